This is an optimization exercise on Yosys and OpenROAD, whose aim is small area, a short achievable clock period and few clock cycles per item, not a production implementation.
Where RTL was checked, it was by simulation tests only, not by an equivalence proof against the original.
The runs stand in the order in which they began. Some may have run side by side, so a run need not build on the results above it, and the first need not be the original design.
Some runs may be left out. An edit can pass the tests and still lose a function that they never use.
For runs 4, 5 and 7, only the layout was checked, not whether the RTL still works.

$ cat design.v
module swar_conv (
    input  wire         clk,
    input  wire         rst,
    input  wire         cmd_valid,
    output wire         cmd_ready,
    input  wire [31:0]  cmd,
    input  wire [63:0]  a,
    input  wire [63:0]  b,
    input  wire [7:0]   c,
    input  wire [167:0] sin,
    output reg          done,
    output reg          err,
    output reg  [63:0]  res,
    output reg  [167:0] sout
);
    localparam [7:0] OP_HASZERO = 8'h01, OP_HASBYTE = 8'h02, OP_MEMCHR8 = 8'h03,
                     OP_TRIM8   = 8'h04,
                     OP_ATOU4   = 8'h10, OP_ATOU8   = 8'h11, OP_ATOU    = 8'h12,
                     OP_ATOI    = 8'h13, OP_HTOU8   = 8'h14, OP_HTOU    = 8'h15,
                     OP_UTOA2P  = 8'h20, OP_UTOAP   = 8'h21, OP_ITOA8   = 8'h22,
                     OP_ITOA    = 8'h23;
    localparam [2:0] S_IDLE = 3'd0, S_WORD = 3'd1, S_PARSE = 3'd2,
                     S_DD   = 3'd3, S_FMT  = 3'd4;
    reg [2:0] state;
    assign cmd_ready = (state == S_IDLE);
    wire fire = cmd_valid && cmd_ready;
    wire [7:0] in_opc = cmd[7:0];
    wire       in_p   = cmd[8];
    wire       in_e   = cmd[9];
    wire       in_r   = cmd[10];
    wire       in_k   = cmd[11];
    wire [4:0] in_n   = cmd[20:16];
    reg in_known;
    always @* begin
        case (in_opc)
            OP_HASZERO, OP_HASBYTE, OP_MEMCHR8, OP_TRIM8,
            OP_ATOU4, OP_ATOU8, OP_ATOU, OP_ATOI, OP_HTOU8, OP_HTOU,
            OP_UTOA2P, OP_UTOAP, OP_ITOA8, OP_ITOA: in_known = 1'b1;
            default: in_known = 1'b0;
        endcase
    end
    wire in_legal = in_known
                 && (cmd[15:12] == 4'd0) && (cmd[31:21] == 11'd0)
                 && (!in_p || in_opc == OP_MEMCHR8 || in_opc == OP_TRIM8)
                 && (!in_e || in_opc == OP_MEMCHR8 || in_opc == OP_TRIM8)
                 && (!in_r || in_opc == OP_MEMCHR8)
                 && !in_k
                 && ((in_opc == OP_UTOAP) ? (in_n >= 5'd1 && in_n <= 5'd20)
                                          : (in_n == 5'd0));
    reg [7:0]   opc_q;
    reg         r_q;
    reg [4:0]   n_q;
    reg [63:0]  a_q;
    reg [7:0]   c_q;
    reg [167:0] sin_q;
    reg [4:0]   len_q;
    reg [7:0]  zlane;       
    reg [7:0]  mlane;       
    reg [2:0]  first_pos, last_pos;
    reg [63:0] keep_mask;
    integer    i;
    always @* begin
        for (i = 0; i < 8; i = i + 1) begin
            zlane[i] = (a_q[8*i +: 8] == 8'h00);
            mlane[i] = (a_q[8*i +: 8] == c_q);
        end
        first_pos = 3'd0;
        for (i = 7; i >= 0; i = i - 1)
            if (mlane[i]) first_pos = i[2:0];
        last_pos = 3'd0;
        for (i = 0; i < 8; i = i + 1)
            if (mlane[i]) last_pos = i[2:0];
        keep_mask = 64'd0;
        for (i = 0; i < 8; i = i + 1)
            if (i < first_pos) keep_mask[8*i +: 8] = 8'hFF;
    end
    reg [15:0] lut_out;
    reg [5:0]  lut_idx;
    reg        lut_ge;
    integer    j;
    always @* begin
        lut_ge  = (a_q[6:0] >= 7'd50);
        lut_idx = lut_ge ? (a_q[5:0] - 6'd50) : a_q[5:0];
        lut_out = 16'd0;
        for (j = 0; j < 50; j = j + 1)
            if (lut_idx == j[5:0])
                lut_out = {8'h30 + j[7:0] % 8'd10, 8'h30 + j[7:0] / 8'd10};
        lut_out = lut_out + (lut_ge ? 16'd5 : 16'd0);
    end
    reg [63:0] word_res;
    always @* begin
        case (opc_q)
            OP_HASZERO: word_res = {63'd0, |zlane};
            OP_HASBYTE: word_res = {63'd0, |mlane};
            OP_MEMCHR8:
                if (mlane == 8'd0) word_res = 64'h0000_0000_FFFF_FFFF;
                else               word_res = {61'd0, r_q ? last_pos : first_pos};
            OP_TRIM8:
                if (mlane == 8'd0) word_res = a_q;
                else               word_res = a_q & keep_mask;
            default:    word_res = {48'd0, lut_out};    
        endcase
    end
    reg [63:0] acc;
    reg [4:0]  idx;
    reg        neg_q;
    wire       is_hex  = (opc_q == OP_HTOU8) || (opc_q == OP_HTOU);
    wire [7:0] pbyte   = sin_q[8*idx +: 8];
    wire [3:0] hexv    = pbyte[3:0] + (pbyte[6] ? 4'd9 : 4'd0);
    wire [63:0] acc_next = is_hex ? {acc[59:0], hexv}
                                  : (acc * 64'd10) + {60'd0, pbyte[3:0]};
    wire       in_sign = (b[31:0] != 32'd0) && (sin[7:0] == 8'h2B || sin[7:0] == 8'h2D);
    reg [63:0] bin;
    reg [79:0] bcd;
    reg [6:0]  cnt;
    reg [79:0] bcd_adj;
    integer    k;
    always @* begin
        for (k = 0; k < 20; k = k + 1)
            bcd_adj[4*k +: 4] = (bcd[4*k +: 4] >= 4'd5) ? bcd[4*k +: 4] + 4'd3
                                                       : bcd[4*k +: 4];
    end
    wire        in_neg = (in_opc == OP_ITOA || in_opc == OP_ITOA8) && b[63];
    wire [63:0] in_mag = in_neg ? (64'd0 - b) : b;
    reg [4:0] ndig;
    integer   n;
    always @* begin
        ndig = 5'd1;
        for (n = 0; n < 20; n = n + 1)
            if (bcd[4*n +: 4] != 4'd0) ndig = n[4:0] + 5'd1;
    end
    wire        fmt_utoap = (opc_q == OP_UTOAP);
    wire [4:0]  fmt_n     = fmt_utoap ? n_q : ndig;
    wire [4:0]  fmt_s     = neg_q ? 5'd1 : 5'd0;
    reg [167:0] fmt_str;
    reg [4:0]   pos;
    reg [4:0]   didx;
    integer     f;
    always @* begin
        fmt_str = 168'd0;
        pos     = 5'd0;
        didx    = 5'd0;
        for (f = 0; f < 21; f = f + 1) begin
            if (f < fmt_s) begin
                fmt_str[8*f +: 8] = 8'h2D;
            end else begin
                pos  = f[4:0] - fmt_s;
                didx = fmt_n - 5'd1 - pos;
                if (pos < fmt_n)
                    fmt_str[8*f +: 8] = {4'h3, bcd[4*didx +: 4]};
            end
        end
    end
    always @(posedge clk) begin
        done <= 1'b0;
        if (rst) begin
            state <= S_IDLE;
            err   <= 1'b0;
        end else begin
            case (state)
                S_IDLE:
                    if (fire) begin
                        opc_q <= in_opc;
                        r_q   <= in_r;
                        n_q   <= in_n;
                        a_q   <= a;
                        c_q   <= c;
                        sin_q <= sin;
                        len_q <= b[4:0];
                        acc   <= 64'd0;
                        idx   <= (in_opc == OP_ATOI && in_sign) ? 5'd1 : 5'd0;
                        neg_q <= (in_opc == OP_ATOI) ? (in_sign && sin[7:0] == 8'h2D) : in_neg;
                        bin   <= in_mag;
                        bcd   <= 80'd0;
                        cnt   <= 7'd0;
                        if (!in_legal) begin
                            done  <= 1'b1;
                            err   <= 1'b1;
                        end else begin
                            case (in_opc)
                                OP_ATOU4, OP_ATOU8, OP_ATOU, OP_ATOI,
                                OP_HTOU8, OP_HTOU:              state <= S_PARSE;
                                OP_UTOAP, OP_ITOA8, OP_ITOA:    state <= S_DD;
                                default:                        state <= S_WORD;
                            endcase
                        end
                    end
                S_WORD: begin
                    res   <= word_res;
                    err   <= 1'b0;
                    done  <= 1'b1;
                    state <= S_IDLE;
                end
                S_PARSE:
                    if (idx == len_q) begin
                        res   <= neg_q ? (64'd0 - acc) : acc;
                        err   <= 1'b0;
                        done  <= 1'b1;
                        state <= S_IDLE;
                    end else begin
                        acc <= acc_next;
                        idx <= idx + 5'd1;
                    end
                S_DD: begin
                    {bcd, bin} <= {bcd_adj, bin} << 1;
                    cnt <= cnt + 7'd1;
                    if (cnt == 7'd63) state <= S_FMT;
                end
                S_FMT: begin
                    sout  <= fmt_str;
                    res   <= {59'd0, fmt_n} + {59'd0, fmt_s};
                    err   <= 1'b0;
                    done  <= 1'b1;
                    state <= S_IDLE;
                end
                default: state <= S_IDLE;
            endcase
        end
    end
endmodule
$ cat run.sh
#!/bin/bash
# synth_recipe.tcl (not shown) runs the flow's synth.tcl, then flattens the netlist and writes it again
# the make line also repeats each setting of config.mk as NAME=value (left out here)
make -C /OpenROAD-flow-scripts/flow DESIGN_CONFIG=/design/flow/config.mk WORK_HOME=/design/flow/orfs CLKGATE_MAP_FILE= SYNTH_SCRIPT=/design/flow/synth_recipe.tcl finish
$ cat config.mk
export PLATFORM = sky130hd
export DESIGN_NAME = swar_conv
export DESIGN_NICKNAME = swar_conv
export VERILOG_FILES = /design/flow/design.v
export SDC_FILE = /design/flow/constraint.sdc
export NUM_CORES = 4
export LEC_CHECK = 0
export CAP_MARGIN = 20
export CORE_MARGIN = 2
export CORE_UTILIZATION = 40
export SLEW_MARGIN = 20
$ cat constraint.sdc
create_clock -name core_clock -period 8.0 [get_ports {clk}]
set_input_delay 1.6000 -clock core_clock [delete_from_list [all_inputs] [get_ports {clk}]]
set_output_delay 1.6000 -clock core_clock [all_outputs]
set_load 0.01 [all_outputs]
==> run_results.csv, run 1 <==
group,metric,value,unit
cts,post_cts_buffers,0,
worst_setup_path,end_kind,"flip-flop",
synth,yosysSeqAreaShare,43.7,%
layout,final_common_cell,"edfxtp_1",
detailed_routing,drt-vias-per-instance,5.67,
layout,fillers,9200,
floorplanning,die_h,323,µm
synth,ys_seq_elements,592,
floorplanning,core_area,100000,µm²
floorplanning,die_w,323,µm
detailed_routing,vias,32300,
synth,syn_inst,3883,
synth,synth_warnings,1,
floorplanning,rows,116,
detailed_routing,initialDrtViolationCount,2976,
timing,final_hold_viol_count,0,
timing,maxSlewViolCount,0,
worst_setup_path,path_class,"reg -> reg",
global_routing,grt_overflow,0,
cts,clockBufferDepth,3,
worst_hold_path,holdCritStartpoint,"bin[55]",
worst_setup_path,cp.arrival,6.98,ns
layout,register_area,17700,µm²
worst_hold_path,hold_path_class,"reg -> reg",
floorplanning,boundaryPins,574,
layout,multi_input_area,21600,µm²
worst_setup_path,cp_max_fo,17,
floorplanning,initial_core_util,40.5,%
timing,slew_headroom,24.1,%
global_routing,grt_first_pass_wirelength,186000,µm
cts,htreeDepth,3,
place,routabilityCongestion,0.916,
timing,skew,0.0382,ns
cts,ctsRootBufferMaster,"clkbuf_16",
synth,synth_edf_count,587,
synth,synth_cell_types,110,
layout,stdcell_area,48900,µm²
timing,post-route-min-period,6.64,ns
layout,fin_nets,4823,
place,dp_worst_setup_slack,1.57,ns
layout,layout_common_cells,"587 x edfxtp_1, 471 x clkdlybuf4s50_1, 391 x nand2_1",
cts,cts_made_buffers,71,
detailed_routing,drt-total-wl,124000,µm
global_routing,grt_antenna_before_repair,6,
global_routing,grt_max_degree,152,
timing,worstMarginPinSlew,1.13,ns
detailed_routing,drcViolationCount,0,
cts,cts_resized,0,
run,max-cap-violations,0,
place,place_area,46500,µm²
timing,worst_slack,1.36,ns
worst_setup_path,r2r-start,"bcd[16]",
place,io_buffers,471,
status,run_status,"finished clean",
synth,syn-mean-instance-area,10.5,µm²
global_routing,grt_pass1_vias,30200,
cts,clkSinkCount,592,
global_routing,grt_use_total,23.3,%
detailed_routing,first_pass_iters,7,
timing,setup_tns,0,ns
timing,post-route-period-util,83.0,%
cts,ctsHoldBuffers,0,
timing,setup_viol,0,
floorplanning,die_area,104000,µm²
detailed_routing,detail_route.wl_per_cell,21.8,µm
synth,async_flop_share,0,%
synth,netlist_area,40600,µm²
cts,worstSkewPairLatency,0.66,ns
detailed_routing,ant_nets,0,
worst_setup_path,startpoint,"bcd[16]",
timing,grt_setup_unrepaired,"no",
layout,area_growth,20.4,%
layout,drive_gt1_share,8.39,%
cts,cts_tree,"done",
cts,clk_pin_slew,0.06,ns
timing,max_freq,151,MHz
synth,synthFlopType,"edfxtp_1",
timing,whs,0.522,ns
place,hpwlAfterDp,94100,µm
worst_setup_path,worstPathRequired,8.34,ns
worst_setup_path,cp-start-kind,"flip-flop",
-- Yosys cell counts, types with 22 or more instances --
cell / count / area (µm²)
edfxtp_1: 587 / 17600
o22ai_1: 47 / 294
nor3b_1: 22 / 165
buf_4: 66 / 495
a21o_1: 31 / 233
nand4_1: 38 / 238
a22o_1: 32 / 280
nand3_1: 83 / 415
mux4_2: 110 / 2480
nand2_1: 392 / 1470
xnor2_1: 177 / 1550
clkbuf_1: 134 / 503
nand2b_1: 39 / 244
o21ai_0: 268 / 1340
nor2_1: 319 / 1200
and2_1: 34 / 213
ha_1: 196 / 2450
or3_1: 36 / 225
a31oi_1: 23 / 144
inv_1: 105 / 394
nor4_1: 48 / 300
and3_1: 27 / 169
mux2i_1: 97 / 971
o31ai_1: 38 / 285
nor2b_1: 28 / 175
a21oi_1: 229 / 1150
xor2_1: 204 / 1790
nor3_1: 95 / 475
a211oi_1: 53 / 398
-- worst paths after layout --
path	end	slack, ns	cells past startpoint
worst max register to register	sout[33]	1.36	21
worst min-delay path	bin[56]	0.52	2
worst min register to register	bin[56]	0.52	2
worst max-delay path	sout[33]	1.36	21
-- kinds of logic after synthesis --
family | synth area share [%]
compound gates | 13.9
other cells | 0.00924
simple gates | 14.9
fa+ha+maj | 6.24
xor+xnor | 8.57
mux | 8.91
flops | 43.7
buf+inv | 3.82
-- metrics by stage --
stage / utilization (%) / cells
floorplan: - / 3924
global placement: 46.3 / 5568
detailed placement: 46.3 / 5568
CTS: 48.7 / 5695
global route: 48.7 / 5695
finish: 48.7 / 5697
-- registers in the layout, summed over array words and instances, names as in the netlist, 7 cells and up --
name   count
res       64
bcd       80
bin       64
sin_q    105
sout     106
acc       64
opc_q      8
c_q        8
cnt        7
a_q       64
-- critical path, stage by stage (launching register included) --
cell and delay, ns:
edfxtp_1 0.50, inv_1 0.14, ha_1 0.22, nor3b_1 0.48, o211ai_1 0.18, a31oi_1 0.21, o211ai_1 0.11, a311o_1 0.40
a41oi_1 0.21, a21o_1 0.20, inv_1 0.12, ha_1 0.23, nand2_1 0.10, and2b_1 0.55, inv_2 0.33, ha_1 0.44
xnor2_1 0.77, buf_4 0.31, mux2i_1 0.41, mux2i_1 0.20, nand2_1 0.11, a21oi_1 0.08
-- metal layers --
layer  part of all wire (%)  wire length [µm]  GRT usage [%]
met5                  0.061                76              0
met2                     45             56600           36.7
met4                    2.6              3240           6.78
met3                    7.0              8750           3.97
met1                     45             55800           33.0
-- cell type report --
class                   count  area share, %
multi-input cells        2992           44.2
repair buffers            519           10.4
flip-flops and latches    592           36.3
inverters                 108          0.829
clock buffers              87           3.80
clock inverters            40           1.04
diodes                      2         0.0102
well taps                1357           3.47
Testbench counts, summed over its fixed seeds: cycles 80,694, commands 2,400.
Power of run 1 is not shown: the default activity estimate is doubtful for this run.
==> run 2: changes to the inputs <==
==> design.v (replaced) <==
module swar_conv (
    input  wire         clk,
    input  wire         rst,
    input  wire         cmd_valid,
    output wire         cmd_ready,
    input  wire [31:0]  cmd,
    input  wire [63:0]  a,
    input  wire [63:0]  b,
    input  wire [7:0]   c,
    input  wire [167:0] sin,
    output reg          done,
    output reg          err,
    output wire [63:0]  res,
    output reg  [167:0] sout
);
    localparam [7:0] OP_HASZERO = 8'h01, OP_HASBYTE = 8'h02, OP_MEMCHR8 = 8'h03,
                     OP_TRIM8   = 8'h04,
                     OP_ATOU4   = 8'h10, OP_ATOU8   = 8'h11, OP_ATOU    = 8'h12,
                     OP_ATOI    = 8'h13, OP_HTOU8   = 8'h14, OP_HTOU    = 8'h15,
                     OP_UTOA2P  = 8'h20, OP_UTOAP   = 8'h21, OP_ITOA8   = 8'h22,
                     OP_ITOA    = 8'h23;
    wire [7:0] opc  = cmd[7:0];
    wire       in_p = cmd[8];
    wire       in_e = cmd[9];
    wire       in_r = cmd[10];
    wire       in_k = cmd[11];
    wire [4:0] in_n = cmd[20:16];
    reg known;
    always @* begin
        case (opc)
            OP_HASZERO, OP_HASBYTE, OP_MEMCHR8, OP_TRIM8,
            OP_ATOU4, OP_ATOU8, OP_ATOU, OP_ATOI, OP_HTOU8, OP_HTOU,
            OP_UTOA2P, OP_UTOAP, OP_ITOA8, OP_ITOA: known = 1'b1;
            default: known = 1'b0;
        endcase
    end
    wire legal = known
              && (cmd[15:12] == 4'd0) && (cmd[31:21] == 11'd0)
              && (!in_p || opc == OP_MEMCHR8 || opc == OP_TRIM8)
              && (!in_e || opc == OP_MEMCHR8 || opc == OP_TRIM8)
              && (!in_r || opc == OP_MEMCHR8)
              && !in_k
              && ((opc == OP_UTOAP) ? (in_n >= 5'd1 && in_n <= 5'd20)
                                    : (in_n == 5'd0));
    wire multi = cmd[4] | (cmd[5] & (cmd[1] | cmd[0]));
    wire is_fmt = cmd[5];                
    wire is_hex = cmd[2];                
    reg  busy;       
    reg  last;       
    reg  fmt_q;      
    reg  neg_q;      
    reg  utoap_q;    
    reg  hex_q;
    reg  [4:0] n_q;
    assign cmd_ready = busy ? last : !multi;
    wire accept = cmd_valid && cmd_ready;
    wire start  = !busy && cmd_valid && multi;
    reg [7:0]  zlane, mlane;
    reg [2:0]  first_pos, last_pos;
    reg [63:0] keep_mask;
    reg [63:0] word_res;
    reg [7:0]  d2;           
    integer    i;
    always @* begin
        for (i = 0; i < 8; i = i + 1) begin
            zlane[i] = (a[8*i +: 8] == 8'h00);
            mlane[i] = (a[8*i +: 8] == c);
        end
        first_pos = 3'd0;
        for (i = 7; i >= 0; i = i - 1)
            if (mlane[i]) first_pos = i[2:0];
        last_pos = 3'd0;
        for (i = 0; i < 8; i = i + 1)
            if (mlane[i]) last_pos = i[2:0];
        keep_mask = 64'd0;
        for (i = 0; i < 8; i = i + 1)
            keep_mask[8*i +: 8] = (i == 0) ? {8{!mlane[0]}}
                                           : keep_mask[8*(i-1) +: 8] & {8{!mlane[i]}};
        d2 = 8'd0;
        for (i = 6; i >= 0; i = i - 1) begin
            if (d2[3:0] >= 4'd5) d2[3:0] = d2[3:0] + 4'd3;
            if (d2[7:4] >= 4'd5) d2[7:4] = d2[7:4] + 4'd3;
            d2 = {d2[6:0], a[i]};
        end
        case (opc)
            OP_HASZERO: word_res = {63'd0, |zlane};
            OP_HASBYTE: word_res = {63'd0, |mlane};
            OP_MEMCHR8:
                if (mlane == 8'd0) word_res = 64'h0000_0000_FFFF_FFFF;
                else               word_res = {61'd0, in_r ? last_pos : first_pos};
            OP_TRIM8:   word_res = a & keep_mask;
            default:    word_res = {48'd0, 4'h3, d2[3:0], 4'h3, d2[7:4]};    
        endcase
    end
    wire [4:0] len   = b[4:0];
    wire       sgn   = (opc == OP_ATOI) && (len != 5'd0)
                    && (sin[7:0] == 8'h2B || sin[7:0] == 8'h2D);
    wire [4:0] ndig  = len - {4'd0, sgn};
    reg  [3:0] ei_q;
    wire [3:0] ei0   = {3'd0, len[0] & sgn};
    wire [3:0] ei    = busy ? ei_q : ei0;
    wire [3:0] oi    = ei - {3'd0, len[0]};
    reg  [7:0] ebyte, obyte;
    integer    q;
    always @* begin
        ebyte = 8'd0;
        for (q = 0; q < 11; q = q + 1)
            if (ei == q) ebyte = sin[16*q +: 8];
        obyte = 8'd0;
        for (q = 0; q < 10; q = q + 1)
            if (oi == q) obyte = sin[16*q + 8 +: 8];
    end
    wire [7:0] hi_b = len[0] ? obyte : ebyte;
    wire [7:0] lo_b = len[0] ? ebyte : obyte;
    wire [3:0] hi_v = hi_b[3:0] + (hi_b[6] ? 4'd9 : 4'd0);
    wire [3:0] lo_v = lo_b[3:0] + (lo_b[6] ? 4'd9 : 4'd0);
    wire       nzero = (ndig == 5'd0);
    wire       mhi   = nzero || (!busy && ndig[0]);
    wire [7:0] pfetch = {mhi ? 4'd0 : hi_v, nzero ? 4'd0 : lo_v};
    wire       plast = nzero || (ei == len[4:1] - {3'd0, !len[0]});
    wire       fneg = cmd[1] && b[63];       
    reg  [7:0] bz, bf, cy, nzb;
    reg  [2:0] j0;
    always @* begin
        for (i = 0; i < 8; i = i + 1) begin
            bz[i] = (b[8*i +: 8] == 8'h00);
            bf[i] = (b[8*i +: 8] == 8'hFF);
        end
        cy[0] = 1'b1;                        
        for (i = 1; i < 8; i = i + 1)
            cy[i] = cy[i-1] & bz[i-1];
        for (i = 0; i < 8; i = i + 1)
            nzb[i] = fneg ? !((bz[i] & cy[i]) | (bf[i] & !cy[i])) : !bz[i];
        j0 = 3'd0;
        for (i = 1; i < 8; i = i + 1)
            if (nzb[i]) j0 = i[2:0];
    end
    reg  [2:0] fi_q;
    wire [2:0] fi   = busy ? fi_q : j0;
    wire [7:0] fsel = b[8*fi +: 8];
    wire       fcy  = cy[fi];
    wire [7:0] ffetch = fneg ? (~fsel + {7'd0, fcy}) : fsel;
    wire       flast = (fi == 3'd0);
    reg  [7:0] fb;       
    reg  [63:0] acc;     
    reg  [79:0] bcd;     
    wire [6:0]  pval = {3'd0, fb[7:4]} * 7'd10 + {3'd0, fb[3:0]};
    wire [63:0] dsum = (acc << 6) + (acc << 5) + (acc << 2)
                     + (neg_q ? (64'd0 - {57'd0, pval}) : {57'd0, pval});
    wire [63:0] acc_next = hex_q ? {acc[55:0], fb} : dsum;
    reg [79:0] dd;
    integer    k, t;
    always @* begin
        dd = bcd;
        for (t = 7; t >= 0; t = t - 1) begin
            for (k = 0; k < 20; k = k + 1)
                if (dd[4*k +: 4] >= 4'd5) dd[4*k +: 4] = dd[4*k +: 4] + 4'd3;
            dd = {dd[78:0], fb[t]};
        end
    end
    always @(posedge clk) begin
        done <= 1'b0;
        if (rst) begin
            busy <= 1'b0;
            last <= 1'b0;
        end else begin
            if (accept) begin
                done <= 1'b1;
                err  <= !legal;
            end
            if (!busy) begin
                if (accept) begin
                    acc   <= word_res;
                    fmt_q <= 1'b0;
                end
                if (start) begin
                    busy    <= 1'b1;
                    acc     <= 64'd0;
                    bcd     <= 80'd0;
                    fmt_q   <= is_fmt;
                    hex_q   <= is_hex;
                    utoap_q <= !cmd[1];
                    n_q     <= in_n;
                    neg_q   <= is_fmt ? fneg : (sgn && sin[2]);
                    fb      <= is_fmt ? ffetch : pfetch;
                    ei_q    <= ei0 + 4'd1;
                    fi_q    <= j0 - 3'd1;
                    last    <= !legal || (is_fmt ? flast : plast);
                end
            end else begin
                if (fmt_q) bcd <= dd;
                else       acc <= acc_next;
                if (last) begin
                    busy <= 1'b0;
                    last <= 1'b0;
                end else begin
                    fb   <= fmt_q ? ffetch : pfetch;
                    ei_q <= ei_q + 4'd1;
                    fi_q <= fi_q - 3'd1;
                    last <= fmt_q ? flast : plast;
                end
            end
        end
    end
    reg  [4:0] nd;           
    always @* begin
        nd = 5'd1;
        for (k = 1; k < 20; k = k + 1)
            if (bcd[4*k +: 4] != 4'd0) nd = k[4:0] + 5'd1;
    end
    wire [4:0] flen = utoap_q ? n_q : nd;
    wire       fs   = neg_q;
    wire [4:0] ls   = flen + {4'd0, fs};           
    wire [4:0] sh   = 5'd20 - ls;                  
    reg  [79:0] rev;
    always @* begin
        for (k = 0; k < 20; k = k + 1)
            rev[4*k +: 4] = bcd[4*(19-k) +: 4];
    end
    wire [79:0] sdig = rev >> {sh, 2'b00};
    always @* begin
        for (k = 0; k < 21; k = k + 1) begin
            if (k == 0 && fs)
                sout[8*k +: 8] = 8'h2D;
            else if (k < ls)
                sout[8*k +: 8] = {4'h3, (k < 20) ? sdig[4*(k % 20) +: 4] : 4'h0};
            else
                sout[8*k +: 8] = 8'h00;
        end
    end
    assign res = {acc[63:5], fmt_q ? ls : acc[4:0]};
endmodule
==> run 2 against run 1 <==
Compared with the run above:
- via count grew 44%
- sequential share of layout area shrank 26 points
- setup slack lost 1.1 ns
- synthesized cell count grew 51%
- final area grew 2.6%
- hold slack lost 0.0078 ns
- wire length grew 25%
- count of clock-buffer cells in the layout shrank 68
- die area grew 6.0%
==> run_results.csv, run 2 <==
group,metric,value,unit
place,hpwlAfterDp,125000,µm
worst_setup_path,crit_path_end,"sout[18]",
timing,post-route-period-util,97.3,%
detailed_routing,initialDrtViolationCount,4139,
timing,slew_headroom,29.7,%
worst_setup_path,path_class,"reg -> out",
cts,ctsHoldBuffers,0,
synth,synth_top_area_share,11.8,%
cts,clkSinkCount,172,
cts,worstSkewPairLatency,0.53,ns
synth,async_flop_share,0,%
timing,worstMarginPinSlew,1.05,ns
place,routabilityCongestion,0.999,
timing,maxSlewViolCount,0,
synth,yosys.area.top_type,"edfxtp_1",
synth,synth.most_common_cell,"nor2_1",
synth,synth_edf_count,169,
detailed_routing,drt-total-wl,156000,µm
timing,setup_viol,0,
global_routing,grt_pass1_vias,43000,
floorplanning,core_area,107000,µm²
layout,largest_reg_flops,80,
worst_setup_path,worstReg2RegEnd,"bcd[40]",
global_routing,grt_max_degree,87,
floorplanning,boundaryPins,574,
detailed_routing,ant_nets,0,
status,run_status,"finished clean",
layout,stdcell_count,7597,
floorplanning,die_w,332,µm
cts,clockBufferDepth,2,
detailed_routing,vias,46600,
detailed_routing,first_pass_iters,6,
cts,htreeDepth,4,
cts,ctsRootBufferMaster,"clkbuf_16",
synth,syn-mean-instance-area,7.33,µm²
timing,max_freq,128,MHz
detailed_routing,wl_met1,68500,µm
worst_setup_path,r2r_cells,31,
detailed_routing,top_layer,"met5",
detailed_routing,drcViolationCount,0,
synth,yosys-top-cells-count,"596 x nor2_1, 564 x nand2_1, 495 x a21oi_1",
synth,yosysSeqAreaShare,11.9,%
layout,final_common_cell,"nor2_1",
timing,whs,0.514,ns
worst_setup_path,cp_max_fo,16,
synth,syn_inst,5873,
floorplanning,die_h,332,µm
place,io_buffers,467,
synth,synth_cell_types,135,
place,dp_worst_setup_slack,0.199,ns
timing,worst_slack,0.213,ns
worst_setup_path,worstPathRequired,6.40,ns
worst_setup_path,cp-start-kind,"flip-flop",
global_routing,grt_use_total,27.0,%
global_routing,grt_first_pass_wirelength,242000,µm
floorplanning,initial_core_util,40.3,%
synth,synthTopCellsByArea,"edfxtp_1 12%, ha_1 6.5%, a21oi_1 5.8%",
synth,synth_warnings,1,
layout,final_core_util,46.9,%
worst_hold_path,hold_path_class,"reg -> reg",
detailed_routing,drt-vias-per-instance,6.13,
global_routing,grt_overflow,0,
run,max-cap-violations,0,
timing,post-route-min-period,7.79,ns
layout,fin_nets,6859,
layout,top_regs,"bcd x80, acc x64, fb x8",
cts,cts_tree,"done",
synth,synthFlopType,"edfxtp_1",
worst_setup_path,r2r-start,"bcd[29]",
synth,netlist_area,43100,µm²
detailed_routing,detail_route.wl_per_cell,20.5,µm
layout,layout_common_cells,"581 x nor2_1, 564 x nand2_1, 478 x a21oi_1",
cts,cts_made_buffers,17,
timing,skew,0.0223,ns
worst_setup_path,end_kind,"output port",
cts,clk_pin_slew,0.08,ns
detailed_routing,met3_length,10300,µm
detailed_routing,wl_met2,71900,µm
place,post-place-cells,7539,
timing,final_hold_viol_count,0,
layout,area_growth,16.4,%
worst_setup_path,r2r_slack,0.51,ns
floorplanning,die_area,110000,µm²
layout,regMostFlops,"bcd",
worst_setup_path,cp.arrival,6.19,ns
synth,ys_seq_elements,172,
floorplanning,rows,120,
global_routing,grt_antenna_before_repair,12,
worst_setup_path,startpoint,"bcd[29]",
worst_hold_path,holdPathStages,2,
layout,drive_gt1_share,9.63,%
-- run 2: changes by cell type in the layout (fill, tap and decap cells not counted), moves of 74 or more --
cell and delta:
o21ai_0 +79, a21oi_1 +251, nand3_1 +95, nor2_1 +265, xor2_1 -128, mux2i_1 +74, o21ai_1 +81, inv_1 +97
o211ai_1 +88, edfxtp_1 -418, fa_1 +115, buf_4 +127, mux4_2 -88, nand2_1 +173
-- run 2: cell families (layout without fill, tap and decap cells) --
kind of cell | Yosys count | in the layout | synth area share, %
AO/OA/AOI/OAI | 2082 | 2082 | 32.7
XOR/XNOR | 258 | 258 | 5.57
adder cells (fa/ha/maj) | 367 | 367 | 12.6
buffers and inverters | 636 | 908 | 6.86
flip-flops | 172 | 172 | 11.9
multiplexers | 269 | 269 | 7.18
other | 1 | 50 | 0.00871
AND/OR/NAND/NOR | 2088 | 2088 | 23.1
-- run 2: worst min path at each step --
| stage | startpoint | to | slack, ns |
|---|---|---|---|
| after floorplan | last | last | 0.48 |
| after global placement | last | last | 0.49 |
| after detailed placement | last | last | 0.50 |
| after CTS | last | last | 0.51 |
| after global routing | last | last | 0.57 |
| final | last | last | 0.51 |
-- run 2: cell type report --
class / count / area, µm²
diodes: 4 / 10.0
well taps: 1403 / 1760
fillers: 10800 / 56800
inverters: 224 / 846
multi-input cells: 5110 / 35600
clock inverters: 13 / 178
clock buffers: 19 / 443
repair buffers: 652 / 6150
flip-flops and latches: 172 / 5140
-- run 2: through the flow --
step                      area, µm²  TNS [ns]
final                         50100         0
after CTS                     49600   -0.0581
after detailed placement      48900         0
after floorplan               43200         0
after global routing          50100    -0.365
after global placement        48900         0
-- run 2: critical path: stages, from the launching register on --
cell and delay [ns]:
edfxtp_1 0.49, inv_1 0.14, ha_1 0.28, nor3b_1 0.36, o21ai_1 0.17, a21oi_2 0.24, o21ai_0 0.14, a31oi_1 0.21
o21ai_0 0.10, a21oi_1 0.16, o21ai_1 0.09, o21ai_1 0.27, ha_4 0.18, ha_1 0.25, inv_2 0.11, ha_4 0.27
buf_6 0.17, buf_6 0.17, buf_4 0.16, nor2_1 0.35, nand2_1 0.28, or3_1 0.36, a21oi_1 0.16, clkdlybuf4s50_1 0.57
-- run 2: repair_timing --
| action | in CTS | in global routing |
|---|---|---|
| setup buffers | 1 | 20 |
| pin swaps | 1 | 6 |
| gates resized for setup | 9 | 94 |
| endpoints found under the setup margin | 37 | 131 |
-- run 2: metal layers --
layer	global-route usage, %	vias up
met1	36.0	22100
met3	3.91	239
li1	-	22600
met2	44.8	1703
met4	8.52	10
met5	0	-
Testbench counts for the RTL of run 2, summed over its fixed seeds: cycles 9,822, commands 2,400.
Power of run 2 is not shown: default switching activity piles up to over one toggle a cycle in this logic, so the estimate is an artifact.
==> run 3: changes to the inputs <==
--- a/design.v
+++ b/design.v
@@ -52,7 +52,12 @@
     reg  utoap_q;    
     reg  hex_q;
     reg  [4:0] n_q;
-    assign cmd_ready = busy ? last : !multi;
+    reg        first;    
+    reg        fin;      
+    reg        out_fmt;  
+    reg        out_s;    
+    reg  [4:0] ls_q;     
+    assign cmd_ready = busy ? last : (!multi && !fin);
     wire accept = cmd_valid && cmd_ready;
     wire start  = !busy && cmd_valid && multi;
     reg [7:0]  zlane, mlane;
@@ -148,35 +153,74 @@
     wire [63:0] dsum = (acc << 6) + (acc << 5) + (acc << 2)
                      + (neg_q ? (64'd0 - {57'd0, pval}) : {57'd0, pval});
     wire [63:0] acc_next = hex_q ? {acc[55:0], fb} : dsum;
+    function [4:0] dstep;
+        input [3:0] d;
+        input       cin;
+        begin
+            dstep[4] = d[3] | (d[2] & (d[1] | d[0]));
+            dstep[3] = (d[2] & ~d[1] & ~d[0]) | (d[3] & d[0]);
+            dstep[2] = (d[1] & ~d[2]) | (d[1] & d[0]) | (d[3] & ~d[0]);
+            dstep[1] = (d[0] & ~d[2] & ~d[3]) | (d[2] & d[1] & ~d[0]) | (d[3] & ~d[0]);
+            dstep[0] = cin;
+        end
+    endfunction
     reg [79:0] dd;
+    reg        dcy;
+    reg [4:0]  dso;
     integer    k, t;
     always @* begin
-        dd = bcd;
+        dd = first ? 80'd0 : bcd;
         for (t = 7; t >= 0; t = t - 1) begin
-            for (k = 0; k < 20; k = k + 1)
-                if (dd[4*k +: 4] >= 4'd5) dd[4*k +: 4] = dd[4*k +: 4] + 4'd3;
-            dd = {dd[78:0], fb[t]};
-        end
-    end
+            dcy = fb[t];
+            for (k = 0; k < 20; k = k + 1) begin
+                dso = dstep(dd[4*k +: 4], dcy);
+                dd[4*k +: 4] = dso[3:0];
+                dcy = dso[4];
+            end
+        end
+    end
+    reg  [4:0] nd;           
+    always @* begin
+        nd = 5'd1;
+        for (k = 1; k < 20; k = k + 1)
+            if (bcd[4*k +: 4] != 4'd0) nd = k[4:0] + 5'd1;
+    end
+    wire [4:0]  ls  = (utoap_q ? n_q : nd) + {4'd0, neg_q};
+    wire [4:0]  sh  = 5'd20 - ls;
+    reg  [79:0] rev;
+    always @* begin
+        for (k = 0; k < 20; k = k + 1)
+            rev[4*k +: 4] = bcd[4*(19-k) +: 4];
+    end
+    wire [79:0] aligned = rev >> {sh, 2'b00};
     always @(posedge clk) begin
-        done <= 1'b0;
+        done <= fin;
+        fin  <= 1'b0;
         if (rst) begin
             busy <= 1'b0;
             last <= 1'b0;
+            done <= 1'b0;
         end else begin
             if (accept) begin
-                done <= 1'b1;
-                err  <= !legal;
+                err <= !legal;
+                if (busy && fmt_q && legal) fin <= 1'b1;
+                else                        done <= 1'b1;
+            end
+            if (fin) begin
+                bcd     <= aligned;
+                ls_q    <= ls;
+                out_s   <= neg_q;
+                out_fmt <= 1'b1;
             end
             if (!busy) begin
                 if (accept) begin
-                    acc   <= word_res;
-                    fmt_q <= 1'b0;
+                    acc     <= word_res;
+                    out_fmt <= 1'b0;
                 end
                 if (start) begin
                     busy    <= 1'b1;
+                    first   <= 1'b1;
                     acc     <= 64'd0;
-                    bcd     <= 80'd0;
                     fmt_q   <= is_fmt;
                     hex_q   <= is_hex;
                     utoap_q <= !cmd[1];
@@ -188,8 +232,10 @@
                     last    <= !legal || (is_fmt ? flast : plast);
                 end
             end else begin
+                first <= 1'b0;
                 if (fmt_q) bcd <= dd;
                 else       acc <= acc_next;
+                if (accept) out_fmt <= 1'b0;
                 if (last) begin
                     busy <= 1'b0;
                     last <= 1'b0;
@@ -202,31 +248,11 @@
             end
         end
     end
-    reg  [4:0] nd;           
-    always @* begin
-        nd = 5'd1;
-        for (k = 1; k < 20; k = k + 1)
-            if (bcd[4*k +: 4] != 4'd0) nd = k[4:0] + 5'd1;
-    end
-    wire [4:0] flen = utoap_q ? n_q : nd;
-    wire       fs   = neg_q;
-    wire [4:0] ls   = flen + {4'd0, fs};           
-    wire [4:0] sh   = 5'd20 - ls;                  
-    reg  [79:0] rev;
     always @* begin
         for (k = 0; k < 20; k = k + 1)
-            rev[4*k +: 4] = bcd[4*(19-k) +: 4];
-    end
-    wire [79:0] sdig = rev >> {sh, 2'b00};
-    always @* begin
-        for (k = 0; k < 21; k = k + 1) begin
-            if (k == 0 && fs)
-                sout[8*k +: 8] = 8'h2D;
-            else if (k < ls)
-                sout[8*k +: 8] = {4'h3, (k < 20) ? sdig[4*(k % 20) +: 4] : 4'h0};
-            else
-                sout[8*k +: 8] = 8'h00;
-        end
-    end
-    assign res = {acc[63:5], fmt_q ? ls : acc[4:0]};
+            sout[8*k +: 8] = (k == 0 && out_s) ? 8'h2D
+                           : {2'b00, {2{k < ls_q}}, bcd[4*k +: 4]};
+        sout[167:160] = 8'h00;
+    end
+    assign res = {acc[63:5], out_fmt ? ls_q : acc[4:0]};
 endmodule
==> flow/run.sh (new file) <==
#!/bin/bash
# Standard layout, run whole; output in std.log
bash standard.sh > std.log 2>&1
==> standard.sh (new file) <==
#!/bin/bash
# synth_recipe.tcl (not shown) runs the flow's synth.tcl, then flattens the netlist and writes it again
# the make line also repeats each setting of config.mk as NAME=value (left out here)
make -C /OpenROAD-flow-scripts/flow DESIGN_CONFIG=/design/flow/config.mk WORK_HOME=/design/flow/orfs CLKGATE_MAP_FILE= SYNTH_SCRIPT=/design/flow/synth_recipe.tcl "${@:-finish}"
--- a/config.mk
+++ b/config.mk
@@ -5,7 +5,9 @@
 export SDC_FILE = /design/flow/constraint.sdc
 export NUM_CORES = 4
 export LEC_CHECK = 0
+export ABC_AREA = 1
 export CAP_MARGIN = 20
 export CORE_MARGIN = 2
 export CORE_UTILIZATION = 40
+export SETUP_SLACK_MARGIN = 3
 export SLEW_MARGIN = 20
removed: run.sh
==> run 3 against run 2 <==
Compared with the run above:
- first-iteration DRC count grew 23%
- still clean on timing, DRC and antenna
- die area shrank 9.2%
- non-clock buffer count grew 78
- synthesized cell count grew 18%
==> run_results.csv, run 3 <==
group,metric,value,unit
layout,drive_gt1_share,14.4,%
global_routing,grt_use_total,31.9,%
timing,post-route-min-period,5.57,ns
cts,htreeDepth,4,
synth,synth.most_common_cell,"nand2_1",
floorplanning,core_area,96700,µm²
synth,yosysSeqAreaShare,13.8,%
global_routing,grt_max_degree,87,
detailed_routing,ant_nets,0,
timing,grt_setup_unrepaired,"yes",
cts,clkSinkCount,181,
run,max-cap-violations,0,
detailed_routing,met3_length,13900,µm
timing,setup_viol,0,
synth,synthTopCellsByArea,"nand2_1 21%, edfxtp_1 14%, nor2_1 9.0%",
worst_setup_path,critPathBufInv,6,
worst_setup_path,r2r_cells,23,
timing,skew,0.0169,ns
floorplanning,boundaryPins,574,
synth,synth_xor_area_share,2.06,%
worst_setup_path,cp.arrival,5.85,ns
worst_setup_path,cpMaxStageDelayCell,"fa_2",
worst_hold_path,holdPathStages,1,
timing,max_freq,179,MHz
layout,largest_reg_flops,80,
synth,async_flop_share,0,%
timing,post-route-period-util,69.6,%
detailed_routing,drt-vias-per-instance,5.59,
status,run_status,"finished clean",
place,routabilityCongestion,1.08,
worst_setup_path,cp_max_fo,6,
detailed_routing,drt-total-wl,169000,µm
cts,worstSkewPairLatency,0.54,ns
synth,synth_warnings,1,
synth,synth_top_area_share,20.9,%
synth,synth_cell_types,65,
layout,fin_nets,7947,
synth,syn_inst,6952,
global_routing,grt_antenna_before_repair,14,
synth,yosys-top-cells-count,"2,173 x nand2_1, 933 x nor2_1, 696 x nand3_1",
synth,yosys.area.top_type,"nand2_1",
detailed_routing,wl_met1,67900,µm
cts,ctsRootBufferMaster,"clkbuf_16",
floorplanning,rows,114,
worst_setup_path,cp_slowest_stage_delay,0.60,ns
synth,netlist_area,39100,µm²
detailed_routing,top_layer,"met5",
timing,final_hold_viol_count,0,
synth,synth_edf_count,177,
layout,area_growth,26.7,%
global_routing,grt_first_pass_wirelength,248000,µm
synth,synth_comb_area_leader,"simple AND/OR/NAND/NOR gates",
timing,slew_headroom,16.0,%
detailed_routing,initialDrtViolationCount,5079,
global_routing,grt_pass1_vias,44300,
floorplanning,die_h,317,µm
worst_hold_path,hold_path_class,"reg -> reg",
worst_setup_path,end_kind,"flip-flop",
layout,stdcell_count,8684,
worst_setup_path,path_class,"reg -> reg",
detailed_routing,wl_met2,78200,µm
timing,whs,0.535,ns
cts,clockBufferDepth,2,
worst_setup_path,crit_cells,23,
place,hpwlAfterDp,130000,µm
layout,layout_common_cells,"2,109 x nand2_1, 872 x nor2_1, 670 x nand3_1",
synth,synth_compound_area_share,17.5,%
synth,ys_seq_elements,181,
synth,syn-mean-instance-area,5.62,µm²
detailed_routing,drcViolationCount,0,
floorplanning,die_area,100000,µm²
cts,ctsHoldBuffers,0,
timing,worstMarginPinSlew,1.25,ns
worst_setup_path,crit_path_cell_trace,"ha_1 > ha_2 > fa_2 > nand3_2 > xor2_2 > a41oi_4 > buf_12 > buf_8 > buf_8 > fa_1 > ha_4 > buf_4 > nand2_4 > nor2_4 > inv_1 > nor4_4 > a21oi_4 > nor3_1 > o21ai_0 > inv_1 > o21ai_0 > o211ai_1 > nand2_1",
worst_setup_path,cp-start-kind,"flip-flop",
layout,regMostFlops,"bcd",
detailed_routing,first_pass_iters,6,
layout,final_common_cell,"nand2_1",
synth,synth.area.mux_share,0.102,%
floorplanning,die_w,317,µm
place,post-place-cells,8415,
cts,cts_made_buffers,17,
layout,final_core_util,51.2,%
cts,clk_pin_slew,0.08,ns
timing,maxSlewViolCount,0,
synth,synthSimpleGateAreaFrac,44.3,%
cts,cts_tree,"done",
worst_setup_path,worstPathRequired,8.28,ns
timing,setup_tns,0,ns
global_routing,grt_overflow,0,
floorplanning,initial_core_util,40.4,%
detailed_routing,detail_route.wl_per_cell,19.5,µm
worst_setup_path,cpLargestDelayFamily,"adder cells",
synth,synth_fa_ha_area_share,9.35,%
layout,top_regs,"bcd x80, acc x64, fb x8",
synth,synthFlopType,"edfxtp_1",
place,io_buffers,465,
detailed_routing,vias,48500,
-- run 3: final cells by class --
class	instances	area, µm²
Multi-Input combinational cell	5719	31800
Tap cell	1276	1600
Sequential cell	181	5400
Fill cell	9920	47200
Timing Repair Buffer	730	7150
Clock inverter	13	195
Antenna cell	8	20.0
Clock buffer	19	443
Timing Repair inverter	3	22.5
Inverter	735	2840
-- run 3: metal layers --
metal  vias up  global-route usage, %
li1      23500                      -
met1     22400                   39.7
met2      2108                   53.3
met3       445                   5.38
met4         6                   15.3
met5         -                      0
-- run 3: logic make-up after synthesis --
group | after synthesis
AO/OA/AOI/OAI | 1211
flip-flops | 181
multiplexers | 4
adder cells (fa/ha/maj) | 221
XOR/XNOR | 92
AND/OR/NAND/NOR | 4140
buffers and inverters | 1102
other | 1
-- run 3: timing repair --
item	in CTS	in global routing
gates resized for setup	452	298
setup buffers	138	75
endpoints found under the setup margin	146	142
cloned	10	6
pin swaps	146	151
-- run 3: final timing paths --
kind                            startpoint  endpoint  slack (ns)
worst max-delay path                 fb[7]   acc[39]        2.43
worst min-delay path                  last      busy        0.54
worst max register to register       fb[7]   acc[39]        2.43
worst min register to register        last      busy        0.54
-- run 3: through the flow --
| stage | instance area (µm²) | setup slack [ns] |
|---|---|---|
| floorplan | 39800 | 1.87 |
| global placement | 44100 | 1.22 |
| detailed placement | 44100 | 1.03 |
| CTS | 47800 | 2.60 |
| global route | 49500 | 2.25 |
| finish | 49500 | 2.43 |
Testbench counts for the RTL of run 3, summed over its fixed seeds: cycles 10,067, commands 2,400.
Power of run 3 is not shown: the default activity estimate is doubtful for this run.
==> run 4: changes to the inputs <==
--- a/design.v
+++ b/design.v
@@ -19,6 +19,7 @@
                      OP_ATOI    = 8'h13, OP_HTOU8   = 8'h14, OP_HTOU    = 8'h15,
                      OP_UTOA2P  = 8'h20, OP_UTOAP   = 8'h21, OP_ITOA8   = 8'h22,
                      OP_ITOA    = 8'h23;
+    integer i, k, t;
     wire [7:0] opc  = cmd[7:0];
     wire       in_p = cmd[8];
     wire       in_e = cmd[9];
@@ -42,18 +43,18 @@
               && !in_k
               && ((opc == OP_UTOAP) ? (in_n >= 5'd1 && in_n <= 5'd20)
                                     : (in_n == 5'd0));
-    wire multi = cmd[4] | (cmd[5] & (cmd[1] | cmd[0]));
+    wire multi  = cmd[4] | (cmd[5] & (cmd[1] | cmd[0]));
     wire is_fmt = cmd[5];                
     wire is_hex = cmd[2];                
-    reg  busy;       
-    reg  last;       
-    reg  fmt_q;      
-    reg  neg_q;      
-    reg  utoap_q;    
-    reg  hex_q;
-    reg  [4:0] n_q;
+    reg        busy;     
+    reg        last;     
     reg        first;    
     reg        fin;      
+    reg        fmt_q;    
+    reg        hex_q;    
+    reg        neg_q;    
+    reg        utoap_q;  
+    reg  [4:0] n_q;
     reg        out_fmt;  
     reg        out_s;    
     reg  [4:0] ls_q;     
@@ -65,7 +66,6 @@
     reg [63:0] keep_mask;
     reg [63:0] word_res;
     reg [7:0]  d2;           
-    integer    i;
     always @* begin
         for (i = 0; i < 8; i = i + 1) begin
             zlane[i] = (a[8*i +: 8] == 8'h00);
@@ -101,58 +101,68 @@
     wire       sgn   = (opc == OP_ATOI) && (len != 5'd0)
                     && (sin[7:0] == 8'h2B || sin[7:0] == 8'h2D);
     wire [4:0] ndig  = len - {4'd0, sgn};
-    reg  [3:0] ei_q;
-    wire [3:0] ei0   = {3'd0, len[0] & sgn};
-    wire [3:0] ei    = busy ? ei_q : ei0;
-    wire [3:0] oi    = ei - {3'd0, len[0]};
+    reg  [3:0] ei_q, oi_q;
     reg  [7:0] ebyte, obyte;
-    integer    q;
     always @* begin
         ebyte = 8'd0;
-        for (q = 0; q < 11; q = q + 1)
-            if (ei == q) ebyte = sin[16*q +: 8];
+        for (i = 0; i < 11; i = i + 1)
+            if (ei_q == i) ebyte = sin[16*i +: 8];
         obyte = 8'd0;
-        for (q = 0; q < 10; q = q + 1)
-            if (oi == q) obyte = sin[16*q + 8 +: 8];
-    end
-    wire [7:0] hi_b = len[0] ? obyte : ebyte;
-    wire [7:0] lo_b = len[0] ? ebyte : obyte;
-    wire [3:0] hi_v = hi_b[3:0] + (hi_b[6] ? 4'd9 : 4'd0);
-    wire [3:0] lo_v = lo_b[3:0] + (lo_b[6] ? 4'd9 : 4'd0);
-    wire       nzero = (ndig == 5'd0);
-    wire       mhi   = nzero || (!busy && ndig[0]);
-    wire [7:0] pfetch = {mhi ? 4'd0 : hi_v, nzero ? 4'd0 : lo_v};
-    wire       plast = nzero || (ei == len[4:1] - {3'd0, !len[0]});
+        for (i = 0; i < 10; i = i + 1)
+            if (oi_q == i) obyte = sin[16*i + 8 +: 8];
+    end
+    wire [7:0] hi0_b = (len[0] && sgn) ? sin[15:8] : sin[7:0];
+    wire [7:0] lo0_b = len[0] ? (sgn ? sin[23:16] : sin[7:0]) : sin[15:8];
+    wire       mhi0  = (ndig == 5'd0) || ndig[0];
+    wire       mlo0  = (ndig == 5'd0);
+    wire [7:0] hi_b  = busy ? (len[0] ? obyte : ebyte) : hi0_b;
+    wire [7:0] lo_b  = busy ? (len[0] ? ebyte : obyte) : lo0_b;
+    wire [3:0] hi_v  = hi_b[3:0] + (hi_b[6] ? 4'd9 : 4'd0);
+    wire [3:0] lo_v  = lo_b[3:0] + (lo_b[6] ? 4'd9 : 4'd0);
+    wire [7:0] pfetch = {(!busy && mhi0) ? 4'd0 : hi_v, (!busy && mlo0) ? 4'd0 : lo_v};
+    wire [3:0] elast = len[4:1] - {3'd0, !len[0]};
+    wire [3:0] e0    = {3'd0, len[0] & sgn};
+    wire       plast = busy ? (ei_q == elast) : ((ndig <= 5'd2) || (e0 == elast));
     wire       fneg = cmd[1] && b[63];       
-    reg  [7:0] bz, bf, cy, nzb;
-    reg  [2:0] j0;
+    reg  [7:0] bz, bf, cy, tnz, top;
+    reg  [7:0] ftop, fsel;
+    reg        cytop, cysel;
     always @* begin
         for (i = 0; i < 8; i = i + 1) begin
             bz[i] = (b[8*i +: 8] == 8'h00);
             bf[i] = (b[8*i +: 8] == 8'hFF);
         end
-        cy[0] = 1'b1;                        
+        cy[0] = 1'b1;
         for (i = 1; i < 8; i = i + 1)
             cy[i] = cy[i-1] & bz[i-1];
         for (i = 0; i < 8; i = i + 1)
-            nzb[i] = fneg ? !((bz[i] & cy[i]) | (bf[i] & !cy[i])) : !bz[i];
-        j0 = 3'd0;
-        for (i = 1; i < 8; i = i + 1)
-            if (nzb[i]) j0 = i[2:0];
-    end
-    reg  [2:0] fi_q;
-    wire [2:0] fi   = busy ? fi_q : j0;
-    wire [7:0] fsel = b[8*fi +: 8];
-    wire       fcy  = cy[fi];
-    wire [7:0] ffetch = fneg ? (~fsel + {7'd0, fcy}) : fsel;
-    wire       flast = (fi == 3'd0);
-    reg  [7:0] fb;       
+            tnz[i] = fneg ? !bf[i] : !bz[i];
+        for (i = 0; i < 8; i = i + 1)
+            top[i] = (i == 0 || tnz[i]) && ((tnz >> (i + 1)) == 8'd0);
+        ftop = 8'd0; cytop = 1'b0;
+        fsel = 8'd0; cysel = 1'b0;
+        for (i = 0; i < 8; i = i + 1) begin
+            ftop  = ftop  | ({8{top[i]}} & b[8*i +: 8]);
+            cytop = cytop | (top[i] & cy[i]);
+            fsel  = fsel  | ({8{fi_q[i]}} & b[8*i +: 8]);
+            cysel = cysel | (fi_q[i] & cy[i]);
+        end
+    end
+    reg  [7:0] fi_q;     
+    wire [7:0] ffetch = (busy ? fsel : ftop) ^ {8{neg_sel}};
+    wire       neg_sel = busy ? neg_q : fneg;
+    wire       fcy    = neg_sel & (busy ? cysel : cytop);
+    wire       fovf   = fcy & (busy ? 1'b0 : (ftop == 8'h00));    
+    wire       flast  = busy ? fi_q[0] : top[0];
+    reg  [7:0]  fb;      
+    reg         fb_cy;   
+    reg         fb_ovf;  
     reg  [63:0] acc;     
     reg  [79:0] bcd;     
-    wire [6:0]  pval = {3'd0, fb[7:4]} * 7'd10 + {3'd0, fb[3:0]};
-    wire [63:0] dsum = (acc << 6) + (acc << 5) + (acc << 2)
-                     + (neg_q ? (64'd0 - {57'd0, pval}) : {57'd0, pval});
-    wire [63:0] acc_next = hex_q ? {acc[55:0], fb} : dsum;
+    wire [6:0]  pq   = {fb[7:4], 3'b000} + {2'd0, fb[7:4], 1'b0} + {3'd0, fb[3:0]};
+    wire [63:0] dsum = {acc[57:0], 6'd0} + {acc[58:0], 5'd0} + {acc[61:0], 1'b0, neg_q}
+                     + {{57{neg_q}}, pq ^ {7{neg_q}}};
+    wire [63:0] hsum = {acc[55:0], fb};
     function [4:0] dstep;
         input [3:0] d;
         input       cin;
@@ -164,14 +174,14 @@
             dstep[0] = cin;
         end
     endfunction
+    wire [7:0] fbyte = fb + {7'd0, fb_cy};
     reg [79:0] dd;
     reg        dcy;
     reg [4:0]  dso;
-    integer    k, t;
-    always @* begin
-        dd = first ? 80'd0 : bcd;
+    always @* begin
+        dd = first ? {79'd0, fb_ovf} : bcd;
         for (t = 7; t >= 0; t = t - 1) begin
-            dcy = fb[t];
+            dcy = fbyte[t];
             for (k = 0; k < 20; k = k + 1) begin
                 dso = dstep(dd[4*k +: 4], dcy);
                 dd[4*k +: 4] = dso[3:0];
@@ -216,34 +226,40 @@
                 if (accept) begin
                     acc     <= word_res;
                     out_fmt <= 1'b0;
-                end
+                    end
                 if (start) begin
                     busy    <= 1'b1;
                     first   <= 1'b1;
-                    acc     <= 64'd0;
                     fmt_q   <= is_fmt;
                     hex_q   <= is_hex;
                     utoap_q <= !cmd[1];
                     n_q     <= in_n;
                     neg_q   <= is_fmt ? fneg : (sgn && sin[2]);
+                    acc     <= 64'd0;
                     fb      <= is_fmt ? ffetch : pfetch;
-                    ei_q    <= ei0 + 4'd1;
-                    fi_q    <= j0 - 3'd1;
+                    fb_cy   <= fcy;
+                    fb_ovf  <= fovf;
+                    ei_q    <= e0 + 4'd1;
+                    oi_q    <= e0 + 4'd1 - {3'd0, len[0]};
+                    fi_q    <= top >> 1;
                     last    <= !legal || (is_fmt ? flast : plast);
                 end
             end else begin
                 first <= 1'b0;
-                if (fmt_q) bcd <= dd;
-                else       acc <= acc_next;
+                if (fmt_q)      bcd <= dd;
+                else if (hex_q) acc <= hsum;
+                else            acc <= dsum;
                 if (accept) out_fmt <= 1'b0;
                 if (last) begin
                     busy <= 1'b0;
                     last <= 1'b0;
                 end else begin
-                    fb   <= fmt_q ? ffetch : pfetch;
-                    ei_q <= ei_q + 4'd1;
-                    fi_q <= fi_q - 3'd1;
-                    last <= fmt_q ? flast : plast;
+                    fb    <= fmt_q ? ffetch : pfetch;
+                    fb_cy <= fcy;
+                    ei_q  <= ei_q + 4'd1;
+                    oi_q  <= oi_q + 4'd1;
+                    fi_q  <= fi_q >> 1;
+                    last  <= fmt_q ? flast : plast;
                 end
             end
         end
==> run.sh (new file) <==
#!/bin/bash
# synth_recipe.tcl (not shown) runs the flow's synth.tcl, then flattens the netlist and writes it again
# the make line also repeats each setting of config.mk as NAME=value (left out here)
make -C /OpenROAD-flow-scripts/flow DESIGN_CONFIG=/design/flow/config.mk WORK_HOME=/design/flow/orfs CLKGATE_MAP_FILE= SYNTH_SCRIPT=/design/flow/synth_recipe.tcl finish
--- a/config.mk
+++ b/config.mk
@@ -9,5 +9,5 @@
 export CAP_MARGIN = 20
 export CORE_MARGIN = 2
 export CORE_UTILIZATION = 40
-export SETUP_SLACK_MARGIN = 3
+export SETUP_SLACK_MARGIN = 4
 export SLEW_MARGIN = 20
removed: flow/run.sh
removed: standard.sh
==> run 4 against run 3 <==
Compared with the run above:
- count of clock-buffer cells in the layout fell by 1
- still clean on timing, DRC and antenna
- highest routed layer unchanged
- flip-flop and latch count rose by 10
- final area rose by 11%
- hold slack improved by 0.058 ns
- cell count rose by 4.3%
- sequential share of layout area fell by 0.49 points
- setup slack improved by 0.41 ns
- wire length rose by 12%
- utilization rose by 3.6 points
==> run_results.csv, run 4 <==
group,metric,value,unit
status,run_status,"finished clean",
worst_setup_path,crit_cells,23,
synth,yosys-top-cells-count,"2,275 x nand2_1, 997 x nor2_1, 721 x inv_1",
worst_hold_path,holdPathStages,1,
synth,synth_top_area_share,21.2,%
global_routing,grt_use_total,33.8,%
synth,synth_edf_count,187,
timing,worstMarginPinSlew,1.15,ns
cts,htreeDepth,4,
worst_setup_path,cp_slowest_stage_delay,0.57,ns
floorplanning,die_h,321,µm
timing,setup_viol,0,
run,max-cap-violations,0,
detailed_routing,ant_nets,0,
timing,max_freq,194,MHz
synth,synth.most_common_cell,"nand2_1",
timing,setup_tns,0,ns
worst_setup_path,cp_max_fo,63,
place,dp_worst_setup_slack,1.75,ns
global_routing,grt_first_pass_wirelength,272000,µm
cts,ctsRootBufferMaster,"clkbuf_16",
worst_setup_path,cpLargestDelayFamily,"simple AND/OR/NAND/NOR gates",
cts,worstSkewPairLatency,0.54,ns
worst_setup_path,end_kind,"flip-flop",
global_routing,grt_antenna_before_repair,11,
timing,slew_headroom,23.0,%
layout,final_core_util,54.8,%
cts,clk_pin_slew,0.08,ns
detailed_routing,detail_route.wl_per_cell,21.0,µm
layout,drive_gt1_share,18.6,%
timing,post-route-period-util,64.5,%
global_routing,grt_pass1_vias,47500,
layout,layout_common_cells,"2,102 x nand2_1, 913 x nor2_1, 666 x inv_1",
detailed_routing,drt-vias-per-instance,5.67,
worst_setup_path,cpMaxStageDelayCell,"edfxtp_1",
worst_setup_path,r2r_cells,23,
floorplanning,die_area,103000,µm²
worst_setup_path,crit_path_cell_trace,"nor2_1 > nand2_1 > nor2_2 > nor2_1 > o21ai_1 > a21oi_2 > o31ai_4 > a21oi_2 > o21ai_1 > nand2_1 > ha_4 > buf_12 > o21ai_0 > inv_1 > o21ai_1 > inv_1 > nor2_2 > nand2_1 > o21ai_2 > nand2_2 > nand2_1 > nand2_1 > inv_1",
worst_setup_path,cp-start-kind,"flip-flop",
timing,final_hold_viol_count,0,
floorplanning,boundaryPins,574,
cts,clkSinkCount,191,
synth,synthTopCellsByArea,"nand2_1 21%, edfxtp_1 14%, nor2_1 9.3%",
synth,yosys.area.top_type,"nand2_1",
layout,regMostFlops,"bcd",
synth,synth_cell_types,63,
detailed_routing,drt-total-wl,190000,µm
layout,top_regs,"bcd x80, acc x64, fb x8",
cts,cts_tree,"done",
synth,netlist_area,40300,µm²
synth,syn-mean-instance-area,5.62,µm²
detailed_routing,initialDrtViolationCount,5089,
worst_setup_path,path_class,"reg -> reg",
layout,largest_reg_flops,80,
synth,ys_seq_elements,191,
timing,maxSlewViolCount,0,
cts,ctsHoldBuffers,0,
place,io_buffers,465,
timing,post-route-min-period,5.16,ns
cts,cts_made_buffers,17,
synth,yosysSeqAreaShare,14.1,%
global_routing,grt_overflow,0,
place,routabilityCongestion,0.985,
place,hpwlAfterDp,137000,µm
timing,skew,0.0234,ns
layout,final_common_cell,"nand2_1",
worst_hold_path,hold_path_class,"reg -> reg",
synth,synthFlopType,"edfxtp_1",
timing,grt_setup_unrepaired,"yes",
layout,fin_nets,8312,
timing,worst_slack,2.84,ns
layout,area_growth,35.9,%
worst_setup_path,worstPathRequired,8.40,ns
global_routing,grt_max_degree,91,
detailed_routing,vias,51300,
worst_setup_path,crit_top_cell,"nand2_1",
floorplanning,rows,116,
synth,synth_warnings,1,
worst_setup_path,critPathBufInv,4,
detailed_routing,drcViolationCount,0,
worst_setup_path,cp.arrival,5.56,ns
floorplanning,core_area,100000,µm²
detailed_routing,first_pass_iters,10,
floorplanning,die_w,321,µm
floorplanning,initial_core_util,40.3,%
synth,async_flop_share,0,%
synth,syn_inst,7174,
cts,clockBufferDepth,2,
[run 4: repair_timing]
item,4_1_cts,5_1_grt
pin swaps,268,287
gates cloned,41,6
gates resized for setup,847,472
setup buffers,229,103
endpoints found under the setup margin,256,214
[run 4: final timing paths]
| kind | slack, ns | endpoint | startpoint |
|---|---|---|---|
| setup / recovery | 2.84 | bcd[5] | bcd[32] |
| hold / removal | 0.59 | busy | last |
| setup reg to reg | 2.84 | bcd[5] | bcd[32] |
| hold reg to reg | 0.59 | busy | last |
[run 4: logic make-up after synthesis]
logic type,count (synthesis),synth area share (%)
AO/OA/AOI/OAI,1306,18.6
XOR/XNOR,89,1.93
adder cells (fa/ha/maj),230,9.32
buffers and inverters,1147,12.8
flip-flops,191,14.1
other,1,0.00930
AND/OR/NAND/NOR,4210,43.2
[run 4: stage by stage]
| step | cell area [µm²] | instances | hold slack, ns |
|---|---|---|---|
| 6_report | 54800 | 9060 | 0.593 |
| 3_3_place_gp | 45400 | 8643 | 0.543 |
| 4_1_cts | 51900 | 8945 | 0.578 |
| 5_1_grt | 54800 | 9056 | 0.609 |
| 2_1_floorplan | 41600 | 7221 | 0.483 |
| 3_5_place_dp | 45400 | 8643 | 0.565 |
[run 4: routing by layer]
layer | part of all wire [%] | global-route usage [%] | wire length [µm]
met5 | 0.082 | 0 | 155
met4 | 6.3 | 16.4 | 12000
met3 | 10 | 9.16 | 19100
met2 | 45 | 55.9 | 85400
met1 | 39 | 40.4 | 73300
[run 4: cell type report]
class / count / area (µm²)
multi-input cells: 5885 / 34100
inverters: 778 / 3090
clock buffers: 18 / 429
repair buffers: 854 / 9270
well taps: 1298 / 1620
flip-flops and latches: 191 / 5700
diodes: 6 / 15.0
clock inverters: 14 / 120
repair inverters: 16 / 379
fillers: 9617 / 45200
Power of run 4 is not shown: the default activity estimate is doubtful for this run.
==> run 5: changes to the inputs <==
--- a/design.v
+++ b/design.v
@@ -46,21 +46,22 @@
     wire multi  = cmd[4] | (cmd[5] & (cmd[1] | cmd[0]));
     wire is_fmt = cmd[5];                
     wire is_hex = cmd[2];                
-    reg        busy;     
-    reg        last;     
-    reg        first;    
+    reg        fbusy;    
+    reg        rdy_q;    
+    reg        nf_q;     
+    reg        f_neg;    
+    reg        cv;       
+    reg        c_first, c_last, c_fmt, c_hex, c_neg;
     reg        fin;      
-    reg        fmt_q;    
-    reg        hex_q;    
-    reg        neg_q;    
     reg        utoap_q;  
     reg  [4:0] n_q;
     reg        out_fmt;  
     reg        out_s;    
     reg  [4:0] ls_q;     
-    assign cmd_ready = busy ? last : (!multi && !fin);
+    wire blk    = fin || (cv && c_last && !c_fmt);
+    assign cmd_ready = fbusy ? rdy_q : (!multi && !blk);
     wire accept = cmd_valid && cmd_ready;
-    wire start  = !busy && cmd_valid && multi;
+    wire start  = !fbusy && cmd_valid && multi;
     reg [7:0]  zlane, mlane;
     reg [2:0]  first_pos, last_pos;
     reg [63:0] keep_mask;
@@ -100,29 +101,50 @@
     wire [4:0] len   = b[4:0];
     wire       sgn   = (opc == OP_ATOI) && (len != 5'd0)
                     && (sin[7:0] == 8'h2B || sin[7:0] == 8'h2D);
-    wire [4:0] ndig  = len - {4'd0, sgn};
-    reg  [3:0] ei_q, oi_q;
-    reg  [7:0] ebyte, obyte;
-    always @* begin
-        ebyte = 8'd0;
-        for (i = 0; i < 11; i = i + 1)
-            if (ei_q == i) ebyte = sin[16*i +: 8];
-        obyte = 8'd0;
-        for (i = 0; i < 10; i = i + 1)
-            if (oi_q == i) obyte = sin[16*i + 8 +: 8];
-    end
-    wire [7:0] hi0_b = (len[0] && sgn) ? sin[15:8] : sin[7:0];
-    wire [7:0] lo0_b = len[0] ? (sgn ? sin[23:16] : sin[7:0]) : sin[15:8];
-    wire       mhi0  = (ndig == 5'd0) || ndig[0];
-    wire       mlo0  = (ndig == 5'd0);
-    wire [7:0] hi_b  = busy ? (len[0] ? obyte : ebyte) : hi0_b;
-    wire [7:0] lo_b  = busy ? (len[0] ? ebyte : obyte) : lo0_b;
-    wire [3:0] hi_v  = hi_b[3:0] + (hi_b[6] ? 4'd9 : 4'd0);
-    wire [3:0] lo_v  = lo_b[3:0] + (lo_b[6] ? 4'd9 : 4'd0);
-    wire [7:0] pfetch = {(!busy && mhi0) ? 4'd0 : hi_v, (!busy && mlo0) ? 4'd0 : lo_v};
-    wire [3:0] elast = len[4:1] - {3'd0, !len[0]};
-    wire [3:0] e0    = {3'd0, len[0] & sgn};
-    wire       plast = busy ? (ei_q == elast) : ((ndig <= 5'd2) || (e0 == elast));
+    wire       nzero = (len == 5'd0) || ((len == 5'd1) && sgn);
+    reg  [1:0] lmod3;
+    reg  [2:0] rg0, rg1;         
+    always @* begin
+        lmod3 = len % 3;
+        rg0   = (len == 5'd0) ? 3'd0 : (len - 5'd1) / 3;
+        rg1   = (len <= 5'd1) ? 3'd0 : (len - 5'd2) / 3;
+    end
+    wire [2:0] rgrp  = sgn ? rg1 : rg0;
+    wire [1:0] r0    = (lmod3 == 2'd0) ? 2'd2 :
+                       (lmod3 == 2'd1) ? (sgn ? 2'd3 : 2'd0) : 2'd1;
+    function [3:0] dval;             
+        input [7:0] ch;
+        dval = ch[3:0] + (ch[6] ? 4'd9 : 4'd0);
+    endfunction
+    wire [3:0] s0 = dval(sin[7:0]),   s1 = dval(sin[15:8]);
+    wire [3:0] s2 = dval(sin[23:16]), s3 = dval(sin[31:24]);
+    reg  [3:0] hi0, mid0, lo0;
+    always @* begin
+        case (r0)
+            2'd0: begin lo0 = s0; mid0 = 4'd0;             hi0 = 4'd0; end
+            2'd1: begin lo0 = s1; mid0 = sgn ? 4'd0 : s0; hi0 = 4'd0; end
+            2'd2: begin lo0 = s2; mid0 = s1;               hi0 = sgn ? 4'd0 : s0; end
+            default: begin lo0 = s3; mid0 = s2;            hi0 = s1; end
+        endcase
+        if (nzero) begin lo0 = 4'd0; mid0 = 4'd0; hi0 = 4'd0; end
+    end
+    reg  [6:0] i0_q, i1_q, i2_q;     
+    reg  [1:0] rot_q;                
+    reg  [2:0] rem_q;                
+    reg  [7:0] m0, m1, m2;
+    always @* begin
+        m0 = 8'd0; m1 = 8'd0; m2 = 8'd0;
+        for (i = 0; i < 7; i = i + 1) begin
+            m0 = m0 | ({8{i0_q[i]}} & sin[24*i +: 8]);
+            m1 = m1 | ({8{i1_q[i]}} & sin[24*i + 8 +: 8]);
+            m2 = m2 | ({8{i2_q[i]}} & sin[24*i + 16 +: 8]);
+        end
+    end
+    wire [3:0] v0 = dval(m0), v1 = dval(m1), v2 = dval(m2);
+    wire [11:0] pnext = (rot_q == 2'd2) ? {v0, v1, v2} :
+                        (rot_q == 2'd0) ? {v1, v2, v0} : {v2, v0, v1};
+    wire [11:0] pfetch = fbusy ? pnext : {hi0, mid0, lo0};
+    wire        plast  = fbusy ? (rem_q == 3'd1) : (rgrp == 3'd0);
     wire       fneg = cmd[1] && b[63];       
     reg  [7:0] bz, bf, cy, tnz, top;
     reg  [7:0] ftop, fsel;
@@ -149,20 +171,22 @@
         end
     end
     reg  [7:0] fi_q;     
-    wire [7:0] ffetch = (busy ? fsel : ftop) ^ {8{neg_sel}};
-    wire       neg_sel = busy ? neg_q : fneg;
-    wire       fcy    = neg_sel & (busy ? cysel : cytop);
-    wire       fovf   = fcy & (busy ? 1'b0 : (ftop == 8'h00));    
-    wire       flast  = busy ? fi_q[0] : top[0];
-    reg  [7:0]  fb;      
+    wire [7:0] ffetch = (fbusy ? fsel : ftop) ^ {8{neg_sel}};
+    wire       neg_sel = fbusy ? f_neg : fneg;
+    wire       fcy    = neg_sel & (fbusy ? cysel : cytop);
+    wire       fovf   = fcy & (fbusy ? 1'b0 : (ftop == 8'h00));    
+    wire       flast  = fbusy ? fi_q[0] : top[0];
+    reg  [11:0] fb;      
     reg         fb_cy;   
     reg         fb_ovf;  
     reg  [63:0] acc;     
     reg  [79:0] bcd;     
-    wire [6:0]  pq   = {fb[7:4], 3'b000} + {2'd0, fb[7:4], 1'b0} + {3'd0, fb[3:0]};
-    wire [63:0] dsum = {acc[57:0], 6'd0} + {acc[58:0], 5'd0} + {acc[61:0], 1'b0, neg_q}
-                     + {{57{neg_q}}, pq ^ {7{neg_q}}};
-    wire [63:0] hsum = {acc[55:0], fb};
+    wire [63:0] ain  = c_first ? 64'd0 : acc;
+    wire [9:0]  pq   = {fb[11:8], 6'd0} + {1'b0, fb[11:8], 5'd0} + {4'd0, fb[11:8], 2'd0}
+                     + {3'd0, fb[7:4], 3'd0} + {5'd0, fb[7:4], 1'b0} + {6'd0, fb[3:0]};
+    wire [63:0] dsum = {ain[53:0], 9'd0, c_neg} + {~ain[58:0], 5'b11111}
+                     + {ain[60:0], 3'b001} + {{54{c_neg}}, pq ^ {10{c_neg}}};
+    wire [63:0] hsum = {ain[51:0], fb};
     function [4:0] dstep;
         input [3:0] d;
         input       cin;
@@ -174,12 +198,12 @@
             dstep[0] = cin;
         end
     endfunction
-    wire [7:0] fbyte = fb + {7'd0, fb_cy};
+    wire [7:0] fbyte = fb[7:0] + {7'd0, fb_cy};
     reg [79:0] dd;
     reg        dcy;
     reg [4:0]  dso;
     always @* begin
-        dd = first ? {79'd0, fb_ovf} : bcd;
+        dd = c_first ? {79'd0, fb_ovf} : bcd;
         for (t = 7; t >= 0; t = t - 1) begin
             dcy = fbyte[t];
             for (k = 0; k < 20; k = k + 1) begin
@@ -195,7 +219,7 @@
         for (k = 1; k < 20; k = k + 1)
             if (bcd[4*k +: 4] != 4'd0) nd = k[4:0] + 5'd1;
     end
-    wire [4:0]  ls  = (utoap_q ? n_q : nd) + {4'd0, neg_q};
+    wire [4:0]  ls  = (utoap_q ? n_q : nd) + {4'd0, c_neg};
     wire [4:0]  sh  = 5'd20 - ls;
     reg  [79:0] rev;
     always @* begin
@@ -207,59 +231,93 @@
         done <= fin;
         fin  <= 1'b0;
         if (rst) begin
-            busy <= 1'b0;
-            last <= 1'b0;
-            done <= 1'b0;
+            fbusy <= 1'b0;
+            rdy_q <= 1'b0;
+            nf_q  <= 1'b0;
+            cv    <= 1'b0;
+            done  <= 1'b0;
         end else begin
             if (accept) begin
                 err <= !legal;
-                if (busy && fmt_q && legal) fin <= 1'b1;
-                else                        done <= 1'b1;
+                if (!fbusy) begin                
+                    done    <= 1'b1;
+                    acc     <= word_res;
+                    out_fmt <= 1'b0;
+                end
+                fbusy <= 1'b0;
+                rdy_q <= 1'b0;
+                nf_q  <= 1'b0;
+            end
+            if (cv) begin
+                if (c_fmt)      bcd <= dd;
+                else if (c_hex) acc <= hsum;
+                else            acc <= dsum;
+                if (c_last) begin
+                    if (c_fmt) fin <= 1'b1;
+                    else begin
+                        done    <= 1'b1;
+                        out_fmt <= 1'b0;
+                    end
+                end
             end
             if (fin) begin
                 bcd     <= aligned;
                 ls_q    <= ls;
-                out_s   <= neg_q;
+                out_s   <= c_neg;
                 out_fmt <= 1'b1;
             end
-            if (!busy) begin
-                if (accept) begin
-                    acc     <= word_res;
-                    out_fmt <= 1'b0;
-                    end
-                if (start) begin
-                    busy    <= 1'b1;
-                    first   <= 1'b1;
-                    fmt_q   <= is_fmt;
-                    hex_q   <= is_hex;
-                    utoap_q <= !cmd[1];
-                    n_q     <= in_n;
-                    neg_q   <= is_fmt ? fneg : (sgn && sin[2]);
-                    acc     <= 64'd0;
-                    fb      <= is_fmt ? ffetch : pfetch;
-                    fb_cy   <= fcy;
-                    fb_ovf  <= fovf;
-                    ei_q    <= e0 + 4'd1;
-                    oi_q    <= e0 + 4'd1 - {3'd0, len[0]};
-                    fi_q    <= top >> 1;
-                    last    <= !legal || (is_fmt ? flast : plast);
+            cv <= 1'b0;
+            if (start) begin
+                fbusy   <= 1'b1;
+                cv      <= 1'b1;
+                c_first <= 1'b1;
+                c_fmt   <= is_fmt && legal;
+                c_hex   <= is_hex;
+                c_neg   <= is_fmt ? fneg : (sgn && sin[2]);
+                f_neg   <= fneg;
+                utoap_q <= !cmd[1];
+                n_q     <= in_n;
+                fb      <= is_fmt ? {4'd0, ffetch} : pfetch;
+                fb_cy   <= fcy;
+                fb_ovf  <= fovf;
+                fi_q    <= top >> 1;
+                i0_q    <= (r0 == 2'd3) ? 7'd4 : 7'd2;
+                i1_q    <= (r0 == 2'd0) ? 7'd1 : 7'd2;
+                i2_q    <= (r0 <= 2'd1) ? 7'd1 : 7'd2;
+                rot_q   <= (r0 == 2'd3) ? 2'd0 : r0;
+                rem_q   <= rgrp;
+                if (!legal) begin
+                    c_last <= 1'b1;
+                    c_fmt  <= 1'b0;
+                    rdy_q  <= 1'b1;
+                    nf_q   <= 1'b1;
+                end else if (is_fmt) begin
+                    c_last <= flast;
+                    rdy_q  <= flast;
+                    nf_q   <= flast;
+                end else begin
+                    c_last <= plast;
+                    rdy_q  <= (rgrp <= 3'd1);
+                    nf_q   <= plast;
                 end
-            end else begin
-                first <= 1'b0;
-                if (fmt_q)      bcd <= dd;
-                else if (hex_q) acc <= hsum;
-                else            acc <= dsum;
-                if (accept) out_fmt <= 1'b0;
-                if (last) begin
-                    busy <= 1'b0;
-                    last <= 1'b0;
+            end else if (fbusy && !nf_q) begin
+                cv      <= 1'b1;
+                c_first <= 1'b0;
+                fb      <= c_fmt ? {4'd0, ffetch} : pfetch;
+                fb_cy   <= fcy;
+                fb_ovf  <= 1'b0;
+                fi_q    <= fi_q >> 1;
+                i0_q    <= i0_q << 1;
+                i1_q    <= i1_q << 1;
+                i2_q    <= i2_q << 1;
+                rem_q   <= rem_q - 3'd1;
+                if (c_fmt) begin
+                    c_last <= flast;
+                    rdy_q  <= flast;
+                    nf_q   <= flast;
                 end else begin
-                    fb    <= fmt_q ? ffetch : pfetch;
-                    fb_cy <= fcy;
-                    ei_q  <= ei_q + 4'd1;
-                    oi_q  <= oi_q + 4'd1;
-                    fi_q  <= fi_q >> 1;
-                    last  <= fmt_q ? flast : plast;
+                    c_last <= plast;
+                    rdy_q  <= (rem_q == 3'd2);
                 end
             end
         end
@@ -270,5 +328,5 @@
                            : {2'b00, {2{k < ls_q}}, bcd[4*k +: 4]};
         sout[167:160] = 8'h00;
     end
-    assign res = {acc[63:5], out_fmt ? ls_q : acc[4:0]};
+    assign res = out_fmt ? {59'd0, ls_q} : acc;
 endmodule
--- a/config.mk
+++ b/config.mk
@@ -9,5 +9,5 @@
 export CAP_MARGIN = 20
 export CORE_MARGIN = 2
 export CORE_UTILIZATION = 40
-export SETUP_SLACK_MARGIN = 4
+export SETUP_SLACK_MARGIN = 3
 export SLEW_MARGIN = 20
==> run 5 against run 4 <==
Compared with the run above:
- flip-flop and latch count grew 25
- critical endpoint is now acc[52]
- cell count grew 4.1%
- wire length shrank 5.1%
- register-to-register slack lost 0.93 ns
- first-iteration DRC count shrank 9.0%
- hold slack lost 0.077 ns
==> run_results.csv, run 5 <==
group,metric,value,unit
timing,maxSlewViolCount,0,
worst_setup_path,end_kind,"flip-flop",
detailed_routing,drt-total-wl,180000,µm
worst_setup_path,cp-start-kind,"flip-flop",
layout,area_growth,22.8,%
floorplanning,die_w,331,µm
global_routing,grt_antenna_before_repair,9,
floorplanning,initial_core_util,40.2,%
worst_hold_path,holdCritStartpoint,"c_last",
layout,fin_nets,8598,
global_routing,grt_first_pass_wirelength,270000,µm
cts,clockBufferDepth,3,
layout,largest_reg_flops,80,
global_routing,grt_use_total,30.9,%
place,place_area,48400,µm²
synth,yosysSeqAreaShare,15.0,%
detailed_routing,vias,51700,
synth,synth_edf_count,210,
floorplanning,core_area,107000,µm²
timing,worst_slack,1.91,ns
synth,yosys.area.top_type,"nand2_1",
detailed_routing,detail_route.wl_per_cell,19.1,µm
worst_setup_path,cpMaxStageDelayCell,"fa_1",
worst_hold_path,hold_path_class,"reg -> reg",
timing,final_hold_viol_count,0,
synth,synth_top_area_share,20.9,%
worst_setup_path,cp_max_fo,4,
timing,post-route-period-util,76.1,%
synth,synth.most_common_cell,"nand2_1",
cts,worstSkewPairLatency,0.64,ns
timing,max_freq,164,MHz
timing,setup_viol,0,
worst_setup_path,worstPathRequired,8.33,ns
timing,worstMarginPinSlew,1.15,ns
cts,clkSinkCount,216,
synth,syn-mean-instance-area,5.65,µm²
floorplanning,die_h,331,µm
worst_setup_path,path_class,"reg -> reg",
status,run_status,"finished clean",
cts,cts_made_buffers,31,
synth,synth_cell_types,67,
timing,whs,0.517,ns
synth,async_flop_share,0,%
cts,cts_tree,"done",
synth,synthFlopType,"edfxtp_1",
layout,final_common_cell,"nand2_1",
synth,ys_seq_elements,216,
layout,drive_gt1_share,10.7,%
synth,yosys-top-cells-count,"2,381 x nand2_1, 1,015 x nor2_1, 795 x inv_1",
layout,fillers,11200,
cts,htreeDepth,1,
place,dp_worst_setup_slack,1.31,ns
floorplanning,boundaryPins,574,
worst_setup_path,cp_slowest_stage_delay,0.57,ns
worst_setup_path,r2r-start,"fb[3]",
synth,synthTopCellsByArea,"nand2_1 21%, edfxtp_1 15%, nor2_1 8.9%",
synth,netlist_area,42800,µm²
global_routing,grt_overflow,0,
cts,clk_pin_slew,0.05,ns
timing,skew,0.0161,ns
detailed_routing,drt-vias-per-instance,5.48,
synth,syn_inst,7578,
layout,stdcell_area,52600,µm²
layout,top_regs,"bcd x80, acc x64, fb x12",
run,max-cap-violations,0,
cts,ctsHoldBuffers,0,
detailed_routing,ant_nets,0,
global_routing,grt_max_degree,86,
place,io_buffers,465,
detailed_routing,drcViolationCount,0,
layout,layout_common_cells,"2,317 x nand2_1, 995 x nor2_1, 767 x inv_1",
floorplanning,rows,120,
worst_setup_path,cp.arrival,6.42,ns
synth,synth_warnings,1,
cts,ctsRootBufferMaster,"clkbuf_16",
timing,setup_tns,0,ns
timing,grt_setup_unrepaired,"yes",
timing,slew_headroom,22.5,%
place,routabilityCongestion,0.998,
timing,post-route-min-period,6.09,ns
worst_setup_path,startpoint,"fb[3]",
detailed_routing,first_pass_iters,9,
place,hpwlAfterDp,143000,µm
detailed_routing,initialDrtViolationCount,4631,
layout,regMostFlops,"bcd",
global_routing,grt_pass1_vias,47200,
floorplanning,die_area,110000,µm²
run 5: cell types whose count changed in the layout (fill, tap and decap cells not counted), moves of 74 or more:
cell / previous run / this run
nand2_2: 154 / 58
buf_4: 216 / 125
inv_1: 666 / 767
o21ai_2: 112 / 38
nand2_1: 2102 / 2317
nor2_1: 913 / 995
run 5: cell type report:
| type | instances | area (µm²) | share of cell area [%] |
|---|---|---|---|
| Timing Repair Buffer | 657 | 6520 | 12.4 |
| Timing Repair inverter | 1 | 16.3 | 0.0309 |
| Antenna cell | 2 | 5.00 | 0.00951 |
| Clock buffer | 42 | 857 | 1.63 |
| Inverter | 924 | 3590 | 6.83 |
| Sequential cell | 216 | 6430 | 12.2 |
| Multi-Input combinational cell | 6172 | 33200 | 63.1 |
| Tap cell | 1403 | 1760 | 3.34 |
| Clock inverter | 15 | 208 | 0.395 |
run 5: final timing paths:
check                           endpoint  slack, ns  cells after the start
worst min register to register       fin       0.52                      2
worst max register to register   acc[52]       1.91                     31
worst min-delay path                 fin       0.52                      2
worst max-delay path             acc[52]       1.91                     31
run 5: cells by family after synthesis:
kind of cell / share of synthesized area (%)
AND/OR/NAND/NOR: 44.0
AO/OA/AOI/OAI: 17.3
buffers and inverters: 12.3
adder cells (fa/ha/maj): 9.55
flip-flops: 15.0
XOR/XNOR: 1.84
multiplexers: 0.0467
other: 0.00876
run 5: worst max-delay path, delay by kind of cell (launching register included):
kind	cells	cell delay, ns
flops	1	0.42
xor+xnor	1	0.17
simple gates	9	0.89
compound gates	10	1.35
fa+ha+maj	7	2.53
buf+inv	4	0.41
run 5: through the flow:
stage,utilization (%),std cells
final,49.3,9432
after floorplan,-,7625
after global placement,45.4,9215
after CTS,47.8,9352
after detailed placement,45.4,9215
after global routing,49.3,9431
run 5: what timing repair did:
item                       CTS  global route
cloned                       3             1
setup endpoints to repair  168           164
hold endpoints to repair     0             0
pin swaps                   85           123
gates resized for setup    266           253
setup buffers               77            76
run 5: layer usage:
metal	vias up	GRT usage (%)	wire length [µm]
met5	-	0	81
met4	12	11.6	7360
met3	316	3.98	11400
met2	1765	53.4	85500
met1	23900	39.3	75800
li1	25700	-	-
Power of run 5 is not shown: the default activity estimate is doubtful for this run.
==> run 6: changes to the inputs <==
==> design.v: back to that of run 3 <==
==> run 6 against run 5 <==
Compared with the run above:
- flip-flop and latch count is 35 lower
- still clean on timing, DRC and antenna
- cell count down 7.9%
- clock skew grew 0.00079 ns
- critical path depth down 8
- count of clock-buffer cells in the layout decreased by 23
- sequential share of layout area is 1.3 points lower
- non-clock buffer count rose by 73
==> run_results.csv, run 6 <==
group,metric,value,unit
worst_setup_path,cp.arrival,5.85,ns
cts,ctsRootBufferMaster,"clkbuf_16",
layout,top_regs,"bcd x80, acc x64, fb x8",
cts,cts_made_buffers,17,
floorplanning,core_area,96700,µm²
global_routing,grt_util_met1,39.7,%
layout,regMostFlops,"bcd",
timing,grt_setup_unrepaired,"yes",
floorplanning,die_h,317,µm
floorplanning,die_w,317,µm
floorplanning,initial_core_util,40.4,%
worst_setup_path,cp_slowest_stage_delay,0.60,ns
cts,clkSinkCount,181,
synth,synth_edf_count,177,
synth,yosysSeqAreaShare,13.8,%
timing,worstMarginPinSlew,1.25,ns
detailed_routing,drt-vias-per-instance,5.59,
layout,layout_common_cells,"2,109 x nand2_1, 872 x nor2_1, 670 x nand3_1",
layout,drive_gt1_share,14.4,%
synth,async_flop_share,0,%
detailed_routing,detail_route.wl_per_cell,19.5,µm
worst_setup_path,worstPathRequired,8.28,ns
detailed_routing,vias,48500,
floorplanning,boundaryPins,574,
timing,max_freq,179,MHz
timing,setup_viol,0,
synth,synth.most_common_cell,"nand2_1",
global_routing,grt_use_total,31.9,%
worst_setup_path,end_kind,"flip-flop",
synth,yosys.area.top_type,"nand2_1",
place,hpwlAfterDp,130000,µm
worst_setup_path,r2r-start,"fb[7]",
cts,ctsHoldBuffers,0,
floorplanning,rows,114,
synth,synth_warnings,1,
worst_hold_path,holdPathStages,1,
layout,final_common_cell,"nand2_1",
worst_setup_path,crit_path_cell_trace,"ha_1 > ha_2 > fa_2 > nand3_2 > xor2_2 > a41oi_4 > buf_12 > buf_8 > buf_8 > fa_1 > ha_4 > buf_4 > nand2_4 > nor2_4 > inv_1 > nor4_4 > a21oi_4 > nor3_1 > o21ai_0 > inv_1 > o21ai_0 > o211ai_1 > nand2_1",
place,routabilityCongestion,1.08,
cts,clockBufferDepth,2,
layout,register_area,5400,µm²
synth,netlist_area,39100,µm²
timing,setup_tns,0,ns
synth,syn-mean-instance-area,5.62,µm²
detailed_routing,drcViolationCount,0,
layout,area_growth,26.7,%
synth,synthTopCellsByArea,"nand2_1 21%, edfxtp_1 14%, nor2_1 9.0%",
detailed_routing,ant_nets,0,
worst_setup_path,cp-start-kind,"flip-flop",
global_routing,grt_first_pass_wirelength,248000,µm
place,dp_worst_setup_slack,1.03,ns
synth,syn_inst,6952,
synth,synth_cell_types,65,
detailed_routing,initialDrtViolationCount,5079,
worst_setup_path,r2r_slack,2.43,ns
cts,clk_pin_slew,0.08,ns
worst_hold_path,hold_end,"busy",
timing,maxSlewViolCount,0,
synth,synth_top_area_share,20.9,%
synth,synthFlopType,"edfxtp_1",
synth,yosys-top-cells-count,"2,173 x nand2_1, 933 x nor2_1, 696 x nand3_1",
worst_setup_path,cp_max_fo,6,
run,max-cap-violations,0,
global_routing,met3_usage,5.38,%
detailed_routing,drt-total-wl,169000,µm
global_routing,top_usage_layer,"met2",
timing,slew_headroom,16.0,%
global_routing,grt_pass1_vias,44300,
timing,final_hold_viol_count,0,
global_routing,grt_antenna_before_repair,14,
global_routing,grt_max_degree,87,
worst_setup_path,path_class,"reg -> reg",
worst_setup_path,worstReg2RegEnd,"acc[39]",
global_routing,grtUsageMet2,53.3,%
layout,largest_reg_flops,80,
cts,worstSkewPairLatency,0.54,ns
timing,post-route-period-util,69.6,%
cts,htreeDepth,4,
worst_hold_path,hold_path_class,"reg -> reg",
worst_hold_path,holdCritStartpoint,"last",
worst_setup_path,r2r_cells,23,
layout,final_core_util,51.2,%
place,io_buffers,465,
worst_setup_path,cpMaxStageDelayCell,"fa_2",
timing,skew,0.0169,ns
detailed_routing,first_pass_iters,6,
global_routing,grt_overflow,0,
timing,post-route-min-period,5.57,ns
layout,fin_nets,7947,
layout,fillers,9920,
layout,multi_input_area,31800,µm²
timing,worst_slack,2.43,ns
floorplanning,die_area,100000,µm²
synth,ys_seq_elements,181,
cts,cts_tree,"done",
status,run_status,"finished clean",
timing,whs,0.535,ns
run 6: cell types whose count changed after synthesis, moves of 37 or more:
| cell | before | now |
|---|---|---|
| o21ai_1 | 144 | 54 |
| nand4_1 | 155 | 97 |
| nand2_1 | 2381 | 2173 |
| a21oi_1 | 351 | 314 |
| buf_4 | 145 | 205 |
| inv_1 | 795 | 664 |
| inv_2 | 119 | 66 |
| o21ai_0 | 436 | 565 |
| nor2_1 | 1015 | 933 |
run 6: area by class of cell:
class | count | share of cell area, %
Multi-Input combinational cell | 5719 | 64.3
Timing Repair Buffer | 730 | 14.5
Sequential cell | 181 | 10.9
Inverter | 735 | 5.73
Tap cell | 1276 | 3.23
Clock buffer | 19 | 0.895
Clock inverter | 13 | 0.394
Timing Repair inverter | 3 | 0.0455
Antenna cell | 8 | 0.0404
run 6: kinds of logic after synthesis:
| family | after synthesis | share of synthesized area, % |
|---|---|---|
| other | 1 | 0.00960 |
| muxes | 4 | 0.102 |
| xor gates and xnor gates | 92 | 2.06 |
| DFF | 181 | 13.8 |
| AOI/OAI and AO/OA | 1211 | 17.5 |
| buffers and inverters | 1102 | 12.8 |
| adders and majority gates | 221 | 9.35 |
| and+or+nand+nor | 4140 | 44.3 |
run 6: through the flow:
step | std cells | area, µm²
global placement | 8415 | 44100
CTS | 8595 | 47800
detailed placement | 8415 | 44100
global route | 8684 | 49500
finish | 8684 | 49500
floorplan | 6999 | 39800
run 6: per-layer routing:
layer,wire length (µm),up-vias,share of wire (%)
met2,78200,2108,46
met3,13900,445,8.2
met4,9210,6,5.4
li1,-,23500,-
met1,67900,22400,40
met5,35,-,0.021
run 6: worst max path at each step:
stage / from / end / slack (ns) / cells after the start
2_1_floorplan: fb[5] / acc[62] / 1.87 / 26
3_3_place_gp: bcd[8] / bcd[79] / 1.22 / 28
3_5_place_dp: bcd[8] / bcd[79] / 1.03 / 27
4_1_cts: fb[5] / acc[62] / 2.60 / 29
5_1_grt: fb[7] / acc[62] / 2.25 / 25
6_report: fb[7] / acc[39] / 2.43 / 23
run 6: repair_timing:
item / CTS / global route
setup buffers: 138 / 75
gates resized for setup: 452 / 298
pin swaps: 146 / 151
hold endpoints to repair: 0 / 0
endpoints found under the setup margin: 146 / 142
cloned: 10 / 6
run 6: critical path: cells and delay by family (launching register included):
family / cells / cell delay [ns]
buffers and inverters: 6 / 0.82
XOR/XNOR: 1 / 0.20
AND/OR/NAND/NOR: 6 / 1.10
flip-flops: 1 / 0.42
adder cells (fa/ha/maj): 5 / 1.91
AO/OA/AOI/OAI: 5 / 0.85
Testbench counts for the RTL of run 6, summed over its fixed seeds: cycles 10,067, commands 2,400.
Power of run 6 is not shown: the default activity estimate is doubtful for this run.
==> run 7: changes to the inputs <==
==> design.v (replaced) <==
module swar_conv (
    input  wire         clk,
    input  wire         rst,
    input  wire         cmd_valid,
    output wire         cmd_ready,
    input  wire [31:0]  cmd,
    input  wire [63:0]  a,
    input  wire [63:0]  b,
    input  wire [7:0]   c,
    input  wire [167:0] sin,
    output reg          done,
    output reg          err,
    output wire [63:0]  res,
    output reg  [167:0] sout
);
    localparam [7:0] OP_HASZERO = 8'h01, OP_HASBYTE = 8'h02, OP_MEMCHR8 = 8'h03,
                     OP_TRIM8   = 8'h04,
                     OP_ATOU4   = 8'h10, OP_ATOU8   = 8'h11, OP_ATOU    = 8'h12,
                     OP_ATOI    = 8'h13, OP_HTOU8   = 8'h14, OP_HTOU    = 8'h15,
                     OP_UTOA2P  = 8'h20, OP_UTOAP   = 8'h21, OP_ITOA8   = 8'h22,
                     OP_ITOA    = 8'h23;
    integer i, k, t;
    wire [7:0] opc  = cmd[7:0];
    wire       in_p = cmd[8];
    wire       in_e = cmd[9];
    wire       in_r = cmd[10];
    wire       in_k = cmd[11];
    wire [4:0] in_n = cmd[20:16];
    reg known;
    always @* begin
        case (opc)
            OP_HASZERO, OP_HASBYTE, OP_MEMCHR8, OP_TRIM8,
            OP_ATOU4, OP_ATOU8, OP_ATOU, OP_ATOI, OP_HTOU8, OP_HTOU,
            OP_UTOA2P, OP_UTOAP, OP_ITOA8, OP_ITOA: known = 1'b1;
            default: known = 1'b0;
        endcase
    end
    wire legal = known
              && (cmd[15:12] == 4'd0) && (cmd[31:21] == 11'd0)
              && (!in_p || opc == OP_MEMCHR8 || opc == OP_TRIM8)
              && (!in_e || opc == OP_MEMCHR8 || opc == OP_TRIM8)
              && (!in_r || opc == OP_MEMCHR8)
              && !in_k
              && ((opc == OP_UTOAP) ? (in_n >= 5'd1 && in_n <= 5'd20)
                                    : (in_n == 5'd0));
    wire multi  = cmd[4] | (cmd[5] & (cmd[1] | cmd[0]));
    wire is_fmt = cmd[5];                
    wire is_hex = cmd[2];                
    reg        fbusy;    
    reg        rdy_q;    
    reg        nf_q;     
    reg        f_neg;    
    reg        cv;       
    reg        c_first, c_last, c_fmt, c_hex, c_neg;
    reg        fin;      
    reg        utoap_q;  
    reg  [4:0] n_q;
    reg  [4:0] shn_q;    
    reg        out_fmt;  
    reg        out_s;    
    reg  [4:0] ls_q;     
    wire blk    = fin || (cv && c_last && !c_fmt);
    assign cmd_ready = fbusy ? rdy_q : (!multi && !blk);
    wire accept = cmd_valid && cmd_ready;
    wire start  = !fbusy && cmd_valid && multi;
    reg [7:0]  zlane, mlane;
    reg [2:0]  first_pos, last_pos;
    reg [63:0] keep_mask;
    reg [63:0] word_res;
    reg [7:0]  d2;           
    always @* begin
        for (i = 0; i < 8; i = i + 1) begin
            zlane[i] = (a[8*i +: 8] == 8'h00);
            mlane[i] = (a[8*i +: 8] == c);
        end
        first_pos = 3'd0;
        for (i = 7; i >= 0; i = i - 1)
            if (mlane[i]) first_pos = i[2:0];
        last_pos = 3'd0;
        for (i = 0; i < 8; i = i + 1)
            if (mlane[i]) last_pos = i[2:0];
        keep_mask = 64'd0;
        for (i = 0; i < 8; i = i + 1)
            keep_mask[8*i +: 8] = (i == 0) ? {8{!mlane[0]}}
                                           : keep_mask[8*(i-1) +: 8] & {8{!mlane[i]}};
        case (opc)
            OP_HASZERO: word_res = {63'd0, |zlane};
            OP_HASBYTE: word_res = {63'd0, |mlane};
            OP_MEMCHR8:
                if (mlane == 8'd0) word_res = 64'h0000_0000_FFFF_FFFF;
                else               word_res = {61'd0, in_r ? last_pos : first_pos};
            OP_TRIM8:   word_res = a & keep_mask;
            default:    word_res = {48'd0, 4'h3, d2[3:0], 4'h3, d2[7:4]};    
        endcase
    end
    always @* begin
        case (a[6:0])
            7'd0: d2 = 8'h00;
            7'd1: d2 = 8'h01;
            7'd2: d2 = 8'h02;
            7'd3: d2 = 8'h03;
            7'd4: d2 = 8'h04;
            7'd5: d2 = 8'h05;
            7'd6: d2 = 8'h06;
            7'd7: d2 = 8'h07;
            7'd8: d2 = 8'h08;
            7'd9: d2 = 8'h09;
            7'd10: d2 = 8'h10;
            7'd11: d2 = 8'h11;
            7'd12: d2 = 8'h12;
            7'd13: d2 = 8'h13;
            7'd14: d2 = 8'h14;
            7'd15: d2 = 8'h15;
            7'd16: d2 = 8'h16;
            7'd17: d2 = 8'h17;
            7'd18: d2 = 8'h18;
            7'd19: d2 = 8'h19;
            7'd20: d2 = 8'h20;
            7'd21: d2 = 8'h21;
            7'd22: d2 = 8'h22;
            7'd23: d2 = 8'h23;
            7'd24: d2 = 8'h24;
            7'd25: d2 = 8'h25;
            7'd26: d2 = 8'h26;
            7'd27: d2 = 8'h27;
            7'd28: d2 = 8'h28;
            7'd29: d2 = 8'h29;
            7'd30: d2 = 8'h30;
            7'd31: d2 = 8'h31;
            7'd32: d2 = 8'h32;
            7'd33: d2 = 8'h33;
            7'd34: d2 = 8'h34;
            7'd35: d2 = 8'h35;
            7'd36: d2 = 8'h36;
            7'd37: d2 = 8'h37;
            7'd38: d2 = 8'h38;
            7'd39: d2 = 8'h39;
            7'd40: d2 = 8'h40;
            7'd41: d2 = 8'h41;
            7'd42: d2 = 8'h42;
            7'd43: d2 = 8'h43;
            7'd44: d2 = 8'h44;
            7'd45: d2 = 8'h45;
            7'd46: d2 = 8'h46;
            7'd47: d2 = 8'h47;
            7'd48: d2 = 8'h48;
            7'd49: d2 = 8'h49;
            7'd50: d2 = 8'h50;
            7'd51: d2 = 8'h51;
            7'd52: d2 = 8'h52;
            7'd53: d2 = 8'h53;
            7'd54: d2 = 8'h54;
            7'd55: d2 = 8'h55;
            7'd56: d2 = 8'h56;
            7'd57: d2 = 8'h57;
            7'd58: d2 = 8'h58;
            7'd59: d2 = 8'h59;
            7'd60: d2 = 8'h60;
            7'd61: d2 = 8'h61;
            7'd62: d2 = 8'h62;
            7'd63: d2 = 8'h63;
            7'd64: d2 = 8'h64;
            7'd65: d2 = 8'h65;
            7'd66: d2 = 8'h66;
            7'd67: d2 = 8'h67;
            7'd68: d2 = 8'h68;
            7'd69: d2 = 8'h69;
            7'd70: d2 = 8'h70;
            7'd71: d2 = 8'h71;
            7'd72: d2 = 8'h72;
            7'd73: d2 = 8'h73;
            7'd74: d2 = 8'h74;
            7'd75: d2 = 8'h75;
            7'd76: d2 = 8'h76;
            7'd77: d2 = 8'h77;
            7'd78: d2 = 8'h78;
            7'd79: d2 = 8'h79;
            7'd80: d2 = 8'h80;
            7'd81: d2 = 8'h81;
            7'd82: d2 = 8'h82;
            7'd83: d2 = 8'h83;
            7'd84: d2 = 8'h84;
            7'd85: d2 = 8'h85;
            7'd86: d2 = 8'h86;
            7'd87: d2 = 8'h87;
            7'd88: d2 = 8'h88;
            7'd89: d2 = 8'h89;
            7'd90: d2 = 8'h90;
            7'd91: d2 = 8'h91;
            7'd92: d2 = 8'h92;
            7'd93: d2 = 8'h93;
            7'd94: d2 = 8'h94;
            7'd95: d2 = 8'h95;
            7'd96: d2 = 8'h96;
            7'd97: d2 = 8'h97;
            7'd98: d2 = 8'h98;
            7'd99: d2 = 8'h99;
            7'd100: d2 = 8'ha0;
            7'd101: d2 = 8'ha1;
            7'd102: d2 = 8'ha2;
            7'd103: d2 = 8'ha3;
            7'd104: d2 = 8'ha4;
            7'd105: d2 = 8'ha5;
            7'd106: d2 = 8'ha6;
            7'd107: d2 = 8'ha7;
            7'd108: d2 = 8'ha8;
            7'd109: d2 = 8'ha9;
            7'd110: d2 = 8'hb0;
            7'd111: d2 = 8'hb1;
            7'd112: d2 = 8'hb2;
            7'd113: d2 = 8'hb3;
            7'd114: d2 = 8'hb4;
            7'd115: d2 = 8'hb5;
            7'd116: d2 = 8'hb6;
            7'd117: d2 = 8'hb7;
            7'd118: d2 = 8'hb8;
            7'd119: d2 = 8'hb9;
            7'd120: d2 = 8'hc0;
            7'd121: d2 = 8'hc1;
            7'd122: d2 = 8'hc2;
            7'd123: d2 = 8'hc3;
            7'd124: d2 = 8'hc4;
            7'd125: d2 = 8'hc5;
            7'd126: d2 = 8'hc6;
            7'd127: d2 = 8'hc7;
        endcase
    end
    wire [4:0] len   = b[4:0];
    wire       sgn   = (opc == OP_ATOI) && (len != 5'd0)
                    && (sin[7:0] == 8'h2B || sin[7:0] == 8'h2D);
    wire       nzero = (len == 5'd0) || ((len == 5'd1) && sgn);
    reg  [1:0] lmod3;
    reg  [2:0] rg0, rg1;         
    always @* begin
        lmod3 = len % 3;
        rg0   = (len == 5'd0) ? 3'd0 : (len - 5'd1) / 3;
        rg1   = (len <= 5'd1) ? 3'd0 : (len - 5'd2) / 3;
    end
    wire [2:0] rgrp  = sgn ? rg1 : rg0;
    wire [1:0] r0    = (lmod3 == 2'd0) ? 2'd2 :
                       (lmod3 == 2'd1) ? (sgn ? 2'd3 : 2'd0) : 2'd1;
    function [3:0] dval;             
        input [7:0] ch;
        dval = ch[3:0] + (ch[6] ? 4'd9 : 4'd0);
    endfunction
    wire [3:0] s0 = dval(sin[7:0]),   s1 = dval(sin[15:8]);
    wire [3:0] s2 = dval(sin[23:16]), s3 = dval(sin[31:24]);
    reg  [3:0] hi0, mid0, lo0;
    always @* begin
        case (r0)
            2'd0: begin lo0 = s0; mid0 = 4'd0;             hi0 = 4'd0; end
            2'd1: begin lo0 = s1; mid0 = sgn ? 4'd0 : s0; hi0 = 4'd0; end
            2'd2: begin lo0 = s2; mid0 = s1;               hi0 = sgn ? 4'd0 : s0; end
            default: begin lo0 = s3; mid0 = s2;            hi0 = s1; end
        endcase
        if (nzero) begin lo0 = 4'd0; mid0 = 4'd0; hi0 = 4'd0; end
    end
    reg  [6:0] i0_q, i1_q, i2_q;     
    reg  [1:0] rot_q;                
    reg  [2:0] rem_q;                
    reg  [7:0] m0, m1, m2;
    always @* begin
        m0 = 8'd0; m1 = 8'd0; m2 = 8'd0;
        for (i = 0; i < 7; i = i + 1) begin
            m0 = m0 | ({8{i0_q[i]}} & sin[24*i +: 8]);
            m1 = m1 | ({8{i1_q[i]}} & sin[24*i + 8 +: 8]);
            m2 = m2 | ({8{i2_q[i]}} & sin[24*i + 16 +: 8]);
        end
    end
    wire [3:0] v0 = dval(m0), v1 = dval(m1), v2 = dval(m2);
    wire [11:0] pnext = (rot_q == 2'd2) ? {v0, v1, v2} :
                        (rot_q == 2'd0) ? {v1, v2, v0} : {v2, v0, v1};
    wire [11:0] pfetch = fbusy ? pnext : {hi0, mid0, lo0};
    wire        plast  = fbusy ? (rem_q == 3'd1) : (rgrp == 3'd0);
    wire       fneg = cmd[1] && b[63];       
    reg  [7:0] bz, bf, cy, tnz, top;
    reg  [7:0] ftop, fsel;
    reg        cytop, cysel;
    always @* begin
        for (i = 0; i < 8; i = i + 1) begin
            bz[i] = (b[8*i +: 8] == 8'h00);
            bf[i] = (b[8*i +: 8] == 8'hFF);
        end
        cy[0] = 1'b1;
        for (i = 1; i < 8; i = i + 1)
            cy[i] = cy[i-1] & bz[i-1];
        for (i = 0; i < 8; i = i + 1)
            tnz[i] = fneg ? !bf[i] : !bz[i];
        for (i = 0; i < 8; i = i + 1)
            top[i] = (i == 0 || tnz[i]) && ((tnz >> (i + 1)) == 8'd0);
        ftop = 8'd0; cytop = 1'b0;
        fsel = 8'd0; cysel = 1'b0;
        for (i = 0; i < 8; i = i + 1) begin
            ftop  = ftop  | ({8{top[i]}} & b[8*i +: 8]);
            cytop = cytop | (top[i] & cy[i]);
            fsel  = fsel  | ({8{fi_q[i]}} & b[8*i +: 8]);
            cysel = cysel | (fi_q[i] & cy[i]);
        end
    end
    reg  [7:0] fi_q;     
    wire [7:0] ffetch = (fbusy ? fsel : ftop) ^ {8{neg_sel}};
    wire       neg_sel = fbusy ? f_neg : fneg;
    wire       fcy    = neg_sel & (fbusy ? cysel : cytop);
    wire       fovf   = fcy & (fbusy ? 1'b0 : (ftop == 8'h00));    
    wire       flast  = fbusy ? fi_q[0] : top[0];
    reg  [11:0] fb;      
    reg         fb_cy;   
    reg         fb_ovf;  
    reg  [63:0] acc;     
    reg  [79:0] bcd;     
    wire [63:0] ain = c_first ? {64{c_neg}} : acc;
    reg  [9:0]  qhm;
    always @* begin
        case ({c_neg, fb[11:4]})
            9'd0: qhm = 10'd32;
            9'd1: qhm = 10'd42;
            9'd2: qhm = 10'd52;
            9'd3: qhm = 10'd62;
            9'd4: qhm = 10'd72;
            9'd5: qhm = 10'd82;
            9'd6: qhm = 10'd92;
            9'd7: qhm = 10'd102;
            9'd8: qhm = 10'd112;
            9'd9: qhm = 10'd122;
            9'd10: qhm = 10'd132;
            9'd11: qhm = 10'd142;
            9'd12: qhm = 10'd152;
            9'd13: qhm = 10'd162;
            9'd14: qhm = 10'd172;
            9'd15: qhm = 10'd182;
            9'd16: qhm = 10'd132;
            9'd17: qhm = 10'd142;
            9'd18: qhm = 10'd152;
            9'd19: qhm = 10'd162;
            9'd20: qhm = 10'd172;
            9'd21: qhm = 10'd182;
            9'd22: qhm = 10'd192;
            9'd23: qhm = 10'd202;
            9'd24: qhm = 10'd212;
            9'd25: qhm = 10'd222;
            9'd26: qhm = 10'd232;
            9'd27: qhm = 10'd242;
            9'd28: qhm = 10'd252;
            9'd29: qhm = 10'd262;
            9'd30: qhm = 10'd272;
            9'd31: qhm = 10'd282;
            9'd32: qhm = 10'd232;
            9'd33: qhm = 10'd242;
            9'd34: qhm = 10'd252;
            9'd35: qhm = 10'd262;
            9'd36: qhm = 10'd272;
            9'd37: qhm = 10'd282;
            9'd38: qhm = 10'd292;
            9'd39: qhm = 10'd302;
            9'd40: qhm = 10'd312;
            9'd41: qhm = 10'd322;
            9'd42: qhm = 10'd332;
            9'd43: qhm = 10'd342;
            9'd44: qhm = 10'd352;
            9'd45: qhm = 10'd362;
            9'd46: qhm = 10'd372;
            9'd47: qhm = 10'd382;
            9'd48: qhm = 10'd332;
            9'd49: qhm = 10'd342;
            9'd50: qhm = 10'd352;
            9'd51: qhm = 10'd362;
            9'd52: qhm = 10'd372;
            9'd53: qhm = 10'd382;
            9'd54: qhm = 10'd392;
            9'd55: qhm = 10'd402;
            9'd56: qhm = 10'd412;
            9'd57: qhm = 10'd422;
            9'd58: qhm = 10'd432;
            9'd59: qhm = 10'd442;
            9'd60: qhm = 10'd452;
            9'd61: qhm = 10'd462;
            9'd62: qhm = 10'd472;
            9'd63: qhm = 10'd482;
            9'd64: qhm = 10'd432;
            9'd65: qhm = 10'd442;
            9'd66: qhm = 10'd452;
            9'd67: qhm = 10'd462;
            9'd68: qhm = 10'd472;
            9'd69: qhm = 10'd482;
            9'd70: qhm = 10'd492;
            9'd71: qhm = 10'd502;
            9'd72: qhm = 10'd512;
            9'd73: qhm = 10'd522;
            9'd74: qhm = 10'd532;
            9'd75: qhm = 10'd542;
            9'd76: qhm = 10'd552;
            9'd77: qhm = 10'd562;
            9'd78: qhm = 10'd572;
            9'd79: qhm = 10'd582;
            9'd80: qhm = 10'd532;
            9'd81: qhm = 10'd542;
            9'd82: qhm = 10'd552;
            9'd83: qhm = 10'd562;
            9'd84: qhm = 10'd572;
            9'd85: qhm = 10'd582;
            9'd86: qhm = 10'd592;
            9'd87: qhm = 10'd602;
            9'd88: qhm = 10'd612;
            9'd89: qhm = 10'd622;
            9'd90: qhm = 10'd632;
            9'd91: qhm = 10'd642;
            9'd92: qhm = 10'd652;
            9'd93: qhm = 10'd662;
            9'd94: qhm = 10'd672;
            9'd95: qhm = 10'd682;
            9'd96: qhm = 10'd632;
            9'd97: qhm = 10'd642;
            9'd98: qhm = 10'd652;
            9'd99: qhm = 10'd662;
            9'd100: qhm = 10'd672;
            9'd101: qhm = 10'd682;
            9'd102: qhm = 10'd692;
            9'd103: qhm = 10'd702;
            9'd104: qhm = 10'd712;
            9'd105: qhm = 10'd722;
            9'd106: qhm = 10'd732;
            9'd107: qhm = 10'd742;
            9'd108: qhm = 10'd752;
            9'd109: qhm = 10'd762;
            9'd110: qhm = 10'd772;
            9'd111: qhm = 10'd782;
            9'd112: qhm = 10'd732;
            9'd113: qhm = 10'd742;
            9'd114: qhm = 10'd752;
            9'd115: qhm = 10'd762;
            9'd116: qhm = 10'd772;
            9'd117: qhm = 10'd782;
            9'd118: qhm = 10'd792;
            9'd119: qhm = 10'd802;
            9'd120: qhm = 10'd812;
            9'd121: qhm = 10'd822;
            9'd122: qhm = 10'd832;
            9'd123: qhm = 10'd842;
            9'd124: qhm = 10'd852;
            9'd125: qhm = 10'd862;
            9'd126: qhm = 10'd872;
            9'd127: qhm = 10'd882;
            9'd128: qhm = 10'd832;
            9'd129: qhm = 10'd842;
            9'd130: qhm = 10'd852;
            9'd131: qhm = 10'd862;
            9'd132: qhm = 10'd872;
            9'd133: qhm = 10'd882;
            9'd134: qhm = 10'd892;
            9'd135: qhm = 10'd902;
            9'd136: qhm = 10'd912;
            9'd137: qhm = 10'd922;
            9'd138: qhm = 10'd932;
            9'd139: qhm = 10'd942;
            9'd140: qhm = 10'd952;
            9'd141: qhm = 10'd962;
            9'd142: qhm = 10'd972;
            9'd143: qhm = 10'd982;
            9'd144: qhm = 10'd932;
            9'd145: qhm = 10'd942;
            9'd146: qhm = 10'd952;
            9'd147: qhm = 10'd962;
            9'd148: qhm = 10'd972;
            9'd149: qhm = 10'd982;
            9'd150: qhm = 10'd992;
            9'd151: qhm = 10'd1002;
            9'd152: qhm = 10'd1012;
            9'd153: qhm = 10'd1022;
            9'd154: qhm = 10'd8;
            9'd155: qhm = 10'd18;
            9'd156: qhm = 10'd28;
            9'd157: qhm = 10'd38;
            9'd158: qhm = 10'd48;
            9'd159: qhm = 10'd58;
            9'd160: qhm = 10'd8;
            9'd161: qhm = 10'd18;
            9'd162: qhm = 10'd28;
            9'd163: qhm = 10'd38;
            9'd164: qhm = 10'd48;
            9'd165: qhm = 10'd58;
            9'd166: qhm = 10'd68;
            9'd167: qhm = 10'd78;
            9'd168: qhm = 10'd88;
            9'd169: qhm = 10'd98;
            9'd170: qhm = 10'd108;
            9'd171: qhm = 10'd118;
            9'd172: qhm = 10'd128;
            9'd173: qhm = 10'd138;
            9'd174: qhm = 10'd148;
            9'd175: qhm = 10'd158;
            9'd176: qhm = 10'd108;
            9'd177: qhm = 10'd118;
            9'd178: qhm = 10'd128;
            9'd179: qhm = 10'd138;
            9'd180: qhm = 10'd148;
            9'd181: qhm = 10'd158;
            9'd182: qhm = 10'd168;
            9'd183: qhm = 10'd178;
            9'd184: qhm = 10'd188;
            9'd185: qhm = 10'd198;
            9'd186: qhm = 10'd208;
            9'd187: qhm = 10'd218;
            9'd188: qhm = 10'd228;
            9'd189: qhm = 10'd238;
            9'd190: qhm = 10'd248;
            9'd191: qhm = 10'd258;
            9'd192: qhm = 10'd208;
            9'd193: qhm = 10'd218;
            9'd194: qhm = 10'd228;
            9'd195: qhm = 10'd238;
            9'd196: qhm = 10'd248;
            9'd197: qhm = 10'd258;
            9'd198: qhm = 10'd268;
            9'd199: qhm = 10'd278;
            9'd200: qhm = 10'd288;
            9'd201: qhm = 10'd298;
            9'd202: qhm = 10'd308;
            9'd203: qhm = 10'd318;
            9'd204: qhm = 10'd328;
            9'd205: qhm = 10'd338;
            9'd206: qhm = 10'd348;
            9'd207: qhm = 10'd358;
            9'd208: qhm = 10'd308;
            9'd209: qhm = 10'd318;
            9'd210: qhm = 10'd328;
            9'd211: qhm = 10'd338;
            9'd212: qhm = 10'd348;
            9'd213: qhm = 10'd358;
            9'd214: qhm = 10'd368;
            9'd215: qhm = 10'd378;
            9'd216: qhm = 10'd388;
            9'd217: qhm = 10'd398;
            9'd218: qhm = 10'd408;
            9'd219: qhm = 10'd418;
            9'd220: qhm = 10'd428;
            9'd221: qhm = 10'd438;
            9'd222: qhm = 10'd448;
            9'd223: qhm = 10'd458;
            9'd224: qhm = 10'd408;
            9'd225: qhm = 10'd418;
            9'd226: qhm = 10'd428;
            9'd227: qhm = 10'd438;
            9'd228: qhm = 10'd448;
            9'd229: qhm = 10'd458;
            9'd230: qhm = 10'd468;
            9'd231: qhm = 10'd478;
            9'd232: qhm = 10'd488;
            9'd233: qhm = 10'd498;
            9'd234: qhm = 10'd508;
            9'd235: qhm = 10'd518;
            9'd236: qhm = 10'd528;
            9'd237: qhm = 10'd538;
            9'd238: qhm = 10'd548;
            9'd239: qhm = 10'd558;
            9'd240: qhm = 10'd508;
            9'd241: qhm = 10'd518;
            9'd242: qhm = 10'd528;
            9'd243: qhm = 10'd538;
            9'd244: qhm = 10'd548;
            9'd245: qhm = 10'd558;
            9'd246: qhm = 10'd568;
            9'd247: qhm = 10'd578;
            9'd248: qhm = 10'd588;
            9'd249: qhm = 10'd598;
            9'd250: qhm = 10'd608;
            9'd251: qhm = 10'd618;
            9'd252: qhm = 10'd628;
            9'd253: qhm = 10'd638;
            9'd254: qhm = 10'd648;
            9'd255: qhm = 10'd658;
            9'd256: qhm = 10'd1022;
            9'd257: qhm = 10'd1012;
            9'd258: qhm = 10'd1002;
            9'd259: qhm = 10'd992;
            9'd260: qhm = 10'd982;
            9'd261: qhm = 10'd972;
            9'd262: qhm = 10'd962;
            9'd263: qhm = 10'd952;
            9'd264: qhm = 10'd942;
            9'd265: qhm = 10'd932;
            9'd266: qhm = 10'd58;
            9'd267: qhm = 10'd48;
            9'd268: qhm = 10'd38;
            9'd269: qhm = 10'd28;
            9'd270: qhm = 10'd18;
            9'd271: qhm = 10'd8;
            9'd272: qhm = 10'd922;
            9'd273: qhm = 10'd912;
            9'd274: qhm = 10'd902;
            9'd275: qhm = 10'd892;
            9'd276: qhm = 10'd882;
            9'd277: qhm = 10'd872;
            9'd278: qhm = 10'd862;
            9'd279: qhm = 10'd852;
            9'd280: qhm = 10'd842;
            9'd281: qhm = 10'd832;
            9'd282: qhm = 10'd982;
            9'd283: qhm = 10'd972;
            9'd284: qhm = 10'd962;
            9'd285: qhm = 10'd952;
            9'd286: qhm = 10'd942;
            9'd287: qhm = 10'd932;
            9'd288: qhm = 10'd822;
            9'd289: qhm = 10'd812;
            9'd290: qhm = 10'd802;
            9'd291: qhm = 10'd792;
            9'd292: qhm = 10'd782;
            9'd293: qhm = 10'd772;
            9'd294: qhm = 10'd762;
            9'd295: qhm = 10'd752;
            9'd296: qhm = 10'd742;
            9'd297: qhm = 10'd732;
            9'd298: qhm = 10'd882;
            9'd299: qhm = 10'd872;
            9'd300: qhm = 10'd862;
            9'd301: qhm = 10'd852;
            9'd302: qhm = 10'd842;
            9'd303: qhm = 10'd832;
            9'd304: qhm = 10'd722;
            9'd305: qhm = 10'd712;
            9'd306: qhm = 10'd702;
            9'd307: qhm = 10'd692;
            9'd308: qhm = 10'd682;
            9'd309: qhm = 10'd672;
            9'd310: qhm = 10'd662;
            9'd311: qhm = 10'd652;
            9'd312: qhm = 10'd642;
            9'd313: qhm = 10'd632;
            9'd314: qhm = 10'd782;
            9'd315: qhm = 10'd772;
            9'd316: qhm = 10'd762;
            9'd317: qhm = 10'd752;
            9'd318: qhm = 10'd742;
            9'd319: qhm = 10'd732;
            9'd320: qhm = 10'd622;
            9'd321: qhm = 10'd612;
            9'd322: qhm = 10'd602;
            9'd323: qhm = 10'd592;
            9'd324: qhm = 10'd582;
            9'd325: qhm = 10'd572;
            9'd326: qhm = 10'd562;
            9'd327: qhm = 10'd552;
            9'd328: qhm = 10'd542;
            9'd329: qhm = 10'd532;
            9'd330: qhm = 10'd682;
            9'd331: qhm = 10'd672;
            9'd332: qhm = 10'd662;
            9'd333: qhm = 10'd652;
            9'd334: qhm = 10'd642;
            9'd335: qhm = 10'd632;
            9'd336: qhm = 10'd522;
            9'd337: qhm = 10'd512;
            9'd338: qhm = 10'd502;
            9'd339: qhm = 10'd492;
            9'd340: qhm = 10'd482;
            9'd341: qhm = 10'd472;
            9'd342: qhm = 10'd462;
            9'd343: qhm = 10'd452;
            9'd344: qhm = 10'd442;
            9'd345: qhm = 10'd432;
            9'd346: qhm = 10'd582;
            9'd347: qhm = 10'd572;
            9'd348: qhm = 10'd562;
            9'd349: qhm = 10'd552;
            9'd350: qhm = 10'd542;
            9'd351: qhm = 10'd532;
            9'd352: qhm = 10'd422;
            9'd353: qhm = 10'd412;
            9'd354: qhm = 10'd402;
            9'd355: qhm = 10'd392;
            9'd356: qhm = 10'd382;
            9'd357: qhm = 10'd372;
            9'd358: qhm = 10'd362;
            9'd359: qhm = 10'd352;
            9'd360: qhm = 10'd342;
            9'd361: qhm = 10'd332;
            9'd362: qhm = 10'd482;
            9'd363: qhm = 10'd472;
            9'd364: qhm = 10'd462;
            9'd365: qhm = 10'd452;
            9'd366: qhm = 10'd442;
            9'd367: qhm = 10'd432;
            9'd368: qhm = 10'd322;
            9'd369: qhm = 10'd312;
            9'd370: qhm = 10'd302;
            9'd371: qhm = 10'd292;
            9'd372: qhm = 10'd282;
            9'd373: qhm = 10'd272;
            9'd374: qhm = 10'd262;
            9'd375: qhm = 10'd252;
            9'd376: qhm = 10'd242;
            9'd377: qhm = 10'd232;
            9'd378: qhm = 10'd382;
            9'd379: qhm = 10'd372;
            9'd380: qhm = 10'd362;
            9'd381: qhm = 10'd352;
            9'd382: qhm = 10'd342;
            9'd383: qhm = 10'd332;
            9'd384: qhm = 10'd222;
            9'd385: qhm = 10'd212;
            9'd386: qhm = 10'd202;
            9'd387: qhm = 10'd192;
            9'd388: qhm = 10'd182;
            9'd389: qhm = 10'd172;
            9'd390: qhm = 10'd162;
            9'd391: qhm = 10'd152;
            9'd392: qhm = 10'd142;
            9'd393: qhm = 10'd132;
            9'd394: qhm = 10'd282;
            9'd395: qhm = 10'd272;
            9'd396: qhm = 10'd262;
            9'd397: qhm = 10'd252;
            9'd398: qhm = 10'd242;
            9'd399: qhm = 10'd232;
            9'd400: qhm = 10'd122;
            9'd401: qhm = 10'd112;
            9'd402: qhm = 10'd102;
            9'd403: qhm = 10'd92;
            9'd404: qhm = 10'd82;
            9'd405: qhm = 10'd72;
            9'd406: qhm = 10'd62;
            9'd407: qhm = 10'd52;
            9'd408: qhm = 10'd42;
            9'd409: qhm = 10'd32;
            9'd410: qhm = 10'd182;
            9'd411: qhm = 10'd172;
            9'd412: qhm = 10'd162;
            9'd413: qhm = 10'd152;
            9'd414: qhm = 10'd142;
            9'd415: qhm = 10'd132;
            9'd416: qhm = 10'd598;
            9'd417: qhm = 10'd588;
            9'd418: qhm = 10'd578;
            9'd419: qhm = 10'd568;
            9'd420: qhm = 10'd558;
            9'd421: qhm = 10'd548;
            9'd422: qhm = 10'd538;
            9'd423: qhm = 10'd528;
            9'd424: qhm = 10'd518;
            9'd425: qhm = 10'd508;
            9'd426: qhm = 10'd658;
            9'd427: qhm = 10'd648;
            9'd428: qhm = 10'd638;
            9'd429: qhm = 10'd628;
            9'd430: qhm = 10'd618;
            9'd431: qhm = 10'd608;
            9'd432: qhm = 10'd498;
            9'd433: qhm = 10'd488;
            9'd434: qhm = 10'd478;
            9'd435: qhm = 10'd468;
            9'd436: qhm = 10'd458;
            9'd437: qhm = 10'd448;
            9'd438: qhm = 10'd438;
            9'd439: qhm = 10'd428;
            9'd440: qhm = 10'd418;
            9'd441: qhm = 10'd408;
            9'd442: qhm = 10'd558;
            9'd443: qhm = 10'd548;
            9'd444: qhm = 10'd538;
            9'd445: qhm = 10'd528;
            9'd446: qhm = 10'd518;
            9'd447: qhm = 10'd508;
            9'd448: qhm = 10'd398;
            9'd449: qhm = 10'd388;
            9'd450: qhm = 10'd378;
            9'd451: qhm = 10'd368;
            9'd452: qhm = 10'd358;
            9'd453: qhm = 10'd348;
            9'd454: qhm = 10'd338;
            9'd455: qhm = 10'd328;
            9'd456: qhm = 10'd318;
            9'd457: qhm = 10'd308;
            9'd458: qhm = 10'd458;
            9'd459: qhm = 10'd448;
            9'd460: qhm = 10'd438;
            9'd461: qhm = 10'd428;
            9'd462: qhm = 10'd418;
            9'd463: qhm = 10'd408;
            9'd464: qhm = 10'd298;
            9'd465: qhm = 10'd288;
            9'd466: qhm = 10'd278;
            9'd467: qhm = 10'd268;
            9'd468: qhm = 10'd258;
            9'd469: qhm = 10'd248;
            9'd470: qhm = 10'd238;
            9'd471: qhm = 10'd228;
            9'd472: qhm = 10'd218;
            9'd473: qhm = 10'd208;
            9'd474: qhm = 10'd358;
            9'd475: qhm = 10'd348;
            9'd476: qhm = 10'd338;
            9'd477: qhm = 10'd328;
            9'd478: qhm = 10'd318;
            9'd479: qhm = 10'd308;
            9'd480: qhm = 10'd198;
            9'd481: qhm = 10'd188;
            9'd482: qhm = 10'd178;
            9'd483: qhm = 10'd168;
            9'd484: qhm = 10'd158;
            9'd485: qhm = 10'd148;
            9'd486: qhm = 10'd138;
            9'd487: qhm = 10'd128;
            9'd488: qhm = 10'd118;
            9'd489: qhm = 10'd108;
            9'd490: qhm = 10'd258;
            9'd491: qhm = 10'd248;
            9'd492: qhm = 10'd238;
            9'd493: qhm = 10'd228;
            9'd494: qhm = 10'd218;
            9'd495: qhm = 10'd208;
            9'd496: qhm = 10'd98;
            9'd497: qhm = 10'd88;
            9'd498: qhm = 10'd78;
            9'd499: qhm = 10'd68;
            9'd500: qhm = 10'd58;
            9'd501: qhm = 10'd48;
            9'd502: qhm = 10'd38;
            9'd503: qhm = 10'd28;
            9'd504: qhm = 10'd18;
            9'd505: qhm = 10'd8;
            9'd506: qhm = 10'd158;
            9'd507: qhm = 10'd148;
            9'd508: qhm = 10'd138;
            9'd509: qhm = 10'd128;
            9'd510: qhm = 10'd118;
            9'd511: qhm = 10'd108;
        endcase
    end
    wire [3:0]  ql = c_neg ? 4'd9 - fb[3:0] : fb[3:0];
    wire [63:0] t1 = {ain[53:0], qhm};
    wire [63:0] t2 = {~ain[58:0], 1'b0, ql};
    wire [63:0] t3 = {ain[60:0], 2'b00, c_neg & c_last};
    wire [63:0] cs = t1 ^ t2 ^ t3;
    wire [63:0] cc = {((t1[62:0] & t2[62:0]) | (t1[62:0] & t3[62:0]) | (t2[62:0] & t3[62:0])), 1'b0};
    wire [11:0] dlo = {1'b0, cs[10:0]} + {1'b0, cc[10:0]};
    wire [52:0] dhi;
    lc_add53 u_add (.x(cs[63:11]), .y(cc[63:11]), .ci(dlo[11]), .s(dhi));
    wire [63:0] dsum = {dhi, dlo[10:0]};
    wire [63:0] hsum = {ain[51:0], fb};
    function [4:0] dstep;
        input [3:0] d;
        input       cin;
        begin
            dstep[4] = d[3] | (d[2] & (d[1] | d[0]));
            dstep[3] = (d[2] & ~d[1] & ~d[0]) | (d[3] & d[0]);
            dstep[2] = (d[1] & ~d[2]) | (d[1] & d[0]) | (d[3] & ~d[0]);
            dstep[1] = (d[0] & ~d[2] & ~d[3]) | (d[2] & d[1] & ~d[0]) | (d[3] & ~d[0]);
            dstep[0] = cin;
        end
    endfunction
    wire [7:0] fbyte = fb[7:0] + {7'd0, fb_cy};
    reg [79:0] dd;
    reg        dcy;
    reg [4:0]  dso;
    always @* begin
        dd = c_first ? {79'd0, fb_ovf} : bcd;
        for (t = 7; t >= 0; t = t - 1) begin
            dcy = fbyte[t];
            for (k = 0; k < 20; k = k + 1) begin
                dso = dstep(dd[4*k +: 4], dcy);
                dd[4*k +: 4] = dso[3:0];
                dcy = dso[4];
            end
        end
    end
    reg  [4:0] hd;           
    reg  [4:0] lz;           
    always @* begin
        hd = 5'd0;
        lz = 5'd19;
        for (k = 1; k < 20; k = k + 1)
            if (bcd[4*k +: 4] != 4'd0) begin
                hd = k[4:0];
                lz = 5'd19 - k[4:0];
            end
    end
    wire [4:0]  ls  = utoap_q ? n_q : (hd + 5'd1 + {4'd0, c_neg});
    wire [4:0]  sh  = utoap_q ? shn_q : lz;
    reg  [79:0] rev;
    always @* begin
        for (k = 0; k < 20; k = k + 1)
            rev[4*k +: 4] = bcd[4*(19-k) +: 4];
    end
    wire [79:0] aligned = rev >> {sh, 2'b00};
    always @(posedge clk) begin
        done <= fin;
        fin  <= 1'b0;
        if (rst) begin
            fbusy <= 1'b0;
            rdy_q <= 1'b0;
            nf_q  <= 1'b0;
            cv    <= 1'b0;
            done  <= 1'b0;
        end else begin
            if (accept) begin
                err <= !legal;
                if (!fbusy) begin                
                    done    <= 1'b1;
                    acc     <= word_res;
                    out_fmt <= 1'b0;
                end
                fbusy <= 1'b0;
                rdy_q <= 1'b0;
                nf_q  <= 1'b0;
            end
            if (cv) begin
                if (c_fmt)      bcd <= dd;
                else if (c_hex) acc <= hsum;
                else            acc <= dsum;
                if (c_last) begin
                    if (c_fmt) fin <= 1'b1;
                    else begin
                        done    <= 1'b1;
                        out_fmt <= 1'b0;
                    end
                end
            end
            if (fin) begin
                bcd     <= aligned;
                ls_q    <= ls;
                out_s   <= c_neg;
                out_fmt <= 1'b1;
            end
            cv <= 1'b0;
            if (start) begin
                fbusy   <= 1'b1;
                cv      <= 1'b1;
                c_first <= 1'b1;
                c_fmt   <= is_fmt && legal;
                c_hex   <= is_hex;
                c_neg   <= is_fmt ? fneg : (sgn && sin[2]);
                f_neg   <= fneg;
                utoap_q <= !cmd[1];
                n_q     <= in_n;
                shn_q   <= 5'd20 - in_n;
                fb      <= is_fmt ? {4'd0, ffetch} : pfetch;
                fb_cy   <= fcy;
                fb_ovf  <= fovf;
                fi_q    <= top >> 1;
                i0_q    <= (r0 == 2'd3) ? 7'd4 : 7'd2;
                i1_q    <= (r0 == 2'd0) ? 7'd1 : 7'd2;
                i2_q    <= (r0 <= 2'd1) ? 7'd1 : 7'd2;
                rot_q   <= (r0 == 2'd3) ? 2'd0 : r0;
                rem_q   <= rgrp;
                if (!legal) begin
                    c_last <= 1'b1;
                    c_fmt  <= 1'b0;
                    rdy_q  <= 1'b1;
                    nf_q   <= 1'b1;
                end else if (is_fmt) begin
                    c_last <= flast;
                    rdy_q  <= flast;
                    nf_q   <= flast;
                end else begin
                    c_last <= plast;
                    rdy_q  <= (rgrp <= 3'd1);
                    nf_q   <= plast;
                end
            end else if (fbusy && !nf_q) begin
                cv      <= 1'b1;
                c_first <= 1'b0;
                fb      <= c_fmt ? {4'd0, ffetch} : pfetch;
                fb_cy   <= fcy;
                fb_ovf  <= 1'b0;
                fi_q    <= fi_q >> 1;
                i0_q    <= i0_q << 1;
                i1_q    <= i1_q << 1;
                i2_q    <= i2_q << 1;
                rem_q   <= rem_q - 3'd1;
                if (c_fmt) begin
                    c_last <= flast;
                    rdy_q  <= flast;
                    nf_q   <= flast;
                end else begin
                    c_last <= plast;
                    rdy_q  <= (rem_q == 3'd2);
                end
            end
        end
    end
    always @* begin
        sout[7:0] = out_s ? 8'h2D : {4'h3, bcd[3:0]};
        for (k = 1; k < 21; k = k + 1)
            sout[8*k +: 8] = {2'b00, {2{k < ls_q}},
                              out_s ? bcd[4*(k-1) +: 4] : (k < 20 ? bcd[4*k +: 4] : 4'h0)};
    end
    assign res = out_fmt ? {59'd0, ls_q} : acc;
endmodule
module lc_add53 (
    input  wire [52:0] x,
    input  wire [52:0] y,
    input  wire        ci,
    output wire [52:0] s
);
    reg [52:0] g, p;
    integer l, i, j;
    always @* begin
        g = x & y;
        p = x ^ y;
        for (l = 0; l < 6; l = l + 1)
            for (i = 0; i < 53; i = i + 1)
                if ((i >> l) & 1) begin
                    j = ((i >> l) << l) - 1;
                    g[i] = g[i] | (p[i] & g[j]);
                    p[i] = p[i] & p[j];
                end
    end
    wire [52:0] cin = {g[51:0] | (p[51:0] & {52{ci}}), ci};
    assign s = (x ^ y) ^ cin;
endmodule
--- a/config.mk
+++ b/config.mk
@@ -9,5 +9,5 @@
 export CAP_MARGIN = 20
 export CORE_MARGIN = 2
 export CORE_UTILIZATION = 40
-export SETUP_SLACK_MARGIN = 3
+export SETUP_SLACK_MARGIN = 3.5
 export SLEW_MARGIN = 20
==> run 7 against run 6 <==
Compared with the run above:
- the run now fails in synthesis
==> run_results.csv, run 7 <==
group,metric,value,unit
synth,synth_warnings,2,
status,error_line,"ERROR: TCL interpreter returned an error: Source files actually used in the design:",
status,stop_stage,"synthesis",
status,run_status,"stopped before the end",
==> run 8: changes to the inputs <==
==> design.v (replaced) <==
module swar_conv (
    input  wire         clk,
    input  wire         rst,
    input  wire         cmd_valid,
    output wire         cmd_ready,
    input  wire [31:0]  cmd,
    input  wire [63:0]  a,
    input  wire [63:0]  b,
    input  wire [7:0]   c,
    input  wire [167:0] sin,
    output reg          done,
    output reg          err,
    output wire [63:0]  res,
    output reg  [167:0] sout
);
    localparam [7:0] OP_HASZERO = 8'h01, OP_HASBYTE = 8'h02, OP_MEMCHR8 = 8'h03,
                     OP_TRIM8   = 8'h04,
                     OP_ATOU4   = 8'h10, OP_ATOU8   = 8'h11, OP_ATOU    = 8'h12,
                     OP_ATOI    = 8'h13, OP_HTOU8   = 8'h14, OP_HTOU    = 8'h15,
                     OP_UTOA2P  = 8'h20, OP_UTOAP   = 8'h21, OP_ITOA8   = 8'h22,
                     OP_ITOA    = 8'h23;
    integer i, k, t;
    wire [7:0] opc  = cmd[7:0];
    wire       in_p = cmd[8];
    wire       in_e = cmd[9];
    wire       in_r = cmd[10];
    wire       in_k = cmd[11];
    wire [4:0] in_n = cmd[20:16];
    reg known;
    always @* begin
        case (opc)
            OP_HASZERO, OP_HASBYTE, OP_MEMCHR8, OP_TRIM8,
            OP_ATOU4, OP_ATOU8, OP_ATOU, OP_ATOI, OP_HTOU8, OP_HTOU,
            OP_UTOA2P, OP_UTOAP, OP_ITOA8, OP_ITOA: known = 1'b1;
            default: known = 1'b0;
        endcase
    end
    wire legal = known
              && (cmd[15:12] == 4'd0) && (cmd[31:21] == 11'd0)
              && (!in_p || opc == OP_MEMCHR8 || opc == OP_TRIM8)
              && (!in_e || opc == OP_MEMCHR8 || opc == OP_TRIM8)
              && (!in_r || opc == OP_MEMCHR8)
              && !in_k
              && ((opc == OP_UTOAP) ? (in_n >= 5'd1 && in_n <= 5'd20)
                                    : (in_n == 5'd0));
    wire multi  = cmd[4] | (cmd[5] & (cmd[1] | cmd[0]));
    wire is_fmt = cmd[5];                
    wire is_hex = cmd[2];                
    reg        fbusy;    
    reg        rdy_q;    
    reg        nf_q;     
    reg        f_neg;    
    reg        cv;       
    reg        c_first, c_last, c_fmt, c_hex, c_neg;
    reg        fin;      
    reg        utoap_q;  
    reg  [4:0] n_q;
    reg  [4:0] shn_q;    
    reg        out_fmt;  
    reg        out_s;    
    reg  [4:0] ls_q;     
    wire blk    = fin || (cv && c_last && !c_fmt);
    assign cmd_ready = fbusy ? rdy_q : (!multi && !blk);
    wire accept = cmd_valid && cmd_ready;
    wire start  = !fbusy && cmd_valid && multi;
    reg [7:0]  zlane, mlane;
    reg [2:0]  first_pos, last_pos;
    reg [63:0] keep_mask;
    reg [63:0] word_res;
    reg [7:0]  d2;           
    always @* begin
        for (i = 0; i < 8; i = i + 1) begin
            zlane[i] = (a[8*i +: 8] == 8'h00);
            mlane[i] = (a[8*i +: 8] == c);
        end
        first_pos = 3'd0;
        for (i = 7; i >= 0; i = i - 1)
            if (mlane[i]) first_pos = i[2:0];
        last_pos = 3'd0;
        for (i = 0; i < 8; i = i + 1)
            if (mlane[i]) last_pos = i[2:0];
        keep_mask = 64'd0;
        for (i = 0; i < 8; i = i + 1)
            keep_mask[8*i +: 8] = (i == 0) ? {8{!mlane[0]}}
                                           : keep_mask[8*(i-1) +: 8] & {8{!mlane[i]}};
        case (opc)
            OP_HASZERO: word_res = {63'd0, |zlane};
            OP_HASBYTE: word_res = {63'd0, |mlane};
            OP_MEMCHR8:
                if (mlane == 8'd0) word_res = 64'h0000_0000_FFFF_FFFF;
                else               word_res = {61'd0, in_r ? last_pos : first_pos};
            OP_TRIM8:   word_res = a & keep_mask;
            default:    word_res = {48'd0, 4'h3, d2[3:0], 4'h3, d2[7:4]};    
        endcase
    end
    always @* begin
        case (a[6:0])
            7'd0: d2 = 8'h00;
            7'd1: d2 = 8'h01;
            7'd2: d2 = 8'h02;
            7'd3: d2 = 8'h03;
            7'd4: d2 = 8'h04;
            7'd5: d2 = 8'h05;
            7'd6: d2 = 8'h06;
            7'd7: d2 = 8'h07;
            7'd8: d2 = 8'h08;
            7'd9: d2 = 8'h09;
            7'd10: d2 = 8'h10;
            7'd11: d2 = 8'h11;
            7'd12: d2 = 8'h12;
            7'd13: d2 = 8'h13;
            7'd14: d2 = 8'h14;
            7'd15: d2 = 8'h15;
            7'd16: d2 = 8'h16;
            7'd17: d2 = 8'h17;
            7'd18: d2 = 8'h18;
            7'd19: d2 = 8'h19;
            7'd20: d2 = 8'h20;
            7'd21: d2 = 8'h21;
            7'd22: d2 = 8'h22;
            7'd23: d2 = 8'h23;
            7'd24: d2 = 8'h24;
            7'd25: d2 = 8'h25;
            7'd26: d2 = 8'h26;
            7'd27: d2 = 8'h27;
            7'd28: d2 = 8'h28;
            7'd29: d2 = 8'h29;
            7'd30: d2 = 8'h30;
            7'd31: d2 = 8'h31;
            7'd32: d2 = 8'h32;
            7'd33: d2 = 8'h33;
            7'd34: d2 = 8'h34;
            7'd35: d2 = 8'h35;
            7'd36: d2 = 8'h36;
            7'd37: d2 = 8'h37;
            7'd38: d2 = 8'h38;
            7'd39: d2 = 8'h39;
            7'd40: d2 = 8'h40;
            7'd41: d2 = 8'h41;
            7'd42: d2 = 8'h42;
            7'd43: d2 = 8'h43;
            7'd44: d2 = 8'h44;
            7'd45: d2 = 8'h45;
            7'd46: d2 = 8'h46;
            7'd47: d2 = 8'h47;
            7'd48: d2 = 8'h48;
            7'd49: d2 = 8'h49;
            7'd50: d2 = 8'h50;
            7'd51: d2 = 8'h51;
            7'd52: d2 = 8'h52;
            7'd53: d2 = 8'h53;
            7'd54: d2 = 8'h54;
            7'd55: d2 = 8'h55;
            7'd56: d2 = 8'h56;
            7'd57: d2 = 8'h57;
            7'd58: d2 = 8'h58;
            7'd59: d2 = 8'h59;
            7'd60: d2 = 8'h60;
            7'd61: d2 = 8'h61;
            7'd62: d2 = 8'h62;
            7'd63: d2 = 8'h63;
            7'd64: d2 = 8'h64;
            7'd65: d2 = 8'h65;
            7'd66: d2 = 8'h66;
            7'd67: d2 = 8'h67;
            7'd68: d2 = 8'h68;
            7'd69: d2 = 8'h69;
            7'd70: d2 = 8'h70;
            7'd71: d2 = 8'h71;
            7'd72: d2 = 8'h72;
            7'd73: d2 = 8'h73;
            7'd74: d2 = 8'h74;
            7'd75: d2 = 8'h75;
            7'd76: d2 = 8'h76;
            7'd77: d2 = 8'h77;
            7'd78: d2 = 8'h78;
            7'd79: d2 = 8'h79;
            7'd80: d2 = 8'h80;
            7'd81: d2 = 8'h81;
            7'd82: d2 = 8'h82;
            7'd83: d2 = 8'h83;
            7'd84: d2 = 8'h84;
            7'd85: d2 = 8'h85;
            7'd86: d2 = 8'h86;
            7'd87: d2 = 8'h87;
            7'd88: d2 = 8'h88;
            7'd89: d2 = 8'h89;
            7'd90: d2 = 8'h90;
            7'd91: d2 = 8'h91;
            7'd92: d2 = 8'h92;
            7'd93: d2 = 8'h93;
            7'd94: d2 = 8'h94;
            7'd95: d2 = 8'h95;
            7'd96: d2 = 8'h96;
            7'd97: d2 = 8'h97;
            7'd98: d2 = 8'h98;
            7'd99: d2 = 8'h99;
            7'd100: d2 = 8'ha0;
            7'd101: d2 = 8'ha1;
            7'd102: d2 = 8'ha2;
            7'd103: d2 = 8'ha3;
            7'd104: d2 = 8'ha4;
            7'd105: d2 = 8'ha5;
            7'd106: d2 = 8'ha6;
            7'd107: d2 = 8'ha7;
            7'd108: d2 = 8'ha8;
            7'd109: d2 = 8'ha9;
            7'd110: d2 = 8'hb0;
            7'd111: d2 = 8'hb1;
            7'd112: d2 = 8'hb2;
            7'd113: d2 = 8'hb3;
            7'd114: d2 = 8'hb4;
            7'd115: d2 = 8'hb5;
            7'd116: d2 = 8'hb6;
            7'd117: d2 = 8'hb7;
            7'd118: d2 = 8'hb8;
            7'd119: d2 = 8'hb9;
            7'd120: d2 = 8'hc0;
            7'd121: d2 = 8'hc1;
            7'd122: d2 = 8'hc2;
            7'd123: d2 = 8'hc3;
            7'd124: d2 = 8'hc4;
            7'd125: d2 = 8'hc5;
            7'd126: d2 = 8'hc6;
            7'd127: d2 = 8'hc7;
        endcase
    end
    wire [4:0] len   = b[4:0];
    wire       sgn   = (opc == OP_ATOI) && (len != 5'd0)
                    && (sin[7:0] == 8'h2B || sin[7:0] == 8'h2D);
    wire       nzero = (len == 5'd0) || ((len == 5'd1) && sgn);
    reg  [1:0] lmod3;
    reg  [2:0] rg0, rg1;         
    always @* begin
        case (len)
            5'd0: begin lmod3 = 2'd0; rg0 = 3'd0; rg1 = 3'd0; end
            5'd1: begin lmod3 = 2'd1; rg0 = 3'd0; rg1 = 3'd0; end
            5'd2: begin lmod3 = 2'd2; rg0 = 3'd0; rg1 = 3'd0; end
            5'd3: begin lmod3 = 2'd0; rg0 = 3'd0; rg1 = 3'd0; end
            5'd4: begin lmod3 = 2'd1; rg0 = 3'd1; rg1 = 3'd0; end
            5'd5: begin lmod3 = 2'd2; rg0 = 3'd1; rg1 = 3'd1; end
            5'd6: begin lmod3 = 2'd0; rg0 = 3'd1; rg1 = 3'd1; end
            5'd7: begin lmod3 = 2'd1; rg0 = 3'd2; rg1 = 3'd1; end
            5'd8: begin lmod3 = 2'd2; rg0 = 3'd2; rg1 = 3'd2; end
            5'd9: begin lmod3 = 2'd0; rg0 = 3'd2; rg1 = 3'd2; end
            5'd10: begin lmod3 = 2'd1; rg0 = 3'd3; rg1 = 3'd2; end
            5'd11: begin lmod3 = 2'd2; rg0 = 3'd3; rg1 = 3'd3; end
            5'd12: begin lmod3 = 2'd0; rg0 = 3'd3; rg1 = 3'd3; end
            5'd13: begin lmod3 = 2'd1; rg0 = 3'd4; rg1 = 3'd3; end
            5'd14: begin lmod3 = 2'd2; rg0 = 3'd4; rg1 = 3'd4; end
            5'd15: begin lmod3 = 2'd0; rg0 = 3'd4; rg1 = 3'd4; end
            5'd16: begin lmod3 = 2'd1; rg0 = 3'd5; rg1 = 3'd4; end
            5'd17: begin lmod3 = 2'd2; rg0 = 3'd5; rg1 = 3'd5; end
            5'd18: begin lmod3 = 2'd0; rg0 = 3'd5; rg1 = 3'd5; end
            5'd19: begin lmod3 = 2'd1; rg0 = 3'd6; rg1 = 3'd5; end
            5'd20: begin lmod3 = 2'd2; rg0 = 3'd6; rg1 = 3'd6; end
            5'd21: begin lmod3 = 2'd0; rg0 = 3'd6; rg1 = 3'd6; end
            5'd22: begin lmod3 = 2'd1; rg0 = 3'd7; rg1 = 3'd6; end
            5'd23: begin lmod3 = 2'd2; rg0 = 3'd7; rg1 = 3'd7; end
            5'd24: begin lmod3 = 2'd0; rg0 = 3'd7; rg1 = 3'd7; end
            5'd25: begin lmod3 = 2'd1; rg0 = 3'd0; rg1 = 3'd7; end
            5'd26: begin lmod3 = 2'd2; rg0 = 3'd0; rg1 = 3'd0; end
            5'd27: begin lmod3 = 2'd0; rg0 = 3'd0; rg1 = 3'd0; end
            5'd28: begin lmod3 = 2'd1; rg0 = 3'd1; rg1 = 3'd0; end
            5'd29: begin lmod3 = 2'd2; rg0 = 3'd1; rg1 = 3'd1; end
            5'd30: begin lmod3 = 2'd0; rg0 = 3'd1; rg1 = 3'd1; end
            5'd31: begin lmod3 = 2'd1; rg0 = 3'd2; rg1 = 3'd1; end
        endcase
    end
    wire [2:0] rgrp  = sgn ? rg1 : rg0;
    wire [1:0] r0    = (lmod3 == 2'd0) ? 2'd2 :
                       (lmod3 == 2'd1) ? (sgn ? 2'd3 : 2'd0) : 2'd1;
    function [3:0] dval;             
        input [7:0] ch;
        dval = ch[3:0] + (ch[6] ? 4'd9 : 4'd0);
    endfunction
    wire [3:0] s0 = dval(sin[7:0]),   s1 = dval(sin[15:8]);
    wire [3:0] s2 = dval(sin[23:16]), s3 = dval(sin[31:24]);
    reg  [3:0] hi0, mid0, lo0;
    always @* begin
        case (r0)
            2'd0: begin lo0 = s0; mid0 = 4'd0;             hi0 = 4'd0; end
            2'd1: begin lo0 = s1; mid0 = sgn ? 4'd0 : s0; hi0 = 4'd0; end
            2'd2: begin lo0 = s2; mid0 = s1;               hi0 = sgn ? 4'd0 : s0; end
            default: begin lo0 = s3; mid0 = s2;            hi0 = s1; end
        endcase
        if (nzero) begin lo0 = 4'd0; mid0 = 4'd0; hi0 = 4'd0; end
    end
    reg  [6:0] i0_q, i1_q, i2_q;     
    reg  [1:0] rot_q;                
    reg  [2:0] rem_q;                
    reg  [7:0] m0, m1, m2;
    always @* begin
        m0 = 8'd0; m1 = 8'd0; m2 = 8'd0;
        for (i = 0; i < 7; i = i + 1) begin
            m0 = m0 | ({8{i0_q[i]}} & sin[24*i +: 8]);
            m1 = m1 | ({8{i1_q[i]}} & sin[24*i + 8 +: 8]);
            m2 = m2 | ({8{i2_q[i]}} & sin[24*i + 16 +: 8]);
        end
    end
    wire [3:0] v0 = dval(m0), v1 = dval(m1), v2 = dval(m2);
    wire [11:0] pnext = (rot_q == 2'd2) ? {v0, v1, v2} :
                        (rot_q == 2'd0) ? {v1, v2, v0} : {v2, v0, v1};
    wire [11:0] pfetch = fbusy ? pnext : {hi0, mid0, lo0};
    wire        plast  = fbusy ? (rem_q == 3'd1) : (rgrp == 3'd0);
    wire       fneg = cmd[1] && b[63];       
    reg  [7:0] bz, bf, cy, tnz, top;
    reg  [7:0] ftop, fsel;
    reg        cytop, cysel;
    always @* begin
        for (i = 0; i < 8; i = i + 1) begin
            bz[i] = (b[8*i +: 8] == 8'h00);
            bf[i] = (b[8*i +: 8] == 8'hFF);
        end
        cy[0] = 1'b1;
        for (i = 1; i < 8; i = i + 1)
            cy[i] = cy[i-1] & bz[i-1];
        for (i = 0; i < 8; i = i + 1)
            tnz[i] = fneg ? !bf[i] : !bz[i];
        for (i = 0; i < 8; i = i + 1)
            top[i] = (i == 0 || tnz[i]) && ((tnz >> (i + 1)) == 8'd0);
        ftop = 8'd0; cytop = 1'b0;
        fsel = 8'd0; cysel = 1'b0;
        for (i = 0; i < 8; i = i + 1) begin
            ftop  = ftop  | ({8{top[i]}} & b[8*i +: 8]);
            cytop = cytop | (top[i] & cy[i]);
            fsel  = fsel  | ({8{fi_q[i]}} & b[8*i +: 8]);
            cysel = cysel | (fi_q[i] & cy[i]);
        end
    end
    reg  [7:0] fi_q;     
    wire [7:0] ffetch = (fbusy ? fsel : ftop) ^ {8{neg_sel}};
    wire       neg_sel = fbusy ? f_neg : fneg;
    wire       fcy    = neg_sel & (fbusy ? cysel : cytop);
    wire       fovf   = fcy & (fbusy ? 1'b0 : (ftop == 8'h00));    
    wire       flast  = fbusy ? fi_q[0] : top[0];
    reg  [11:0] fb;      
    reg         fb_cy;   
    reg         fb_ovf;  
    reg  [63:0] acc;     
    reg  [79:0] bcd;     
    wire [63:0] ain = c_first ? {64{c_neg}} : acc;
    reg  [9:0]  qhp, qhn;
    always @* begin
        case (fb[11:4])
            8'd0: qhp = 10'd32;
            8'd1: qhp = 10'd42;
            8'd2: qhp = 10'd52;
            8'd3: qhp = 10'd62;
            8'd4: qhp = 10'd72;
            8'd5: qhp = 10'd82;
            8'd6: qhp = 10'd92;
            8'd7: qhp = 10'd102;
            8'd8: qhp = 10'd112;
            8'd9: qhp = 10'd122;
            8'd10: qhp = 10'd132;
            8'd11: qhp = 10'd142;
            8'd12: qhp = 10'd152;
            8'd13: qhp = 10'd162;
            8'd14: qhp = 10'd172;
            8'd15: qhp = 10'd182;
            8'd16: qhp = 10'd132;
            8'd17: qhp = 10'd142;
            8'd18: qhp = 10'd152;
            8'd19: qhp = 10'd162;
            8'd20: qhp = 10'd172;
            8'd21: qhp = 10'd182;
            8'd22: qhp = 10'd192;
            8'd23: qhp = 10'd202;
            8'd24: qhp = 10'd212;
            8'd25: qhp = 10'd222;
            8'd26: qhp = 10'd232;
            8'd27: qhp = 10'd242;
            8'd28: qhp = 10'd252;
            8'd29: qhp = 10'd262;
            8'd30: qhp = 10'd272;
            8'd31: qhp = 10'd282;
            8'd32: qhp = 10'd232;
            8'd33: qhp = 10'd242;
            8'd34: qhp = 10'd252;
            8'd35: qhp = 10'd262;
            8'd36: qhp = 10'd272;
            8'd37: qhp = 10'd282;
            8'd38: qhp = 10'd292;
            8'd39: qhp = 10'd302;
            8'd40: qhp = 10'd312;
            8'd41: qhp = 10'd322;
            8'd42: qhp = 10'd332;
            8'd43: qhp = 10'd342;
            8'd44: qhp = 10'd352;
            8'd45: qhp = 10'd362;
            8'd46: qhp = 10'd372;
            8'd47: qhp = 10'd382;
            8'd48: qhp = 10'd332;
            8'd49: qhp = 10'd342;
            8'd50: qhp = 10'd352;
            8'd51: qhp = 10'd362;
            8'd52: qhp = 10'd372;
            8'd53: qhp = 10'd382;
            8'd54: qhp = 10'd392;
            8'd55: qhp = 10'd402;
            8'd56: qhp = 10'd412;
            8'd57: qhp = 10'd422;
            8'd58: qhp = 10'd432;
            8'd59: qhp = 10'd442;
            8'd60: qhp = 10'd452;
            8'd61: qhp = 10'd462;
            8'd62: qhp = 10'd472;
            8'd63: qhp = 10'd482;
            8'd64: qhp = 10'd432;
            8'd65: qhp = 10'd442;
            8'd66: qhp = 10'd452;
            8'd67: qhp = 10'd462;
            8'd68: qhp = 10'd472;
            8'd69: qhp = 10'd482;
            8'd70: qhp = 10'd492;
            8'd71: qhp = 10'd502;
            8'd72: qhp = 10'd512;
            8'd73: qhp = 10'd522;
            8'd74: qhp = 10'd532;
            8'd75: qhp = 10'd542;
            8'd76: qhp = 10'd552;
            8'd77: qhp = 10'd562;
            8'd78: qhp = 10'd572;
            8'd79: qhp = 10'd582;
            8'd80: qhp = 10'd532;
            8'd81: qhp = 10'd542;
            8'd82: qhp = 10'd552;
            8'd83: qhp = 10'd562;
            8'd84: qhp = 10'd572;
            8'd85: qhp = 10'd582;
            8'd86: qhp = 10'd592;
            8'd87: qhp = 10'd602;
            8'd88: qhp = 10'd612;
            8'd89: qhp = 10'd622;
            8'd90: qhp = 10'd632;
            8'd91: qhp = 10'd642;
            8'd92: qhp = 10'd652;
            8'd93: qhp = 10'd662;
            8'd94: qhp = 10'd672;
            8'd95: qhp = 10'd682;
            8'd96: qhp = 10'd632;
            8'd97: qhp = 10'd642;
            8'd98: qhp = 10'd652;
            8'd99: qhp = 10'd662;
            8'd100: qhp = 10'd672;
            8'd101: qhp = 10'd682;
            8'd102: qhp = 10'd692;
            8'd103: qhp = 10'd702;
            8'd104: qhp = 10'd712;
            8'd105: qhp = 10'd722;
            8'd106: qhp = 10'd732;
            8'd107: qhp = 10'd742;
            8'd108: qhp = 10'd752;
            8'd109: qhp = 10'd762;
            8'd110: qhp = 10'd772;
            8'd111: qhp = 10'd782;
            8'd112: qhp = 10'd732;
            8'd113: qhp = 10'd742;
            8'd114: qhp = 10'd752;
            8'd115: qhp = 10'd762;
            8'd116: qhp = 10'd772;
            8'd117: qhp = 10'd782;
            8'd118: qhp = 10'd792;
            8'd119: qhp = 10'd802;
            8'd120: qhp = 10'd812;
            8'd121: qhp = 10'd822;
            8'd122: qhp = 10'd832;
            8'd123: qhp = 10'd842;
            8'd124: qhp = 10'd852;
            8'd125: qhp = 10'd862;
            8'd126: qhp = 10'd872;
            8'd127: qhp = 10'd882;
            8'd128: qhp = 10'd832;
            8'd129: qhp = 10'd842;
            8'd130: qhp = 10'd852;
            8'd131: qhp = 10'd862;
            8'd132: qhp = 10'd872;
            8'd133: qhp = 10'd882;
            8'd134: qhp = 10'd892;
            8'd135: qhp = 10'd902;
            8'd136: qhp = 10'd912;
            8'd137: qhp = 10'd922;
            8'd138: qhp = 10'd932;
            8'd139: qhp = 10'd942;
            8'd140: qhp = 10'd952;
            8'd141: qhp = 10'd962;
            8'd142: qhp = 10'd972;
            8'd143: qhp = 10'd982;
            8'd144: qhp = 10'd932;
            8'd145: qhp = 10'd942;
            8'd146: qhp = 10'd952;
            8'd147: qhp = 10'd962;
            8'd148: qhp = 10'd972;
            8'd149: qhp = 10'd982;
            8'd150: qhp = 10'd992;
            8'd151: qhp = 10'd1002;
            8'd152: qhp = 10'd1012;
            8'd153: qhp = 10'd1022;
            8'd154: qhp = 10'd8;
            8'd155: qhp = 10'd18;
            8'd156: qhp = 10'd28;
            8'd157: qhp = 10'd38;
            8'd158: qhp = 10'd48;
            8'd159: qhp = 10'd58;
            8'd160: qhp = 10'd8;
            8'd161: qhp = 10'd18;
            8'd162: qhp = 10'd28;
            8'd163: qhp = 10'd38;
            8'd164: qhp = 10'd48;
            8'd165: qhp = 10'd58;
            8'd166: qhp = 10'd68;
            8'd167: qhp = 10'd78;
            8'd168: qhp = 10'd88;
            8'd169: qhp = 10'd98;
            8'd170: qhp = 10'd108;
            8'd171: qhp = 10'd118;
            8'd172: qhp = 10'd128;
            8'd173: qhp = 10'd138;
            8'd174: qhp = 10'd148;
            8'd175: qhp = 10'd158;
            8'd176: qhp = 10'd108;
            8'd177: qhp = 10'd118;
            8'd178: qhp = 10'd128;
            8'd179: qhp = 10'd138;
            8'd180: qhp = 10'd148;
            8'd181: qhp = 10'd158;
            8'd182: qhp = 10'd168;
            8'd183: qhp = 10'd178;
            8'd184: qhp = 10'd188;
            8'd185: qhp = 10'd198;
            8'd186: qhp = 10'd208;
            8'd187: qhp = 10'd218;
            8'd188: qhp = 10'd228;
            8'd189: qhp = 10'd238;
            8'd190: qhp = 10'd248;
            8'd191: qhp = 10'd258;
            8'd192: qhp = 10'd208;
            8'd193: qhp = 10'd218;
            8'd194: qhp = 10'd228;
            8'd195: qhp = 10'd238;
            8'd196: qhp = 10'd248;
            8'd197: qhp = 10'd258;
            8'd198: qhp = 10'd268;
            8'd199: qhp = 10'd278;
            8'd200: qhp = 10'd288;
            8'd201: qhp = 10'd298;
            8'd202: qhp = 10'd308;
            8'd203: qhp = 10'd318;
            8'd204: qhp = 10'd328;
            8'd205: qhp = 10'd338;
            8'd206: qhp = 10'd348;
            8'd207: qhp = 10'd358;
            8'd208: qhp = 10'd308;
            8'd209: qhp = 10'd318;
            8'd210: qhp = 10'd328;
            8'd211: qhp = 10'd338;
            8'd212: qhp = 10'd348;
            8'd213: qhp = 10'd358;
            8'd214: qhp = 10'd368;
            8'd215: qhp = 10'd378;
            8'd216: qhp = 10'd388;
            8'd217: qhp = 10'd398;
            8'd218: qhp = 10'd408;
            8'd219: qhp = 10'd418;
            8'd220: qhp = 10'd428;
            8'd221: qhp = 10'd438;
            8'd222: qhp = 10'd448;
            8'd223: qhp = 10'd458;
            8'd224: qhp = 10'd408;
            8'd225: qhp = 10'd418;
            8'd226: qhp = 10'd428;
            8'd227: qhp = 10'd438;
            8'd228: qhp = 10'd448;
            8'd229: qhp = 10'd458;
            8'd230: qhp = 10'd468;
            8'd231: qhp = 10'd478;
            8'd232: qhp = 10'd488;
            8'd233: qhp = 10'd498;
            8'd234: qhp = 10'd508;
            8'd235: qhp = 10'd518;
            8'd236: qhp = 10'd528;
            8'd237: qhp = 10'd538;
            8'd238: qhp = 10'd548;
            8'd239: qhp = 10'd558;
            8'd240: qhp = 10'd508;
            8'd241: qhp = 10'd518;
            8'd242: qhp = 10'd528;
            8'd243: qhp = 10'd538;
            8'd244: qhp = 10'd548;
            8'd245: qhp = 10'd558;
            8'd246: qhp = 10'd568;
            8'd247: qhp = 10'd578;
            8'd248: qhp = 10'd588;
            8'd249: qhp = 10'd598;
            8'd250: qhp = 10'd608;
            8'd251: qhp = 10'd618;
            8'd252: qhp = 10'd628;
            8'd253: qhp = 10'd638;
            8'd254: qhp = 10'd648;
            8'd255: qhp = 10'd658;
        endcase
    end
    always @* begin
        case (fb[11:4])
            8'd0: qhn = 10'd1022;
            8'd1: qhn = 10'd1012;
            8'd2: qhn = 10'd1002;
            8'd3: qhn = 10'd992;
            8'd4: qhn = 10'd982;
            8'd5: qhn = 10'd972;
            8'd6: qhn = 10'd962;
            8'd7: qhn = 10'd952;
            8'd8: qhn = 10'd942;
            8'd9: qhn = 10'd932;
            8'd10: qhn = 10'd58;
            8'd11: qhn = 10'd48;
            8'd12: qhn = 10'd38;
            8'd13: qhn = 10'd28;
            8'd14: qhn = 10'd18;
            8'd15: qhn = 10'd8;
            8'd16: qhn = 10'd922;
            8'd17: qhn = 10'd912;
            8'd18: qhn = 10'd902;
            8'd19: qhn = 10'd892;
            8'd20: qhn = 10'd882;
            8'd21: qhn = 10'd872;
            8'd22: qhn = 10'd862;
            8'd23: qhn = 10'd852;
            8'd24: qhn = 10'd842;
            8'd25: qhn = 10'd832;
            8'd26: qhn = 10'd982;
            8'd27: qhn = 10'd972;
            8'd28: qhn = 10'd962;
            8'd29: qhn = 10'd952;
            8'd30: qhn = 10'd942;
            8'd31: qhn = 10'd932;
            8'd32: qhn = 10'd822;
            8'd33: qhn = 10'd812;
            8'd34: qhn = 10'd802;
            8'd35: qhn = 10'd792;
            8'd36: qhn = 10'd782;
            8'd37: qhn = 10'd772;
            8'd38: qhn = 10'd762;
            8'd39: qhn = 10'd752;
            8'd40: qhn = 10'd742;
            8'd41: qhn = 10'd732;
            8'd42: qhn = 10'd882;
            8'd43: qhn = 10'd872;
            8'd44: qhn = 10'd862;
            8'd45: qhn = 10'd852;
            8'd46: qhn = 10'd842;
            8'd47: qhn = 10'd832;
            8'd48: qhn = 10'd722;
            8'd49: qhn = 10'd712;
            8'd50: qhn = 10'd702;
            8'd51: qhn = 10'd692;
            8'd52: qhn = 10'd682;
            8'd53: qhn = 10'd672;
            8'd54: qhn = 10'd662;
            8'd55: qhn = 10'd652;
            8'd56: qhn = 10'd642;
            8'd57: qhn = 10'd632;
            8'd58: qhn = 10'd782;
            8'd59: qhn = 10'd772;
            8'd60: qhn = 10'd762;
            8'd61: qhn = 10'd752;
            8'd62: qhn = 10'd742;
            8'd63: qhn = 10'd732;
            8'd64: qhn = 10'd622;
            8'd65: qhn = 10'd612;
            8'd66: qhn = 10'd602;
            8'd67: qhn = 10'd592;
            8'd68: qhn = 10'd582;
            8'd69: qhn = 10'd572;
            8'd70: qhn = 10'd562;
            8'd71: qhn = 10'd552;
            8'd72: qhn = 10'd542;
            8'd73: qhn = 10'd532;
            8'd74: qhn = 10'd682;
            8'd75: qhn = 10'd672;
            8'd76: qhn = 10'd662;
            8'd77: qhn = 10'd652;
            8'd78: qhn = 10'd642;
            8'd79: qhn = 10'd632;
            8'd80: qhn = 10'd522;
            8'd81: qhn = 10'd512;
            8'd82: qhn = 10'd502;
            8'd83: qhn = 10'd492;
            8'd84: qhn = 10'd482;
            8'd85: qhn = 10'd472;
            8'd86: qhn = 10'd462;
            8'd87: qhn = 10'd452;
            8'd88: qhn = 10'd442;
            8'd89: qhn = 10'd432;
            8'd90: qhn = 10'd582;
            8'd91: qhn = 10'd572;
            8'd92: qhn = 10'd562;
            8'd93: qhn = 10'd552;
            8'd94: qhn = 10'd542;
            8'd95: qhn = 10'd532;
            8'd96: qhn = 10'd422;
            8'd97: qhn = 10'd412;
            8'd98: qhn = 10'd402;
            8'd99: qhn = 10'd392;
            8'd100: qhn = 10'd382;
            8'd101: qhn = 10'd372;
            8'd102: qhn = 10'd362;
            8'd103: qhn = 10'd352;
            8'd104: qhn = 10'd342;
            8'd105: qhn = 10'd332;
            8'd106: qhn = 10'd482;
            8'd107: qhn = 10'd472;
            8'd108: qhn = 10'd462;
            8'd109: qhn = 10'd452;
            8'd110: qhn = 10'd442;
            8'd111: qhn = 10'd432;
            8'd112: qhn = 10'd322;
            8'd113: qhn = 10'd312;
            8'd114: qhn = 10'd302;
            8'd115: qhn = 10'd292;
            8'd116: qhn = 10'd282;
            8'd117: qhn = 10'd272;
            8'd118: qhn = 10'd262;
            8'd119: qhn = 10'd252;
            8'd120: qhn = 10'd242;
            8'd121: qhn = 10'd232;
            8'd122: qhn = 10'd382;
            8'd123: qhn = 10'd372;
            8'd124: qhn = 10'd362;
            8'd125: qhn = 10'd352;
            8'd126: qhn = 10'd342;
            8'd127: qhn = 10'd332;
            8'd128: qhn = 10'd222;
            8'd129: qhn = 10'd212;
            8'd130: qhn = 10'd202;
            8'd131: qhn = 10'd192;
            8'd132: qhn = 10'd182;
            8'd133: qhn = 10'd172;
            8'd134: qhn = 10'd162;
            8'd135: qhn = 10'd152;
            8'd136: qhn = 10'd142;
            8'd137: qhn = 10'd132;
            8'd138: qhn = 10'd282;
            8'd139: qhn = 10'd272;
            8'd140: qhn = 10'd262;
            8'd141: qhn = 10'd252;
            8'd142: qhn = 10'd242;
            8'd143: qhn = 10'd232;
            8'd144: qhn = 10'd122;
            8'd145: qhn = 10'd112;
            8'd146: qhn = 10'd102;
            8'd147: qhn = 10'd92;
            8'd148: qhn = 10'd82;
            8'd149: qhn = 10'd72;
            8'd150: qhn = 10'd62;
            8'd151: qhn = 10'd52;
            8'd152: qhn = 10'd42;
            8'd153: qhn = 10'd32;
            8'd154: qhn = 10'd182;
            8'd155: qhn = 10'd172;
            8'd156: qhn = 10'd162;
            8'd157: qhn = 10'd152;
            8'd158: qhn = 10'd142;
            8'd159: qhn = 10'd132;
            8'd160: qhn = 10'd598;
            8'd161: qhn = 10'd588;
            8'd162: qhn = 10'd578;
            8'd163: qhn = 10'd568;
            8'd164: qhn = 10'd558;
            8'd165: qhn = 10'd548;
            8'd166: qhn = 10'd538;
            8'd167: qhn = 10'd528;
            8'd168: qhn = 10'd518;
            8'd169: qhn = 10'd508;
            8'd170: qhn = 10'd658;
            8'd171: qhn = 10'd648;
            8'd172: qhn = 10'd638;
            8'd173: qhn = 10'd628;
            8'd174: qhn = 10'd618;
            8'd175: qhn = 10'd608;
            8'd176: qhn = 10'd498;
            8'd177: qhn = 10'd488;
            8'd178: qhn = 10'd478;
            8'd179: qhn = 10'd468;
            8'd180: qhn = 10'd458;
            8'd181: qhn = 10'd448;
            8'd182: qhn = 10'd438;
            8'd183: qhn = 10'd428;
            8'd184: qhn = 10'd418;
            8'd185: qhn = 10'd408;
            8'd186: qhn = 10'd558;
            8'd187: qhn = 10'd548;
            8'd188: qhn = 10'd538;
            8'd189: qhn = 10'd528;
            8'd190: qhn = 10'd518;
            8'd191: qhn = 10'd508;
            8'd192: qhn = 10'd398;
            8'd193: qhn = 10'd388;
            8'd194: qhn = 10'd378;
            8'd195: qhn = 10'd368;
            8'd196: qhn = 10'd358;
            8'd197: qhn = 10'd348;
            8'd198: qhn = 10'd338;
            8'd199: qhn = 10'd328;
            8'd200: qhn = 10'd318;
            8'd201: qhn = 10'd308;
            8'd202: qhn = 10'd458;
            8'd203: qhn = 10'd448;
            8'd204: qhn = 10'd438;
            8'd205: qhn = 10'd428;
            8'd206: qhn = 10'd418;
            8'd207: qhn = 10'd408;
            8'd208: qhn = 10'd298;
            8'd209: qhn = 10'd288;
            8'd210: qhn = 10'd278;
            8'd211: qhn = 10'd268;
            8'd212: qhn = 10'd258;
            8'd213: qhn = 10'd248;
            8'd214: qhn = 10'd238;
            8'd215: qhn = 10'd228;
            8'd216: qhn = 10'd218;
            8'd217: qhn = 10'd208;
            8'd218: qhn = 10'd358;
            8'd219: qhn = 10'd348;
            8'd220: qhn = 10'd338;
            8'd221: qhn = 10'd328;
            8'd222: qhn = 10'd318;
            8'd223: qhn = 10'd308;
            8'd224: qhn = 10'd198;
            8'd225: qhn = 10'd188;
            8'd226: qhn = 10'd178;
            8'd227: qhn = 10'd168;
            8'd228: qhn = 10'd158;
            8'd229: qhn = 10'd148;
            8'd230: qhn = 10'd138;
            8'd231: qhn = 10'd128;
            8'd232: qhn = 10'd118;
            8'd233: qhn = 10'd108;
            8'd234: qhn = 10'd258;
            8'd235: qhn = 10'd248;
            8'd236: qhn = 10'd238;
            8'd237: qhn = 10'd228;
            8'd238: qhn = 10'd218;
            8'd239: qhn = 10'd208;
            8'd240: qhn = 10'd98;
            8'd241: qhn = 10'd88;
            8'd242: qhn = 10'd78;
            8'd243: qhn = 10'd68;
            8'd244: qhn = 10'd58;
            8'd245: qhn = 10'd48;
            8'd246: qhn = 10'd38;
            8'd247: qhn = 10'd28;
            8'd248: qhn = 10'd18;
            8'd249: qhn = 10'd8;
            8'd250: qhn = 10'd158;
            8'd251: qhn = 10'd148;
            8'd252: qhn = 10'd138;
            8'd253: qhn = 10'd128;
            8'd254: qhn = 10'd118;
            8'd255: qhn = 10'd108;
        endcase
    end
    wire [9:0]  qhm = c_neg ? qhn : qhp;
    wire [3:0]  ql = c_neg ? 4'd9 - fb[3:0] : fb[3:0];
    wire [63:0] t1 = {ain[53:0], qhm};
    wire [63:0] t2 = {~ain[58:0], 1'b0, ql};
    wire [63:0] t3 = {ain[60:0], 2'b00, c_neg & c_last};
    wire [63:0] cs = t1 ^ t2 ^ t3;
    wire [63:0] cc = {((t1[62:0] & t2[62:0]) | (t1[62:0] & t3[62:0]) | (t2[62:0] & t3[62:0])), 1'b0};
    wire [11:0] dlo = {1'b0, cs[10:0]} + {1'b0, cc[10:0]};
    wire [52:0] dhi;
    lc_add53 u_add (.x(cs[63:11]), .y(cc[63:11]), .ci(dlo[11]), .s(dhi));
    wire [63:0] dsum = {dhi, dlo[10:0]};
    wire [63:0] hsum = {ain[51:0], fb};
    function [4:0] dstep;
        input [3:0] d;
        input       cin;
        begin
            dstep[4] = d[3] | (d[2] & (d[1] | d[0]));
            dstep[3] = (d[2] & ~d[1] & ~d[0]) | (d[3] & d[0]);
            dstep[2] = (d[1] & ~d[2]) | (d[1] & d[0]) | (d[3] & ~d[0]);
            dstep[1] = (d[0] & ~d[2] & ~d[3]) | (d[2] & d[1] & ~d[0]) | (d[3] & ~d[0]);
            dstep[0] = cin;
        end
    endfunction
    wire [7:0] fbyte = fb[7:0] + {7'd0, fb_cy};
    reg [79:0] dd;
    reg        dcy;
    reg [4:0]  dso;
    always @* begin
        dd = c_first ? {79'd0, fb_ovf} : bcd;
        for (t = 7; t >= 0; t = t - 1) begin
            dcy = fbyte[t];
            for (k = 0; k < 20; k = k + 1) begin
                dso = dstep(dd[4*k +: 4], dcy);
                dd[4*k +: 4] = dso[3:0];
                dcy = dso[4];
            end
        end
    end
    reg  [4:0] hd;           
    reg  [4:0] lz;           
    always @* begin
        hd = 5'd0;
        lz = 5'd19;
        for (k = 1; k < 20; k = k + 1)
            if (bcd[4*k +: 4] != 4'd0) begin
                hd = k[4:0];
                lz = 5'd19 - k[4:0];
            end
    end
    wire [4:0]  ls  = utoap_q ? n_q : (hd + 5'd1 + {4'd0, c_neg});
    wire [4:0]  sh  = utoap_q ? shn_q : lz;
    reg  [79:0] rev;
    always @* begin
        for (k = 0; k < 20; k = k + 1)
            rev[4*k +: 4] = bcd[4*(19-k) +: 4];
    end
    wire [79:0] aligned = rev >> {sh, 2'b00};
    always @(posedge clk) begin
        done <= fin;
        fin  <= 1'b0;
        if (rst) begin
            fbusy <= 1'b0;
            rdy_q <= 1'b0;
            nf_q  <= 1'b0;
            cv    <= 1'b0;
            done  <= 1'b0;
        end else begin
            if (accept) begin
                err <= !legal;
                if (!fbusy) begin                
                    done    <= 1'b1;
                    acc     <= word_res;
                    out_fmt <= 1'b0;
                end
                fbusy <= 1'b0;
                rdy_q <= 1'b0;
                nf_q  <= 1'b0;
            end
            if (cv) begin
                if (c_fmt)      bcd <= dd;
                else if (c_hex) acc <= hsum;
                else            acc <= dsum;
                if (c_last) begin
                    if (c_fmt) fin <= 1'b1;
                    else begin
                        done    <= 1'b1;
                        out_fmt <= 1'b0;
                    end
                end
            end
            if (fin) begin
                bcd     <= aligned;
                ls_q    <= ls;
                out_s   <= c_neg;
                out_fmt <= 1'b1;
            end
            cv <= 1'b0;
            if (start) begin
                fbusy   <= 1'b1;
                cv      <= 1'b1;
                c_first <= 1'b1;
                c_fmt   <= is_fmt && legal;
                c_hex   <= is_hex;
                c_neg   <= is_fmt ? fneg : (sgn && sin[2]);
                f_neg   <= fneg;
                utoap_q <= !cmd[1];
                n_q     <= in_n;
                shn_q   <= 5'd20 - in_n;
                fb      <= is_fmt ? {4'd0, ffetch} : pfetch;
                fb_cy   <= fcy;
                fb_ovf  <= fovf;
                fi_q    <= top >> 1;
                i0_q    <= (r0 == 2'd3) ? 7'd4 : 7'd2;
                i1_q    <= (r0 == 2'd0) ? 7'd1 : 7'd2;
                i2_q    <= (r0 <= 2'd1) ? 7'd1 : 7'd2;
                rot_q   <= (r0 == 2'd3) ? 2'd0 : r0;
                rem_q   <= rgrp;
                if (!legal) begin
                    c_last <= 1'b1;
                    c_fmt  <= 1'b0;
                    rdy_q  <= 1'b1;
                    nf_q   <= 1'b1;
                end else if (is_fmt) begin
                    c_last <= flast;
                    rdy_q  <= flast;
                    nf_q   <= flast;
                end else begin
                    c_last <= plast;
                    rdy_q  <= (rgrp <= 3'd1);
                    nf_q   <= plast;
                end
            end else if (fbusy && !nf_q) begin
                cv      <= 1'b1;
                c_first <= 1'b0;
                fb      <= c_fmt ? {4'd0, ffetch} : pfetch;
                fb_cy   <= fcy;
                fb_ovf  <= 1'b0;
                fi_q    <= fi_q >> 1;
                i0_q    <= i0_q << 1;
                i1_q    <= i1_q << 1;
                i2_q    <= i2_q << 1;
                rem_q   <= rem_q - 3'd1;
                if (c_fmt) begin
                    c_last <= flast;
                    rdy_q  <= flast;
                    nf_q   <= flast;
                end else begin
                    c_last <= plast;
                    rdy_q  <= (rem_q == 3'd2);
                end
            end
        end
    end
    always @* begin
        sout[7:0] = out_s ? 8'h2D : {4'h3, bcd[3:0]};
        for (k = 1; k < 21; k = k + 1)
            sout[8*k +: 8] = {2'b00, {2{k < ls_q}},
                              out_s ? bcd[4*(k-1) +: 4] : (k < 20 ? bcd[4*k +: 4] : 4'h0)};
    end
    assign res = out_fmt ? {59'd0, ls_q} : acc;
endmodule
module lc_add53 (
    input  wire [52:0] x,
    input  wire [52:0] y,
    input  wire        ci,
    output wire [52:0] s
);
    reg [52:0] g, p;
    integer l, i, j;
    always @* begin
        g = x & y;
        p = x ^ y;
        for (l = 0; l < 6; l = l + 1)
            for (i = 0; i < 53; i = i + 1)
                if ((i >> l) & 1) begin
                    j = ((i >> l) << l) - 1;
                    g[i] = g[i] | (p[i] & g[j]);
                    p[i] = p[i] & p[j];
                end
    end
    wire [52:0] cin = {g[51:0] | (p[51:0] & {52{ci}}), ci};
    assign s = (x ^ y) ^ cin;
endmodule
--- a/config.mk
+++ b/config.mk
@@ -9,5 +9,5 @@
 export CAP_MARGIN = 20
 export CORE_MARGIN = 2
 export CORE_UTILIZATION = 40
-export SETUP_SLACK_MARGIN = 3.5
+export SETUP_SLACK_MARGIN = 3
 export SLEW_MARGIN = 20
==> run 8 against run 7 <==
Compared with the run above:
- the run now finishes clean
==> run_results.csv, run 8 <==
group,metric,value,unit
layout,stdcell_area,50900,µm²
worst_hold_path,holdPathStages,2,
synth,yosysSeqAreaShare,16.1,%
global_routing,grt_overflow,0,
status,run_status,"finished clean",
run,max-cap-violations,0,
floorplanning,die_h,332,µm
layout,largest_reg_flops,80,
worst_setup_path,cp_max_fo,9,
cts,ctsRootBufferMaster,"clkbuf_16",
worst_setup_path,worstPathRequired,6.40,ns
floorplanning,boundaryPins,574,
detailed_routing,initialDrtViolationCount,5408,
worst_setup_path,critPathBufInv,3,
timing,skew,0.0137,ns
synth,yosys.area.top_type,"nand2_1",
synth,async_flop_share,0,%
detailed_routing,detail_route.wl_per_cell,19.5,µm
place,hpwlAfterDp,146000,µm
cts,worstSkewPairLatency,0.63,ns
timing,grt_setup_unrepaired,"yes",
synth,synth_warnings,2,
timing,slew_headroom,21.7,%
place,routabilityCongestion,0.984,
worst_setup_path,cp-start-kind,"flip-flop",
timing,whs,0.508,ns
synth,netlist_area,43000,µm²
cts,clockBufferDepth,3,
worst_setup_path,cpMaxStageDelayCell,"clkdlybuf4s50_1",
timing,final_hold_viol_count,0,
worst_setup_path,crit_cells,5,
worst_setup_path,cp_slowest_stage_delay,0.66,ns
synth,syn_inst,7613,
global_routing,grt_antenna_before_repair,7,
cts,ctsHoldBuffers,0,
floorplanning,initial_core_util,40.2,%
synth,yosys-top-cells-count,"2,484 x nand2_1, 983 x nand3_1, 893 x inv_1",
place,place_area,48400,µm²
layout,final_common_cell,"nand2_1",
detailed_routing,drt-vias-per-instance,5.60,
layout,layout_common_cells,"2,458 x nand2_1, 970 x nand3_1, 875 x inv_1",
synth,synth_cell_types,75,
cts,clk_pin_slew,0.06,ns
global_routing,grt_pass1_vias,47600,
floorplanning,die_area,110000,µm²
layout,area_growth,18.5,%
synth,syn-mean-instance-area,5.65,µm²
worst_setup_path,cp.arrival,3.37,ns
global_routing,grt_use_total,31.3,%
synth,ys_seq_elements,238,
synth,synth_top_area_share,21.7,%
detailed_routing,vias,52500,
layout,regMostFlops,"bcd",
floorplanning,rows,120,
worst_hold_path,hold_path_class,"reg -> reg",
layout,fin_nets,8467,
synth,synthTopCellsByArea,"nand2_1 22%, edfxtp_1 15%, nand3_1 11%",
floorplanning,core_area,107000,µm²
worst_setup_path,end_kind,"output port",
layout,drive_gt1_share,9.25,%
synth,synth.most_common_cell,"nand2_1",
timing,setup_viol,0,
detailed_routing,ant_nets,0,
timing,max_freq,201,MHz
timing,worstMarginPinSlew,1.16,ns
worst_setup_path,cpLargestDelayFamily,"buffers and inverters",
cts,cts_tree,"done",
worst_setup_path,path_class,"reg -> out",
cts,clkSinkCount,238,
detailed_routing,drcViolationCount,0,
timing,post-route-min-period,4.97,ns
timing,setup_tns,0,ns
worst_setup_path,crit_path_cell_trace,"inv_1 > a21oi_4 > inv_1 > a31oi_1 > clkdlybuf4s50_1",
detailed_routing,first_pass_iters,6,
synth,synth_edf_count,214,
cts,htreeDepth,1,
worst_setup_path,r2r_cells,16,
layout,top_regs,"bcd x80, acc x64, fb x12",
detailed_routing,drt-total-wl,183000,µm
timing,post-route-period-util,62.2,%
floorplanning,die_w,332,µm
synth,synthFlopType,"edfxtp_1",
cts,cts_made_buffers,31,
global_routing,grt_first_pass_wirelength,274000,µm
place,io_buffers,470,
global_routing,grt_max_degree,103,
worst_setup_path,crit_top_cell,"inv_1",
timing,maxSlewViolCount,0,
==> run 8: cell type report <==
cell class / count / area, µm²
diodes: 2 / 5.00
inverters: 988 / 3760
repair inverters: 2 / 16.3
clock buffers: 37 / 905
fillers: 11500 / 56000
well taps: 1403 / 1760
flip-flops and latches: 238 / 6910
repair buffers: 577 / 5710
multi-input cells: 6118 / 31700
clock inverters: 18 / 186
==> run 8: worst register-to-register path: cells and delay by family (launching register included) <==
family	cells	cell delay (ns)
and+or+nand+nor	12	2.99
DFF	1	0.55
buffers and inverters	4	1.03
==> run 8: final timing paths <==
| kind | startpoint | endpoint | slack, ns |
|---|---|---|---|
| min reg2reg | rdy_q | rdy_q | 0.51 |
| max | ls_q[4] | sout[149] | 3.03 |
| max reg2reg | bcd[72] | bcd[5] | 3.16 |
| min | rdy_q | rdy_q | 0.51 |
==> run 8: metrics by stage <==
step	instances	utilization, %	setup WS [ns]
after floorplan	7654	-	3.05
after global routing	9381	47.6	2.92
final	9383	47.6	3.03
after global placement	9264	45.3	1.47
after CTS	9337	46.8	2.82
after detailed placement	9264	45.3	1.48
==> run 8: metal layers <==
metal	track usage (%)	part of all wire, %	up-vias
met3	4.34	8.8	368
met4	12.1	4.4	10
met5	0	0.033	-
met1	41.2	41	24200
li1	-	-	25700
met2	51.8	45	2315
==> run 8: repair_timing <==
| item | 4_1_cts | 5_1_grt |
|---|---|---|
| cloned | 2 | 5 |
| setup buffers | 16 | 38 |
| endpoints found under the setup margin | 100 | 136 |
| resized for setup | 112 | 156 |
| pin swaps | 7 | 25 |
==> run 8: cells by family after synthesis <==
family	after synthesis	synth area share, %
and+or+nand+nor	4587	46.1
DFF	238	16.1
muxes	6	0.140
xor gates and xnor gates	80	1.63
adders and majority gates	172	6.07
AOI/OAI and AO/OA	1229	17.5
other	2	0.0175
buffers and inverters	1299	12.5
Testbench counts for the RTL of run 8, summed over its fixed seeds: cycles 8,727, commands 2,400.
Power of run 8 is not shown: the default activity estimate is doubtful for this run.
==> run 9: changes to the inputs <==
--- a/config.mk
+++ b/config.mk
@@ -9,5 +9,5 @@
 export CAP_MARGIN = 20
 export CORE_MARGIN = 2
 export CORE_UTILIZATION = 40
-export SETUP_SLACK_MARGIN = 3
+export SETUP_SLACK_MARGIN = 3.5
 export SLEW_MARGIN = 20
==> run 9 against run 8 <==
Compared with the run above:
- utilization up 3.4 points
- critical path depth unchanged
- clock skew up 0.0064 ns
- area after synthesis unchanged
- sequential share of layout area down 0.90 points
- flip-flop and latch count unchanged
- via count up 2.2%
- cell count up 2.3%
- wire length up 3.6%
- hold slack better by 0.014 ns
- count of clock-buffer cells in the layout up 4
==> run_results.csv, run 9 <==
group,metric,value,unit
synth,ys_seq_elements,238,
layout,layout_common_cells,"2,414 x nand2_1, 944 x nand3_1, 827 x inv_1",
layout,stdcell_area,54600,µm²
cts,htreeDepth,2,
global_routing,grt_max_degree,83,
global_routing,grt_overflow,0,
place,post-place-cells,9262,
timing,final_hold_viol_count,0,
synth,yosys.area.top_type,"nand2_1",
detailed_routing,ant_nets,0,
detailed_routing,detail_route.wl_per_cell,19.8,µm
timing,slew_headroom,22.2,%
detailed_routing,vias,53700,
detailed_routing,drcViolationCount,0,
cts,ctsRootBufferMaster,"clkbuf_16",
worst_setup_path,cpLargestDelayFamily,"buffers and inverters",
synth,synth_cell_types,75,
detailed_routing,wl_met1,77800,µm
worst_setup_path,cp-start-kind,"flip-flop",
synth,synth_fa_ha_area_share,6.07,%
worst_setup_path,critPathBufInv,3,
floorplanning,rows,120,
synth,yosysSeqAreaShare,16.1,%
synth,synth.most_common_cell,"nand2_1",
floorplanning,die_w,332,µm
detailed_routing,initialDrtViolationCount,5828,
global_routing,grt_use_total,31.8,%
synth,syn-mean-instance-area,5.65,µm²
timing,max_freq,222,MHz
synth,yosys-top-cells-count,"2,484 x nand2_1, 983 x nand3_1, 893 x inv_1",
layout,area_growth,26.9,%
cts,clk_pin_slew,0.06,ns
layout,top_regs,"bcd x80, acc x64, fb x12",
worst_setup_path,cp_max_fo,5,
synth,syn_inst,7613,
synth,netlist_area,43000,µm²
global_routing,grt_pass1_vias,47600,
synth,synth_comb_area_leader,"simple AND/OR/NAND/NOR gates",
cts,clkSinkCount,238,
floorplanning,initial_core_util,40.2,%
place,hpwlAfterDp,146000,µm
cts,cts_tree,"done",
detailed_routing,wl_met2,86500,µm
cts,ctsHoldBuffers,0,
place,io_buffers,470,
floorplanning,die_h,332,µm
synth,synth_compound_area_share,17.5,%
synth,synthTopCellsByArea,"nand2_1 22%, edfxtp_1 15%, nand3_1 11%",
detailed_routing,met3_length,17300,µm
synth,synthSimpleGateAreaFrac,46.1,%
timing,post-route-period-util,56.4,%
worst_setup_path,crit_top_cell,"inv_1",
detailed_routing,first_pass_iters,7,
worst_setup_path,end_kind,"output port",
timing,setup_viol,0,
timing,maxSlewViolCount,0,
synth,synth.area.mux_share,0.140,%
detailed_routing,top_layer,"met5",
synth,synth_xor_area_share,1.63,%
cts,cts_made_buffers,35,
timing,skew,0.0202,ns
worst_setup_path,crit_cells,5,
run,max-cap-violations,0,
synth,synthFlopType,"edfxtp_1",
layout,final_common_cell,"nand2_1",
floorplanning,boundaryPins,574,
detailed_routing,drt-vias-per-instance,5.59,
timing,setup_tns,0,ns
timing,post-route-min-period,4.51,ns
status,run_status,"finished clean",
worst_setup_path,cp.arrival,2.91,ns
place,place_area,48500,µm²
place,routabilityCongestion,0.981,
cts,worstSkewPairLatency,0.56,ns
layout,largest_reg_flops,80,
floorplanning,core_area,107000,µm²
detailed_routing,drt-total-wl,190000,µm
worst_setup_path,crit_path_cell_trace,"inv_1 > a21oi_4 > inv_1 > a31oi_2 > clkdlybuf4s50_1",
global_routing,grt_antenna_before_repair,7,
synth,synth_warnings,2,
worst_setup_path,cp_slowest_stage_delay,0.64,ns
worst_setup_path,path_class,"reg -> out",
worst_hold_path,holdPathStages,2,
cts,clockBufferDepth,3,
timing,worstMarginPinSlew,1.14,ns
global_routing,grt_first_pass_wirelength,277000,µm
worst_hold_path,hold_path_class,"reg -> reg",
layout,drive_gt1_share,14.8,%
synth,synth_edf_count,214,
worst_setup_path,worstPathRequired,6.40,ns
timing,grt_setup_unrepaired,"yes",
layout,stdcell_count,9599,
layout,regMostFlops,"bcd",
layout,fin_nets,8680,
synth,async_flop_share,0,%
synth,synth_top_area_share,21.7,%
worst_setup_path,r2r_cells,27,
floorplanning,die_area,110000,µm²
worst_setup_path,cpMaxStageDelayCell,"clkdlybuf4s50_1",
run 9: cell counts after synthesis:
No cell type changed its count.
run 9: cell families after synthesis:
group	after synthesis
buf+inv	1299
simple gates	4587
xor+xnor	80
mux	6
compound gates	1229
other cells	2
fa+ha+maj	172
flops	238
run 9: worst paths after layout:
kind / start / end / slack [ns]
max: ls_q[3] / sout[149] / 3.49
min: rdy_q / rdy_q / 0.52
max reg2reg: c_neg / acc[29] / 3.58
min reg2reg: rdy_q / rdy_q / 0.52
run 9: metal layers:
metal	GRT usage, %	vias up
met4	11.7	4
met3	5.21	387
met1	41.8	24700
met2	52.3	2486
met5	0	-
li1	-	26100
run 9: per-stage QoR:
stage	hold WS (ns)	setup WS, ns	utilization (%)
finish	0.522	3.49	51.0
global route	0.542	3.41	51.0
CTS	0.520	3.44	48.2
detailed placement	0.507	1.42	45.3
global placement	0.489	1.35	45.3
floorplan	0.424	3.50	-
run 9: layout make-up:
cell class                 count  area [µm²]
antenna                        2        5.00
sequential                   238        6910
timing repair inverter         9         144
tap                         1403        1760
clock inverter                21         160
clock buffer                  41         962
fill                       11100       52400
multi-input combinational   6120       33200
timing repair buffer         777        7570
inverter                     988        3830
run 9: tightest hold or removal path, cell delays in order (launching register included):
cell,delay [ns]
dfxtp_1,0.32
nand2_1,0.06
a31oi_1,0.08
run 9: repair_timing:
item | in CTS | in global routing
cloned | 9 | 13
setup buffers | 107 | 144
pin swaps | 70 | 151
setup endpoints to repair | 265 | 251
resized for setup | 331 | 453
Power of run 9 is not shown: the default activity estimate is doubtful for this run.
==> run 10: changes to the inputs <==
--- a/config.mk
+++ b/config.mk
@@ -11,3 +11,4 @@
 export CORE_UTILIZATION = 40
 export SETUP_SLACK_MARGIN = 3.5
 export SLEW_MARGIN = 20
+export TNS_END_PERCENT = 20
==> run 10 against run 9 <==
Compared with the run above:
- maximum frequency down 2.1%
- still clean
- final area is 1.6% lower
- clock skew up 0.0072 ns
- hold slack lost 0.0089 ns
==> run_results.csv, run 10 <==
group,metric,value,unit
worst_hold_path,holdCritStartpoint,"nf_q",
layout,layout_common_cells,"2,416 x nand2_1, 950 x nand3_1, 833 x inv_1",
worst_setup_path,path_class,"reg -> out",
worst_setup_path,r2r-start,"c_first",
timing,max_freq,217,MHz
worst_setup_path,cpMaxStageDelayCell,"o21ai_0",
synth,synth.most_common_cell,"nand2_1",
timing,setup_tns,0,ns
global_routing,grt_antenna_before_repair,8,
timing,slew_headroom,29.5,%
synth,synth_top_area_share,21.7,%
synth,yosys.area.top_type,"nand2_1",
synth,netlist_area,43000,µm²
global_routing,grt_pass1_vias,47700,
synth,syn_inst,7613,
detailed_routing,met3_length,15800,µm
global_routing,grt_max_degree,93,
synth,ys_seq_elements,238,
cts,cts_tree,"done",
cts,clk_pin_slew,0.05,ns
synth,yosysSeqAreaShare,16.1,%
worst_setup_path,r2r_cells,26,
worst_setup_path,cp.arrival,3.01,ns
floorplanning,die_area,110000,µm²
detailed_routing,vias,53500,
timing,final_hold_viol_count,0,
floorplanning,rows,120,
layout,diodes,0,
timing,setup_viol,0,
synth,synth_warnings,2,
worst_setup_path,crit_path_cell_trace,"clkbuf_8 > buf_6 > o21ai_0 > clkdlybuf4s50_1",
synth,async_flop_share,0,%
synth,synth_edf_count,214,
worst_setup_path,critPathBufInv,3,
layout,drive_gt1_share,13.8,%
layout,stdcell_area,53700,µm²
global_routing,grt_overflow,0,
layout,regMostFlops,"bcd",
worst_hold_path,hold_path_class,"reg -> reg",
timing,post-route-period-util,57.6,%
cts,worstSkewPairLatency,0.56,ns
layout,largest_reg_flops,80,
place,hpwlAfterDp,145000,µm
run,max-cap-violations,0,
detailed_routing,top_layer,"met5",
cts,ctsRootBufferMaster,"clkbuf_16",
worst_setup_path,cp-start-kind,"flip-flop",
timing,maxSlewViolCount,0,
worst_setup_path,cp_slowest_stage_delay,0.67,ns
synth,synthFlopType,"edfxtp_1",
detailed_routing,ant_nets,0,
synth,syn-mean-instance-area,5.65,µm²
floorplanning,die_w,332,µm
cts,clockBufferDepth,3,
cts,htreeDepth,2,
worst_hold_path,holdPathStages,2,
worst_setup_path,cpLargestDelayFamily,"buffers and inverters",
detailed_routing,wl_met2,87200,µm
cts,cts_made_buffers,34,
global_routing,grt_use_total,31.9,%
detailed_routing,drt-vias-per-instance,5.61,
floorplanning,initial_core_util,40.2,%
layout,top_regs,"bcd x80, acc x64, fb x12",
floorplanning,die_h,332,µm
worst_setup_path,startpoint,"out_s",
timing,post-route-min-period,4.61,ns
status,run_status,"finished clean",
synth,yosys-top-cells-count,"2,484 x nand2_1, 983 x nand3_1, 893 x inv_1",
detailed_routing,drcViolationCount,0,
worst_setup_path,end_kind,"output port",
timing,skew,0.0274,ns
layout,area_growth,24.9,%
global_routing,grt_first_pass_wirelength,278000,µm
place,io_buffers,470,
timing,grt_setup_unrepaired,"yes",
detailed_routing,drt-total-wl,188000,µm
worst_setup_path,worstReg2RegEnd,"acc[48]",
place,place_area,48500,µm²
worst_setup_path,worstPathRequired,6.40,ns
timing,worstMarginPinSlew,1.06,ns
worst_hold_path,hold_end,"nf_q",
place,routabilityCongestion,1.01,
synth,synth_cell_types,75,
floorplanning,core_area,107000,µm²
detailed_routing,first_pass_iters,7,
floorplanning,boundaryPins,574,
layout,final_common_cell,"nand2_1",
worst_setup_path,cp_max_fo,92,
layout,fin_nets,8623,
detailed_routing,detail_route.wl_per_cell,19.8,µm
detailed_routing,wl_met1,77500,µm
cts,clkSinkCount,238,
synth,synthTopCellsByArea,"nand2_1 22%, edfxtp_1 15%, nand3_1 11%",
detailed_routing,initialDrtViolationCount,5617,
worst_setup_path,r2r_slack,3.50,ns
-- run 10: changes by cell type in the layout (fill, tap and decap cells not counted), moves of 6 or more --
| cell | delta |
|---|---|
| dlymetal6s2s_1 | +6 |
| clkbuf_2 | +10 |
| nand3_2 | -9 |
| buf_4 | -49 |
| a21oi_1 | +16 |
| a21oi_4 | -19 |
| o21ai_0 | +11 |
| nand3_1 | +6 |
| inv_1 | +6 |
| dlygate4sd2_1 | -14 |
| o21ai_1 | -9 |
-- run 10: logic make-up (layout without fill, tap and decap cells) --
family / count (synthesis) / in the layout / share of synthesized area, %
simple gates: 4587 / 4592 / 46.1
buf+inv: 1299 / 1775 / 12.5
compound gates: 1229 / 1229 / 17.5
flops: 238 / 238 / 16.1
fa+ha+maj: 172 / 172 / 6.07
xor+xnor: 80 / 80 / 1.63
mux: 6 / 6 / 0.140
other cells: 2 / 43 / 0.0175
-- run 10: how the worst max path moves through the flow --
stage | slack [ns] | cells after the start | endpoint
floorplan | 3.47 | 27 | acc[52]
global placement | 1.57 | 27 | qhp[5]
detailed placement | 1.57 | 27 | qhn[7]
CTS | 3.30 | 7 | cmd_ready
global route | 3.34 | 20 | acc[60]
finish | 3.39 | 4 | sout[139]
-- run 10: timing repair --
action,CTS,global route
hold endpoints to repair,0,0
setup endpoints to repair,285,258
gates cloned,10,10
hold buffers,0,0
setup buffers,77,117
resized for setup,322,410
pin swaps,50,147
-- run 10: stage by stage --
stage / cells / util (%) / worst slack [ns] / hold slack [ns]
6_report: 9538 / 50.2 / 3.39 / 0.513
5_1_grt: 9538 / 50.2 / 3.34 / 0.541
4_1_cts: 9411 / 48.1 / 3.30 / 0.513
3_5_place_dp: 9265 / 45.4 / 1.57 / 0.507
3_3_place_gp: 9265 / 45.4 / 1.57 / 0.499
2_1_floorplan: 7654 / - / 3.47 / 0.424
-- run 10: worst reg2reg max path, stage by stage (launching register included) --
cell	delay, ns
edfxtp_1	0.42
buf_6	0.15
buf_16	0.20
inv_8	0.13
a21oi_4	0.20
inv_1	0.13
fa_1	0.52
inv_1	0.04
ha_1	0.32
nand3_1	0.11
nand2_1	0.08
a21o_1	0.16
inv_1	0.07
o21ai_0	0.12
a21oi_2	0.18
inv_1	0.10
a21oi_1	0.16
a21boi_4	0.26
nand2_4	0.10
buf_4	0.18
nand3_1	0.09
nand2_1	0.06
nand2_1	0.07
nand2_1	0.06
xor2_1	0.17
nand2_1	0.07
a22oi_1	0.20
-- run 10: area by class of cell --
class,instances,area [µm²]
clock buffers,42,953
fillers,11300,53200
multi-input cells,6122,32900
repair buffers,724,7150
flip-flops and latches,238,6910
clock inverters,17,174
well taps,1403,1760
inverters,988,3810
repair inverters,4,51.3
-- run 10: routing by layer --
layer | vias up | global-route usage, %
met4 | 8 | 11.5
met5 | - | 0
met1 | 24700 | 41.7
met3 | 392 | 4.33
li1 | 26000 | -
met2 | 2412 | 53.5
Power of run 10 is not shown: the default activity estimate is doubtful for this run.

==> static timing again, ports no longer ideal <==
How much do the figures lean on ideal ports? The routed layouts below were timed once more, with nothing changed but the port constraints.
Step 1 (the two cells are an assumption about what drives the block):
set clk [get_ports {clk}]
set_driving_cell -lib_cell sky130_fd_sc_hd__clkbuf_16 $clk
set_driving_cell -lib_cell sky130_fd_sc_hd__buf_2 [delete_from_list [all_inputs] $clk]
Step 2 also shifts input and output timing later by t, the mid clock arrival at the registers, as if the neighbouring blocks saw the same clock.
Slacks: ideal / step 1 / step 2; pairs: ideal / step 1.
| run | t, ns | setup WS [ns] | hold slack, ns | worst setup path at the end | latest minus earliest clock arrival (ns) |
|---|---|---|---|---|---|
| run 1 | 0.714 | 1.361 / 1.361 / 1.361 | 0.522 / 0.522 / 0.522 | register to register | 0.040 / 0.040 |
| run 2 | 0.581 | 0.213 / 0.148 / 0.511 | 0.514 / 0.514 / 0.514 | register to register | 0.025 / 0.026 |
| run 3 | 0.601 | 2.429 / 2.429 / 2.429 | 0.535 / 0.535 / 0.535 | register to register | 0.017 / 0.017 |
| run 4 | 0.592 | 2.838 / 2.838 / 2.726 | 0.593 / 0.593 / 0.593 | input to register | 0.024 / 0.024 |
| run 5 | 0.706 | 1.911 / 1.911 / 1.911 | 0.517 / 0.517 / 0.517 | register to register | 0.017 / 0.016 |
| run 6 | 0.601 | 2.429 / 2.429 / 2.429 | 0.535 / 0.535 / 0.535 | register to register | 0.017 / 0.017 |
| run 8 | 0.697 | 3.025 / 2.951 / 2.431 | 0.508 / 0.508 / 0.508 | input to register | 0.014 / 0.014 |
| run 9 | 0.630 | 3.486 / 3.411 / 2.993 | 0.522 / 0.522 / 0.522 | input to register | 0.020 / 0.020 |
| run 10 | 0.622 | 3.391 / 3.320 / 2.916 | 0.513 / 0.513 / 0.513 | input to register | 0.028 / 0.028 |
After both steps every run listed still meets setup and hold. For run 8, which loses most, drivers alone change the setup slack by -0.074 ns; drivers and shift together by -0.594 ns.
